From an optimization exercise on the open Yosys and OpenROAD flow, aimed at small area, a short achievable clock period and few clock cycles; shortcuts taken in it are not production practice.
Function was checked by simulation only, so behaviour that the tests miss may differ from the original.
Order is by start time. A run may have started before the one above it ended, and the first run may already hold edits.
The series may have gaps, and a smaller design here may also do less where the tests do not look.
Power and IR drop assume default switching activity.

==> flow/design.v <==
module gfd (
    input  wire        clk,
    input  wire        rst,
    input  wire        cmd_valid,
    output wire        cmd_ready,
    input  wire [15:0] cmd,
    input  wire        h_req,
    input  wire        h_we,
    input  wire [9:0]  h_addr,
    input  wire [7:0]  h_wdata,
    output reg  [7:0]  h_rdata,
    output wire        h_ready,
    output wire        busy,
    output wire        fault
);
    localparam [3:0] OP_SHLC    = 4'h1;
    localparam [3:0] OP_DOUBLE  = 4'h2;
    localparam [3:0] OP_XORINTO = 4'h3;
    localparam [3:0] OP_XORTO   = 4'h4;
    localparam [3:0] OP_XORR    = 4'h5;
    localparam [3:0] OP_SETLEN  = 4'h6;
    localparam [1:0] CAUSE_ILLEGAL = 2'd1;
    localparam [1:0] CAUSE_SIZE    = 2'd2;
    localparam [1:0] CAUSE_LENGTH  = 2'd3;
    reg [4095:0] cells;           
    reg [31:0]   lens_q;          
    reg          carry_q;
    reg          fault_q;
    reg [1:0]    cause_q;
    reg          busy_q;
    reg          shift_q;         
    reg          dbl_q;           
    reg          shlc_q;          
    reg          pass_q;          
    reg          qen_q;           
    reg          ser_q;           
    reg [1:0]    rd_q;
    reg [1:0]    rp_q;            
    reg [1:0]    rq_q;            
    reg [7:0]    n_q;             
    reg [6:0]    off_q;           
    reg [6:0]    j_q;             
    reg [6:0]    w_q;             
    assign cmd_ready = ~busy_q;
    assign h_ready   = ~busy_q;
    assign busy      = busy_q;
    assign fault     = fault_q;
    wire issue   = cmd_valid && !busy_q && !rst;
    wire host_we = h_req && h_we && !busy_q && !rst && !h_addr[9];
    wire [3:0] c_op = cmd[15:12];
    wire [1:0] c_rd = cmd[11:10];
    wire [1:0] c_ra = cmd[9:8];
    wire [1:0] c_rb = cmd[7:6];
    wire [7:0] c_imm = cmd[7:0];
    wire [7:0] len_rd = lens_q[{c_rd, 3'b000} +: 8];
    wire [7:0] len_ra = lens_q[{c_ra, 3'b000} +: 8];
    wire [7:0] len_rb = lens_q[{c_rb, 3'b000} +: 8];
    wire [7:0] c_off  = len_ra - len_rb;
    reg        c_legal;
    reg [1:0]  c_cause;
    always @(*) begin
        c_legal  = 1'b0;
        c_cause  = 2'd0;
        case (c_op)
            OP_SHLC: begin
                c_legal = (cmd[7:0] == 8'd0);
                if (len_rd != len_ra) c_cause = CAUSE_LENGTH;
            end
            OP_DOUBLE: begin
                c_legal = (cmd[7:0] == 8'd0);
                if (!(len_ra == 8'd8 || len_ra == 8'd16 || len_ra == 8'd32 ||
                      len_ra == 8'd64 || len_ra == 8'd128))
                    c_cause = CAUSE_SIZE;
            end
            OP_XORINTO: begin
                c_legal = (cmd[7:0] == 8'd0);
                if (len_rd < len_ra) c_cause = CAUSE_LENGTH;
            end
            OP_XORTO: begin
                c_legal = (cmd[5:0] == 6'd0);
                if (len_rd < len_rb || len_ra < len_rb) c_cause = CAUSE_LENGTH;
            end
            OP_XORR: begin
                c_legal = (cmd[5:0] == 6'd0);
                if (len_ra < len_rb) c_cause = CAUSE_LENGTH;
            end
            OP_SETLEN: begin
                c_legal = (cmd[9:8] == 2'd0) && (c_imm <= 8'd128);
            end
            default: c_legal = 1'b0;
        endcase
        if (!c_legal) c_cause = CAUSE_ILLEGAL;
    end
    wire       run   = busy_q && !rst;
    wire [1:0] p_reg = busy_q ? rp_q : h_addr[8:7];
    wire [3:0] p_sel = 4'b0001 << p_reg;
    wire [3:0] q_sel = (run && qen_q) ? (4'b0001 << rq_q) : 4'b0000;
    wire [1023:0] port_p;
    wire [1023:0] port_q;
    genvar g, k;
    generate
        for (g = 0; g < 128; g = g + 1) begin : g_port
            gfd_sel4 u_p (.b0(cells[g*8 +: 8]), .b1(cells[1024 + g*8 +: 8]), .b2(cells[2048 + g*8 +: 8]),
                          .b3(cells[3072 + g*8 +: 8]), .s(p_sel), .y(port_p[g*8 +: 8]));
            gfd_sel4 u_q (.b0(cells[g*8 +: 8]), .b1(cells[1024 + g*8 +: 8]), .b2(cells[2048 + g*8 +: 8]),
                          .b3(cells[3072 + g*8 +: 8]), .s(q_sel), .y(port_q[g*8 +: 8]));
        end
    endgenerate
    wire [127:0] h_lane = 128'd1 << h_addr[6:0];
    wire [127:0] j_lane = 128'd1 << j_q;
    wire [127:0] w_lane = 128'd1 << w_q;
    wire [7:0] host_byte;
    wire [7:0] ser_byte;
    gfd_bsel128 u_hsel (.v(port_p), .oh(h_lane), .y(host_byte));
    gfd_bsel128 u_ssel (.v(port_p), .oh(j_lane), .y(ser_byte));
    wire [7:0]   t_len = ser_q ? {1'b0, off_q} : n_q;
    wire [128:0] therm;                           
    generate
        for (g = 0; g <= 128; g = g + 1) begin : g_therm
            assign therm[g] = (g < t_len);
        end
    endgenerate
    wire top  = port_p[7];                        
    wire last = (j_q == 7'd0);
    wire sh_e   = run && shift_q;
    wire pass_e = run && pass_q;
    wire ser_e  = run && ser_q;
    wire hw_e   = !busy_q && !rst;
    wire [1023:0] src;
    wire [127:0]  lmask;
    generate
        for (g = 0; g < 128; g = g + 1) begin : g_lane
            wire [7:0] pb  = port_p[g*8 +: 8];
            wire       cin = (g < 127) ? (port_p[(g+1)*8 + 7] & therm[g+1]) : 1'b0;
            reg  [7:0] poly;
            always @(*) begin
                poly = 8'h00;
                if (dbl_q && top && run) begin
                    case (n_q)
                        8'd8:   if (g == 7)   poly = 8'h1B;
                        8'd16:  if (g == 15)  poly = 8'h87;
                        8'd32:  if (g == 31)  poly = 8'h25; else if (g == 30)  poly = 8'h04;
                        8'd64:  if (g == 63)  poly = 8'h25; else if (g == 62)  poly = 8'h01;
                        8'd128: if (g == 127) poly = 8'h43; else if (g == 125) poly = 8'h08;
                        default: poly = 8'h00;
                    endcase
                end
            end
            localparam HASPOLY = (g == 7 || g == 15 || g == 30 || g == 31 || g == 62 || g == 63 ||
                                  g == 125 || g == 127) ? 1 : 0;
            gfd_lane #(.HASPOLY(HASPOLY)) u_lane (
                .pb(pb), .cin(cin), .qb(port_q[g*8 +: 8]), .sbyte(ser_byte), .sh(sh_e), .pass(pass_e),
                .sw(ser_e & w_lane[g]), .hwd(h_wdata), .hw(hw_e), .poly(poly), .src(src[g*8 +: 8]));
            assign lmask[g] = ser_q ? (w_lane[g] | (last & therm[g])) : therm[g];
        end
    endgenerate
    wire [3:0] reg_en = busy_q ? (4'b0001 << rd_q) : (host_we ? (4'b0001 << h_addr[8:7]) : 4'b0000);
    generate
        for (k = 0; k < 4; k = k + 1) begin : g_reg
            for (g = 0; g < 128; g = g + 1) begin : g_cell
                wire lane_en = busy_q ? lmask[g] : h_lane[g];
                wire cell_en = rst || (reg_en[k] && lane_en);
                always @(posedge clk) begin
                    if (cell_en)
                        cells[(128*k + g)*8 +: 8] <= src[g*8 +: 8];
                end
            end
        end
    endgenerate
    always @(posedge clk) begin
        if (rst) begin
            lens_q  <= 32'd0;
            carry_q <= 1'b0;
            fault_q <= 1'b0;
            cause_q <= 2'd0;
            busy_q  <= 1'b0;
            shift_q <= 1'b0;
            dbl_q   <= 1'b0;
            shlc_q  <= 1'b0;
            pass_q  <= 1'b0;
            qen_q   <= 1'b0;
            ser_q   <= 1'b0;
            rd_q    <= 2'd0;
            rp_q    <= 2'd0;
            rq_q    <= 2'd0;
            n_q     <= 8'd0;
            off_q   <= 7'd0;
            j_q     <= 7'd0;
            w_q     <= 7'd0;
        end else if (busy_q) begin
            if (shlc_q) carry_q <= top & (n_q != 8'd0);
            j_q <= j_q - 7'd1;
            w_q <= w_q - 7'd1;
            if (!ser_q || last) busy_q <= 1'b0;
        end else if (issue && !fault_q) begin
            if (c_cause != 2'd0) begin
                fault_q <= 1'b1;
                cause_q <= c_cause;
            end else if (c_op == OP_SETLEN) begin
                lens_q[{c_rd, 3'b000} +: 8] <= c_imm;
            end else begin
                busy_q  <= 1'b1;
                rd_q    <= c_rd;
                rp_q    <= c_ra;
                shift_q <= (c_op == OP_SHLC) || (c_op == OP_DOUBLE);
                dbl_q   <= (c_op == OP_DOUBLE);
                shlc_q  <= (c_op == OP_SHLC);
                ser_q   <= 1'b0;
                pass_q  <= (c_op != OP_SHLC) && (c_op != OP_DOUBLE);
                qen_q   <= 1'b0;
                rq_q    <= c_rb;
                n_q     <= len_ra;
                off_q   <= c_off[6:0];
                j_q     <= len_rb[6:0] - 7'd1;
                w_q     <= len_ra[6:0] - 7'd1;
                case (c_op)
                    OP_DOUBLE: lens_q[{c_rd, 3'b000} +: 8] <= len_ra;
                    OP_XORINTO: begin
                        qen_q <= 1'b1;
                        rq_q  <= c_rd;
                    end
                    OP_XORTO: begin
                        qen_q <= 1'b1;
                        n_q   <= len_rb;
                    end
                    OP_XORR: begin
                        lens_q[{c_rd, 3'b000} +: 8] <= len_ra;
                        if (c_off == 8'd0)
                            qen_q <= 1'b1;
                        else if (len_rb != 8'd0) begin
                            ser_q  <= 1'b1;
                            pass_q <= 1'b0;
                            qen_q  <= 1'b1;
                            rp_q   <= c_rb;
                            rq_q   <= c_ra;
                        end
                    end
                    default: ;
                endcase
            end
        end
    end
    always @(*) begin
        h_rdata = 8'h00;
        if (!h_addr[9])
            h_rdata = host_byte;
        else if (h_addr == 10'h200)
            h_rdata = {4'b0000, cause_q, carry_q, fault_q};
        else if (h_addr[9:2] == 8'b1000_0001)
            h_rdata = lens_q[{h_addr[1:0], 3'b000} +: 8];
    end
endmodule
module gfd_sel4 (
    input  wire [7:0] b0,
    input  wire [7:0] b1,
    input  wire [7:0] b2,
    input  wire [7:0] b3,
    input  wire [3:0] s,
    output wire [7:0] y
);
    assign y = (b0 & {8{s[0]}}) | (b1 & {8{s[1]}}) | (b2 & {8{s[2]}}) | (b3 & {8{s[3]}});
endmodule
module gfd_bsel128 (
    input  wire [1023:0] v,
    input  wire [127:0]  oh,
    output reg  [7:0]    y
);
    integer i;
    always @(*) begin
        y = 8'h00;
        for (i = 0; i < 128; i = i + 1)
            y = y | (v[i*8 +: 8] & {8{oh[i]}});
    end
endmodule
module gfd_lane #(parameter HASPOLY = 0) (
    input  wire [7:0] pb,
    input  wire       cin,
    input  wire [7:0] qb,
    input  wire [7:0] sbyte,
    input  wire       sh,
    input  wire       pass,
    input  wire       sw,
    input  wire [7:0] hwd,
    input  wire       hw,
    input  wire [7:0] poly,
    output wire [7:0] src
);
    wire [7:0] sb = ({8{sh}} & {pb[6:0], cin}) | ({8{pass}} & pb) | ({8{sw}} & sbyte);
    wire [7:0] xb = qb | ({8{hw}} & hwd) | (HASPOLY ? poly : 8'h00);
    assign src = sb ^ xb;
endmodule
==> flow/run.sh <==
#!/bin/bash
# synth_recipe.tcl (not shown) runs the flow's synth.tcl, then flattens the netlist and writes it again
# the make line also repeats each setting of config.mk as NAME=value (left out here)
make -C /OpenROAD-flow-scripts/flow DESIGN_CONFIG=/design/flow/config.mk WORK_HOME=/design/flow/orfs CLKGATE_MAP_FILE= SYNTH_SCRIPT=/design/flow/synth_recipe.tcl finish
==> flow/config.mk <==
export PLATFORM = sky130hd
export DESIGN_NAME = gfd
export DESIGN_NICKNAME = gfd
export VERILOG_FILES = /design/flow/design.v
export SDC_FILE = /design/flow/constraint.sdc
export NUM_CORES = 8
export LEC_CHECK = 0
export ABC_AREA = 0
export CAP_MARGIN = 20
export CORE_MARGIN = 2
export CORE_UTILIZATION = 45
export PLACE_DENSITY = 0.6
export SETUP_SLACK_MARGIN = 5
export SLEW_MARGIN = 20
export SYNTH_HIERARCHICAL = 1
==> flow/constraint.sdc <==
create_clock -name core_clock -period 12.0 [get_ports {clk}]
set_input_delay 2.4000 -clock core_clock [delete_from_list [all_inputs] [get_ports {clk}]]
set_output_delay 2.4000 -clock core_clock [all_outputs]
set_load 0.01 [all_outputs]
==> results of run 1 <==
per-stage QoR:
step           worst slack, ns  utilization  hold slack, ns  instances
6_report                  2.84        0.509           0.455      25500
5_1_grt                   3.09        0.508           0.467      25400
3_5_place_dp              1.23        0.462           0.446      24300
3_3_place_gp             0.994        0.462           0.439      24300
4_1_cts                   3.38        0.504           0.453      25300
2_1_floorplan             2.90            -           0.427      19100
final timing paths:
check	startpoint	to	slack (ns)	cells after the start
hold reg to reg	shift_q	shift_q	0.46	2
hold / removal	shift_q	shift_q	0.46	2
setup reg to reg	busy_q	cells[708]	4.55	18
setup / recovery	h_addr[7]	h_rdata[7]	2.84	17
routing by layer:
metal | global-route usage | share of wire
met2 | 0.573 | 0.41
met4 | 0.304 | 0.092
met5 | 0.0176 | 0.0016
met1 | 0.499 | 0.34
met3 | 0.176 | 0.16
flip-flops by register name (all words and copies together) (netlist names):
name,flops
cells,4096
lens_q,32
n_q,8
j_q,7
off_q,7
w_q,7
cause_q,2
rd_q,2
rp_q,2
rq_q,2
busy_q,1
carry_q,1
dbl_q,1
fault_q,1
pass_q,1
qen_q,1
ser_q,1
shift_q,1
shlc_q,1
logic make-up after synthesis:
logic type	count (synthesis)
simple gates	3722
other cells	1
fa+ha+maj	30
compound gates	8016
xor+xnor	1030
mux	64
buf+inv	2011
flops	4174
area by class of cell:
type,count,area (um^2),share of cell area
Clock buffer,570,12100,0.0485
Clock inverter,270,2660,0.0107
Inverter,80,315,0.00127
Antenna cell,120,300,0.00121
Multi-Input combinational cell,12900,90600,0.364
Sequential cell,4174,125000,0.500
Timing Repair Buffer,932,10400,0.0419
Tap cell,6475,8100,0.0325
Yosys cell counts, drive strengths merged, types with 98 or more instances:
library cell and instances:
clkbuf 876, nor2 545, edfxtp 4096, buf 1055
a22o 352, nand4 156, nand3 98, nand2 2627
a21oi 1059, a21o 263, a222oi 1027, a22oi 4423
o21ai 237, xor2 1026, a221oi 367
what timing repair did:
action                                  in CTS  in global routing
gates resized for setup                    799                130
pin swaps                                  159                 94
endpoints found under the setup margin    4045               1032
gates cloned                                38                 15
endpoints found under the hold margin        0                  0
setup buffers                              168                 83
power by group through the flow:
stage / Clock (mW) / Sequential, mW / Combinational (mW)
floorplan: 0 / 17.6 / 1.69
global placement: 0 / 17.7 / 3.42
detailed placement: 0 / 17.7 / 3.44
CTS: 14.1 / 17.4 / 3.76
global route: 14.7 / 17.6 / 4.09
finish: 14.2 / 17.5 / 4.15
per-module statistics from Yosys (local to each module, per instance), a selection:
module,cells inside,times used,flip-flops and latches,area [um^2]
gfd,6904,1,4174,139000
gfd_bsel128,760,2,0,5630
gfd_sel4,28,256,0,170
worst register-to-register path, stage by stage (launching register included):
cell and delay [ns]:
dfxtp_4 0.66, inv_2 0.42, nand2_2 0.18, o31ai_4 0.12, buf_12 0.18, buf_8 0.15, buf_4 0.14, buf_12 0.13
buf_12 0.18, a22oi_1 0.55, nand2_1 0.22, a22o_1 0.28, a221oi_1 0.53, nand4_1 0.39, nor3_1 0.83, nand3_4 0.19
buf_12 0.30, a222oi_1 1.33, xor2_1 0.39
==> flow_metrics.py, run 1 <==
metrics = {
    "sta": {
        "tns_ns": 0,
        "rsz0062_at_grt": "yes",
        "relSlewSlack": 0.0123,
        "drv_slew": 0,
        "skew_ns": 0.104,
        "period_minus_slack_ns": 9.16,
        "hold_viol_final": 0,
        "worst_pin_slew_ns": 1.48,
        "fin_crit_sh": 0.764,
        "max_freq_mhz": 109,
        "setup_violations": 0,
    },
    "yosys": {
        "synthMuxAreaShare": 0.00472,
        "synth_top_area_frac": 0.556,
        "synth-compound-area-share": 0.275,
        "yosysTopAreaCell": "edfxtp_1",
        "yosys_register_bits": 4174,
        "synth-simple-area-share": 0.0689,
        "synth_comb_area_leader": "compound AO/OA/AOI/OAI gates",
        "yosysWarnings": 8,
        "synthAdderAreaFrac": 0.00173,
        "syn_inst": 19000,
        "synth.cell_area_mm2": 0.221,
        "ys.flop_type": "edfxtp_1",
        "synth.avg_cell_area_um2": 11.6,
        "synth_edf_count": 4096,
        "synthTopCellsByArea": "edfxtp_1 56%, a22oi_1 15%, a222oi_1 4.6%",
        "synth-async-reset-ratio": 0,
        "synthXorXnorAreaFrac": 0.0408,
        "synth-seq-area-share": 0.563,
        "netlist-cell-type-count": 83,
    },
    "route": {
        "vias": 199000,
        "drt_pass1_iterations": 17,
        "viasPerCell": 7.78,
        "first_iter_violations": 44000,
        "route.detailed.drc": 0,
        "drtAntennaViolNets": 0,
        "drt-total-wl_um": 1080000,
        "wire_per_inst_um": 42.2,
    },
    "setup_path": {
        "worst-path-buf-inv": 8,
        "max_stage_delay_ns": 0.97,
        "cp-start-kind": "input pin",
        "critPathKind": "in2out",
        "endpoint_kind": "output pin",
        "critical-path-slowest-cell": "nor4_4",
        "crit_family": "simple AND/OR/NAND/NOR gates",
        "critPathMaxFanout": 27,
        "crit_chain": "buf_12 -> nand2b_4 -> o21ai_4 -> buf_12 -> buf_16 -> buf_4 -> clkbuf_16 -> a22oi_1 -> nand2_1 -> a221oi_2 -> nand4_1 -> nor4_4 -> nand3_2 -> inv_2 -> o21ai_4 -> buf_6 -> buf_6",
        "cp.required_ns": 9.60,
        "arrival_ns": 6.76,
    },
    "cells_and_area": {
        "fillers": 42400,
        "final_common_cell": "a22oi_1",
        "syn2layout_area_growth_pct": 12.6,
        "final_nets": 18600,
        "layout-drive-gt1-share": 0.122,
        "fin_area_mm2": 0.249,
        "layout_common_cells": "4305 x a22oi_1, 4096 x edfxtp_1, 2422 x nand2_1, 1057 x a21oi_1, 1027 x a222oi_1",
    },
    "global_route": {
        "grt.total_usage": 0.410,
        "grt-ovfl-total": 0,
        "grt_max_degree": 161,
        "grt_pass1_vias": 181000,
        "grt_pass1_wl_um": 1450000,
        "grt_antenna_before_repair": 86,
    },
    "placed_design": {
        "placedInstanceArea_mm2": 0.226,
        "dp_hpwl_um": 632000,
        "gp_congestion": 1.06,
        "port_buffers": 50,
    },
    "pwr": {
        "leakage_nw": 85.5,
        "p_int_mw": 25.9,
        "p_clk_frac": 0.396,
        "p_seq_frac": 0.488,
        "power.density_mw_per_mm2": 144,
        "pwr-share-comb": 0.116,
        "p_sw_frac": 0.277,
        "ir_drop_uv": 138,
        "totalPowerFinal_mw": 35.8,
        "power.switching_mw": 9.90,
    },
    "clock_tree": {
        "clkSlewWorstSetupHoldPaths_ns": 0.06,
        "htree_levels": 5,
        "cts_root_buffer": "clkbuf_16",
        "cts_tree": "built",
        "insertion_delay_ns": 1.17,
        "cts_sinks": 4174,
        "cts-buffers-inserted": 457,
        "ctsHoldBuffers": 0,
        "clockBufferDepth": 4,
    },
    "outcome": {
        "status": "complete, no violations",
    },
    "floorplan": {
        "die_area_mm2": 0.497,
        "core_mm2": 0.490,
        "initial_core_util": 0.452,
        "io-pin-count": 51,
        "row_count": 257,
        "die_h_um": 705,
        "die_w_um": 705,
    },
    "min_path": {
        "hold_class": "reg2reg",
    },
    "run": {
        "maxCapViolCount": 0,
    },
}
Testbench counts, summed over its fixed seeds: cycles 54,478.
==> inputs of run 2 (changes only) <==
==> flow/design.v (replaced) <==
module gfd (
    input  wire        clk,
    input  wire        rst,
    input  wire        cmd_valid,
    output wire        cmd_ready,
    input  wire [15:0] cmd,
    input  wire        h_req,
    input  wire        h_we,
    input  wire [9:0]  h_addr,
    input  wire [7:0]  h_wdata,
    output reg  [7:0]  h_rdata,
    output wire        h_ready,
    output wire        busy,
    output wire        fault
);
    localparam [3:0] OP_SHLC    = 4'h1;
    localparam [3:0] OP_DOUBLE  = 4'h2;
    localparam [3:0] OP_XORINTO = 4'h3;
    localparam [3:0] OP_XORTO   = 4'h4;
    localparam [3:0] OP_XORR    = 4'h5;
    localparam [3:0] OP_SETLEN  = 4'h6;
    localparam [1:0] CAUSE_ILLEGAL = 2'd1;
    localparam [1:0] CAUSE_SIZE    = 2'd2;
    localparam [1:0] CAUSE_LENGTH  = 2'd3;
    reg [4095:0] cells;           
    reg [31:0]   lens_q;          
    reg          carry_q;
    reg          fault_q;
    reg [1:0]    cause_q;
    reg          busy_q;
    reg          shift_q;         
    reg          dbl_q;           
    reg          shlc_q;          
    reg          pass_q;          
    reg          xq_q;            
    reg          ph_q;            
    reg          ser_q;           
    reg          cpy_q;           
    reg          first_q;         
    reg [1:0]    rd_q;
    reg [1:0]    rp_q;            
    reg [1:0]    rq_q;            
    reg [7:0]    n_q;             
    reg [1:0]    c_q;             
    reg          cin_q;           
    reg [6:0]    off_q;           
    reg [6:0]    j_q;             
    reg [6:0]    w_q;             
    assign cmd_ready = ~busy_q;
    assign h_ready   = ~busy_q;
    assign busy      = busy_q;
    assign fault     = fault_q;
    wire issue   = cmd_valid && !busy_q && !rst;
    wire host_we = h_req && h_we && !busy_q && !rst && !h_addr[9];
    wire [3:0] c_op = cmd[15:12];
    wire [1:0] c_rd = cmd[11:10];
    wire [1:0] c_ra = cmd[9:8];
    wire [1:0] c_rb = cmd[7:6];
    wire [7:0] c_imm = cmd[7:0];
    wire [7:0] len_rd = lens_q[{c_rd, 3'b000} +: 8];
    wire [7:0] len_ra = lens_q[{c_ra, 3'b000} +: 8];
    wire [7:0] len_rb = lens_q[{c_rb, 3'b000} +: 8];
    wire [7:0] c_off  = len_ra - len_rb;
    reg        c_legal;
    reg [1:0]  c_cause;
    always @(*) begin
        c_legal  = 1'b0;
        c_cause  = 2'd0;
        case (c_op)
            OP_SHLC: begin
                c_legal = (cmd[7:0] == 8'd0);
                if (len_rd != len_ra) c_cause = CAUSE_LENGTH;
            end
            OP_DOUBLE: begin
                c_legal = (cmd[7:0] == 8'd0);
                if (!(len_ra == 8'd8 || len_ra == 8'd16 || len_ra == 8'd32 ||
                      len_ra == 8'd64 || len_ra == 8'd128))
                    c_cause = CAUSE_SIZE;
            end
            OP_XORINTO: begin
                c_legal = (cmd[7:0] == 8'd0);
                if (len_rd < len_ra) c_cause = CAUSE_LENGTH;
            end
            OP_XORTO: begin
                c_legal = (cmd[5:0] == 6'd0);
                if (len_rd < len_rb || len_ra < len_rb) c_cause = CAUSE_LENGTH;
            end
            OP_XORR: begin
                c_legal = (cmd[5:0] == 6'd0);
                if (len_ra < len_rb) c_cause = CAUSE_LENGTH;
            end
            OP_SETLEN: begin
                c_legal = (cmd[9:8] == 2'd0) && (c_imm <= 8'd128);
            end
            default: c_legal = 1'b0;
        endcase
        if (!c_legal) c_cause = CAUSE_ILLEGAL;
    end
    wire [7:0] c_n     = (c_op == OP_XORTO) ? len_rb : len_ra;
    wire       c_ser   = (c_op == OP_XORR) && (c_off != 8'd0) && (len_rb != 8'd0);
    wire [7:0] c_nm1   = c_n - 8'd1;
    wire [7:0] c_offm1 = off_q - 7'd1;
    wire       run   = busy_q && !rst;
    wire [1:0] p_reg = ph_q ? rq_q : rp_q;
    wire [1:0] p_ch  = ser_q ? (ph_q ? w_q[6:5] : j_q[6:5]) : c_q;
    wire [1:0] wr_ch = ser_q ? w_q[6:5] : c_q;
    wire [15:0] p_rsel = busy_q ? (16'd1 << {p_reg, p_ch}) : 16'd0;
    wire [63:0] p_sel;
    wire [255:0] port_p;
    reg  [255:0] t_q;
    always @(posedge clk) begin
        if (ph_q)
            t_q <= port_p;
    end
    wire [255:0] port_t = t_q & {256{run && xq_q}};
    genvar g, k, c;
    generate
        for (g = 0; g < 4; g = g + 1) begin : g_pdec
            gfd_pdec u_pd (.a(h_addr[8:5]), .idle(~busy_q), .rs(p_rsel), .ps(p_sel[16*g +: 16]));
        end
        for (g = 0; g < 32; g = g + 1) begin : g_port
            wire [127:0] b;
            for (k = 0; k < 4; k = k + 1) begin : g_k
                for (c = 0; c < 4; c = c + 1) begin : g_c
                    assign b[(4*k + c)*8 +: 8] = cells[(128*k + 32*c + g)*8 +: 8];
                end
            end
            gfd_sel16 u_p (.b(b), .s(p_sel[16*(g/8) +: 16]), .y(port_p[g*8 +: 8]));
        end
    endgenerate
    wire [31:0] h_lane = h_addr[9] ? 32'd0 : (32'd1 << h_addr[4:0]);
    wire [31:0] j_lane = 32'd1 << j_q[4:0];
    wire [31:0] w_lane = 32'd1 << w_q[4:0];
    wire [7:0]  host_byte;
    wire [7:0]  ser_byte;
    wire [31:0] host_grp;
    wire [31:0] ser_grp;
    generate
        for (g = 0; g < 4; g = g + 1) begin : g_bsel
            gfd_bsel8 u_hsel (.v(port_p[64*g +: 64]), .oh(h_lane[8*g +: 8]), .y(host_grp[8*g +: 8]));
            gfd_bsel8 u_ssel (.v(port_p[64*g +: 64]), .oh(j_lane[8*g +: 8]), .y(ser_grp[8*g +: 8]));
        end
    endgenerate
    assign host_byte = host_grp[7:0] | host_grp[15:8] | host_grp[23:16] | host_grp[31:24];
    assign ser_byte  = ser_grp[7:0] | ser_grp[15:8] | ser_grp[23:16] | ser_grp[31:24];
    wire [3:0] msb_b0 = {cells[3*1024 + 7], cells[2*1024 + 7], cells[1024 + 7], cells[7]};
    wire       top    = msb_b0[rp_q];
    wire [7:0]  rem = n_q - {1'b0, c_q, 5'd0};    
    wire [32:0] therm;                             
    generate
        for (g = 0; g <= 32; g = g + 1) begin : g_therm
            assign therm[g] = (g < rem);
        end
    endgenerate
    wire last_j = (j_q == 7'd0);
    wire sh_e   = run && shift_q;
    wire pass_e = run && pass_q;
    wire ser_e  = run && ser_q && !ph_q;
    wire hw_e   = !busy_q && !rst;
    wire poly_e = run && dbl_q && first_q && top;
    wire [255:0] src;
    wire [31:0]  lmask;
    generate
        for (g = 0; g < 32; g = g + 1) begin : g_lane
            wire cin = (g < 31) ? (port_p[(g+1)*8 + 7] & therm[g+1]) : (cin_q & therm[32]);
            reg  [7:0] poly;
            always @(*) begin
                poly = 8'h00;
                if (poly_e) begin
                    case (n_q)
                        8'd8:   if (g == 7)  poly = 8'h1B;
                        8'd16:  if (g == 15) poly = 8'h87;
                        8'd32:  if (g == 31) poly = 8'h25; else if (g == 30) poly = 8'h04;
                        8'd64:  if (g == 31) poly = 8'h25; else if (g == 30) poly = 8'h01;
                        8'd128: if (g == 31) poly = 8'h43; else if (g == 29) poly = 8'h08;
                        default: poly = 8'h00;
                    endcase
                end
            end
            localparam HASPOLY = (g == 7 || g == 15 || g == 29 || g == 30 || g == 31) ? 1 : 0;
            gfd_lane #(.HASPOLY(HASPOLY)) u_lane (
                .pb(port_p[g*8 +: 8]), .cin(cin), .qb(port_t[g*8 +: 8]), .sbyte(ser_byte), .sh(sh_e),
                .pass(pass_e), .sw(ser_e & w_lane[g]), .hwd(h_wdata), .hw(hw_e), .poly(poly),
                .src(src[g*8 +: 8]));
            assign lmask[g] = ser_q ? w_lane[g] : therm[g];
        end
    endgenerate
    wire [15:0] rc_en = busy_q ? (ph_q ? 16'd0 : (16'd1 << {rd_q, wr_ch})) :
                        (host_we ? (16'd1 << h_addr[8:5]) : 16'd0);
    wire [31:0] lane_en = busy_q ? lmask : h_lane;
    generate
        for (k = 0; k < 4; k = k + 1) begin : g_reg
            for (c = 0; c < 4; c = c + 1) begin : g_chunk
                for (g = 0; g < 32; g = g + 1) begin : g_cell
                    wire cell_en = rst || (rc_en[4*k + c] && lane_en[g]);
                    always @(posedge clk) begin
                        if (cell_en)
                            cells[(128*k + 32*c + g)*8 +: 8] <= src[g*8 +: 8];
                    end
                end
            end
        end
    endgenerate
    always @(posedge clk) begin
        if (rst) begin
            lens_q  <= 32'd0;
            carry_q <= 1'b0;
            fault_q <= 1'b0;
            cause_q <= 2'd0;
            busy_q  <= 1'b0;
            shift_q <= 1'b0;
            dbl_q   <= 1'b0;
            shlc_q  <= 1'b0;
            pass_q  <= 1'b0;
            xq_q    <= 1'b0;
            ph_q    <= 1'b0;
            ser_q   <= 1'b0;
            cpy_q   <= 1'b0;
            first_q <= 1'b0;
            rd_q    <= 2'd0;
            rp_q    <= 2'd0;
            rq_q    <= 2'd0;
            n_q     <= 8'd0;
            c_q     <= 2'd0;
            cin_q   <= 1'b0;
            off_q   <= 7'd0;
            j_q     <= 7'd0;
            w_q     <= 7'd0;
        end else if (busy_q) begin
            if (ph_q) begin
                ph_q <= 1'b0;                        
            end else if (ser_q) begin
                j_q <= j_q - 7'd1;
                w_q <= w_q - 7'd1;
                if (last_j) begin
                    if (cpy_q) begin
                        ser_q  <= 1'b0;
                        pass_q <= 1'b1;
                        xq_q   <= 1'b0;
                        rp_q   <= rq_q;
                        c_q    <= c_offm1[6:5];
                    end else begin
                        busy_q <= 1'b0;
                    end
                end else if (w_q[4:0] == 5'd0) begin
                    ph_q <= 1'b1;                    
                end
            end else begin
                first_q <= 1'b0;
                if (first_q && shlc_q) carry_q <= top;
                cin_q <= port_p[7];
                c_q   <= c_q - 2'd1;
                ph_q  <= xq_q;
                if (c_q == 2'd0) busy_q <= 1'b0;
            end
        end else if (issue && !fault_q) begin
            if (c_cause != 2'd0) begin
                fault_q <= 1'b1;
                cause_q <= c_cause;
            end else if (c_op == OP_SETLEN) begin
                lens_q[{c_rd, 3'b000} +: 8] <= c_imm;
            end else begin
                if (c_op == OP_DOUBLE || c_op == OP_XORR)
                    lens_q[{c_rd, 3'b000} +: 8] <= len_ra;
                rd_q    <= c_rd;
                rp_q    <= c_ra;
                rq_q    <= (c_op == OP_XORINTO) ? c_rd : c_rb;
                shift_q <= (c_op == OP_SHLC) || (c_op == OP_DOUBLE);
                dbl_q   <= (c_op == OP_DOUBLE);
                shlc_q  <= (c_op == OP_SHLC);
                pass_q  <= (c_op != OP_SHLC) && (c_op != OP_DOUBLE);
                xq_q    <= (c_op == OP_XORINTO) || (c_op == OP_XORTO) ||
                           (c_op == OP_XORR && c_off == 8'd0);
                ph_q    <= (c_op == OP_XORINTO) || (c_op == OP_XORTO) ||
                           (c_op == OP_XORR && c_off == 8'd0);
                ser_q   <= 1'b0;
                cpy_q   <= 1'b0;
                first_q <= 1'b1;
                n_q     <= c_n;
                c_q     <= c_nm1[6:5];
                cin_q   <= 1'b0;
                off_q   <= c_off[6:0];
                j_q     <= len_rb[6:0] - 7'd1;
                w_q     <= len_ra[6:0] - 7'd1;
                if (c_ser) begin
                    busy_q <= 1'b1;
                    ser_q  <= 1'b1;
                    cpy_q  <= (c_rd != c_ra);
                    pass_q <= 1'b0;
                    xq_q   <= 1'b1;
                    ph_q   <= 1'b1;
                    rp_q   <= c_rb;
                    rq_q   <= c_ra;
                    n_q    <= c_off;
                end else if (c_n != 8'd0) begin
                    busy_q <= 1'b1;
                end else if (c_op == OP_SHLC) begin
                    carry_q <= 1'b0;
                end
            end
        end
    end
    reg [7:0] misc;
    always @(*) begin
        misc = 8'h00;
        if (h_addr == 10'h200)
            misc = {4'b0000, cause_q, carry_q, fault_q};
        else if (h_addr[9:2] == 8'b1000_0001)
            misc = lens_q[{h_addr[1:0], 3'b000} +: 8];
        h_rdata = host_byte | misc;
    end
endmodule
module gfd_pdec (
    input  wire [3:0]  a,
    input  wire        idle,
    input  wire [15:0] rs,
    output wire [15:0] ps
);
    assign ps = rs | ({16{idle}} & (16'd1 << a));
endmodule
module gfd_sel16 (
    input  wire [127:0] b,
    input  wire [15:0]  s,
    output reg  [7:0]   y
);
    integer i;
    always @(*) begin
        y = 8'h00;
        for (i = 0; i < 16; i = i + 1)
            y = y | (b[i*8 +: 8] & {8{s[i]}});
    end
endmodule
module gfd_bsel8 (
    input  wire [63:0] v,
    input  wire [7:0]  oh,
    output reg  [7:0]  y
);
    integer i;
    always @(*) begin
        y = 8'h00;
        for (i = 0; i < 8; i = i + 1)
            y = y | (v[i*8 +: 8] & {8{oh[i]}});
    end
endmodule
module gfd_lane #(parameter HASPOLY = 0) (
    input  wire [7:0] pb,
    input  wire       cin,
    input  wire [7:0] qb,
    input  wire [7:0] sbyte,
    input  wire       sh,
    input  wire       pass,
    input  wire       sw,
    input  wire [7:0] hwd,
    input  wire       hw,
    input  wire [7:0] poly,
    output wire [7:0] src
);
    wire [7:0] sb = ({8{sh}} & {pb[6:0], cin}) | ({8{pass}} & pb) | ({8{sw}} & sbyte);
    wire [7:0] xb = qb | ({8{hw}} & hwd) | (HASPOLY ? poly : 8'h00);
    assign src = sb ^ xb;
endmodule
--- a/flow/config.mk
+++ b/flow/config.mk
@@ -8,8 +8,8 @@
 export ABC_AREA = 0
 export CAP_MARGIN = 20
 export CORE_MARGIN = 2
-export CORE_UTILIZATION = 45
-export PLACE_DENSITY = 0.6
+export CORE_UTILIZATION = 30
+export PLACE_DENSITY = 0.45
 export SETUP_SLACK_MARGIN = 5
 export SLEW_MARGIN = 20
 export SYNTH_HIERARCHICAL = 1
==> run 2 against run 1 <==
Clock power rose by 4%. Register-to-register slack better by 0.32 ns. Clock skew down 0.032 ns. Global-route usage decreased by 18 points. Fmax is 1.0% lower. Final cell count is 21% lower. Critical path depth shrank 5. Non-clock buffer count up 569. Setup slack lost 0.097 ns. Combinational power is 29% lower. Sequential power grew 4%.
==> flow_metrics.py, run 2 <==
metrics = {
    "sta": {
        "tns_ns": 0,
        "skew_ns": 0.0727,
        "rsz0062_at_grt": "yes",
        "period_minus_slack_ns": 9.26,
        "fin_crit_sh": 0.772,
        "worst_pin_slew_ns": 1.31,
        "setup_violations": 0,
        "max_freq_mhz": 108,
        "drv_slew": 0,
        "relSlewSlack": 0.123,
        "hold_viol_final": 0,
    },
    "pwr": {
        "leakage_nw": 74.7,
        "ir_drop_uv": 120,
        "p_sw_frac": 0.239,
        "p_clk_frac": 0.411,
        "totalPowerFinal_mw": 35.9,
        "power.switching_mw": 8.59,
        "p_int_mw": 27.3,
        "power.density_mw_per_mm2": 165,
        "p_seq_frac": 0.507,
        "pwr-share-comb": 0.083,
    },
    "yosys": {
        "netlist-cell-type-count": 95,
        "synth_top_area_frac": 0.729,
        "yosysMostFrequentCell": "edfxtp_1",
        "synthTopCellsByArea": "edfxtp_1 73%, a22o_1 5.0%, a221oi_1 4.2%",
        "synth.avg_cell_area_um2": 16.7,
        "synth-async-reset-ratio": 0,
        "yosys_register_bits": 4436,
        "synth-seq-area-share": 0.738,
        "yosysWarnings": 9,
        "yosysTopAreaCell": "edfxtp_1",
        "ys.flop_type": "edfxtp_1",
        "ys_top_cells_by_count": "4352 x edfxtp_1, 1017 x a22o_1, 867 x a221oi_1",
        "synth_edf_count": 4352,
        "synth.cell_area_mm2": 0.179,
        "syn_inst": 10700,
    },
    "min_path": {
        "hold_class": "reg2reg",
        "hp-start": "off_q[4]",
    },
    "global_route": {
        "grt_max_degree": 129,
        "grt_pass1_wl_um": 971000,
        "grt-ovfl-total": 0,
        "grt_antenna_before_repair": 88,
        "grt_pass1_vias": 114000,
        "grt.total_usage": 0.229,
    },
    "route": {
        "wire_per_inst_um": 36.3,
        "drt-total-wl_um": 731000,
        "drtAntennaViolNets": 0,
        "drt_pass1_iterations": 13,
        "first_iter_violations": 19500,
        "route.detailed.drc": 0,
        "vias": 120000,
        "viasPerCell": 5.95,
    },
    "cells_and_area": {
        "top_regs": "cells x4096, t_q x256, lens_q x32",
        "largest_register_ffs": 4096,
        "final_common_cell": "edfxtp_1",
        "final_util": 0.365,
        "layout_common_cells": "4352 x edfxtp_1, 1141 x buf_4, 1014 x a22o_1, 662 x a221oi_1, 483 x clkbuf_16",
        "final_nets": 11900,
        "largest_register": "cells",
        "fillers": 55700,
        "layout-drive-gt1-share": 0.243,
        "syn2layout_area_growth_pct": 21.6,
    },
    "setup_path": {
        "critPathKind": "in2out",
        "reg2reg_from": "busy_q",
        "reg2reg_slack_ns": 4.87,
        "endpoint_kind": "output pin",
        "endpoint": "h_rdata[1]",
        "critical-path-slowest-cell": "or4_4",
        "crit_chain": "buf_16 -> nand2b_2 -> o21bai_4 -> buf_12 -> a22o_1 -> a221oi_1 -> nand4_1 -> a22oi_1 -> nand4_1 -> or4_4 -> a221o_1 -> buf_2",
        "cp-startpoint": "h_addr[5]",
        "cp-start-kind": "input pin",
        "cp.required_ns": 9.60,
        "crit_family": "simple AND/OR/NAND/NOR gates",
        "critPathMaxFanout": 64,
        "cpMostUsedCell": "nand4_1",
        "r2r_cells": 22,
        "arrival_ns": 6.86,
        "worst-path-buf-inv": 3,
        "path_depth": 12,
        "r2r-end": "cells[1646]",
        "max_stage_delay_ns": 0.73,
    },
    "floorplan": {
        "die_w_um": 777,
        "die_area_mm2": 0.604,
        "row_count": 284,
        "io-pin-count": 51,
        "core_mm2": 0.597,
        "die_h_um": 777,
        "initial_core_util": 0.300,
    },
    "outcome": {
        "status": "complete, no violations",
    },
    "placed_design": {
        "dp_hpwl_um": 430000,
        "gp_congestion": 0.929,
        "port_buffers": 50,
    },
    "clock_tree": {
        "cts_sinks": 4436,
        "insertion_delay_ns": 1.07,
        "cts_root_buffer": "clkbuf_16",
        "clkSlewWorstSetupHoldPaths_ns": 0.07,
        "clockBufferDepth": 4,
        "htree_levels": 5,
        "cts_tree": "built",
        "cts-buffers-inserted": 470,
        "ctsHoldBuffers": 0,
    },
    "run": {
        "maxCapViolCount": 0,
    },
}
-- run 2: cell count changes after synthesis, sizes merged, moves of 697 or more --
cell    change
xor2      -764
a21oi     -793
a222oi    -746
a22oi    -4165
a22o      +697
nand2    -2372
-- run 2: area by class of cell --
| type | count | area [um^2] | share of cell area |
|---|---|---|---|
| clock buffer | 557 | 12200 | 0.0559 |
| antenna | 59 | 148 | 0.000677 |
| inverter | 47 | 201 | 0.000923 |
| clock inverter | 315 | 3310 | 0.0152 |
| tap | 7865 | 9840 | 0.0451 |
| timing repair buffer | 1501 | 14900 | 0.0682 |
| multi-input combinational | 5364 | 45200 | 0.207 |
| sequential | 4436 | 132000 | 0.607 |
-- run 2: worst min path at each step --
stage	slack [ns]	cells after the start	endpoint
after floorplan	0.43	2	off_q[4]
after global placement	0.44	2	off_q[3]
after detailed placement	0.45	2	off_q[2]
after CTS	0.46	2	off_q[2]
after global routing	0.48	2	off_q[2]
final	0.47	2	off_q[4]
-- run 2: layer usage --
layer	wire (um)	global-route usage
met1	284000	0.301
met4	37800	0.102
met2	327000	0.354
met3	81500	0.0631
met5	332	0
-- run 2: power groups by stage --
stage               Clock, mW  Combinational [mW]  Sequential [mW]
floorplan                   0                1.02             18.4
global placement            0                2.16             18.5
detailed placement          0                2.20             18.5
CTS                      14.9                2.75             18.2
global route             15.5                3.01             18.3
finish                   14.8                2.96             18.2
-- run 2: what timing repair did --
action                                  4_1_cts  5_1_grt
setup buffers                               531      133
endpoints found under the setup margin     4104     2520
cloned                                       46       16
pin swaps                                   364      160
gates resized for setup                     530      184
-- run 2: per-module statistics from Yosys (local to each module, per instance), excerpt --
module	cell area, um^2	copies in the design
gfd_sel16	767	32
gfd_pdec	226	4
gfd	145000	1
gfd_bsel8	320	8
-- run 2: stage by stage --
step | instances | hold slack, ns | cell area [um^2] | worst slack [ns]
2_1_floorplan | 10800 | 0.426 | 180000 | 4.54
3_3_place_gp | 18500 | 0.436 | 191000 | 0.926
3_5_place_dp | 18500 | 0.450 | 191000 | 1.38
4_1_cts | 19900 | 0.459 | 215000 | 2.97
5_1_grt | 20100 | 0.485 | 218000 | 2.91
6_report | 20100 | 0.467 | 218000 | 2.74
-- run 2: worst reg2reg max path: stages, from the launching register on --
cell and delay, ns:
dfxtp_2 0.63, inv_4 0.42, buf_4 0.41, nand3_1 0.35, o21bai_4 0.29, buf_6 0.23, buf_6 0.12, clkbuf_16 0.18
buf_12 0.15, buf_4 0.16, a22o_1 0.21, a221oi_2 0.19, nand4_1 0.12, buf_4 0.20, buf_4 0.18, a22oi_2 0.31
nand4_1 0.56, or4_4 0.67, buf_12 0.16, buf_4 0.31, a222oi_1 0.66, xor2_2 0.17, buf_12 0.19
-- run 2: kinds of logic after synthesis --
family	share of synthesized area
xor+xnor	0.0131
fa+ha+maj	0.00239
mux	0.00686
simple gates	0.0402
flops	0.738
buf+inv	0.0341
compound gates	0.165
other cells	0.0000209
Testbench counts for the RTL of run 2, summed over its fixed seeds: cycles 58,011.
==> inputs of run 3 (changes only) <==
==> flow/config.mk (replaced) <==
export PLATFORM = sky130hd
export DESIGN_NAME = gfd
export DESIGN_NICKNAME = gfd
export VERILOG_FILES = /design/flow/design.v
export SDC_FILE = /design/flow/constraint.sdc
export NUM_CORES = 8
export LEC_CHECK = 0
export ABC_AREA = 0
export CAP_MARGIN = 60
export CORE_MARGIN = 2
export CORE_UTILIZATION = 35
export PLACE_DENSITY = 0.5
export SETUP_SLACK_MARGIN = 5
export SLEW_MARGIN = 60
export SYNTH_HIERARCHICAL = 1
==> run 3 against run 2 <==
Count of clock-buffer cells in the layout shrank 17. Sequential power hardly changed. Area after synthesis stayed put. Setup slack improved by 0.54 ns. Worst hold slack lost 0.0075 ns. Clock power shrank 4%. Clock skew grew 0.0067 ns.
==> flow_metrics.py, run 3 <==
metrics = {
    "yosys": {
        "synth.cell_area_mm2": 0.179,
        "yosys_register_bits": 4436,
        "synth_top_area_frac": 0.729,
        "yosysWarnings": 9,
        "synth_comb_area_leader": "compound AO/OA/AOI/OAI gates",
        "netlist-cell-type-count": 95,
        "yosysTopAreaCell": "edfxtp_1",
        "ys_top_cells_by_count": "4352 x edfxtp_1, 1017 x a22o_1, 867 x a221oi_1",
        "synthTopCellsByArea": "edfxtp_1 73%, a22o_1 5.0%, a221oi_1 4.2%",
        "synth_edf_count": 4352,
        "synth-async-reset-ratio": 0,
        "synthAdderAreaFrac": 0.00239,
        "ys.flop_type": "edfxtp_1",
        "synth.avg_cell_area_um2": 16.7,
        "syn_inst": 10700,
        "synthMuxAreaShare": 0.00686,
        "synth-compound-area-share": 0.165,
        "synthXorXnorAreaFrac": 0.0131,
        "synth-seq-area-share": 0.738,
        "yosysMostFrequentCell": "edfxtp_1",
        "synth-simple-area-share": 0.0402,
    },
    "setup_path": {
        "crit_family": "simple AND/OR/NAND/NOR gates",
        "r2r_cells": 21,
        "endpoint_kind": "output pin",
        "crit_chain": "buf_16 -> buf_12 -> nand3b_1 -> buf_6 -> o21bai_4 -> buf_12 -> clkbuf_16 -> a22o_1 -> a221oi_1 -> nand4_1 -> a22oi_1 -> nand4_1 -> or4_4 -> a221o_1 -> buf_2",
        "reg2reg_from": "ph_q",
        "critPathMaxFanout": 11,
        "critical-path-slowest-cell": "or4_4",
        "r2r-end": "cells[140]",
        "reg2reg_slack_ns": 5.04,
        "worst-path-buf-inv": 6,
        "arrival_ns": 6.32,
        "cp.required_ns": 9.60,
        "cp-start-kind": "input pin",
        "critPathKind": "in2out",
        "max_stage_delay_ns": 0.71,
    },
    "route": {
        "drt-total-wl_um": 681000,
        "drt_pass1_iterations": 14,
        "wire_per_inst_um": 35.9,
        "vias": 119000,
        "route.detailed.drc": 0,
        "drtAntennaViolNets": 0,
        "viasPerCell": 6.28,
        "first_iter_violations": 19700,
    },
    "clock_tree": {
        "cts-buffers-inserted": 452,
        "clockBufferDepth": 4,
        "insertion_delay_ns": 1.07,
        "cts_tree": "built",
        "cts_sinks": 4436,
        "cts_root_buffer": "clkbuf_16",
        "clkSlewWorstSetupHoldPaths_ns": 0.06,
        "htree_levels": 5,
    },
    "sta": {
        "setup_violations": 0,
        "rsz0062_at_grt": "yes",
        "tns_ns": 0,
        "worst_pin_slew_ns": 0.753,
        "max_freq_mhz": 115,
        "fin_crit_sh": 0.727,
        "skew_ns": 0.0794,
        "drv_slew": 0,
        "hold_viol_final": 0,
        "period_minus_slack_ns": 8.72,
        "relSlewSlack": 0.498,
    },
    "outcome": {
        "status": "complete, no violations",
    },
    "cells_and_area": {
        "top_regs": "cells x4096, t_q x256, lens_q x32",
        "final_util": 0.431,
        "final_nets": 11900,
        "final_common_cell": "edfxtp_1",
        "syn2layout_area_growth_pct": 22.6,
        "layout_common_cells": "4352 x edfxtp_1, 1014 x a22o_1, 1003 x buf_4, 595 x a221oi_1, 470 x clkbuf_16",
        "layout-drive-gt1-share": 0.270,
        "fin_area_mm2": 0.220,
        "largest_register": "cells",
        "largest_register_ffs": 4096,
    },
    "floorplan": {
        "row_count": 262,
        "initial_core_util": 0.352,
        "core_mm2": 0.510,
        "die_h_um": 720,
        "io-pin-count": 51,
        "die_w_um": 720,
        "die_area_mm2": 0.518,
    },
    "pwr": {
        "ir_drop_uv": 131,
        "leakage_nw": 74.9,
        "power.density_mw_per_mm2": 161,
    },
    "min_path": {
        "hp-start": "off_q[4]",
        "whs_endpoint": "off_q[4]",
        "whs_path_depth": 2,
        "hold_class": "reg2reg",
    },
    "run": {
        "maxCapViolCount": 0,
    },
    "placed_design": {
        "port_buffers": 50,
        "gp_congestion": 0.957,
        "placedInstanceArea_mm2": 0.196,
        "dp_hpwl_um": 430000,
    },
    "global_route": {
        "grt-ovfl-total": 0,
        "grt_pass1_vias": 115000,
        "grt.total_usage": 0.250,
        "grt_max_degree": 110,
        "grt_pass1_wl_um": 925000,
        "grt_antenna_before_repair": 58,
    },
}
## run 3: cell counts after synthesis
No cell type changed its count.
## run 3: worst reg2reg max path, stage by stage (launching register included)
cell and delay (ns):
dfxtp_4 0.51, mux2i_1 0.14, a21o_1 0.28, nand2_1 0.26, nor2_1 0.19, buf_4 0.28, a21o_4 0.33, buf_12 0.22
a22o_1 0.30, a221oi_4 0.30, nand4_1 0.31, buf_4 0.24, buf_4 0.13, a22oi_1 0.32, nand4_1 0.25, buf_4 0.25
or4_4 0.73, buf_4 0.40, buf_4 0.33, a222oi_1 0.44, xor2_1 0.24, buf_4 0.27
## run 3: repair_timing
action                     4_1_cts  5_1_grt
pin swaps                      233       98
resized for setup              493      199
hold buffers                     0        0
setup endpoints to repair     3034      161
setup buffers                  358       61
cloned                          27       16
## run 3: area by class of cell
| class | instances | area [um^2] |
|---|---|---|
| repair buffers | 1569 | 15000 |
| multi-input cells | 5344 | 49000 |
| flip-flops and latches | 4436 | 132000 |
| inverters | 47 | 199 |
| fillers | 44400 | 290000 |
| clock buffers | 540 | 11800 |
| clock inverters | 305 | 3030 |
| well taps | 6732 | 8420 |
| diodes | 24 | 60.1 |
## run 3: worst max path at each step
stage,start,endpoint,depth (start not counted)
2_1_floorplan,ph_q,h_rdata[0],14
3_3_place_gp,h_addr[6],h_rdata[5],14
3_5_place_dp,h_addr[5],h_rdata[3],15
4_1_cts,h_addr[6],h_rdata[0],16
5_1_grt,h_addr[6],h_rdata[3],16
6_report,h_addr[6],h_rdata[1],15
## run 3: cells by family (layout without fill, tap and decap cells)
kind of cell,after synthesis,in the layout
other,1,48
adders and majority gates,33,33
AOI/OAI and AO/OA,3609,3611
and+or+nand+nor,1326,1326
muxes,82,82
buffers and inverters,992,2461
xor gates and xnor gates,268,268
DFF,4436,4436
## run 3: modules after synthesis, one instance, submodules excluded, a selection
module     cells  flops+latches  cell area, um^2
gfd_bsel8     48              0              320
gfd_pdec      30              0              226
gfd_sel16     88              0              767
gfd         6563           4436           145000
## run 3: metal layers
layer  vias up  track usage  wire (um)  part of all wire
li1      47900            -          -                 -
met1     62000        0.335     263000              0.39
met2      7657        0.385     304000              0.45
met3      1615       0.0651      78400              0.12
met4        22        0.110      35800             0.052
met5         -            0        138           0.00020
## run 3: through the flow
step | hold WS, ns | worst slack, ns | instances | total power [mW]
floorplan | 0.426 | 4.54 | 10800 | 19.5
global placement | 0.435 | 0.488 | 17300 | 20.7
finish | 0.459 | 3.28 | 19000 | 35.3
detailed placement | 0.450 | 1.62 | 17600 | 20.9
global route | 0.469 | 3.36 | 19000 | 36.1
CTS | 0.459 | 3.36 | 18900 | 35.3
## run 3: power breakdown
group / internal [mW] / switching, mW
sequential: 18.0 / 0.248
combinational: 0.858 / 2.04
clock: 8.06 / 6.14
==> inputs of run 4 (changes only) <==
--- a/flow/design.v
+++ b/flow/design.v
@@ -100,12 +100,16 @@
     wire       c_ser   = (c_op == OP_XORR) && (c_off != 8'd0) && (len_rb != 8'd0);
     wire [7:0] c_nm1   = c_n - 8'd1;
     wire [7:0] c_offm1 = off_q - 7'd1;
+    wire       c_xor   = (c_op == OP_XORINTO) || (c_op == OP_XORTO) ||
+                         (c_op == OP_XORR && c_off == 8'd0);
+    wire       c_zero  = (c_op == OP_XORINTO) ? (c_rd == c_ra) :
+                         (c_op == OP_XORTO || c_op == OP_XORR) ? (c_ra == c_rb) : 1'b0;
     wire       run   = busy_q && !rst;
     wire [1:0] p_reg = ph_q ? rq_q : rp_q;
     wire [1:0] p_ch  = ser_q ? (ph_q ? w_q[6:5] : j_q[6:5]) : c_q;
     wire [1:0] wr_ch = ser_q ? w_q[6:5] : c_q;
     wire [15:0] p_rsel = busy_q ? (16'd1 << {p_reg, p_ch}) : 16'd0;
-    wire [63:0] p_sel;
+    wire [127:0] p_sel;
     wire [255:0] port_p;
     reg  [255:0] t_q;
     always @(posedge clk) begin
@@ -115,7 +119,7 @@
     wire [255:0] port_t = t_q & {256{run && xq_q}};
     genvar g, k, c;
     generate
-        for (g = 0; g < 4; g = g + 1) begin : g_pdec
+        for (g = 0; g < 8; g = g + 1) begin : g_pdec
             gfd_pdec u_pd (.a(h_addr[8:5]), .idle(~busy_q), .rs(p_rsel), .ps(p_sel[16*g +: 16]));
         end
         for (g = 0; g < 32; g = g + 1) begin : g_port
@@ -125,23 +129,21 @@
                     assign b[(4*k + c)*8 +: 8] = cells[(128*k + 32*c + g)*8 +: 8];
                 end
             end
-            gfd_sel16 u_p (.b(b), .s(p_sel[16*(g/8) +: 16]), .y(port_p[g*8 +: 8]));
+            gfd_sel16 u_p (.b(b), .s(p_sel[16*(g/4) +: 16]), .y(port_p[g*8 +: 8]));
         end
     endgenerate
     wire [31:0] h_lane = h_addr[9] ? 32'd0 : (32'd1 << h_addr[4:0]);
     wire [31:0] j_lane = 32'd1 << j_q[4:0];
     wire [31:0] w_lane = 32'd1 << w_q[4:0];
-    wire [7:0]  host_byte;
     wire [7:0]  ser_byte;
-    wire [31:0] host_grp;
+    wire [31:0] host_grp_n;                        
     wire [31:0] ser_grp;
     generate
         for (g = 0; g < 4; g = g + 1) begin : g_bsel
-            gfd_bsel8 u_hsel (.v(port_p[64*g +: 64]), .oh(h_lane[8*g +: 8]), .y(host_grp[8*g +: 8]));
+            gfd_bsel8n u_hsel (.v(port_p[64*g +: 64]), .oh(h_lane[8*g +: 8]), .yn(host_grp_n[8*g +: 8]));
             gfd_bsel8 u_ssel (.v(port_p[64*g +: 64]), .oh(j_lane[8*g +: 8]), .y(ser_grp[8*g +: 8]));
         end
     endgenerate
-    assign host_byte = host_grp[7:0] | host_grp[15:8] | host_grp[23:16] | host_grp[31:24];
     assign ser_byte  = ser_grp[7:0] | ser_grp[15:8] | ser_grp[23:16] | ser_grp[31:24];
     wire [3:0] msb_b0 = {cells[3*1024 + 7], cells[2*1024 + 7], cells[1024 + 7], cells[7]};
     wire       top    = msb_b0[rp_q];
@@ -268,11 +270,9 @@
                 shift_q <= (c_op == OP_SHLC) || (c_op == OP_DOUBLE);
                 dbl_q   <= (c_op == OP_DOUBLE);
                 shlc_q  <= (c_op == OP_SHLC);
-                pass_q  <= (c_op != OP_SHLC) && (c_op != OP_DOUBLE);
-                xq_q    <= (c_op == OP_XORINTO) || (c_op == OP_XORTO) ||
-                           (c_op == OP_XORR && c_off == 8'd0);
-                ph_q    <= (c_op == OP_XORINTO) || (c_op == OP_XORTO) ||
-                           (c_op == OP_XORR && c_off == 8'd0);
+                pass_q  <= (c_op != OP_SHLC) && (c_op != OP_DOUBLE) && !c_zero;
+                xq_q    <= c_xor && !c_zero;
+                ph_q    <= c_xor && !c_zero;
                 ser_q   <= 1'b0;
                 cpy_q   <= 1'b0;
                 first_q <= 1'b1;
@@ -300,15 +300,17 @@
             end
         end
     end
-    reg [7:0] misc;
+    reg  [7:0] misc;
+    wire [7:0] rdata;
     always @(*) begin
         misc = 8'h00;
         if (h_addr == 10'h200)
             misc = {4'b0000, cause_q, carry_q, fault_q};
         else if (h_addr[9:2] == 8'b1000_0001)
             misc = lens_q[{h_addr[1:0], 3'b000} +: 8];
-        h_rdata = host_byte | misc;
+        h_rdata = rdata;
     end
+    gfd_rdout u_rdout (.gn(host_grp_n), .misc(misc), .y(rdata));
 endmodule
 module gfd_pdec (
     input  wire [3:0]  a,
@@ -342,6 +344,22 @@
             y = y | (v[i*8 +: 8] & {8{oh[i]}});
     end
 endmodule
+module gfd_bsel8n (
+    input  wire [63:0] v,
+    input  wire [7:0]  oh,
+    output wire [7:0]  yn
+);
+    wire [7:0] y;
+    gfd_bsel8 u_sel (.v(v), .oh(oh), .y(y));
+    assign yn = ~y;
+endmodule
+module gfd_rdout (
+    input  wire [31:0] gn,
+    input  wire [7:0]  misc,
+    output wire [7:0]  y
+);
+    assign y = ~(gn[7:0] & gn[15:8] & gn[23:16] & gn[31:24]) | misc;
+endmodule
 module gfd_lane #(parameter HASPOLY = 0) (
     input  wire [7:0] pb,
     input  wire       cin,
--- a/flow/config.mk
+++ b/flow/config.mk
@@ -9,7 +9,10 @@
 export CAP_MARGIN = 60
 export CORE_MARGIN = 2
 export CORE_UTILIZATION = 35
+export CTS_CLUSTER_DIAMETER = 80
+export CTS_CLUSTER_SIZE = 20
 export PLACE_DENSITY = 0.5
 export SETUP_SLACK_MARGIN = 5
 export SLEW_MARGIN = 60
 export SYNTH_HIERARCHICAL = 1
+export TNS_END_PERCENT = 5
==> run 4 against run 3 <==
Non-clock buffer count decreased by 258. Die area increased by 1.3%. Combinational power grew 6%. Synthesized cell count is 1.2% higher. Total power decreased by 10%. Via count fell by 1.6%. Register-to-register slack lost 0.17 ns.
==> flow_metrics.py, run 4 <==
metrics = {
    "outcome": {
        "status": "complete, no violations",
    },
    "yosys": {
        "ys_top_cells_by_count": "4352 x edfxtp_1, 1009 x a22o_1, 866 x a221oi_1",
        "synth.avg_cell_area_um2": 16.7,
        "synth-async-reset-ratio": 0,
        "syn_inst": 10900,
        "yosysTopAreaCell": "edfxtp_1",
        "synth_edf_count": 4352,
        "synth-seq-area-share": 0.728,
        "yosysWarnings": 9,
        "yosys_register_bits": 4436,
        "netlist-cell-type-count": 86,
        "ys.flop_type": "edfxtp_1",
        "synthTopCellsByArea": "edfxtp_1 72%, a22o_1 4.9%, a221oi_1 4.2%",
        "synth_top_area_frac": 0.719,
        "synth.cell_area_mm2": 0.182,
        "yosysMostFrequentCell": "edfxtp_1",
    },
    "placed_design": {
        "dp.cells": 17700,
        "port_buffers": 50,
        "dp_hpwl_um": 444000,
        "gp_congestion": 0.955,
    },
    "cells_and_area": {
        "multi_input_area_mm2": 0.0510,
        "fillers": 45900,
        "seqCellArea_mm2": 0.132,
        "largest_register_ffs": 4096,
        "layout_common_cells": "4352 x edfxtp_1, 1008 x a22o_1, 768 x buf_4, 704 x a221oi_1, 362 x o21bai_2",
        "layout-drive-gt1-share": 0.251,
        "final_nets": 11600,
        "layout.cells.non_filler": 18600,
        "largest_register": "cells",
        "top_regs": "cells x4096, t_q x256, lens_q x32",
        "syn2layout_area_growth_pct": 17.5,
        "final_common_cell": "edfxtp_1",
    },
    "sta": {
        "worst_pin_slew_ns": 0.696,
        "tns_ns": 0,
        "hold_viol_final": 0,
        "drv_slew": 0,
        "skew_ns": 0.0869,
        "setup_violations": 0,
        "fin_crit_sh": 0.711,
        "rsz0062_at_grt": "yes",
        "relSlewSlack": 0.536,
        "period_minus_slack_ns": 8.53,
        "max_freq_mhz": 117,
    },
    "clock_tree": {
        "cts-buffers-inserted": 285,
        "cts_tree": "built",
        "insertion_delay_ns": 1.05,
        "htree_levels": 5,
        "ctsHoldBuffers": 0,
        "clockBufferDepth": 4,
        "cts_root_buffer": "clkbuf_16",
        "clkSlewWorstSetupHoldPaths_ns": 0.08,
        "cts_sinks": 4436,
    },
    "floorplan": {
        "row_count": 264,
        "die_w_um": 725,
        "core_mm2": 0.517,
        "io-pin-count": 51,
        "die_area_mm2": 0.525,
        "initial_core_util": 0.352,
        "die_h_um": 725,
    },
    "route": {
        "drt_pass1_iterations": 12,
        "wire_per_inst_um": 36.7,
        "first_iter_violations": 18300,
        "drtAntennaViolNets": 0,
        "viasPerCell": 6.31,
        "vias": 117000,
        "route.detailed.drc": 0,
        "drt-total-wl_um": 683000,
    },
    "min_path": {
        "whs_endpoint": "off_q[5]",
        "hold_class": "reg2reg",
        "whs_path_depth": 2,
        "hp-start": "off_q[5]",
    },
    "global_route": {
        "grt_max_degree": 97,
        "grt.total_usage": 0.250,
        "grt_pass1_vias": 112000,
        "grt_antenna_before_repair": 50,
        "grt_pass1_wl_um": 931000,
        "grt-ovfl-total": 0,
    },
    "setup_path": {
        "critPathMaxFanout": 24,
        "cp-start-kind": "input pin",
        "r2r_cells": 23,
        "cp.required_ns": 9.60,
        "arrival_ns": 6.13,
        "reg2reg_slack_ns": 4.87,
        "endpoint_kind": "output pin",
        "r2r-end": "cells[1571]",
        "critPathKind": "in2out",
        "reg2reg_from": "ser_q",
    },
    "pwr": {
        "power.density_mw_per_mm2": 148,
        "ir_drop_uv": 137,
        "leakage_nw": 70.9,
    },
    "run": {
        "maxCapViolCount": 0,
    },
}
## run 4: cell types whose count changed in the layout (fill, tap and decap cells not counted), moves of 78 or more
| cell | change |
|---|---|
| a221oi_2 | -84 |
| clkbuf_16 | -180 |
| o21ai_2 | -102 |
| a221oi_1 | +109 |
| o21ai_0 | -179 |
| buf_4 | -235 |
| o21bai_2 | +362 |
| clkinv_2 | -78 |
| o21ai_1 | -94 |
| clkinv_1 | -98 |
| o21bai_4 | +136 |
| nand2_1 | -111 |
## run 4: timing repair
item,CTS,global route
resized for setup,374,54
setup endpoints to repair,3794,674
cloned,16,2
pin swaps,241,49
setup buffers,414,30
## run 4: area by class of cell
type / count / area share
Inverter: 119 / 0.00215
Clock inverter: 97 / 0.00646
Timing Repair Buffer: 1311 / 0.0574
Clock buffer: 308 / 0.0341
Tap cell: 6916 / 0.0405
Sequential cell: 4436 / 0.620
Antenna cell: 27 / 0.000316
Multi-Input combinational cell: 5387 / 0.239
## run 4: worst max-delay path by stage
| stage | startpoint | to | slack [ns] |
|---|---|---|---|
| after detailed placement | h_addr[7] | h_rdata[0] | 2.10 |
| after global routing | h_addr[6] | h_rdata[5] | 3.56 |
| after CTS | h_addr[7] | h_rdata[5] | 3.69 |
| final | h_addr[6] | h_rdata[5] | 3.47 |
| after floorplan | ph_q | h_rdata[5] | 5.01 |
| after global placement | h_addr[7] | h_rdata[5] | 1.72 |
## run 4: cell families (layout without fill, tap and decap cells)
group,after synthesis,after routing,share of synthesized area
flip-flops,4436,4436,0.728
AO/OA/AOI/OAI,3744,3745,0.175
AND/OR/NAND/NOR,1237,1237,0.0388
buffers and inverters,1081,1835,0.0355
XOR/XNOR,276,276,0.0133
multiplexers,72,72,0.00624
adder cells (fa/ha/maj),33,33,0.00235
other,1,51,0.0000206
## run 4: critical path, stage by stage
cell and delay, ns:
bufbuf_16 0.34, nand3b_1 0.15, buf_4 0.15, o31ai_4 0.05, buf_4 0.21, buf_12 0.19, a221oi_1 0.32, nand4_1 0.14
buf_4 0.17, a22oi_2 0.48, nand4_1 0.55, inv_2 0.27, nand4_1 0.15, or2_4 0.33, buf_6 0.14
## run 4: power breakdown
group          switching, mW  total, mW  internal (mW)
combinational           2.14       3.05          0.914
sequential             0.285       18.4           18.1
clock                   5.46       10.2           4.72
total                   7.88       31.6           23.7
## run 4: metal layers
metal,part of all wire,track usage,vias up,wire length [um]
met5,0.00032,0,-,219
met4,0.048,0.109,32,33000
met3,0.11,0.0646,1273,74200
met2,0.45,0.382,7017,306000
met1,0.39,0.338,61800,270000
li1,-,-,47200,-
## run 4: per-module statistics from Yosys (local to each module, per instance), excerpt
module | flip-flops and latches | copies in the design | cells | cell area [um^2]
gfd_bsel8n | 0 | 4 | 8 | 30.0
gfd | 4436 | 1 | 6528 | 146000
gfd_bsel8 | 0 | 8 | 48 | 320
gfd_pdec | 0 | 8 | 30 | 226
gfd_rdout | 0 | 1 | 16 | 100
gfd_sel16 | 0 | 32 | 88 | 767
## run 4: metrics by stage
stage          total power, mW  worst slack (ns)  area, um^2  utilization  hold WS [ns]
2_1_floorplan             19.8              5.01      182000            -         0.426
3_3_place_gp              21.0              1.72      189000        0.367         0.440
3_5_place_dp              21.2              2.10      198000        0.382         0.460
4_1_cts                   31.6              3.69      212000        0.409         0.470
5_1_grt                   32.4              3.56      213000        0.413         0.477
6_report                  31.6              3.47      214000        0.413         0.484
Testbench counts for the RTL of run 4, summed over its fixed seeds: cycles 57,500.
==> inputs of run 5 (changes only) <==
--- a/flow/config.mk
+++ b/flow/config.mk
@@ -11,7 +11,7 @@
 export CORE_UTILIZATION = 35
 export CTS_CLUSTER_DIAMETER = 80
 export CTS_CLUSTER_SIZE = 20
-export PLACE_DENSITY = 0.5
+export PLACE_DENSITY = 0.65
 export SETUP_SLACK_MARGIN = 5
 export SLEW_MARGIN = 60
 export SYNTH_HIERARCHICAL = 1
==> run 5 against run 4 <==
Still clean. Die area is the same. Flip-flop and latch count is the same. Synthesized cell count is the same. Routed wire length shrank 7.4%. Worst hold slack lost 0.028 ns. Sequential share of layout area grew 0.053 points.
==> flow_metrics.py, run 5 <==
metrics = {
    "outcome": {
        "status": "complete, no violations",
    },
    "route": {
        "drt-total-wl_um": 633000,
        "wire_per_inst_um": 34.1,
        "viasPerCell": 6.46,
        "drt_pass1_iterations": 15,
        "drtAntennaViolNets": 0,
        "first_iter_violations": 21500,
        "vias": 120000,
        "route.detailed.drc": 0,
    },
    "setup_path": {
        "critPathKind": "in2out",
        "arrival_ns": 5.93,
        "cp-startpoint": "h_addr[5]",
        "r2r-end": "cells[18]",
        "critPathMaxFanout": 17,
        "reg2reg_slack_ns": 4.87,
        "r2r_cells": 21,
        "endpoint": "h_rdata[4]",
        "cp.required_ns": 9.60,
        "reg2reg_from": "rp_q[0]",
        "cp-start-kind": "input pin",
        "endpoint_kind": "output pin",
    },
    "floorplan": {
        "row_count": 264,
        "initial_core_util": 0.352,
        "core_mm2": 0.517,
        "die_area_mm2": 0.525,
        "die_h_um": 725,
        "die_w_um": 725,
        "io-pin-count": 51,
    },
    "pwr": {
        "totalPowerFinal_mw": 30.9,
        "leakage_nw": 70.7,
        "ir_drop_uv": 108,
        "power.density_mw_per_mm2": 145,
    },
    "sta": {
        "worst_pin_slew_ns": 0.743,
        "fin_crit_sh": 0.694,
        "tns_ns": 0,
        "rsz0062_at_grt": "yes",
        "drv_slew": 0,
        "setup_violations": 0,
        "period_minus_slack_ns": 8.33,
        "whs_ns": 0.455,
        "relSlewSlack": 0.504,
        "max_freq_mhz": 120,
        "hold_viol_final": 0,
        "skew_ns": 0.0754,
    },
    "clock_tree": {
        "clockBufferDepth": 4,
        "ctsHoldBuffers": 0,
        "htree_levels": 5,
        "clkSlewWorstSetupHoldPaths_ns": 0.08,
        "cts_sinks": 4436,
        "insertion_delay_ns": 1.01,
        "cts-buffers-inserted": 268,
        "cts_tree": "built",
        "cts_root_buffer": "clkbuf_16",
    },
    "global_route": {
        "grt_pass1_vias": 111000,
        "grt_pass1_wl_um": 870000,
        "grt.total_usage": 0.228,
        "grt_max_degree": 88,
        "grt-ovfl-total": 0,
        "grt_antenna_before_repair": 61,
    },
    "placed_design": {
        "port_buffers": 50,
        "dp_hpwl_um": 398000,
        "gp_congestion": 0.998,
    },
    "cells_and_area": {
        "final_nets": 11600,
        "final_common_cell": "edfxtp_1",
        "top_regs": "cells x4096, t_q x256, lens_q x32",
        "syn2layout_area_growth_pct": 17.4,
        "fillers": 45300,
        "largest_register": "cells",
        "layout-drive-gt1-share": 0.261,
        "layout_common_cells": "4352 x edfxtp_1, 1006 x a22o_1, 762 x buf_4, 598 x a221oi_1, 420 x o21bai_2",
        "largest_register_ffs": 4096,
    },
    "run": {
        "maxCapViolCount": 0,
    },
    "yosys": {
        "yosys_register_bits": 4436,
        "ys_top_cells_by_count": "4352 x edfxtp_1, 1009 x a22o_1, 866 x a221oi_1",
        "synth_edf_count": 4352,
        "synth-async-reset-ratio": 0,
        "yosysWarnings": 9,
        "synth.avg_cell_area_um2": 16.7,
        "yosysMostFrequentCell": "edfxtp_1",
        "synthTopCellsByArea": "edfxtp_1 72%, a22o_1 4.9%, a221oi_1 4.2%",
        "syn_inst": 10900,
        "ys.flop_type": "edfxtp_1",
        "synth-seq-area-share": 0.728,
        "yosysTopAreaCell": "edfxtp_1",
        "synth_top_area_frac": 0.719,
        "synth.cell_area_mm2": 0.182,
        "netlist-cell-type-count": 86,
    },
    "min_path": {
        "hold_class": "reg2reg",
    },
}
## run 5: Yosys stat by module (local to each module, per instance), a selection
module | cells inside | flops+latches
gfd_rdout | 16 | 0
gfd_bsel8 | 48 | 0
gfd_sel16 | 88 | 0
gfd | 6528 | 4436
gfd_bsel8n | 8 | 0
gfd_pdec | 30 | 0
## run 5: per-layer routing
metal,GRT usage,wire [um],vias up
li1,-,-,47100
met1,0.295,227000,61200
met3,0.0811,91000,2079
met2,0.335,273000,9319
met4,0.124,41000,54
met5,0,486,-
## run 5: logic make-up after synthesis
| family | after synthesis | synth area share |
|---|---|---|
| DFF | 4436 | 0.728 |
| AOI/OAI and AO/OA | 3744 | 0.175 |
| and+or+nand+nor | 1237 | 0.0388 |
| buffers and inverters | 1081 | 0.0355 |
| xor gates and xnor gates | 276 | 0.0133 |
| muxes | 72 | 0.00624 |
| adders and majority gates | 33 | 0.00235 |
| other | 1 | 0.0000206 |
## run 5: worst max-delay path: stages
cell and delay (ns):
buf_16 0.19, nor2_1 0.11, a21o_4 0.33, buf_4 0.27, a22o_1 0.23, a221oi_1 0.48, nand4_1 0.32, a22oi_1 0.33
nand4_1 0.34, inv_1 0.17, nand4_1 0.18, or2_4 0.37, buf_6 0.15
## run 5: stage by stage
step | cells | setup slack (ns) | utilization | cell area [um^2]
floorplan | 10900 | 5.01 | - | 182000
global placement | 17300 | 1.90 | 0.365 | 189000
detailed placement | 17600 | 2.29 | 0.380 | 197000
CTS | 18400 | 3.83 | 0.408 | 211000
global route | 18500 | 3.81 | 0.412 | 213000
finish | 18500 | 3.67 | 0.413 | 213000
## run 5: power breakdown
part	switching [mW]	total [mW]	internal [mW]
Sequential	0.299	18.4	18.1
Combinational	2.10	3.02	0.920
Clock	5.12	9.44	4.32
Total	7.52	30.9	23.4
## run 5: what timing repair did
| item | 4_1_cts | 5_1_grt |
|---|---|---|
| setup buffers | 457 | 45 |
| gates resized for setup | 544 | 140 |
| cloned | 14 | 5 |
| pin swaps | 271 | 50 |
| endpoints found under the setup margin | 3217 | 491 |
## run 5: worst min path at each step
stage | start | endpoint | slack (ns) | cells past startpoint
4_1_cts | off_q[3] | off_q[3] | 0.45 | 2
6_report | off_q[3] | off_q[3] | 0.46 | 2
3_3_place_gp | off_q[3] | off_q[3] | 0.44 | 2
3_5_place_dp | off_q[3] | off_q[3] | 0.44 | 2
5_1_grt | off_q[2] | off_q[2] | 0.48 | 2
2_1_floorplan | off_q[4] | off_q[4] | 0.43 | 2
## run 5: final cells by class
| type | count | area (um^2) | area share |
|---|---|---|---|
| sequential | 4436 | 132000 | 0.620 |
| antenna | 63 | 158 | 0.000739 |
| multi-input combinational | 5387 | 52100 | 0.244 |
| inverter | 119 | 470 | 0.00221 |
| clock buffer | 300 | 7020 | 0.0329 |
| tap | 6916 | 8650 | 0.0406 |
| clock inverter | 41 | 659 | 0.00309 |
| timing repair buffer | 1282 | 11900 | 0.0558 |
==> inputs of run 6 (changes only) <==
--- a/flow/config.mk
+++ b/flow/config.mk
@@ -9,9 +9,9 @@
 export CAP_MARGIN = 60
 export CORE_MARGIN = 2
 export CORE_UTILIZATION = 35
-export CTS_CLUSTER_DIAMETER = 80
-export CTS_CLUSTER_SIZE = 20
-export PLACE_DENSITY = 0.65
+export CTS_CLUSTER_DIAMETER = 90
+export CTS_CLUSTER_SIZE = 24
+export PLACE_DENSITY = 0.75
 export SETUP_SLACK_MARGIN = 5
 export SLEW_MARGIN = 60
 export SYNTH_HIERARCHICAL = 1
==> run 6 against run 5 <==
Still clean. Count of clock-buffer cells in the layout shrank 40. First-iteration DRC count grew 14%. Fmax down 2.3%. Final area shrank 0.72%. Critical path type unchanged. Critical endpoint is now h_rdata[2]. Largest cell class unchanged.
==> flow_metrics.py, run 6 <==
metrics = {
    "outcome": {
        "status": "complete, no violations",
    },
    "route": {
        "drt-total-wl_um": 637000,
        "vias": 121000,
        "first_iter_violations": 24500,
        "wire_per_inst_um": 34.6,
        "viasPerCell": 6.57,
        "drtAntennaViolNets": 0,
        "drt_pass1_iterations": 22,
        "route.detailed.drc": 0,
    },
    "setup_path": {
        "critPathMaxFanout": 16,
        "endpoint_kind": "output pin",
        "arrival_ns": 6.12,
        "r2r_cells": 21,
        "cp-startpoint": "h_addr[7]",
        "cp.required_ns": 9.60,
        "cp-start-kind": "input pin",
        "reg2reg_from": "ph_q",
        "critPathKind": "in2out",
    },
    "pwr": {
        "p_sw_frac": 0.246,
        "totalPowerFinal_mw": 29.7,
        "p_seq_frac": 0.620,
        "pwr-share-comb": 0.104,
        "p_clk_frac": 0.276,
        "power.switching_mw": 7.31,
        "power.density_mw_per_mm2": 140,
        "p_int_mw": 22.4,
        "ir_drop_uv": 141,
        "leakage_nw": 69.5,
    },
    "cells_and_area": {
        "layout-drive-gt1-share": 0.253,
        "final_common_cell": "edfxtp_1",
        "largest_register": "cells",
        "fin_area_mm2": 0.212,
        "multi_input_area_mm2": 0.0531,
        "fillers": 44400,
        "syn2layout_area_growth_pct": 16.6,
        "layout.cells.non_filler": 18400,
        "top_regs": "cells x4096, t_q x256, lens_q x32",
        "seqCellArea_mm2": 0.132,
        "largest_register_ffs": 4096,
        "final_nets": 11500,
        "final_util": 0.410,
        "layout_common_cells": "4352 x edfxtp_1, 1005 x a22o_1, 666 x buf_4, 637 x a221oi_1, 431 x o21bai_2",
    },
    "clock_tree": {
        "ctsHoldBuffers": 0,
        "cts_root_buffer": "clkbuf_16",
        "cts_tree": "built",
        "clkSlewWorstSetupHoldPaths_ns": 0.09,
        "htree_levels": 4,
        "clockBufferDepth": 4,
        "insertion_delay_ns": 1.01,
        "cts_sinks": 4436,
        "cts-buffers-inserted": 213,
    },
    "yosys": {
        "synth_top_area_frac": 0.719,
        "ys.flop_type": "edfxtp_1",
        "netlist-cell-type-count": 86,
        "syn_inst": 10900,
        "synth.cell_area_mm2": 0.182,
        "yosysWarnings": 9,
        "synth_edf_count": 4352,
        "synth.avg_cell_area_um2": 16.7,
        "synthTopCellsByArea": "edfxtp_1 72%, a22o_1 4.9%, a221oi_1 4.2%",
        "ys_top_cells_by_count": "4352 x edfxtp_1, 1009 x a22o_1, 866 x a221oi_1",
        "synth-async-reset-ratio": 0,
        "yosysTopAreaCell": "edfxtp_1",
        "synth-seq-area-share": 0.728,
        "yosys_register_bits": 4436,
        "yosysMostFrequentCell": "edfxtp_1",
    },
    "placed_design": {
        "dp_slack_ns": 2.37,
        "gp_congestion": 1.05,
        "port_buffers": 50,
        "dp_hpwl_um": 391000,
        "placedInstanceArea_mm2": 0.197,
        "dp.cells": 17600,
    },
    "floorplan": {
        "die_area_mm2": 0.525,
        "io-pin-count": 51,
        "die_w_um": 725,
        "initial_core_util": 0.352,
        "die_h_um": 725,
        "core_mm2": 0.517,
        "row_count": 264,
    },
    "sta": {
        "rsz0062_at_grt": "yes",
        "fin_crit_sh": 0.710,
        "skew_ns": 0.104,
        "whs_ns": 0.459,
        "hold_viol_final": 0,
        "max_freq_mhz": 117,
        "worst_pin_slew_ns": 0.718,
        "relSlewSlack": 0.517,
        "setup_ws_ns": 3.48,
        "tns_ns": 0,
        "drv_slew": 0,
        "period_minus_slack_ns": 8.52,
        "setup_violations": 0,
    },
    "run": {
        "maxCapViolCount": 0,
    },
    "global_route": {
        "grt.total_usage": 0.229,
        "grt-ovfl-total": 0,
        "grt_pass1_vias": 113000,
        "grt_antenna_before_repair": 49,
        "grt_pass1_wl_um": 873000,
        "grt_max_degree": 97,
    },
    "min_path": {
        "hold_class": "reg2reg",
        "hp-start": "off_q[3]",
        "whs_path_depth": 2,
    },
}
==> run 6: cell counts after synthesis <==
No cell type changed its count.
==> run 6: power by group through the flow <==
stage | Sequential (mW) | Clock, mW | Combinational (mW)
after global routing | 18.5 | 8.66 | 3.05
after floorplan | 18.6 | 0 | 1.13
final | 18.4 | 8.22 | 3.08
after detailed placement | 18.7 | 0 | 2.29
after CTS | 18.4 | 8.18 | 2.80
after global placement | 18.7 | 0 | 2.11
==> run 6: logic make-up (layout without fill, tap and decap cells) <==
kind of cell    after synthesis  count (layout)  share of synthesized area
simple gates               1237            1237                     0.0388
fa+ha+maj                    33              33                    0.00235
flops                      4436            4436                      0.728
buf+inv                    1081            1643                     0.0355
mux                          72              72                    0.00624
other cells                   1              78                  0.0000206
compound gates             3744            3745                      0.175
xor+xnor                    276             276                     0.0133
==> run 6: per-module statistics from Yosys, one instance, submodules excluded, excerpt <==
module      cells inside  cell area [um^2]
gfd                 6528            146000
gfd_sel16             88               767
gfd_bsel8             48               320
gfd_pdec              30               226
gfd_rdout             16               100
gfd_bsel8n             8              30.0
==> run 6: worst max-delay path, stage by stage <==
cell and delay (ns):
buf_16 0.13, buf_16 0.20, buf_12 0.16, nor3b_4 0.06, a31o_4 0.31, buf_12 0.19, a22o_1 0.23, a221oi_2 0.23
nand4_1 0.18, buf_4 0.21, a22oi_2 0.19, nand4_1 0.49, inv_2 0.23, nand4_1 0.25, or2_4 0.41, buf_6 0.15
==> run 6: area by class of cell <==
type / instances / area share
Sequential cell: 4436 / 0.625
Clock buffer: 260 / 0.0263
Multi-Input combinational cell: 5387 / 0.251
Inverter: 119 / 0.00217
Clock inverter: 27 / 0.00226
Timing Repair Buffer: 1237 / 0.0522
Antenna cell: 54 / 0.000638
Tap cell: 6916 / 0.0409
==> run 6: timing repair <==
action	in CTS	in global routing
endpoints found under the hold margin	0	0
gates cloned	17	7
gates resized for setup	525	85
pin swaps	268	63
setup buffers	427	35
endpoints found under the setup margin	3562	1090
==> run 6: metal layers <==
layer  track usage  share of wire  vias to the layer above
li1              -              -                    46800
met1         0.285           0.33                    60600
met2         0.332           0.43                    11200
met3        0.0859           0.16                     2586
met4         0.149          0.083                       52
met5       0.00671         0.0011                        -
==> run 6: worst paths after layout <==
check / endpoint / slack [ns]
setup / recovery: h_rdata[2] / 3.48
setup reg to reg: cells[594] / 4.77
hold reg to reg: off_q[3] / 0.46
hold / removal: off_q[3] / 0.46
==> inputs of run 7 (changes only) <==
==> flow/config.mk (replaced) <==
export PLATFORM = sky130hd
export DESIGN_NAME = gfd
export DESIGN_NICKNAME = gfd
export VERILOG_FILES = /design/flow/design.v
export SDC_FILE = /design/flow/constraint.sdc
export NUM_CORES = 8
export LEC_CHECK = 0
export ABC_AREA = 0
export CAP_MARGIN = 40
export CORE_MARGIN = 2
export CORE_UTILIZATION = 35
export CTS_CLUSTER_DIAMETER = 80
export CTS_CLUSTER_SIZE = 20
export PLACE_DENSITY = 0.65
export SETUP_SLACK_MARGIN = 5
export SLEW_MARGIN = 40
export SYNTH_HIERARCHICAL = 1
export TNS_END_PERCENT = 5
==> run 7 against run 6 <==
Non-clock buffer count down 165. Still clean. Critical endpoint is now h_rdata[6]. Largest cell class unchanged. Worst hold slack worse by 0.0044 ns. Core utilization down 0.52 points. Flip-flop and latch count unchanged.
==> flow_metrics.py, run 7 <==
metrics = {
    "cells_and_area": {
        "final_nets": 11400,
        "layout_common_cells": "4352 x edfxtp_1, 1007 x a22o_1, 823 x buf_4, 536 x a221oi_1, 448 x a221oi_2",
        "final_common_cell": "edfxtp_1",
        "largest_register": "cells",
        "top_regs": "cells x4096, t_q x256, lens_q x32",
        "final_util": 0.405,
        "fin_area_mm2": 0.209,
        "layout-drive-gt1-share": 0.244,
        "largest_register_ffs": 4096,
        "syn2layout_area_growth_pct": 15.1,
    },
    "floorplan": {
        "die_area_mm2": 0.525,
        "initial_core_util": 0.352,
        "io-pin-count": 51,
        "die_h_um": 725,
        "die_w_um": 725,
        "core_mm2": 0.517,
        "row_count": 264,
    },
    "sta": {
        "tns_ns": 0,
        "relSlewSlack": 0.264,
        "hold_viol_final": 0,
        "max_freq_mhz": 119,
        "fin_crit_sh": 0.702,
        "drv_slew": 0,
        "skew_ns": 0.0783,
        "setup_violations": 0,
        "rsz0062_at_grt": "yes",
        "worst_pin_slew_ns": 1.10,
        "period_minus_slack_ns": 8.42,
    },
    "clock_tree": {
        "clockBufferDepth": 4,
        "cts-buffers-inserted": 266,
        "clkSlewWorstSetupHoldPaths_ns": 0.08,
        "htree_levels": 5,
        "ctsHoldBuffers": 0,
        "insertion_delay_ns": 1.00,
        "cts_sinks": 4436,
        "cts_tree": "built",
        "cts_root_buffer": "clkbuf_16",
    },
    "placed_design": {
        "port_buffers": 50,
        "placedInstanceArea_mm2": 0.191,
        "gp_congestion": 0.998,
        "dp_hpwl_um": 386000,
    },
    "min_path": {
        "hold_class": "reg2reg",
        "whs_path_depth": 2,
        "hp-start": "off_q[3]",
    },
    "yosys": {
        "synthTopCellsByArea": "edfxtp_1 72%, a22o_1 4.9%, a221oi_1 4.2%",
        "synth-seq-area-share": 0.728,
        "ys_top_cells_by_count": "4352 x edfxtp_1, 1009 x a22o_1, 866 x a221oi_1",
        "yosys_register_bits": 4436,
        "synth_edf_count": 4352,
        "ys.flop_type": "edfxtp_1",
        "synth.avg_cell_area_um2": 16.7,
        "netlist-cell-type-count": 86,
        "synth-async-reset-ratio": 0,
        "synth_top_area_frac": 0.719,
        "yosysMostFrequentCell": "edfxtp_1",
        "syn_inst": 10900,
        "synth.cell_area_mm2": 0.182,
        "yosysWarnings": 9,
        "yosysTopAreaCell": "edfxtp_1",
    },
    "global_route": {
        "grt_pass1_wl_um": 867000,
        "grt-ovfl-total": 0,
        "grt_pass1_vias": 111000,
        "grt.total_usage": 0.228,
        "grt_antenna_before_repair": 62,
        "grt_max_degree": 187,
    },
    "run": {
        "maxCapViolCount": 0,
    },
    "route": {
        "drtAntennaViolNets": 0,
        "route.detailed.drc": 0,
        "drt-total-wl_um": 630000,
        "first_iter_violations": 21800,
        "drt_pass1_iterations": 14,
        "wire_per_inst_um": 34.4,
        "viasPerCell": 6.46,
        "vias": 119000,
    },
    "setup_path": {
        "worst-path-buf-inv": 3,
        "critPathKind": "in2out",
        "crit_family": "simple AND/OR/NAND/NOR gates",
        "max_stage_delay_ns": 0.66,
        "cp-start-kind": "input pin",
        "cp-startpoint": "h_addr[2]",
        "arrival_ns": 6.02,
        "reg2reg_from": "rp_q[0]",
        "crit_chain": "clkdlybuf4s50_1 -> nor2b_1 -> nand3_1 -> nor2_4 -> a22oi_2 -> nand4_1 -> inv_2 -> nor2b_1 -> nand4_1 -> buf_2",
        "r2r_cells": 20,
        "critPathMaxFanout": 9,
        "critical-path-slowest-cell": "nor2b_1",
        "path_depth": 10,
        "cp.required_ns": 9.60,
        "endpoint_kind": "output pin",
    },
    "pwr": {
        "ir_drop_uv": 111,
        "power.density_mw_per_mm2": 147,
        "leakage_nw": 69.5,
    },
    "outcome": {
        "status": "complete, no violations",
    },
}
==> run 7: cell counts after synthesis <==
No cell type changed its count.
==> run 7: final timing paths <==
kind	to	slack (ns)
setup / recovery	h_rdata[6]	3.58
hold / removal	off_q[3]	0.45
setup reg to reg	cells[2661]	4.28
hold reg to reg	off_q[3]	0.45
==> run 7: timing repair <==
| item | CTS | global route |
|---|---|---|
| setup buffers | 531 | 48 |
| endpoints found under the setup margin | 4104 | 1843 |
| pin swaps | 304 | 59 |
| gates resized for setup | 677 | 120 |
| gates cloned | 20 | 1 |
==> run 7: area by class of cell <==
type                    count  area (um^2)
fillers                 45700       308000
flip-flops and latches   4436       132000
multi-input cells        5387        49800
repair buffers           1072        10100
well taps                6916         8650
clock buffers             292         6840
clock inverters            46          644
inverters                 119          464
diodes                     72          180
==> run 7: layer usage <==
metal  vias up  share of wire  GRT usage
li1      46600              -          -
met3      1997           0.15     0.0840
met1     60600           0.36      0.294
met4        40          0.065      0.128
met5         -        0.00060   0.000454
met2      9374           0.43      0.332
==> run 7: kinds of logic (layout without fill, tap and decap cells) <==
kind of cell	Yosys count	in the layout	synth area share
flops	4436	4436	0.728
compound gates	3744	3745	0.175
simple gates	1237	1237	0.0388
buf+inv	1081	1529	0.0355
xor+xnor	276	276	0.0133
mux	72	72	0.00624
fa+ha+maj	33	33	0.00235
other cells	1	96	0.0000206
==> run 7: modules after synthesis (local to each module, per instance), a selection <==
module      flops+latches  copies in the design  cells
gfd_sel16               0                    32     88
gfd_bsel8               0                     8     48
gfd_rdout               0                     1     16
gfd_pdec                0                     8     30
gfd_bsel8n              0                     4      8
gfd                  4436                     1   6528
==> run 7: stage by stage <==
step	setup WS, ns	hold slack, ns	std cells	total power, mW
finish	3.58	0.455	18300	30.7
global placement	1.90	0.435	17300	20.8
floorplan	5.01	0.426	10900	19.8
CTS	3.85	0.450	18200	30.5
global route	3.55	0.484	18300	31.3
detailed placement	2.10	0.439	17300	20.9
==> run 7: worst register-to-register path, delay by kind of cell (launching register included) <==
kind / cells / cell delay, ns
and+or+nand+nor: 7 / 2.69
buffers and inverters: 6 / 1.75
AOI/OAI and AO/OA: 6 / 1.70
xor gates and xnor gates: 1 / 0.79
DFF: 1 / 0.62
==> run 7: power by group <==
| group | internal (mW) | switching (mW) |
|---|---|---|
| clock | 4.19 | 5.10 |
| sequential | 18.1 | 0.305 |
| combinational | 0.882 | 2.09 |
==> inputs of run 8 (changes only) <==
--- a/flow/design.v
+++ b/flow/design.v
@@ -187,14 +187,15 @@
             assign lmask[g] = ser_q ? w_lane[g] : therm[g];
         end
     endgenerate
-    wire [15:0] rc_en = busy_q ? (ph_q ? 16'd0 : (16'd1 << {rd_q, wr_ch})) :
+    wire [15:0] rc_en = rst ? 16'hFFFF :
+                        busy_q ? (ph_q ? 16'd0 : (16'd1 << {rd_q, wr_ch})) :
                         (host_we ? (16'd1 << h_addr[8:5]) : 16'd0);
-    wire [31:0] lane_en = busy_q ? lmask : h_lane;
+    wire [31:0] lane_en = rst ? 32'hFFFF_FFFF : busy_q ? lmask : h_lane;
     generate
         for (k = 0; k < 4; k = k + 1) begin : g_reg
             for (c = 0; c < 4; c = c + 1) begin : g_chunk
                 for (g = 0; g < 32; g = g + 1) begin : g_cell
-                    wire cell_en = rst || (rc_en[4*k + c] && lane_en[g]);
+                    wire cell_en = rc_en[4*k + c] && lane_en[g];
                     always @(posedge clk) begin
                         if (cell_en)
                             cells[(128*k + 32*c + g)*8 +: 8] <= src[g*8 +: 8];
--- a/flow/config.mk
+++ b/flow/config.mk
@@ -6,13 +6,13 @@
 export NUM_CORES = 8
 export LEC_CHECK = 0
 export ABC_AREA = 0
-export CAP_MARGIN = 40
+export CAP_MARGIN = 60
 export CORE_MARGIN = 2
 export CORE_UTILIZATION = 35
 export CTS_CLUSTER_DIAMETER = 80
 export CTS_CLUSTER_SIZE = 20
 export PLACE_DENSITY = 0.65
 export SETUP_SLACK_MARGIN = 5
-export SLEW_MARGIN = 40
+export SLEW_MARGIN = 60
 export SYNTH_HIERARCHICAL = 1
 export TNS_END_PERCENT = 5
==> run 8 against run 7 <==
Highest routed layer unchanged. Critical path depth rose by 7. Largest power group unchanged. Sequential share of layout area down 0.71 points. Synthesized cell count decreased by 0.52%. First-iteration DRC count grew 0.84%. Global-route usage about the same. Routed wire length is 1.8% lower. Count of clock-buffer cells in the layout is 1 lower. Final area rose by 1.1%. Core utilization up 0.85 points. Final cell count barely moved. Fmax up 0.38%.
==> flow_metrics.py, run 8 <==
metrics = {
    "yosys": {
        "ys_top_cells_by_count": "4352 x edfxtp_1, 993 x a22o_1, 879 x a221oi_1",
        "synthTopCellsByArea": "edfxtp_1 73%, a22o_1 4.8%, a221oi_1 4.3%",
        "synth_top_area_frac": 0.728,
        "yosysWarnings": 9,
        "syn_inst": 10800,
        "synth-seq-area-share": 0.738,
        "yosysMostFrequentCell": "edfxtp_1",
        "yosys_register_bits": 4436,
        "synth-async-reset-ratio": 0,
        "synth.cell_area_mm2": 0.179,
        "ys.flop_type": "edfxtp_1",
        "synth.avg_cell_area_um2": 16.6,
        "synth_edf_count": 4352,
        "yosysTopAreaCell": "edfxtp_1",
        "netlist-cell-type-count": 82,
    },
    "sta": {
        "setup_ws_ns": 3.61,
        "setup_violations": 0,
        "period_minus_slack_ns": 8.39,
        "hold_viol_final": 0,
        "drv_slew": 0,
        "whs_ns": 0.465,
        "max_freq_mhz": 119,
        "rsz0062_at_grt": "yes",
        "relSlewSlack": 0.519,
        "fin_crit_sh": 0.699,
        "skew_ns": 0.0858,
        "tns_ns": 0,
        "worst_pin_slew_ns": 0.721,
    },
    "placed_design": {
        "dp.cells": 17400,
        "dp_slack_ns": 1.98,
        "dp_hpwl_um": 378000,
        "gp_congestion": 0.987,
        "port_buffers": 50,
        "placedInstanceArea_mm2": 0.194,
    },
    "clock_tree": {
        "insertion_delay_ns": 1.00,
        "clockBufferDepth": 4,
        "cts_root_buffer": "clkbuf_16",
        "cts-buffers-inserted": 268,
        "cts_sinks": 4436,
        "cts_tree": "built",
        "htree_levels": 5,
        "ctsHoldBuffers": 0,
        "clkSlewWorstSetupHoldPaths_ns": 0.08,
    },
    "outcome": {
        "status": "complete, no violations",
    },
    "floorplan": {
        "row_count": 263,
        "die_h_um": 720,
        "io-pin-count": 51,
        "initial_core_util": 0.351,
        "die_area_mm2": 0.519,
        "die_w_um": 720,
        "core_mm2": 0.512,
    },
    "cells_and_area": {
        "layout.cells.non_filler": 18300,
        "largest_register": "cells",
        "largest_register_ffs": 4096,
        "top_regs": "cells x4096, t_q x256, lens_q x32",
        "multi_input_area_mm2": 0.0501,
        "syn2layout_area_growth_pct": 17.8,
        "fillers": 44900,
        "layout-drive-gt1-share": 0.276,
        "seqCellArea_mm2": 0.132,
        "final_common_cell": "edfxtp_1",
        "final_util": 0.413,
        "fin_area_mm2": 0.211,
        "layout_common_cells": "4352 x edfxtp_1, 991 x a22o_1, 771 x buf_4, 567 x a221oi_1, 546 x nor2_2",
        "final_nets": 11600,
    },
    "setup_path": {
        "endpoint_kind": "output pin",
        "critPathMaxFanout": 10,
        "crit_chain": "buf_16 -> buf_16 -> buf_12 -> buf_16 -> nand2_8 -> o21bai_4 -> buf_12 -> buf_16 -> a22o_1 -> a221oi_2 -> nand4_1 -> a22oi_1 -> nand4_1 -> inv_2 -> nand4_1 -> or2_4 -> buf_6",
        "crit_family": "simple AND/OR/NAND/NOR gates",
        "cp-start-kind": "input pin",
        "r2r_cells": 21,
        "cp.required_ns": 9.60,
        "critPathKind": "in2out",
        "critical-path-slowest-cell": "or2_4",
        "max_stage_delay_ns": 0.42,
        "cpMostUsedCell": "buf_16",
        "arrival_ns": 5.99,
        "reg2reg_slack_ns": 4.90,
        "r2r-end": "cells[1032]",
        "worst-path-buf-inv": 8,
        "reg2reg_from": "ph_q",
    },
    "global_route": {
        "grt-ovfl-total": 0,
        "grt.total_usage": 0.229,
        "grt_max_degree": 80,
        "grt_antenna_before_repair": 38,
        "grt_pass1_wl_um": 858000,
        "grt_pass1_vias": 111000,
    },
    "pwr": {
        "leakage_nw": 68.0,
        "power.density_mw_per_mm2": 145,
        "totalPowerFinal_mw": 30.7,
        "ir_drop_uv": 135,
    },
    "min_path": {
        "whs_path_depth": 2,
        "hp-start": "off_q[2]",
        "hold_class": "reg2reg",
        "whs_endpoint": "off_q[2]",
    },
    "route": {
        "vias": 118000,
        "route.detailed.drc": 0,
        "drtAntennaViolNets": 0,
        "drt_pass1_iterations": 15,
        "viasPerCell": 6.42,
        "first_iter_violations": 22000,
        "wire_per_inst_um": 33.7,
        "drt-total-wl_um": 619000,
    },
    "run": {
        "maxCapViolCount": 0,
    },
}
==> run 8: per-layer routing <==
metal | GRT usage | up-vias | wire [um]
li1 | - | 46600 | -
met1 | 0.304 | 60200 | 225000
met2 | 0.324 | 9173 | 259000
met3 | 0.0877 | 1808 | 95500
met4 | 0.118 | 34 | 38800
met5 | 0.00222 | - | 446
==> run 8: repair_timing <==
item / CTS / global route
endpoints found under the setup margin: 3933 / 1079
gates cloned: 47 / 1
resized for setup: 730 / 80
setup buffers: 507 / 17
pin swaps: 307 / 50
==> run 8: final cells by class <==
type | instances | area share
inverter | 104 | 0.00196
multi-input combinational | 5387 | 0.237
tap | 6757 | 0.0400
clock buffer | 291 | 0.0332
timing repair buffer | 1307 | 0.0591
clock inverter | 41 | 0.00263
antenna | 26 | 0.000308
sequential | 4436 | 0.626
==> run 8: tightest hold or removal path, delay by kind of cell (launching register included) <==
| kind | cells | cell delay, ns |
|---|---|---|
| flops | 1 | 0.32 |
| simple gates | 1 | 0.05 |
| compound gates | 1 | 0.05 |
==> run 8: worst max path at each step <==
stage	startpoint	end	cells after the start
after floorplan	ph_q	h_rdata[5]	16
after global placement	h_addr[7]	h_rdata[6]	13
after detailed placement	h_addr[8]	h_rdata[5]	14
after CTS	h_addr[5]	h_rdata[6]	16
after global routing	h_addr[6]	h_rdata[3]	17
final	h_addr[5]	h_rdata[1]	17
==> run 8: cell families (layout without fill, tap and decap cells) <==
kind of cell / after synthesis / count (layout) / synth area share
adders and majority gates: 33 / 33 / 0.00238
xor gates and xnor gates: 274 / 274 / 0.0134
AOI/OAI and AO/OA: 3268 / 3270 / 0.157
buffers and inverters: 1025 / 1743 / 0.0349
muxes: 59 / 59 / 0.00559
other: 1 / 50 / 0.0000209
and+or+nand+nor: 1727 / 1727 / 0.0494
DFF: 4436 / 4436 / 0.738
==> run 8: modules after synthesis (local to each module, per instance), a selection <==
module,cells inside,cell area (um^2),flip-flops and latches
gfd,6471,144000,4436
gfd_sel16,88,767,0
gfd_bsel8,48,320,0
gfd_pdec,30,226,0
gfd_rdout,16,100,0
gfd_bsel8n,8,30.0,0
==> run 8: report_power, final <==
part | switching (mW) | internal (mW)
clock network | 5.09 | 4.29
registers | 0.214 | 17.8
logic | 2.32 | 0.903
Testbench counts for the RTL of run 8, summed over its fixed seeds: cycles 57,500.
==> inputs of run 9 (changes only) <==
--- a/flow/config.mk
+++ b/flow/config.mk
@@ -6,13 +6,13 @@
 export NUM_CORES = 8
 export LEC_CHECK = 0
 export ABC_AREA = 0
-export CAP_MARGIN = 60
+export CAP_MARGIN = 40
 export CORE_MARGIN = 2
 export CORE_UTILIZATION = 35
 export CTS_CLUSTER_DIAMETER = 80
 export CTS_CLUSTER_SIZE = 20
 export PLACE_DENSITY = 0.65
 export SETUP_SLACK_MARGIN = 5
-export SLEW_MARGIN = 60
+export SLEW_MARGIN = 40
 export SYNTH_HIERARCHICAL = 1
 export TNS_END_PERCENT = 5
==> run 9 against run 8 <==
Synthesized cell count is the same. Die area is the same. Register-to-register slack lost 0.29 ns. Fmax is essentially flat. Core utilization shrank 1.1 points. Critical path type unchanged. Area after synthesis is the same.
==> flow_metrics.py, run 9 <==
metrics = {
    "outcome": {
        "status": "complete, no violations",
    },
    "route": {
        "drt_pass1_iterations": 17,
        "first_iter_violations": 22600,
        "route.detailed.drc": 0,
        "vias": 117000,
        "drtAntennaViolNets": 0,
        "drt-total-wl_um": 616000,
        "viasPerCell": 6.45,
        "wire_per_inst_um": 34.0,
    },
    "cells_and_area": {
        "final_util": 0.402,
        "final_nets": 11300,
        "layout.cells.non_filler": 18100,
        "layout_common_cells": "4352 x edfxtp_1, 992 x a22o_1, 825 x buf_4, 571 x a221oi_1, 543 x nor2_1",
        "top_regs": "cells x4096, t_q x256, lens_q x32",
        "largest_register_ffs": 4096,
        "syn2layout_area_growth_pct": 14.8,
        "layout-drive-gt1-share": 0.226,
        "final_common_cell": "edfxtp_1",
        "largest_register": "cells",
    },
    "pwr": {
        "ir_drop_uv": 112,
        "p_int_mw": 23.0,
        "power.density_mw_per_mm2": 148,
        "leakage_nw": 66.7,
        "p_seq_frac": 0.591,
        "p_sw_frac": 0.247,
        "power.switching_mw": 7.54,
        "p_clk_frac": 0.307,
        "pwr-share-comb": 0.101,
    },
    "sta": {
        "drv_slew": 0,
        "tns_ns": 0,
        "fin_crit_sh": 0.699,
        "relSlewSlack": 0.308,
        "period_minus_slack_ns": 8.39,
        "worst_pin_slew_ns": 1.04,
        "setup_violations": 0,
        "rsz0062_at_grt": "yes",
        "max_freq_mhz": 119,
        "hold_viol_final": 0,
        "whs_ns": 0.456,
        "skew_ns": 0.101,
    },
    "floorplan": {
        "die_area_mm2": 0.519,
        "initial_core_util": 0.351,
        "die_h_um": 720,
        "row_count": 263,
        "die_w_um": 720,
        "io-pin-count": 51,
        "core_mm2": 0.512,
    },
    "setup_path": {
        "worst-path-buf-inv": 7,
        "max_stage_delay_ns": 0.43,
        "crit_chain": "bufbuf_16 -> buf_16 -> nand3b_1 -> buf_6 -> o21bai_4 -> buf_12 -> a22o_4 -> a221oi_4 -> nand4_1 -> buf_6 -> a22oi_2 -> nand4_1 -> inv_1 -> nand4_1 -> or2_4 -> buf_6",
        "critPathMaxFanout": 10,
        "cp.required_ns": 9.60,
        "critical-path-slowest-cell": "nand4_1",
        "crit_family": "buffers and inverters",
        "cp-start-kind": "input pin",
        "arrival_ns": 5.99,
        "endpoint_kind": "output pin",
        "critPathKind": "in2out",
    },
    "global_route": {
        "grt-ovfl-total": 0,
        "grt-busiest-layer": "met2",
        "grt.total_usage": 0.227,
        "met3_usage": 0.0890,
        "grt_use_met1": 0.302,
        "grt_max_degree": 132,
        "grt_pass1_vias": 108000,
        "grt_pass1_wl_um": 849000,
        "grt_antenna_before_repair": 56,
        "grt_util_met2": 0.319,
    },
    "clock_tree": {
        "htree_levels": 5,
        "insertion_delay_ns": 1.02,
        "cts_tree": "built",
        "cts_root_buffer": "clkbuf_16",
        "clockBufferDepth": 4,
        "cts-buffers-inserted": 268,
        "clkSlewWorstSetupHoldPaths_ns": 0.09,
        "cts_sinks": 4436,
    },
    "run": {
        "maxCapViolCount": 0,
    },
    "yosys": {
        "synth-seq-area-share": 0.738,
        "synth-simple-area-share": 0.0494,
        "yosysMostFrequentCell": "edfxtp_1",
        "yosysTopAreaCell": "edfxtp_1",
        "synth_comb_area_leader": "compound AO/OA/AOI/OAI gates",
        "synth-async-reset-ratio": 0,
        "synthMuxAreaShare": 0.00559,
        "synthTopCellsByArea": "edfxtp_1 73%, a22o_1 4.8%, a221oi_1 4.3%",
        "yosys_register_bits": 4436,
        "synth.cell_area_mm2": 0.179,
        "yosysWarnings": 9,
        "netlist-cell-type-count": 82,
        "syn_inst": 10800,
        "synth_edf_count": 4352,
        "synth_top_area_frac": 0.728,
        "synthXorXnorAreaFrac": 0.0134,
        "ys_top_cells_by_count": "4352 x edfxtp_1, 993 x a22o_1, 879 x a221oi_1",
        "synth-compound-area-share": 0.157,
        "synth.avg_cell_area_um2": 16.6,
        "ys.flop_type": "edfxtp_1",
        "synthAdderAreaFrac": 0.00238,
    },
    "placed_design": {
        "dp_hpwl_um": 369000,
        "dp.cells": 17100,
        "port_buffers": 50,
        "gp_congestion": 0.987,
    },
    "min_path": {
        "hold_class": "reg2reg",
    },
}
[run 9: cell counts after synthesis]
No cell type changed its count.
[run 9: cell type report]
| type | instances | area [um^2] |
|---|---|---|
| fill | 45500 | 306000 |
| antenna | 44 | 110 |
| timing repair buffer | 1062 | 9970 |
| sequential | 4436 | 132000 |
| multi-input combinational | 5399 | 47100 |
| inverter | 104 | 413 |
| tap | 6757 | 8450 |
| clock inverter | 33 | 503 |
| clock buffer | 295 | 7120 |
[run 9: power by group through the flow]
stage / Clock [mW] / Sequential [mW] / Combinational, mW
6_report: 9.39 / 18.1 / 3.09
5_1_grt: 9.93 / 18.1 / 3.09
4_1_cts: 9.43 / 18.1 / 2.86
3_5_place_dp: 0 / 18.4 / 2.32
3_3_place_gp: 0 / 18.4 / 2.27
2_1_floorplan: 0 / 18.3 / 1.13
[run 9: worst paths after layout]
kind	from	end	slack (ns)	cells after the start
max reg2reg	ser_q	cells[3494]	4.61	19
min	off_q[3]	off_q[3]	0.46	2
max	h_addr[6]	h_rdata[5]	3.61	16
min reg2reg	off_q[3]	off_q[3]	0.46	2
[run 9: what timing repair did]
action / 4_1_cts / 5_1_grt
pin swaps: 302 / 69
gates resized for setup: 656 / 82
setup buffers: 525 / 34
endpoints found under the setup margin: 4098 / 2374
gates cloned: 35 / 1
hold buffers: 0 / 0
[run 9: modules after synthesis (local to each module, per instance), a selection]
module	times used	cells inside	area [um^2]	flops+latches
gfd_sel16	32	88	767	0
gfd	1	6471	144000	4436
gfd_rdout	1	16	100	0
gfd_bsel8	8	48	320	0
gfd_pdec	8	30	226	0
gfd_bsel8n	4	8	30.0	0
[run 9: routing by layer]
metal  vias up  wire [um]
met4        40      38000
li1      46100          -
met5         -        284
met3      1823      97200
met1     59600     223000
met2      9441     257000
[run 9: logic make-up (layout without fill, tap and decap cells)]
logic type               after synthesis  count (layout)
AND/OR/NAND/NOR                     1727            1727
buffers and inverters               1025            1494
adder cells (fa/ha/maj)               33              33
flip-flops                          4436            4436
multiplexers                          59              59
XOR/XNOR                             274             274
other                                  1              68
AO/OA/AOI/OAI                       3268            3282
[run 9: worst register-to-register path, stage by stage, from the launching register on]
cell and delay (ns):
dfxtp_1 0.31, buf_4 0.22, nor2_1 0.29, a21oi_1 0.12, nand2_1 0.36, nor2_4 0.23, buf_4 0.22, o21bai_4 0.27
buf_6 0.25, a22o_1 0.27, a221oi_2 0.19, nand4_1 0.24, buf_4 0.21, buf_4 0.14, a22oi_1 0.35, nand4_1 0.55
or4_4 1.01, buf_4 0.46, a222oi_1 0.62, xor2_2 0.77
[run 9: stage by stage]
step | power [mW] | instance area (um^2) | setup slack (ns)
CTS | 30.4 | 205000 | 3.91
floorplan | 19.5 | 180000 | 5.00
finish | 30.5 | 206000 | 3.61
detailed placement | 20.7 | 188000 | 1.78
global placement | 20.6 | 187000 | 1.67
global route | 31.1 | 206000 | 3.72
==> inputs of run 10 (changes only) <==
--- a/flow/design.v
+++ b/flow/design.v
@@ -135,16 +135,15 @@
     wire [31:0] h_lane = h_addr[9] ? 32'd0 : (32'd1 << h_addr[4:0]);
     wire [31:0] j_lane = 32'd1 << j_q[4:0];
     wire [31:0] w_lane = 32'd1 << w_q[4:0];
+    wire [31:0] b_lane = busy_q ? j_lane : h_lane;
     wire [7:0]  ser_byte;
     wire [31:0] host_grp_n;                        
-    wire [31:0] ser_grp;
     generate
         for (g = 0; g < 4; g = g + 1) begin : g_bsel
-            gfd_bsel8n u_hsel (.v(port_p[64*g +: 64]), .oh(h_lane[8*g +: 8]), .yn(host_grp_n[8*g +: 8]));
-            gfd_bsel8 u_ssel (.v(port_p[64*g +: 64]), .oh(j_lane[8*g +: 8]), .y(ser_grp[8*g +: 8]));
+            gfd_bsel8n u_hsel (.v(port_p[64*g +: 64]), .oh(b_lane[8*g +: 8]), .yn(host_grp_n[8*g +: 8]));
         end
     endgenerate
-    assign ser_byte  = ser_grp[7:0] | ser_grp[15:8] | ser_grp[23:16] | ser_grp[31:24];
+    assign ser_byte = ~(host_grp_n[7:0] & host_grp_n[15:8] & host_grp_n[23:16] & host_grp_n[31:24]);
     wire [3:0] msb_b0 = {cells[3*1024 + 7], cells[2*1024 + 7], cells[1024 + 7], cells[7]};
     wire       top    = msb_b0[rp_q];
     wire [7:0]  rem = n_q - {1'b0, c_q, 5'd0};    
==> run 10 against run 9 <==
Critical endpoint is now h_rdata[1]. Worst hold slack lost 0.0074 ns. Count of clock-buffer cells in the layout grew 2. Final cell count down 2.4%. Combinational power fell by 16%. Critical path depth is 3 higher. Core utilization is 0.65 points lower. Sequential power about the same. Die area is 0.60% lower. Register-to-register slack better by 0.30 ns. Non-clock buffer count fell by 256. Sequential share of layout area rose by 1.5 points.
==> flow_metrics.py, run 10 <==
metrics = {
    "outcome": {
        "status": "complete, no violations",
    },
    "cells_and_area": {
        "largest_register": "cells",
        "layout.cells.non_filler": 17700,
        "syn2layout_area_growth_pct": 12.8,
        "seqCellArea_mm2": 0.132,
        "multi_input_area_mm2": 0.0453,
        "largest_register_ffs": 4096,
        "final_nets": 10900,
        "layout_common_cells": "4352 x edfxtp_1, 1016 x a22o_1, 672 x a221oi_1, 638 x buf_4, 512 x nor2_1",
        "final_util": 0.396,
        "fin_area_mm2": 0.201,
        "final_common_cell": "edfxtp_1",
        "layout-drive-gt1-share": 0.199,
        "fillers": 45400,
        "top_regs": "cells x4096, t_q x256, lens_q x32",
    },
    "clock_tree": {
        "cts_sinks": 4436,
        "htree_levels": 5,
        "cts_root_buffer": "clkbuf_16",
        "cts_tree": "built",
        "insertion_delay_ns": 0.98,
        "cts-buffers-inserted": 266,
        "clockBufferDepth": 4,
        "clkSlewWorstSetupHoldPaths_ns": 0.09,
    },
    "yosys": {
        "yosysWarnings": 9,
        "synth-seq-area-share": 0.742,
        "synthTopCellsByArea": "edfxtp_1 73%, a22o_1 5.0%, a221oi_1 4.3%",
        "yosys_register_bits": 4436,
        "netlist-cell-type-count": 95,
        "synth.avg_cell_area_um2": 16.8,
        "synthAdderAreaFrac": 0.00240,
        "yosysTopAreaCell": "edfxtp_1",
        "yosysMostFrequentCell": "edfxtp_1",
        "synth.cell_area_mm2": 0.178,
        "synth-async-reset-ratio": 0,
        "synth_comb_area_leader": "compound AO/OA/AOI/OAI gates",
        "ys_top_cells_by_count": "4352 x edfxtp_1, 1016 x a22o_1, 879 x a221oi_1",
        "synth_edf_count": 4352,
        "syn_inst": 10600,
        "ys.flop_type": "edfxtp_1",
        "synthXorXnorAreaFrac": 0.0132,
        "synth-simple-area-share": 0.0485,
        "synth_top_area_frac": 0.733,
        "synth-compound-area-share": 0.153,
        "synthMuxAreaShare": 0.00581,
    },
    "floorplan": {
        "row_count": 262,
        "die_h_um": 718,
        "core_mm2": 0.508,
        "initial_core_util": 0.351,
        "io-pin-count": 51,
        "die_area_mm2": 0.515,
        "die_w_um": 718,
    },
    "sta": {
        "whs_ns": 0.449,
        "max_freq_mhz": 115,
        "setup_ws_ns": 3.30,
        "relSlewSlack": 0.308,
        "setup_violations": 0,
        "hold_viol_final": 0,
        "tns_ns": 0,
        "rsz0062_at_grt": "yes",
        "fin_crit_sh": 0.725,
        "skew_ns": 0.0818,
        "period_minus_slack_ns": 8.70,
        "worst_pin_slew_ns": 1.03,
        "drv_slew": 0,
    },
    "setup_path": {
        "crit_family": "buffers and inverters",
        "reg2reg_from": "ser_q",
        "critPathMaxFanout": 6,
        "max_stage_delay_ns": 0.49,
        "cp-start-kind": "input pin",
        "arrival_ns": 6.30,
        "critPathKind": "in2out",
        "reg2reg_slack_ns": 4.91,
        "crit_chain": "buf_16 -> buf_16 -> nand3b_1 -> buf_6 -> o21bai_4 -> buf_4 -> buf_12 -> buf_16 -> buf_4 -> a22o_1 -> a221oi_1 -> nand4_1 -> buf_4 -> a22oi_2 -> nand4_1 -> inv_2 -> nand4_1 -> or2_4 -> dlymetal6s2s_1",
        "r2r_cells": 19,
        "r2r-end": "cells[2425]",
        "cp.required_ns": 9.60,
        "cp-startpoint": "h_addr[7]",
        "worst-path-buf-inv": 10,
        "endpoint_kind": "output pin",
        "critical-path-slowest-cell": "nand4_1",
    },
    "route": {
        "viasPerCell": 6.31,
        "route.detailed.drc": 0,
        "wire_per_inst_um": 33.0,
        "vias": 112000,
        "drt_pass1_iterations": 15,
        "drt-total-wl_um": 583000,
        "first_iter_violations": 18700,
        "drtAntennaViolNets": 0,
    },
    "global_route": {
        "grt_max_degree": 137,
        "grt_antenna_before_repair": 44,
        "grt_pass1_vias": 106000,
        "grt_use_met1": 0.283,
        "grt-busiest-layer": "met2",
        "grt_pass1_wl_um": 813000,
        "met3_usage": 0.0663,
        "grt-ovfl-total": 0,
        "grt.total_usage": 0.216,
        "grt_util_met2": 0.322,
    },
    "pwr": {
        "leakage_nw": 64.0,
        "totalPowerFinal_mw": 30.0,
        "power.density_mw_per_mm2": 149,
        "ir_drop_uv": 146,
    },
    "placed_design": {
        "port_buffers": 50,
        "gp_congestion": 1.01,
        "dp.cells": 17000,
        "placedInstanceArea_mm2": 0.188,
        "dp_slack_ns": 1.66,
        "dp_hpwl_um": 367000,
    },
    "min_path": {
        "whs_endpoint": "off_q[4]",
        "hold_class": "reg2reg",
        "whs_path_depth": 2,
        "hp-start": "off_q[4]",
    },
    "run": {
        "maxCapViolCount": 0,
    },
}
-- run 10: cell types whose count changed in the layout (fill, tap and decap cells not counted), moves of 26 or more --
cell      delta
buf_4      -187
a22oi_1    -152
a221oi_1   +101
a221oi_2    -73
buf_12      -39
buf_6       -34
nor2_1      -31
a221oi_4    -27
nand3_1     +26
-- run 10: worst min-delay path, stage by stage, from the launching register on --
cell	delay [ns]
dfxtp_1	0.31
nand2_1	0.05
a21oi_1	0.05
-- run 10: per-layer routing --
metal  up-vias  share of wire
met3      1648           0.13
met5         -        0.00042
met2      7952           0.44
met1     57200           0.36
met4        34          0.064
li1      44800              -
-- run 10: final cells by class --
cell class	instances	area share
sequential	4436	0.658
multi-input combinational	5242	0.225
tap	6732	0.0418
timing repair buffer	806	0.0363
clock buffer	297	0.0346
clock inverter	33	0.00229
inverter	100	0.00187
antenna	42	0.000522
-- run 10: worst max path at each step --
stage | slack (ns) | end | cells past startpoint
after floorplan | 4.96 | h_rdata[4] | 16
after global placement | 1.66 | h_rdata[0] | 14
after detailed placement | 1.66 | h_rdata[0] | 14
after CTS | 3.38 | h_rdata[6] | 12
after global routing | 3.38 | h_rdata[4] | 16
final | 3.30 | h_rdata[1] | 19
-- run 10: Yosys stat by module, one instance, submodules excluded, a selection --
module,flops+latches,cell area [um^2]
gfd,4436,144000
gfd_sel16,0,767
gfd_bsel8,0,320
gfd_pdec,0,226
gfd_rdout,0,100
gfd_bsel8n,0,30.0
-- run 10: kinds of logic after synthesis --
kind of cell	after synthesis
xor+xnor	269
fa+ha+maj	33
mux	62
flops	4436
simple gates	1687
buf+inv	994
compound gates	3157
other cells	1
-- run 10: what timing repair did --
action	CTS	global route
gates resized for setup	343	69
hold buffers	0	0
setup buffers	282	22
gates cloned	20	1
endpoints found under the setup margin	3649	333
pin swaps	218	47
-- run 10: where the power goes --
part	internal, mW	switching, mW	leakage, nW
Combinational	0.651	1.94	18.9
Clock	4.25	5.02	3.63
Sequential	17.9	0.226	41.5
Testbench counts for the RTL of run 10, summed over its fixed seeds: cycles 57,500.
==> inputs of run 11 (changes only) <==
--- a/flow/config.mk
+++ b/flow/config.mk
@@ -6,13 +6,13 @@
 export NUM_CORES = 8
 export LEC_CHECK = 0
 export ABC_AREA = 0
-export CAP_MARGIN = 40
+export CAP_MARGIN = 60
 export CORE_MARGIN = 2
 export CORE_UTILIZATION = 35
 export CTS_CLUSTER_DIAMETER = 80
 export CTS_CLUSTER_SIZE = 20
 export PLACE_DENSITY = 0.65
 export SETUP_SLACK_MARGIN = 5
-export SLEW_MARGIN = 40
+export SLEW_MARGIN = 60
 export SYNTH_HIERARCHICAL = 1
 export TNS_END_PERCENT = 5
==> run 11 against run 10 <==
Synthesized cell count unchanged. Still clean. Via count increased by 3.0%. Worst hold slack barely moved. Setup slack improved by 0.27 ns. Core utilization is 1.9 points higher. Total power increased by 1.1%. Area after synthesis stayed put. First-iteration DRC count rose by 1.7%. Sequential power about the same. Routed wire length grew 2.6%.
==> flow_metrics.py, run 11 <==
metrics = {
    "setup_path": {
        "arrival_ns": 6.03,
        "critPathMaxFanout": 14,
        "cp.required_ns": 9.60,
        "critical-path-slowest-cell": "a22oi_2",
        "crit_chain": "buf_16 -> buf_16 -> nand3b_1 -> buf_6 -> o21bai_4 -> buf_8 -> buf_12 -> buf_6 -> a22o_1 -> a221oi_2 -> nand4_1 -> a22oi_2 -> nand4_1 -> inv_2 -> nand4_1 -> buf_6 -> buf_6",
        "critPathKind": "in2out",
        "reg2reg_from": "ph_q",
        "cp-start-kind": "input pin",
        "cpMostUsedCell": "buf_6",
        "endpoint_kind": "output pin",
        "cp-startpoint": "h_addr[7]",
        "max_stage_delay_ns": 0.39,
    },
    "clock_tree": {
        "cts_root_buffer": "clkbuf_16",
        "ctsHoldBuffers": 0,
        "cts_tree": "built",
        "clkSlewWorstSetupHoldPaths_ns": 0.09,
        "clockBufferDepth": 4,
        "htree_levels": 5,
        "cts_sinks": 4436,
        "insertion_delay_ns": 1.05,
        "cts-buffers-inserted": 267,
    },
    "yosys": {
        "synth-compound-area-share": 0.153,
        "synthTopCellsByArea": "edfxtp_1 73%, a22o_1 5.0%, a221oi_1 4.3%",
        "ys.flop_type": "edfxtp_1",
        "synthXorXnorAreaFrac": 0.0132,
        "netlist-cell-type-count": 95,
        "yosysMostFrequentCell": "edfxtp_1",
        "synth-async-reset-ratio": 0,
        "synth_edf_count": 4352,
        "ys_top_cells_by_count": "4352 x edfxtp_1, 1016 x a22o_1, 879 x a221oi_1",
        "synth.cell_area_mm2": 0.178,
        "syn_inst": 10600,
        "synth-simple-area-share": 0.0485,
        "synth_top_area_frac": 0.733,
        "synth_comb_area_leader": "compound AO/OA/AOI/OAI gates",
        "synth.avg_cell_area_um2": 16.8,
        "synthMuxAreaShare": 0.00581,
        "synth-seq-area-share": 0.742,
        "synthAdderAreaFrac": 0.00240,
        "yosysWarnings": 9,
        "yosysTopAreaCell": "edfxtp_1",
        "yosys_register_bits": 4436,
    },
    "global_route": {
        "grt-ovfl-total": 0,
        "grt_pass1_vias": 108000,
        "grt_max_degree": 95,
        "grt_use_met1": 0.282,
        "grt.total_usage": 0.219,
        "grt_util_met2": 0.327,
        "grt-busiest-layer": "met2",
        "grt_antenna_before_repair": 40,
        "grt_pass1_wl_um": 825000,
        "met3_usage": 0.0700,
    },
    "cells_and_area": {
        "top_regs": "cells x4096, t_q x256, lens_q x32",
        "final_nets": 11500,
        "layout_common_cells": "4352 x edfxtp_1, 1011 x a22o_1, 769 x buf_4, 576 x a221oi_1, 506 x nor2_2",
        "largest_register_ffs": 4096,
        "final_common_cell": "edfxtp_1",
        "layout-drive-gt1-share": 0.278,
        "multi_input_area_mm2": 0.0496,
        "largest_register": "cells",
        "fin_area_mm2": 0.211,
        "syn2layout_area_growth_pct": 18.3,
        "seqCellArea_mm2": 0.132,
        "fillers": 44200,
    },
    "route": {
        "viasPerCell": 6.31,
        "route.detailed.drc": 0,
        "wire_per_inst_um": 32.9,
        "drtAntennaViolNets": 0,
        "drt_pass1_iterations": 14,
        "vias": 115000,
        "first_iter_violations": 19000,
        "drt-total-wl_um": 599000,
    },
    "sta": {
        "worst_pin_slew_ns": 0.851,
        "relSlewSlack": 0.432,
        "setup_ws_ns": 3.57,
        "tns_ns": 0,
        "drv_slew": 0,
        "max_freq_mhz": 119,
        "hold_viol_final": 0,
        "fin_crit_sh": 0.702,
        "skew_ns": 0.0962,
        "whs_ns": 0.449,
        "rsz0062_at_grt": "yes",
        "setup_violations": 0,
        "period_minus_slack_ns": 8.43,
    },
    "pwr": {
        "totalPowerFinal_mw": 30.3,
        "power.switching_mw": 7.36,
        "power.density_mw_per_mm2": 144,
        "p_clk_frac": 0.305,
        "leakage_nw": 67.2,
        "p_seq_frac": 0.599,
        "p_sw_frac": 0.243,
        "p_int_mw": 23.0,
        "ir_drop_uv": 138,
        "pwr-share-comb": 0.097,
    },
    "min_path": {
        "hold_class": "reg2reg",
        "hp-start": "off_q[4]",
    },
    "floorplan": {
        "row_count": 262,
        "core_mm2": 0.508,
        "die_w_um": 718,
        "die_area_mm2": 0.515,
        "initial_core_util": 0.351,
        "io-pin-count": 51,
        "die_h_um": 718,
    },
    "outcome": {
        "status": "complete, no violations",
    },
    "placed_design": {
        "gp_congestion": 1.01,
        "placedInstanceArea_mm2": 0.194,
        "dp_slack_ns": 2.10,
        "port_buffers": 50,
        "dp_hpwl_um": 377000,
    },
    "run": {
        "maxCapViolCount": 0,
    },
}
[run 11: changes by cell type in the layout (fill, tap and decap cells not counted), moves of 126 or more]
cell / before / now
buf_1: 0 / 126
xor2_4: 7 / 156
buf_4: 638 / 769
xor2_2: 152 / 3
nor2_2: 147 / 506
nor2_1: 512 / 106
[run 11: what timing repair did]
action / 4_1_cts / 5_1_grt
gates resized for setup: 492 / 267
setup buffers: 416 / 131
gates cloned: 21 / 15
endpoints found under the setup margin: 2193 / 520
pin swaps: 270 / 127
[run 11: cells by family after synthesis]
group / after synthesis
buf+inv: 994
flops: 4436
mux: 62
other cells: 1
simple gates: 1687
compound gates: 3157
xor+xnor: 269
fa+ha+maj: 33
[run 11: worst paths after layout]
path | endpoint | slack (ns) | cells past startpoint
max | h_rdata[6] | 3.57 | 17
min | off_q[4] | 0.45 | 2
max reg2reg | cells[3857] | 4.23 | 42
min reg2reg | off_q[4] | 0.45 | 2
[run 11: layer usage]
layer	wire length [um]	share of wire	vias up
met3	82000	0.14	1872
met1	214000	0.36	58700
met2	261000	0.44	8368
li1	-	-	46000
met5	185	0.00031	-
met4	41800	0.070	24
[run 11: final cells by class]
type / instances / share of cell area
Antenna cell: 30 / 0.000356
Clock buffer: 294 / 0.0331
Clock inverter: 36 / 0.00195
Inverter: 100 / 0.00180
Multi-Input combinational cell: 5238 / 0.235
Sequential cell: 4436 / 0.627
Tap cell: 6732 / 0.0399
Timing Repair Buffer: 1354 / 0.0605
[run 11: worst max-delay path: cells and delay by family]
family | cells | cell delay [ns]
AO/OA/AOI/OAI | 4 | 0.87
AND/OR/NAND/NOR | 4 | 1.22
buffers and inverters | 9 | 1.47
[run 11: power by group through the flow]
stage,Sequential [mW],Clock [mW],Combinational [mW]
3_3_place_gp,18.5,0,2.14
3_5_place_dp,18.5,0,2.33
5_1_grt,18.2,9.79,2.97
4_1_cts,18.1,9.29,2.71
6_report,18.2,9.23,2.94
2_1_floorplan,18.4,0,1.12
[run 11: stage by stage]
step,util,std cells
final,0.415,18200
after global routing,0.415,18200
after CTS,0.408,18000
after detailed placement,0.381,17300
after global placement,0.367,17000
after floorplan,-,10700
[run 11: Yosys stat by module, one instance, submodules excluded, a selection]
module      cell area (um^2)  copies in the design
gfd_bsel8                320                     4
gfd                   144000                     1
gfd_rdout                100                     1
gfd_sel16                767                    32
gfd_bsel8n              30.0                     4
gfd_pdec                 226                     8
==> inputs of run 12 (changes only) <==
==> flow/config.mk (replaced) <==
export PLATFORM = sky130hd
export DESIGN_NAME = gfd
export DESIGN_NICKNAME = gfd
export VERILOG_FILES = /design/flow/design.v
export SDC_FILE = /design/flow/constraint.sdc
export NUM_CORES = 8
export LEC_CHECK = 0
export ABC_AREA = 0
export CAP_MARGIN = 40
export CORE_MARGIN = 2
export CORE_UTILIZATION = 35
export CTS_CLUSTER_DIAMETER = 90
export CTS_CLUSTER_SIZE = 24
export PLACE_DENSITY = 0.65
export SETUP_SLACK_MARGIN = 5
export SLEW_MARGIN = 40
export SYNTH_HIERARCHICAL = 1
export TNS_END_PERCENT = 5
==> run 12 against run 11 <==
Register-to-register slack better by 0.70 ns. Flip-flop and latch count stayed put. Combinational power is 12% lower. Still clean on timing, DRC and antenna. Via count is 2.5% lower. Non-clock buffer count is 539 lower. Fmax is 2.1% lower. Die area stayed put. Clock power is about 10% lower. Worst hold slack better by 0.0038 ns.
==> flow_metrics.py, run 12 <==
metrics = {
    "outcome": {
        "status": "complete, no violations",
    },
    "floorplan": {
        "io-pin-count": 51,
        "initial_core_util": 0.351,
        "die_w_um": 718,
        "row_count": 262,
        "core_mm2": 0.508,
        "die_area_mm2": 0.515,
        "die_h_um": 718,
    },
    "global_route": {
        "grt_use_met1": 0.284,
        "grt_antenna_before_repair": 51,
        "grt.total_usage": 0.216,
        "grt_max_degree": 137,
        "met3_usage": 0.0656,
        "grt_util_met2": 0.320,
        "grt-ovfl-total": 0,
        "grt-busiest-layer": "met2",
        "grt_pass1_wl_um": 812000,
        "grt_pass1_vias": 105000,
    },
    "sta": {
        "rsz0062_at_grt": "yes",
        "setup_violations": 0,
        "worst_pin_slew_ns": 1.19,
        "period_minus_slack_ns": 8.61,
        "max_freq_mhz": 116,
        "drv_slew": 0,
        "relSlewSlack": 0.203,
        "whs_ns": 0.453,
        "fin_crit_sh": 0.717,
        "hold_viol_final": 0,
        "tns_ns": 0,
        "skew_ns": 0.102,
    },
    "min_path": {
        "hold_class": "reg2reg",
    },
    "placed_design": {
        "port_buffers": 50,
        "placedInstanceArea_mm2": 0.188,
        "dp_hpwl_um": 367000,
        "gp_congestion": 1.01,
    },
    "yosys": {
        "yosysWarnings": 9,
        "synthTopCellsByArea": "edfxtp_1 73%, a22o_1 5.0%, a221oi_1 4.3%",
        "synth.avg_cell_area_um2": 16.8,
        "synth_edf_count": 4352,
        "synth_top_area_frac": 0.733,
        "synth-async-reset-ratio": 0,
        "yosys_register_bits": 4436,
        "syn_inst": 10600,
        "ys.flop_type": "edfxtp_1",
        "synth.cell_area_mm2": 0.178,
        "ys_top_cells_by_count": "4352 x edfxtp_1, 1016 x a22o_1, 879 x a221oi_1",
        "yosysMostFrequentCell": "edfxtp_1",
        "yosysTopAreaCell": "edfxtp_1",
        "synth-seq-area-share": 0.742,
        "netlist-cell-type-count": 95,
    },
    "setup_path": {
        "cp-startpoint": "h_addr[7]",
        "r2r-end": "cells[3057]",
        "endpoint_kind": "output pin",
        "reg2reg_from": "ser_q",
        "cp-start-kind": "input pin",
        "r2r_cells": 19,
        "critPathKind": "in2out",
        "critPathMaxFanout": 9,
        "reg2reg_slack_ns": 4.93,
        "endpoint": "h_rdata[2]",
        "arrival_ns": 6.21,
        "cp.required_ns": 9.60,
    },
    "cells_and_area": {
        "final_common_cell": "edfxtp_1",
        "top_regs": "cells x4096, t_q x256, lens_q x32",
        "largest_register_ffs": 4096,
        "fillers": 45500,
        "fin_area_mm2": 0.200,
        "syn2layout_area_growth_pct": 12.2,
        "layout-drive-gt1-share": 0.193,
        "largest_register": "cells",
        "layout_common_cells": "4352 x edfxtp_1, 1014 x a22o_1, 699 x a221oi_1, 646 x buf_4, 511 x nor2_1",
        "final_nets": 10900,
    },
    "route": {
        "drt_pass1_iterations": 12,
        "first_iter_violations": 19500,
        "route.detailed.drc": 0,
        "viasPerCell": 6.35,
        "vias": 112000,
        "wire_per_inst_um": 33.3,
        "drt-total-wl_um": 587000,
        "drtAntennaViolNets": 0,
    },
    "clock_tree": {
        "cts-buffers-inserted": 214,
        "clockBufferDepth": 4,
        "clkSlewWorstSetupHoldPaths_ns": 0.10,
        "ctsHoldBuffers": 0,
        "cts_sinks": 4436,
        "cts_root_buffer": "clkbuf_16",
        "htree_levels": 4,
        "cts_tree": "built",
        "insertion_delay_ns": 1.03,
    },
    "run": {
        "maxCapViolCount": 0,
    },
    "pwr": {
        "ir_drop_uv": 148,
        "p_clk_frac": 0.286,
        "p_seq_frac": 0.625,
        "power.density_mw_per_mm2": 145,
        "pwr-share-comb": 0.090,
        "p_sw_frac": 0.242,
        "leakage_nw": 63.3,
        "power.switching_mw": 7.04,
        "p_int_mw": 22.0,
    },
}
==> run 12: cells by family after synthesis <==
kind of cell    Yosys count  synth area share
simple gates           1687            0.0485
fa+ha+maj                33           0.00240
buf+inv                 994            0.0347
mux                      62           0.00581
flops                  4436             0.742
compound gates         3157             0.153
xor+xnor                269            0.0132
other cells               1         0.0000210
==> run 12: critical path, stage by stage <==
cell      delay [ns]
buf_16          0.14
buf_16          0.15
nand3b_1        0.11
buf_4           0.18
o21bai_4        0.16
buf_12          0.21
buf_4           0.16
a22o_1          0.21
a221oi_2        0.33
nand4_1         0.36
a22oi_1         0.28
nand4_1         0.56
inv_2           0.23
nand4_1         0.16
or2_4           0.37
buf_6           0.15
==> run 12: per-module statistics from Yosys, one instance, submodules excluded, a selection <==
| module | flops+latches | cell area [um^2] | cells |
|---|---|---|---|
| gfd | 4436 | 144000 | 6479 |
| gfd_bsel8 | 0 | 320 | 48 |
| gfd_bsel8n | 0 | 30.0 | 8 |
| gfd_pdec | 0 | 226 | 30 |
| gfd_rdout | 0 | 100 | 16 |
| gfd_sel16 | 0 | 767 | 88 |
==> run 12: worst min path at each step <==
stage	to	startpoint	depth (start not counted)
after floorplan	off_q[4]	off_q[4]	2
after global placement	off_q[4]	off_q[4]	2
after detailed placement	off_q[4]	off_q[4]	2
after CTS	off_q[4]	off_q[4]	2
after global routing	off_q[4]	off_q[4]	2
final	off_q[4]	off_q[4]	2
==> run 12: final cells by class <==
class                   count  area (um^2)  share of cell area
multi-input cells        5244        45200               0.226
flip-flops and latches   4436       132000               0.662
clock buffers             260         5590              0.0279
inverters                 100          380             0.00190
diodes                     46          115            0.000575
clock inverters            26          480             0.00240
well taps                6732         8420              0.0421
repair buffers            815         7550              0.0377
==> run 12: metrics by stage <==
step           worst slack (ns)   util  total power [mW]  std cells
5_1_grt                    3.49  0.393              29.7      17600
6_report                   3.39  0.394              29.0      17700
3_5_place_dp               1.66  0.371              20.7      17000
3_3_place_gp               1.66  0.367              20.6      17000
2_1_floorplan              4.96      -              19.5      10700
4_1_cts                    3.44  0.391              28.9      17600
==> run 12: what timing repair did <==
item | in CTS | in global routing
cloned | 21 | 3
setup buffers | 272 | 41
setup endpoints to repair | 3605 | 334
gates resized for setup | 366 | 49
pin swaps | 206 | 55
==> run 12: power by group through the flow <==
stage	clock (mW)	sequential, mW	combinational, mW
3_3_place_gp	0	18.5	2.14
2_1_floorplan	0	18.4	1.12
3_5_place_dp	0	18.5	2.20
4_1_cts	8.34	18.1	2.45
5_1_grt	8.83	18.2	2.63
6_report	8.30	18.1	2.60
==> run 12: routing by layer <==
layer / part of all wire / vias to the layer above / routed length [um]
met1: 0.37 / 57300 / 214000
met3: 0.13 / 1654 / 77700
met2: 0.44 / 8300 / 257000
li1: - / 44700 / -
met4: 0.064 / 46 / 37600
met5: 0.00056 / - / 330
==> inputs of run 13 (changes only) <==
--- a/flow/design.v
+++ b/flow/design.v
@@ -135,15 +135,16 @@
     wire [31:0] h_lane = h_addr[9] ? 32'd0 : (32'd1 << h_addr[4:0]);
     wire [31:0] j_lane = 32'd1 << j_q[4:0];
     wire [31:0] w_lane = 32'd1 << w_q[4:0];
-    wire [31:0] b_lane = busy_q ? j_lane : h_lane;
     wire [7:0]  ser_byte;
     wire [31:0] host_grp_n;                        
+    wire [31:0] ser_grp;
     generate
         for (g = 0; g < 4; g = g + 1) begin : g_bsel
-            gfd_bsel8n u_hsel (.v(port_p[64*g +: 64]), .oh(b_lane[8*g +: 8]), .yn(host_grp_n[8*g +: 8]));
+            gfd_bsel8n u_hsel (.v(port_p[64*g +: 64]), .oh(h_lane[8*g +: 8]), .yn(host_grp_n[8*g +: 8]));
+            gfd_bsel8 u_ssel (.v(port_p[64*g +: 64]), .oh(j_lane[8*g +: 8]), .y(ser_grp[8*g +: 8]));
         end
     endgenerate
-    assign ser_byte = ~(host_grp_n[7:0] & host_grp_n[15:8] & host_grp_n[23:16] & host_grp_n[31:24]);
+    assign ser_byte  = ser_grp[7:0] | ser_grp[15:8] | ser_grp[23:16] | ser_grp[31:24];
     wire [3:0] msb_b0 = {cells[3*1024 + 7], cells[2*1024 + 7], cells[1024 + 7], cells[7]};
     wire       top    = msb_b0[rp_q];
     wire [7:0]  rem = n_q - {1'b0, c_q, 5'd0};    
==> run 13 against run 12 <==
Sequential power about the same. Still clean on timing, DRC and antenna. Core utilization increased by 0.81 points. Critical path depth decreased by 1. Count of clock-buffer cells in the layout decreased by 27. Final cell count increased by 2.6%. Combinational power increased by about 20%. Sequential share of layout area decreased by 1.8 points.
==> flow_metrics.py, run 13 <==
metrics = {
    "outcome": {
        "status": "complete, no violations",
    },
    "setup_path": {
        "reg2reg_from": "ph_q",
        "max_stage_delay_ns": 0.44,
        "r2r_cells": 19,
        "cp-startpoint": "h_addr[8]",
        "critPathMaxFanout": 7,
        "cpMostUsedCell": "nand4_1",
        "critPathKind": "in2out",
        "cp.required_ns": 9.60,
        "crit_chain": "buf_16 -> buf_16 -> clkinvlp_4 -> a31o_4 -> buf_12 -> a22o_1 -> a221oi_2 -> nand4_1 -> buf_6 -> a22oi_2 -> nand4_1 -> inv_1 -> nand4_1 -> or2_4 -> buf_6",
        "path_depth": 15,
        "critical-path-slowest-cell": "nand4_1",
        "endpoint_kind": "output pin",
        "arrival_ns": 5.94,
        "crit_family": "buffers and inverters",
        "reg2reg_slack_ns": 4.62,
        "worst-path-buf-inv": 7,
        "cp-start-kind": "input pin",
    },
    "sta": {
        "max_freq_mhz": 120,
        "tns_ns": 0,
        "period_minus_slack_ns": 8.34,
        "rsz0062_at_grt": "yes",
        "fin_crit_sh": 0.695,
        "worst_pin_slew_ns": 1.04,
        "skew_ns": 0.145,
        "relSlewSlack": 0.303,
        "setup_violations": 0,
        "drv_slew": 0,
        "hold_viol_final": 0,
    },
    "global_route": {
        "grt_pass1_wl_um": 844000,
        "grt_pass1_vias": 108000,
        "grt_antenna_before_repair": 59,
        "grt-ovfl-total": 0,
        "grt.total_usage": 0.225,
        "grt_max_degree": 132,
    },
    "route": {
        "viasPerCell": 6.47,
        "drt_pass1_iterations": 15,
        "vias": 117000,
        "first_iter_violations": 23200,
        "route.detailed.drc": 0,
        "drtAntennaViolNets": 0,
        "drt-total-wl_um": 616000,
        "wire_per_inst_um": 34.0,
    },
    "yosys": {
        "ys_top_cells_by_count": "4352 x edfxtp_1, 993 x a22o_1, 879 x a221oi_1",
        "netlist-cell-type-count": 82,
        "synth-seq-area-share": 0.738,
        "synthTopCellsByArea": "edfxtp_1 73%, a22o_1 4.8%, a221oi_1 4.3%",
        "yosysMostFrequentCell": "edfxtp_1",
        "syn_inst": 10800,
        "synth_edf_count": 4352,
        "synthMuxAreaShare": 0.00559,
        "synthAdderAreaFrac": 0.00238,
        "synth.avg_cell_area_um2": 16.6,
        "synth.cell_area_mm2": 0.179,
        "ys.flop_type": "edfxtp_1",
        "synth_top_area_frac": 0.728,
        "yosysWarnings": 9,
        "yosys_register_bits": 4436,
        "synth-simple-area-share": 0.0494,
        "synth-async-reset-ratio": 0,
        "synthXorXnorAreaFrac": 0.0134,
        "yosysTopAreaCell": "edfxtp_1",
        "synth-compound-area-share": 0.157,
        "synth_comb_area_leader": "compound AO/OA/AOI/OAI gates",
    },
    "min_path": {
        "hp-start": "off_q[3]",
        "hold_class": "reg2reg",
        "whs_path_depth": 2,
    },
    "floorplan": {
        "initial_core_util": 0.351,
        "core_mm2": 0.512,
        "die_h_um": 720,
        "io-pin-count": 51,
        "row_count": 263,
        "die_w_um": 720,
        "die_area_mm2": 0.519,
    },
    "clock_tree": {
        "cts_sinks": 4436,
        "cts_tree": "built",
        "clockBufferDepth": 4,
        "htree_levels": 4,
        "cts-buffers-inserted": 214,
        "clkSlewWorstSetupHoldPaths_ns": 0.09,
        "cts_root_buffer": "clkbuf_16",
        "insertion_delay_ns": 1.07,
    },
    "cells_and_area": {
        "layout.cells.non_filler": 18100,
        "fillers": 45600,
        "final_common_cell": "edfxtp_1",
        "layout_common_cells": "4352 x edfxtp_1, 989 x a22o_1, 854 x buf_4, 547 x nor2_1, 532 x a221oi_1",
        "seqCellArea_mm2": 0.132,
        "layout-drive-gt1-share": 0.230,
        "largest_register": "cells",
        "final_nets": 11300,
        "fin_area_mm2": 0.206,
        "largest_register_ffs": 4096,
        "syn2layout_area_growth_pct": 14.6,
        "top_regs": "cells x4096, t_q x256, lens_q x32",
        "multi_input_area_mm2": 0.0475,
    },
    "pwr": {
        "power.density_mw_per_mm2": 143,
        "ir_drop_uv": 129,
        "leakage_nw": 66.4,
    },
    "placed_design": {
        "gp_congestion": 0.987,
        "port_buffers": 50,
        "dp_hpwl_um": 369000,
        "placedInstanceArea_mm2": 0.188,
        "dp.cells": 17100,
    },
    "run": {
        "maxCapViolCount": 0,
    },
}
==> run 13: metrics by stage <==
stage	setup slack (ns)	hold WS, ns	total power, mW	utilization
6_report	3.66	0.457	29.4	0.402
2_1_floorplan	5.00	0.426	19.5	-
4_1_cts	3.95	0.454	29.2	0.397
3_3_place_gp	1.67	0.440	20.6	0.365
3_5_place_dp	1.78	0.442	20.7	0.368
5_1_grt	3.77	0.488	30.0	0.401
==> run 13: worst paths after layout <==
| path | endpoint |
|---|---|
| worst max register to register | cells[1032] |
| worst min register to register | off_q[3] |
| worst max-delay path | h_rdata[5] |
| worst min-delay path | off_q[3] |
==> run 13: final cells by class <==
type,count,area share
inverters,104,0.00201
repair buffers,1122,0.0523
well taps,6757,0.0411
clock inverters,33,0.00270
multi-input cells,5397,0.231
diodes,44,0.000535
flip-flops and latches,4436,0.644
clock buffers,233,0.0265
==> run 13: worst reg2reg max path: stages (launching register included) <==
cell	delay [ns]
dfxtp_4	0.40
buf_12	0.21
buf_16	0.37
o32ai_1	0.19
nand2_2	0.23
nor2_4	0.19
buf_4	0.23
a31o_2	0.30
buf_6	0.23
a221oi_2	0.38
nand4_1	0.13
buf_4	0.19
buf_4	0.16
a22oi_1	0.56
nand4_1	0.58
or4_2	1.16
buf_4	0.50
a222oi_1	0.68
xor2_2	0.18
buf_12	0.20
==> run 13: layer usage <==
layer  wire length, um  GRT usage  vias up
met5               186          0        -
met4             37100      0.107       32
met3             96500     0.0813     1818
met2            258000      0.319     9718
met1            224000      0.305    59600
li1                  -          -    46000
==> run 13: power by group <==
part           switching, mW  total (mW)  internal [mW]  leakage (nW)
registers              0.217        18.1           17.8          42.2
clock network           4.86        8.25           3.39          2.92
logic                   2.28        3.13          0.852          21.3
total                   7.35        29.4           22.1          66.4
==> run 13: cell families (layout without fill, tap and decap cells) <==
logic type	count (synthesis)	in the layout
XOR/XNOR	274	274
flip-flops	4436	4436
other	1	68
multiplexers	59	59
adder cells (fa/ha/maj)	33	33
AO/OA/AOI/OAI	3268	3280
buffers and inverters	1025	1492
AND/OR/NAND/NOR	1727	1727
==> run 13: Yosys stat by module (local to each module, per instance), excerpt <==
module / cells / flops+latches / area [um^2]
gfd_pdec: 30 / 0 / 226
gfd_bsel8: 48 / 0 / 320
gfd_sel16: 88 / 0 / 767
gfd: 6471 / 4436 / 144000
gfd_rdout: 16 / 0 / 100
gfd_bsel8n: 8 / 0 / 30.0
==> run 13: timing repair <==
| action | CTS | global route |
|---|---|---|
| pin swaps | 303 | 97 |
| cloned | 32 | 11 |
| setup endpoints to repair | 4068 | 1879 |
| setup buffers | 537 | 70 |
| hold buffers | 0 | 0 |
| resized for setup | 695 | 160 |
Testbench counts for the RTL of run 13, summed over its fixed seeds: cycles 57,500.

-- static timing again, ports no longer ideal --
Ports are ideal in the flow. The routed layouts listed here were re-timed in OpenROAD.
Step 1 (the two cells are an assumption about what drives the block):
set clk [get_ports {clk}]
set_driving_cell -lib_cell sky130_fd_sc_hd__clkbuf_16 $clk
set_driving_cell -lib_cell sky130_fd_sc_hd__buf_2 [delete_from_list [all_inputs] $clk]
Step 2, shift: input delay + t, output delay - t, t = (earliest + latest rising clock arrival at the registers) / 2. This alone moves slack from input paths to output paths.
Three values: no drivers, after step 1, after step 2; two values: the first two.
| run | shift t [ns] | setup WS [ns] | worst setup path at the end | worst slew at a driven data input, ns |
|---|---|---|---|---|
| run 1 | 1.252 | 2.838 / 2.576 / 2.576 | input to output | 0.28 |
| run 2 | 1.147 | 2.741 / 2.273 / 2.273 | input to output | 0.52 |
| run 3 | 1.161 | 3.279 / 2.856 / 2.856 | input to output | 0.55 |
| run 4 | 1.123 | 3.471 / 3.106 / 3.106 | input to output | 0.55 |
| run 5 | 1.078 | 3.671 / 3.162 / 3.138 | input to register | 0.66 |
| run 6 | 1.089 | 3.476 / 3.149 / 3.149 | input to output | 0.46 |
| run 7 | 1.079 | 3.580 / 3.116 / 2.657 | input to register | 0.60 |
| run 8 | 1.079 | 3.612 / 3.258 / 3.258 | input to output | 0.45 |
| run 9 | 1.073 | 3.610 / 3.335 / 3.011 | input to register | 0.36 |
| run 10 | 1.065 | 3.305 / 2.942 / 2.942 | input to output | 0.56 |
| run 11 | 1.103 | 3.571 / 3.106 / 2.546 | input to register | 0.61 |
| run 12 | 1.108 | 3.390 / 2.966 / 2.966 | input to output | 0.56 |
| run 13 | 1.107 | 3.661 / 3.349 / 2.977 | input to register | 0.46 |
After both steps every run listed still meets setup and hold. The setup slack of run 11, which loses most, moves by -0.465 ns with the drivers and by -1.025 ns with both steps.
